This is an optimization exercise on Yosys and OpenROAD, whose aim is small area, a short achievable clock period and few clock cycles, not a production implementation.
Where RTL was checked, it was by simulation tests only, not by an equivalence proof against the original.
Order is by start time. A run may have started before the one above it ended, and the first run may already hold edits.
Not every run is shown, and edits may drop behaviour that the tests do not exercise.
No functional check of the RTL was part of runs 2 and 3.
Power and IR drop assume default switching activity.

--- design/flow/config.mk ---
export PLATFORM = sky130hd
export DESIGN_NAME = huffman_codegen
export DESIGN_NICKNAME = huffman_codegen
export VERILOG_FILES = /design/flow/design.v
export SDC_FILE = /design/flow/constraint.sdc
export NUM_CORES = 8
export LEC_CHECK = 0
export CAP_MARGIN = 20
export CORE_MARGIN = 2
export CORE_UTILIZATION = 40
export PLACE_DENSITY = 0.6
export SLEW_MARGIN = 20
--- design/flow/constraint.sdc ---
create_clock -name core_clock -period 10.0 [get_ports {clk}]
set_input_delay 2.0000 -clock core_clock [delete_from_list [all_inputs] [get_ports {clk}]]
set_output_delay 2.0000 -clock core_clock [all_outputs]
set_load 0.01 [all_outputs]
--- design/flow/design.v ---
module huffman_codegen (
    input  wire       clk,
    input  wire       rst,           
    input  wire       start,
    input  wire [6:0] len,           
    output wire       ready,
    input  wire       in_valid,
    input  wire [7:0] in_data,
    output wire       in_ready,
    output wire       code_valid,
    output wire [7:0] code_sym,
    output wire [3:0] code_len,
    output wire [7:0] code_bits,     
    output wire       done,
    output wire       empty          
);
    localparam [3:0] S_IDLE   = 4'd0,
                     S_IN     = 4'd1,
                     S_SEED   = 4'd2,
                     S_FIND_A = 4'd3,
                     S_FIND_B = 4'd4,
                     S_MERGE  = 4'd5,
                     S_WALK   = 4'd6,
                     S_EMIT   = 4'd7,
                     S_DONE   = 4'd8;
    localparam integer NODES = 127;
    reg [6:0] cnt [0:255];
    reg [6:0] nfreq   [0:NODES-1];
    reg [6:0] nparent [0:NODES-1];
    reg       nright  [0:NODES-1];
    reg       nalive  [0:NODES-1];
    reg [7:0] nsym    [0:63];
    reg [3:0] state;
    reg [6:0] n_in;        
    reg [8:0] s;           
    reg [6:0] k;           
    reg [6:0] nn;          
    reg [6:0] j;           
    reg [6:0] min_idx;
    reg [6:0] min_freq;
    reg       min_found;
    reg [6:0] a_idx;
    reg [6:0] b_idx;
    reg [6:0] leaf;        
    reg [6:0] cur;
    reg [3:0] clen;
    reg [7:0] cbits;
    integer q;
    assign ready    = (state == S_IDLE);
    assign in_ready = (state == S_IN);
    wire [6:0] root = nn - 7'd1;
    always @(posedge clk) begin
        if (rst) begin
            state <= S_IDLE;
        end else begin
            case (state)
                S_IDLE: begin
                    if (start) begin
                        for (q = 0; q < 256; q = q + 1)
                            cnt[q] <= 7'd0;
                        for (q = 0; q < NODES; q = q + 1)
                            nalive[q] <= 1'b0;
                        n_in  <= len;
                        s     <= 9'd0;
                        k     <= 7'd0;
                        state <= (len == 7'd0) ? S_SEED : S_IN;
                    end
                end
                S_IN: begin
                    if (in_valid) begin
                        cnt[in_data] <= cnt[in_data] + 7'd1;
                        n_in <= n_in - 7'd1;
                        if (n_in == 7'd1)
                            state <= S_SEED;
                    end
                end
                S_SEED: begin
                    if (s == 9'd256) begin
                        nn <= k;
                        if (k == 7'd0) begin
                            state <= S_DONE;
                        end else if (k == 7'd1) begin
                            leaf  <= 7'd0;
                            clen  <= 4'd1;
                            cbits <= 8'd0;
                            state <= S_EMIT;
                        end else begin
                            j         <= 7'd0;
                            min_found <= 1'b0;
                            state     <= S_FIND_A;
                        end
                    end else begin
                        if (cnt[s[7:0]] != 7'd0) begin
                            nfreq[k]  <= cnt[s[7:0]];
                            nsym[k[5:0]] <= s[7:0];
                            nalive[k] <= 1'b1;
                            k         <= k + 7'd1;
                        end
                        s <= s + 9'd1;
                    end
                end
                S_FIND_A, S_FIND_B: begin
                    if (j == nn) begin
                        nalive[min_idx] <= 1'b0;
                        j         <= 7'd0;
                        min_found <= 1'b0;
                        if (state == S_FIND_A) begin
                            a_idx <= min_idx;
                            state <= S_FIND_B;
                        end else begin
                            b_idx <= min_idx;
                            state <= S_MERGE;
                        end
                    end else begin
                        if (nalive[j] && (!min_found || nfreq[j] < min_freq)) begin
                            min_found <= 1'b1;
                            min_idx   <= j;
                            min_freq  <= nfreq[j];
                        end
                        j <= j + 7'd1;
                    end
                end
                S_MERGE: begin
                    nfreq[nn]      <= nfreq[a_idx] + nfreq[b_idx];
                    nalive[nn]     <= 1'b1;
                    nparent[a_idx] <= nn;
                    nright[a_idx]  <= 1'b0;
                    nparent[b_idx] <= nn;
                    nright[b_idx]  <= 1'b1;
                    nn             <= nn + 7'd1;
                    j              <= 7'd0;
                    min_found      <= 1'b0;
                    if ({1'b0, nn} == {k, 1'b0} - 8'd2) begin
                        leaf  <= 7'd0;
                        cur   <= 7'd0;
                        clen  <= 4'd0;
                        cbits <= 8'd0;
                        state <= S_WALK;
                    end else begin
                        state <= S_FIND_A;
                    end
                end
                S_WALK: begin
                    if (cur == root) begin
                        state <= S_EMIT;
                    end else begin
                        cbits <= cbits | ({7'd0, nright[cur]} << clen);
                        clen  <= clen + 4'd1;
                        cur   <= nparent[cur];
                    end
                end
                S_EMIT: begin
                    if (leaf + 7'd1 == k) begin
                        state <= S_IDLE;
                    end else begin
                        leaf  <= leaf + 7'd1;
                        cur   <= leaf + 7'd1;
                        clen  <= 4'd0;
                        cbits <= 8'd0;
                        state <= S_WALK;
                    end
                end
                S_DONE: begin
                    state <= S_IDLE;
                end
                default: state <= S_IDLE;
            endcase
        end
    end
    assign code_valid = (state == S_EMIT);
    assign code_sym   = nsym[leaf[5:0]];
    assign code_len   = clen;
    assign code_bits  = cbits;
    assign done       = ((state == S_EMIT) && (leaf + 7'd1 == k)) || (state == S_DONE);
    assign empty      = (state == S_DONE);
endmodule
--- design/flow/run.sh ---
#!/bin/bash
# synth_recipe.tcl (not shown) runs the flow's synth.tcl, then flattens the netlist and writes it again
# the make line also repeats each setting of config.mk as NAME=value (left out here)
make -C /OpenROAD-flow-scripts/flow DESIGN_CONFIG=/design/flow/config.mk WORK_HOME=/design/flow/orfs CLKGATE_MAP_FILE= SYNTH_SCRIPT=/design/flow/synth_recipe.tcl finish
==> key figures, run 1 <==
Status
  • Outcome: timing/DRC/antenna clean

Clocking
  • Max clock buf depth: 4
  • H-tree lvl count: 5
  • CTS sink count: about 4500
  • Worst-path clk slew: about 0.06 ns
  • Post-CTS Setup Bufs: 0
  • Resize count post-CTS: 0
  • Hold-fix buffers at CTS: 0
  • TritonCTS clock tree: done
  • Skew-Pair Late Insertion Delay: 1.09 ns
  • Cts bufs inserted: approximately 460
  • CTS Root Buffer Type: clkbuf_16

Yosys
  • Syn Nets: between 10000 and 15000
  • Cell Area, Synth: between 200000 and 250000 µm²
  • Async set-reset flop share out of synthesis: 0%
  • Distinct cell type count after synthesis: 78
  • Yosys warning count: 1
  • Share of Yosys cell area claimed by the top area cell type: 59.3%
  • Primary FF master, synth: edfxtp_1
  • Most common cell in the netlist: edfxtp_1
  • Post-synthesis cell count: roughly 13000
  • Area contributors post-synth: edfxtp_1 59%, mux4_2 24%, nor2_1 2.5%
  • Number of flops mapped to enable cells by yosys: around 4300
  • Cell type with the largest total area after synthesis: edfxtp_1
  • Avg Inst Size Synth: ~17 µm²
  • Most instantiated cells after synthesis: 4302 x edfxtp_1, 2305 x mux4_2, 1473 x nor2_1, 1165 x nand2_1, 653 x clkbuf_1
  • Sequential-to-total area share from yosys stat: approximately three fifths
  • Synth Register Bits: 4475

Detailed routing
  • Post-detailed-route via-to-cell ratio: 6.42
  • DRT met1 WL: 271000 µm
  • Wire per inst: between 30 and 40 µm
  • Met3 routed WL: slightly above 70000 µm
  • Final ANT Viol Nets: 0
  • Met2 routed WL: roughly 320000 µm
  • Remaining DRCs: 0
  • Drt pass-1 iters: 8
  • DR vias: 132000
  • Top sig layer: met5
  • Total Routed Length: between 600000 and 700000 µm
  • Initial detailed-routing violation count: approximately 19000

GRT
  • Largest net degree at the start of global routing: 137
  • First-pass GRT wire length: roughly 980000 µm
  • Vias in the first global route: around 130k
  • Antenna violations before repair: 36
  • Global Route Usage Sum: ~25%
  • GRT overflow: 0

Floorplanning
  • Core area: between 500000 and 600000 µm²
  • Chip Width: 742 µm
  • I/O Pins: between 40 and 50
  • Initial Utilization: between 40% and 50%
  • Die extent in y: around 740 µm
  • Die area: 551000 µm²
  • Core Rows: roughly 270

Setup path
  • Kind of critical path: flip-flop to flip-flop
  • CP max stage cell: a2111oi_0
  • Reg2reg setup slack: roughly 2.2 ns
  • Critical Path RT: 10.63 ns
  • Crit start category: flip-flop
  • Critical path buffers and inverters: 3
  • CP most frequent cell: buf_4
  • CP delay by family, top: simple AND/OR/NAND/NOR gates
  • Setup crit end kind: flip-flop
  • Reg2Reg Depth: 12
  • CP max FO: 36
  • WP depth: 12
  • Max stage delay on crit path: 1.19 ns
  • Crit-path cells: buf_4, nor2_1, nand2_1, a2111oi_0, nor4_1, a22oi_1, a22oi_1, nand4_2, buf_4, nand2_2, buf_4, nor4_2
  • Critical Path AT: 8.44 ns

Power
  • Pleak: between 70 and 80 nW
  • Peak supply drop: roughly 440 µV
  • PwrDens: 220 nW/µm²

Timing
  • Fin crit share: 78.2%
  • Worst slew pin tran: 1.27 ns
  • Hold Vio Cnt, Final: 0
  • Max-slew violations: 0
  • Final setup viols: 0
  • Fmax: 128 MHz
  • Slew headroom: between 15 and 20%
  • Setup WS post-layout: 2.18 ns
  • Tmin final: around 7.8 ns
  • Clock Skew: 0.109 ns
  • RSZ-0062 raised after global routing: no
  • Setup tns final: 0 ns

Run
  • Max_cap viols: 0

Place
  • Routability-driven placement congestion ratio: around 0.9
  • DP HPWL: about 440000 µm
  • DP Worst Slack: between 2 and 3 ns
  • Buffers added on ports: between 40 and 50

Finish
  • Utilization after layout: 44.7%
  • # fillers: roughly 47000
  • Layout Area Growth over Synthesis: 11.5%
  • NumNets Final: around 13000
  • Layout cell share with drive strength beyond 1: around 30%

Worst hold path
  • Hold path depth: 2
  • Hold WC Path Type: flip-flop to flip-flop
## cell usage in the layout (no fill, tap or decap), types with 33 or more instances in the layout
cell and n:
edfxtp_1 4302, mux4_2 2305, nor2_1 1441, nand2_1 1161, clkbuf_16 467, buf_4 452, o21ai_0 378, nor3_2 321
and3_1 274, a22oi_1 158, nor4_1 157, nor3_1 147, mux2i_1 146, dfxtp_1 144, mux2_2 123, a21oi_1 121
clkinv_1 101, clkinv_2 94, clkbuf_1 93, nor2b_1 60, nand3_1 59, o22ai_1 52, bufinv_16 51, buf_12 50
nand2b_1 42, a211oi_1 40, clkdlybuf4s50_1 38, xnor2_1 33, o21ai_1 33
## layout make-up
type | instances | area, µm² | area share (%)
multi-input combinational | 7475 | 80900 | 33.3
antenna | 12 | 30.0 | 0.0124
clock buffer | 569 | 12200 | 5.00
inverter | 36 | 135 | 0.0556
clock inverter | 291 | 3020 | 1.24
timing repair buffer | 549 | 4910 | 2.02
sequential | 4475 | 133000 | 54.6
tap | 7234 | 9050 | 3.73
## stage by stage
stage               hold slack (ns)  total power [mW]  std cells  area [µm²]
global placement              0.431              35.9      19800      228000
floorplan                     0.417              31.2      13200      218000
global route                  0.457              54.8      20600      243000
finish                        0.445              53.5      20600      243000
detailed placement            0.437              36.0      19800      228000
CTS                           0.447              53.4      20600      243000
## report_power, final
group	leakage, nW	internal, mW	switching [mW]	total (mW)
clock	7.40	9.96	7.69	17.6
sequential	41.3	23.2	0.859	24.0
combinational	28.5	3.87	7.92	11.8
## worst min-delay path, delay by kind of cell (launching register included)
family	cells	cell delay, ns
flip-flops	1	0.31
AND/OR/NAND/NOR	2	0.09
## kinds of logic after synthesis
| logic type | share of synthesized area (%) |
|---|---|
| muxes | 25.1 |
| and+or+nand+nor | 8.32 |
| DFF | 60.9 |
| adders and majority gates | 0.158 |
| buffers and inverters | 2.53 |
| AOI/OAI and AO/OA | 2.70 |
| xor gates and xnor gates | 0.281 |
## layer usage
layer | vias to the layer above | GRT usage [%]
met1 | 70200 | 34.5
met4 | 8 | 9.21
li1 | 53100 | -
met5 | - | 0
met2 | 7801 | 38.0
met3 | 1363 | 5.07
## flip-flops by register name (all words and copies together) (netlist names), 8 cells and up, named ones only
register / flops
nright: 127
nfreq: 889
nparent: 889
nsym: 512
cbits: 8
cnt: 1792
s: 9
nalive: 128
## worst paths after layout
path | endpoint | startpoint
worst max-delay path | nsym[1][3] | flip-flop
worst min-delay path | nright[6] | nright[6]
worst max register to register | nsym[1][3] | flip-flop
worst min register to register | nright[6] | nright[6]
Testbench counts, summed over its fixed seeds: cycles 405,290.
==> inputs of run 2 (changes only) <==
==> design/flow/design.v (replaced) <==
module huffman_codegen (
    input  wire       clk,
    input  wire       rst,           
    input  wire       start,
    input  wire [6:0] len,           
    output wire       ready,
    input  wire       in_valid,
    input  wire [7:0] in_data,
    output wire       in_ready,
    output wire       code_valid,
    output wire [7:0] code_sym,
    output wire [3:0] code_len,
    output wire [7:0] code_bits,     
    output wire       done,
    output wire       empty          
);
    localparam integer N = 64;
    reg st_idle, st_in, st_last, st_merge, st_td, st_emit;
    reg  [6:0] nrem;         
    reg  [7:0] xr;           
    reg        xv;           
    reg  [6:0] cnt;          
    reg  [6:0] k;            
    reg  [8:0]   S [0:N-1];
    reg  [N-1:0] E;          
    reg  [N-1:0] C;
    reg  [255:0] bm;
    reg  [6:0] F;
    reg  [6:0] lp;           
    reg  [5:0] m;            
    reg        side;
    reg  [6:0] fa;
    reg  [8:0] fbuf [0:31];
    reg  [4:0] rp, wp;
    reg  [5:0] qn;
    reg  [8:0] H;
    wire [4:0] rp1 = rp + 5'd1;
    reg  [5:0] j;
    reg  [7:0] vj;
    reg  [6:0] ec;
    reg        code_valid_r, done_r, empty_r;
    reg  [7:0] code_sym_r, code_bits_r;
    reg  [3:0] code_len_r;
    assign ready      = st_idle;
    assign in_ready   = st_in;
    assign code_valid = code_valid_r;
    assign code_sym   = code_sym_r;
    assign code_len   = code_len_r;
    assign code_bits  = code_bits_r;
    assign done       = done_r;
    assign empty      = empty_r;
    function lt8;            
        input [7:0] a, b;
        integer t;
        reg r;
        begin
            r = 1'b0;
            for (t = 0; t < 8; t = t + 1)
                r = (~a[t] & b[t]) | (~(a[t] ^ b[t]) & r);
            lt8 = r;
        end
    endfunction
    wire [7:0] X = st_td ? {1'b0, j, 1'b0} : xr;
    reg  [8:0] W;
    always @(*) begin
        if (st_td)         W = {vj, 1'b0};
        else if (st_merge) W = {2'b00, m, side};
        else               W = {1'b0, xr};
    end
    wire [7:0] cgt_hi, ceq_hi, cgt_lo;
    genvar gi;
    generate
        for (gi = 0; gi < 8; gi = gi + 1) begin : g_pre
            assign cgt_hi[gi] = (cnt[6:3] > gi);
            assign ceq_hi[gi] = (cnt[6:3] == gi);
            assign cgt_lo[gi] = (cnt[2:0] > gi);
        end
    endgenerate
    wire [N-1:0] V;
    wire [N:0]   lt;         
    wire [N-1:0] eq, eqhi;
    wire [N-1:0] start_f, match, match2, Cn1, Cn2;
    wire [N-1:0] tm, sb0;
    assign lt[0] = 1'b0;
    generate
        for (gi = 0; gi < N; gi = gi + 1) begin : g_slot
            assign V[gi]     = cgt_hi[gi/8] | (ceq_hi[gi/8] & cgt_lo[gi%8]);
            assign lt[gi+1]  = !V[gi] || lt8(X, S[gi][7:0]);
            assign eqhi[gi]  = (X[7:1] == S[gi][7:1]);
            assign eq[gi]    = V[gi] && eqhi[gi] && (X[0] == S[gi][0]);
            assign sb0[gi]   = S[gi][0];
            if (gi == 0) begin : g_s0
                assign start_f[gi] = V[gi];
            end else begin : g_sn
                assign start_f[gi] = V[gi] && !E[gi-1];
            end
            if (gi < N-1) begin : g_c1
                assign Cn1[gi] = E[gi] && C[gi+1];
            end else begin : g_c1e
                assign Cn1[gi] = 1'b0;
            end
            if (gi < N-2) begin : g_c2
                assign Cn2[gi] = E[gi] && E[gi+1] && C[gi+2];
            end else begin : g_c2e
                assign Cn2[gi] = 1'b0;
            end
            assign match[gi]  = start_f[gi] && C[gi] && !Cn1[gi];
            assign match2[gi] = start_f[gi] && Cn1[gi] && !Cn2[gi];
            assign tm[gi]     = st_td && start_f[gi] && !C[gi] && eqhi[gi];
        end
    endgenerate
    wire [N-1:0] es    = start_f & C;
    wire [N-1:0] pr_in = st_emit ? es : match;
    wire [7:0]   pg_any;
    wire [7:0]   pg_before;
    wire [N-1:0] pr_before;
    generate
        for (gi = 0; gi < 8; gi = gi + 1) begin : g_pg
            assign pg_any[gi] = |pr_in[gi*8 +: 8];
            if (gi == 0) begin : g_pg0
                assign pg_before[gi] = 1'b0;
            end else begin : g_pgn
                assign pg_before[gi] = |pg_any[gi-1:0];
            end
        end
        for (gi = 0; gi < N; gi = gi + 1) begin : g_pr
            if (gi % 8 == 0) begin : g_pr0
                assign pr_before[gi] = pg_before[gi/8];
            end else begin : g_prn
                assign pr_before[gi] = pg_before[gi/8] | (|pr_in[gi-1 : gi - (gi%8)]);
            end
        end
    endgenerate
    wire [N-1:0] first = pr_in & ~pr_before;
    wire m1 = |pg_any;
    wire m2 = |match2;
    wire newsym = !(|eq);
    wire       q1exh = (lp == k);
    wire       q2ne  = (qn != 6'd0);
    wire [6:0] hf    = H[6:0];
    wire popq1 = st_merge && m1 && (!q2ne || F <= hf);
    wire popq2 = st_merge && !popq1 && q2ne && (q1exh || hf < F || (!m1 && hf <= F));
    wire pop   = popq1 || popq2;
    wire [6:0] pf = popq1 ? F : hf;
    wire last_merge = (m == k - 7'd2);
    wire L0 = |(tm & ~sb0);
    wire L1 = |(tm & sb0);
    wire I0 = !L0;
    wire I1 = !L1;
    wire [8:0] newent = {vj[6:0], I1, I0};
    wire [8:0] src      = q2ne ? H : newent;
    wire       src_a1   = src[1];
    wire [7:0] vnext    = {src[8:2], src_a1};
    wire [8:0] src_left = {src[8:2], 1'b0, src_a1 ? src[0] : 1'b0};
    wire       src_keep = src_left[0];
    reg        f_push, f_pop, f_mod;
    reg  [8:0] f_pdata, f_mdata;
    always @(*) begin
        f_push = 1'b0; f_pop = 1'b0; f_mod = 1'b0;
        f_pdata = 9'd0; f_mdata = 9'd0;
        if (st_merge) begin
            f_pop   = popq2;
            f_push  = pop && side && !last_merge;
            f_pdata = {2'b00, fa + pf};
        end else if (st_td && j != 6'd0) begin
            if (!q2ne) begin
                f_push  = src_keep;
                f_pdata = src_left;
            end else begin
                f_push  = I0 | I1;
                f_pdata = newent;
                f_pop   = !src_keep;
                f_mod   = src_keep;
                f_mdata = src_left;
            end
        end
    end
    reg [8:0] ev;
    integer q;
    always @(*) begin
        ev = 9'd0;
        for (q = 0; q < N; q = q + 1)
            ev = ev | (S[q] & {9{first[q]}});
    end
    wire [8:0] evc = (k == 7'd1) ? 9'd2 : ev;
    reg [3:0] elen;
    reg [7:0] ebits;
    always @(*) begin
        ebits = evc[7:0];
        if (evc[8])      begin elen = 4'd8;                       end
        else if (evc[7]) begin elen = 4'd7; ebits[7] = 1'b0;      end
        else if (evc[6]) begin elen = 4'd6; ebits[6] = 1'b0;      end
        else if (evc[5]) begin elen = 4'd5; ebits[5] = 1'b0;      end
        else if (evc[4]) begin elen = 4'd4; ebits[4] = 1'b0;      end
        else if (evc[3]) begin elen = 4'd3; ebits[3] = 1'b0;      end
        else if (evc[2]) begin elen = 4'd2; ebits[2] = 1'b0;      end
        else             begin elen = 4'd1; ebits[1] = 1'b0;      end
    end
    wire [15:0]  bg_any, bg_before;
    wire [255:0] bm_before;
    generate
        for (gi = 0; gi < 16; gi = gi + 1) begin : g_bg
            assign bg_any[gi] = |bm[gi*16 +: 16];
            if (gi == 0) begin : g_bg0
                assign bg_before[gi] = 1'b0;
            end else begin : g_bgn
                assign bg_before[gi] = |bg_any[gi-1:0];
            end
        end
        for (gi = 0; gi < 256; gi = gi + 1) begin : g_bp
            if (gi % 16 == 0) begin : g_bp0
                assign bm_before[gi] = bg_before[gi/16];
            end else begin : g_bpn
                assign bm_before[gi] = bg_before[gi/16] | (|bm[gi-1 : gi - (gi%16)]);
            end
        end
    endgenerate
    wire [255:0] bfirst = bm & ~bm_before;
    reg [7:0] esym;
    always @(*) begin
        esym = 8'd0;
        for (q = 0; q < 256; q = q + 1)
            esym = esym | (q[7:0] & {8{bfirst[q]}});
    end
    integer i;
    always @(posedge clk) begin
        for (i = 0; i < N; i = i + 1) begin
            if (xv && lt[i+1]) begin
                S[i] <= lt[i] ? ((i > 0) ? S[i-1] : W) : W;
            end else if (popq1 && first[i]) begin
                S[i] <= W;
            end else if (tm[i]) begin
                S[i][8:1] <= W[8:1];
            end
            if (xv) begin
                if (lt[i])
                    E[i] <= (i > 0) ? E[i-1] : 1'b0;
                else if (lt[i+1])
                    E[i] <= 1'b0;
                else if ((i < N-1) ? lt[i+2] : 1'b1)
                    E[i] <= eq[i];
            end
            if (xv)
                C[i] <= (i == 0) ? 1'b1 : V[i-1];
            else if (st_merge) begin
                if (popq1 && first[i])
                    C[i] <= 1'b0;
                else if (!m1)
                    C[i] <= m2 ? Cn1[i] : Cn2[i];
            end else if (tm[i])
                C[i] <= 1'b1;
            else if (st_emit && first[i])
                C[i] <= 1'b0;
        end
        if (st_idle)
            bm <= 256'd0;
        else if (xv)
            bm <= bm | (256'd1 << xr);
        else if (st_emit)
            bm <= bm & ~bfirst;
        if (f_push) begin
            fbuf[wp] <= f_pdata;
            wp <= wp + 5'd1;
        end
        if (f_pop)
            rp <= rp1;
        qn <= qn + {5'd0, f_push} - {5'd0, f_pop};
        if (f_pop)
            H <= (qn >= 6'd2) ? fbuf[rp1] : f_pdata;
        else if (f_mod)
            H <= f_mdata;
        else if (!q2ne && f_push)
            H <= f_pdata;
        xv <= st_in && in_valid;
        if (st_in && in_valid)
            xr <= in_data;
        if (xv) begin
            cnt <= cnt + 7'd1;
            k   <= k + {6'd0, newsym};
        end
        code_valid_r <= 1'b0;
        done_r       <= 1'b0;
        empty_r      <= 1'b0;
        if (st_idle) begin
            nrem <= len;
            cnt  <= 7'd0;
            k    <= 7'd0;
            if (start) begin
                if (len == 7'd0) begin
                    done_r  <= 1'b1;
                    empty_r <= 1'b1;
                end else begin
                    st_idle <= 1'b0;
                    st_in   <= 1'b1;
                end
            end
        end
        if (st_in && in_valid) begin
            nrem <= nrem - 7'd1;
            if (nrem == 7'd1) begin
                st_in   <= 1'b0;
                st_last <= 1'b1;
            end
        end
        if (st_last) begin
            F    <= 7'd1;
            lp   <= 7'd0;
            m    <= 6'd0;
            side <= 1'b0;
            qn   <= 6'd0;
            rp   <= 5'd0;
            wp   <= 5'd0;
            ec   <= 7'd0;
            st_last <= 1'b0;
            if (k + {6'd0, newsym} == 7'd1)
                st_emit <= 1'b1;
            else
                st_merge <= 1'b1;
        end
        if (st_merge) begin
            if (!m1)
                F <= m2 ? F + 7'd1 : F + 7'd2;
            if (popq1)
                lp <= lp + 7'd1;
            if (pop) begin
                side <= !side;
                if (!side)
                    fa <= pf;
                else begin
                    m <= m + 6'd1;
                    if (last_merge) begin
                        st_merge <= 1'b0;
                        st_td    <= 1'b1;
                        j        <= m;
                        vj       <= 8'd1;
                        qn       <= 6'd0;
                        rp       <= 5'd0;
                        wp       <= 5'd0;
                    end
                end
            end
        end
        if (st_td) begin
            if (j == 6'd0) begin
                st_td   <= 1'b0;
                st_emit <= 1'b1;
            end else begin
                j  <= j - 6'd1;
                vj <= vnext;
            end
        end
        if (st_emit) begin
            code_valid_r <= 1'b1;
            code_sym_r   <= esym;
            code_len_r   <= elen;
            code_bits_r  <= ebits;
            ec <= ec + 7'd1;
            if (ec + 7'd1 == k) begin
                done_r  <= 1'b1;
                st_emit <= 1'b0;
                st_idle <= 1'b1;
            end
        end
        if (rst) begin
            st_idle      <= 1'b1;
            st_in        <= 1'b0;
            st_last      <= 1'b0;
            st_merge     <= 1'b0;
            st_td        <= 1'b0;
            st_emit      <= 1'b0;
            code_valid_r <= 1'b0;
            done_r       <= 1'b0;
            empty_r      <= 1'b0;
            xv           <= 1'b0;
        end
    end
endmodule
==> run 2 against run 1 <==
Against the previous run: still clean on timing, DRC and antenna; combinational power down 88%; die area fell by 60%; clock skew fell by 0.033 ns; utilization grew 0.18 points; critical path depth increased by 9; largest power group unchanged.
==> key figures, run 2 <==
Power
  • Switching part of the total: roughly a quarter
  • Combinational fraction of design power: under 10%
  • Power share of the sequential group: between 40% and 50%
  • Cell Int Power: around 10 mW
  • PwrDens: ~150 nW/µm²
  • Peak supply drop: between 150 and 200 µV
  • Switch Pwr: 3.79 mW
  • Pleak: between 30 and 40 nW
  • Clk network pwr share: between 40 and 50%

Yosys
  • Primary FF master, synth: edfxtp_1
  • Post-synthesis cell count: 8822
  • Avg Inst Size Synth: 9.88 µm²
  • Sequential-to-total area share from yosys stat: between 40% and 50%
  • Yosys warning count: 2
  • Number of flops mapped to enable cells by yosys: ~1000
  • Post-synthesis compound-gate area fraction: about 16%
  • Most instantiated cells after synthesis: 1049 x edfxtp_1, 882 x nand2_1, 715 x nor2_1, 617 x a21oi_1, 558 x ha_1
  • Async set-reset flop share out of synthesis: 0%
  • Syn Nets: between 9000 and 10000
  • Cell type with the largest total area after synthesis: edfxtp_1
  • Cell Area, Synth: between 80000 and 90000 µm²
  • Combinational family with the most area after synthesis: simple AND/OR/NAND/NOR gates
  • Most common cell in the netlist: edfxtp_1
  • Area contributors post-synth: edfxtp_1 36%, ha_1 8.0%, dfxtp_1 7.6%
  • Simple-Gate Fraction of Synth Area: roughly 19%
  • Distinct cell type count after synthesis: 119
  • Synth Register Bits: 1380
  • Adder-Cell Fraction of Synth Area: 8.07%
  • Share of Yosys cell area claimed by the top area cell type: 36.2%
  • XOR/XNOR Fraction of Synth Area: less than 1%
  • Multiplexer area fraction after synthesis: around 8.8%

Worst hold path
  • Hold_sp: F[5]
  • Hold WC Path Type: flip-flop to flip-flop
  • Hold path depth: 1
  • Hold Crit Endpoint: F[5]

Floorplanning
  • Chip Width: ~470 µm
  • I/O Pins: 44
  • Die extent in y: 471 µm
  • Die area: ~220000 µm²
  • Core area: 217000 µm²
  • Initial Utilization: 40.2%
  • Core Rows: 171

GRT
  • First-pass GRT wire length: just over 600000 µm
  • Antenna violations before repair: 36
  • GRT overflow: 0
  • Global Route Usage Sum: between 30% and 40%
  • Largest net degree at the start of global routing: about 190
  • Vias in the first global route: 76000

Clocking
  • CTS sink count: approximately 1400
  • H-tree lvl count: 4
  • Max clock buf depth: 3
  • CTS Root Buffer Type: clkbuf_16
  • Cts bufs inserted: 164
  • Worst-path clk slew: 0.06 ns
  • Post-CTS Setup Bufs: 0
  • TritonCTS clock tree: done
  • Skew-Pair Late Insertion Delay: ~0.91 ns
  • Resize count post-CTS: 0
  • Hold-fix buffers at CTS: 0

Timing
  • Hold Vio Cnt, Final: 0
  • Worst slew pin tran: ~1.3 ns
  • Tmin final: between 8 and 9 ns
  • RSZ-0062 raised after global routing: no
  • Setup tns final: 0 ns
  • Clock Skew: 0.0764 ns
  • Max-slew violations: 0
  • Final setup viols: 0
  • Slew headroom: between 10% and 20%
  • Fmax: approximately 120 MHz
  • Fin crit share: 83.1%

Finish
  • Layout cell share with drive strength beyond 1: between 10% and 20%
  • Utilization after layout: between 40 and 50%
  • Most frequent cells in the layout: 1049 x edfxtp_1, 881 x nand2_1, 699 x nor2_1
  • Biggest register: S
  • Register area: between 30000 and 40000 µm²
  • Max FFs per register: 576
  • Area occupied by multi-input gates: 46900 µm²
  • # fillers: between 20000 and 25000
  • Layout Area Growth over Synthesis: 11.7%
  • Most common cell after layout, fill and taps aside: edfxtp_1
  • NumNets Final: between 9000 and 10000

Setup path
  • CP most frequent cell: a21o_1
  • CP max stage cell: dfxtp_1
  • Critical Path AT: approximately 9 ns
  • Worst flop-to-flop path startpoint: cnt[1]
  • CP delay by family, top: simple AND/OR/NAND/NOR gates
  • Crit-path cells: ha_1, nand2b_1, a311oi_1, o211ai_1, nand4b_2, nor4_1, nand3_4, or3_1, and3_4, nand2_1, o21ai_0, ha_1, fa_1, a21o_1, a21o_1, a21o_1, a21oi_1, xnor2_1, xnor2_1, o21ai_4, a21o_1
  • Kind of critical path: flip-flop to flip-flop
  • Reg2reg end: H[6]
  • Critical Path RT: roughly 11 ns
  • Setup crit end kind: flip-flop
  • CP max FO: 33
  • Reg2Reg Depth: 21
  • Reg2reg setup slack: 1.69 ns
  • Critical path buffers and inverters: 0
  • Max stage delay on crit path: approximately 0.96 ns
  • Crit start category: flip-flop

Run
  • Max_cap viols: 0

Detailed routing
  • Met3 routed WL: about 42000 µm
  • Total Routed Length: around 450000 µm
  • Final ANT Viol Nets: 0
  • DRT met1 WL: ~170000 µm
  • Post-detailed-route via-to-cell ratio: 6.88
  • Initial detailed-routing violation count: approximately 12000
  • Remaining DRCs: 0
  • Drt pass-1 iters: 10
  • Met2 routed WL: ~200000 µm
  • DR vias: 81400
  • Top sig layer: met5
  • Wire per inst: around 38 µm

Place
  • Routability-driven placement congestion ratio: 1.09
  • DP HPWL: between 300000 and 400000 µm
  • Buffers added on ports: 43

Status
  • Outcome: timing/DRC/antenna clean
-- run 2: how the worst max path moves through the flow --
stage / depth (start not counted) / from / endpoint
final: 21 / cnt[1] / H[6]
after global routing: 20 / cnt[1] / fbuf[11][6]
after CTS: 20 / cnt[1] / fbuf[11][6]
after detailed placement: 20 / cnt[1] / fbuf[26][6]
after global placement: 20 / cnt[1] / fbuf[24][6]
after floorplan: 28 / st_td / qn[4]
-- run 2: cell families after synthesis --
| group | Yosys count |
|---|---|
| compound gates | 2174 |
| xor+xnor | 66 |
| fa+ha+maj | 561 |
| buf+inv | 645 |
| flops | 1380 |
| mux | 599 |
| simple gates | 3397 |
-- run 2: per-layer routing --
metal  GRT usage, %  vias to the layer above
li1               -                    34100
met1           49.5                    40600
met2           59.9                     5342
met3           7.98                     1316
met4           26.6                       20
met5              0                        -
-- run 2: per-stage QoR --
| stage | cells | power [mW] | hold WS (ns) | setup WS, ns | cell area [µm²] |
|---|---|---|---|---|---|
| final | 11800 | 14.2 | 0.478 | 1.69 | 97300 |
| after global routing | 11800 | 14.5 | 0.504 | 1.41 | 97200 |
| after CTS | 11800 | 14.2 | 0.480 | 1.53 | 97100 |
| after detailed placement | 11500 | 7.92 | 0.466 | 1.56 | 91500 |
| after global placement | 11500 | 7.90 | 0.464 | 1.64 | 91400 |
| after floorplan | 8822 | 7.41 | 0.436 | 1.21 | 87100 |
-- run 2: power by group through the flow --
stage | Clock (mW) | Sequential (mW) | Combinational [mW]
finish | 6.34 | 6.46 | 1.37
global route | 6.58 | 6.47 | 1.47
floorplan | 0 | 6.45 | 0.966
CTS | 6.37 | 6.45 | 1.35
detailed placement | 0 | 6.58 | 1.34
global placement | 0 | 6.58 | 1.32
-- run 2: layout make-up --
| class | instances | area share, % |
|---|---|---|
| repair buffers | 258 | 2.29 |
| diodes | 26 | 0.0669 |
| flip-flops and latches | 1380 | 39.2 |
| clock buffers | 204 | 4.47 |
| inverters | 205 | 0.791 |
| multi-input cells | 6797 | 48.2 |
| well taps | 2854 | 3.67 |
| clock inverters | 100 | 1.30 |
==> inputs of run 3 (changes only) <==
--- a/design/flow/config.mk
+++ b/design/flow/config.mk
@@ -6,7 +6,9 @@
 export NUM_CORES = 8
 export LEC_CHECK = 0
+export ABC_CLOCK_PERIOD_IN_PS = 3500
 export CAP_MARGIN = 20
 export CORE_MARGIN = 2
-export CORE_UTILIZATION = 40
-export PLACE_DENSITY = 0.6
+export CORE_UTILIZATION = 60
+export PLACE_DENSITY = 0.7
+export SETUP_SLACK_MARGIN = 5
 export SLEW_MARGIN = 20
==> run 3 against run 2 <==
Against the previous run: the flow now stops in 5_1_grt; area after synthesis did not move; synthesized cell count did not move.
==> key figures, run 3 <==
Status
  • Outcome: stopped before the end
  • Failing step: 5_1_grt
  • Error message: [ERROR GRT-0116] Global routing finished with congestion. Check the congestion regions in the DRC Viewer.

Yosys
  • Sequential-to-total area share from yosys stat: 43.8%
  • Number of flops mapped to enable cells by yosys: 1049
  • Share of Yosys cell area claimed by the top area cell type: a little over a third
  • Avg Inst Size Synth: between 9 and 10 µm²
  • Post-synthesis cell count: 8822
  • Yosys warning count: 2
  • Primary FF master, synth: edfxtp_1
  • Distinct cell type count after synthesis: 119
  • Most common cell in the netlist: edfxtp_1
  • Area contributors post-synth: edfxtp_1 36%, ha_1 8.0%, dfxtp_1 7.6%
  • Async set-reset flop share out of synthesis: 0%
  • Synth Register Bits: ~1400
  • Most instantiated cells after synthesis: 1049 x edfxtp_1, 882 x nand2_1, 715 x nor2_1, 617 x a21oi_1, 558 x ha_1
  • Cell Area, Synth: 87100 µm²
  • Cell type with the largest total area after synthesis: edfxtp_1
  • Syn Nets: ~9400

Floorplanning
  • Initial Utilization: about 61%
  • Core Rows: between 100 and 150
  • I/O Pins: 44
  • Die extent in y: 385 µm
  • Chip Width: a little under 400 µm

Place
  • Routability-driven placement congestion ratio: ~1.2
  • Buffers added on ports: between 40 and 50
  • DP HPWL: between 300000 and 400000 µm

GRT
  • Vias in the first global route: between 90000 and 100k
  • Largest net degree at the start of global routing: 100
  • First-pass GRT wire length: approximately 730000 µm
  • Global Route Usage Sum: between 60 and 70%
  • GRT overflow: between 150 and 200

Clocking
  • Cts bufs inserted: roughly 150
  • CTS Root Buffer Type: clkbuf_16
  • CTS sink count: around 1400
  • H-tree lvl count: 4
  • Max clock buf depth: 3
## run 3: layer usage
| metal | GRT overflow | track usage, % |
|---|---|---|
| met5 | 2 | 20.1 |
| met4 | 78 | 57.0 |
| met3 | 7 | 52.7 |
| met2 | 79 | 85.1 |
| met1 | 16 | 75.6 |
## run 3: through the flow
| stage | setup slack (ns) | instance area, µm² | hold WS [ns] | std cells |
|---|---|---|---|---|
| 4_1_cts | 4.54 | 101000 | 0.493 | 11100 |
| 3_5_place_dp | 2.50 | 90400 | 0.486 | 10500 |
| 3_3_place_gp | 2.55 | 90300 | 0.464 | 10500 |
| 2_1_floorplan | 4.25 | 88000 | 0.436 | 8822 |
## run 3: repair_timing
item                                    CTS
setup buffers                           281
gates resized for setup                 389
setup endpoints to repair              1520
pin swaps                               131
gates cloned                             36
endpoints found under the hold margin     0
hold buffers                              0
## run 3: power groups by stage
stage                     clock network (mW)  registers [mW]  logic [mW]
after floorplan                            0            6.45       0.983
after global placement                     0            6.57        1.26
after detailed placement                   0            6.58        1.37
after CTS                               5.98            6.46        1.55
## run 3: cell families after synthesis
group                      share of synthesized area, %
xor gates and xnor gates                          0.663
buffers and inverters                              2.98
muxes                                              8.82
DFF                                                43.8
and+or+nand+nor                                    19.4
AOI/OAI and AO/OA                                  16.3
adders and majority gates                          8.07
## run 3: how the worst max path moves through the flow
stage,endpoint,cells after the start,from
after floorplan,qn[4],28,st_td
after detailed placement,H[6],21,cnt[4]
after CTS,H[6],23,cnt[6]
after global placement,code_bits_r[2],15,cnt[0]
==> inputs of run 4 (changes only) <==
==> design/flow/design.v (replaced) <==
module huffman_codegen (
    input  wire       clk,
    input  wire       rst,           
    input  wire       start,
    input  wire [6:0] len,           
    output wire       ready,
    input  wire       in_valid,
    input  wire [7:0] in_data,
    output wire       in_ready,
    output wire       code_valid,
    output wire [7:0] code_sym,
    output wire [3:0] code_len,
    output wire [7:0] code_bits,     
    output wire       done,
    output wire       empty          
);
    localparam integer N = 64;
    reg st_idle, st_in, st_last, st_merge, st_tdw, st_td, st_emit, st_out;
    reg  [6:0] nrem;         
    reg  [7:0] X;            
    reg        xv;           
    reg  [6:0] k;            
    reg  [8:0]   S [0:N-1];
    reg  [N-1:0] V;          
    reg  [N-1:0] E;          
    reg  [N-1:0] C;
    reg  [6:0] F;
    reg  [6:0] nq;           
    reg  [5:0] qi0, qi1, qi2, qi3;    
    reg  [5:0] qf0, qf1, qf2, qf3;    
    reg  [2:0] ql;           
    reg  [5:0] m;            
    reg        side;         
    reg  [5:0] fa;           
    reg        twa, twb;
    reg  [5:0] tia, tib;
    reg        tsa;
    reg  [5:0] tm_m;
    reg  [7:0] fb0 [0:15];
    reg  [7:0] fb1 [0:15];
    reg  [4:0] rp, wp;
    reg  [5:0] qn;
    reg  [7:0] H0, H1;       
    reg  [5:0] j;
    reg  [7:0] vj;
    reg  [6:0] ec;
    reg  [5:0] et;           
    reg        ev_last;
    reg  [8:0] ev_r;
    reg  [7:0] esym_r;
    reg  [6:0] ns;           
    reg        code_valid_r, done_r, empty_r;
    reg  [7:0] code_sym_r, code_bits_r;
    reg  [3:0] code_len_r;
    assign ready      = st_idle;
    assign in_ready   = st_in;
    assign code_valid = code_valid_r;
    assign code_sym   = code_sym_r;
    assign code_len   = code_len_r;
    assign code_bits  = code_bits_r;
    assign done       = done_r;
    assign empty      = empty_r;
    function lt8;            
        input [7:0] a, b;
        integer t;
        reg r;
        begin
            r = 1'b0;
            for (t = 0; t < 8; t = t + 1)
                r = (~a[t] & b[t]) | (~(a[t] ^ b[t]) & r);
            lt8 = r;
        end
    endfunction
    wire [8:0] W = st_td ? {vj, 1'b0} : (st_in | st_last ? {1'b0, X} : {2'b00, tm_m, 1'b0});
    wire [N:0]   lt;         
    wire [N-1:0] eq, eqhi;
    wire [N-1:0] start_f, match, match2, Cn1, Cn2;
    wire [N-1:0] tm, sb0, twa_i, twb_i;
    assign lt[0] = 1'b0;
    genvar gi;
    generate
        for (gi = 0; gi < N; gi = gi + 1) begin : g_slot
            assign lt[gi+1]  = !V[gi] || lt8(X, S[gi][7:0]);
            assign eqhi[gi]  = (X[7:1] == S[gi][7:1]);
            assign eq[gi]    = V[gi] && eqhi[gi] && (X[0] == S[gi][0]);
            assign sb0[gi]   = S[gi][0];
            if (gi == 0) begin : g_s0
                assign start_f[gi] = V[gi];
            end else begin : g_sn
                assign start_f[gi] = V[gi] && !E[gi-1];
            end
            if (gi < N-1) begin : g_c1
                assign Cn1[gi] = E[gi] && C[gi+1];
            end else begin : g_c1e
                assign Cn1[gi] = 1'b0;
            end
            if (gi < N-2) begin : g_c2
                assign Cn2[gi] = E[gi] && E[gi+1] && C[gi+2];
            end else begin : g_c2e
                assign Cn2[gi] = 1'b0;
            end
            assign match[gi]  = start_f[gi] && C[gi] && !Cn1[gi];
            assign match2[gi] = start_f[gi] && Cn1[gi] && !Cn2[gi];
            if (gi == 0) begin : g_t0
                assign tm[gi] = 1'b0;
            end else begin : g_tn
                assign tm[gi] = st_td && start_f[gi-1] && E[gi-1] && !C[gi] && eqhi[gi];
            end
            assign twa_i[gi]  = twa && (tia == gi);
            assign twb_i[gi]  = twb && (tib == gi);
        end
    endgenerate
    function [127:0] first2;     
        input [63:0] v;
        reg [7:0] ga, gt, ba, bt;
        reg [63:0] f1, f2;
        integer g, t;
        reg a, tw;
        begin
            for (g = 0; g < 8; g = g + 1) begin
                ga[g] = |v[g*8 +: 8];
                gt[g] = (v[g*8 +: 8] & (v[g*8 +: 8] - 8'd1)) != 8'd0;
            end
            ba[0] = 1'b0; bt[0] = 1'b0;
            for (g = 1; g < 8; g = g + 1) begin
                ba[g] = ba[g-1] | ga[g-1];
                bt[g] = bt[g-1] | gt[g-1] | (ba[g-1] & ga[g-1]);
            end
            for (g = 0; g < 8; g = g + 1) begin
                a = ba[g]; tw = bt[g];
                for (t = 0; t < 8; t = t + 1) begin
                    f1[g*8+t] = v[g*8+t] & !a;
                    f2[g*8+t] = v[g*8+t] & a & !tw;
                    tw = tw | (a & v[g*8+t]);
                    a  = a | v[g*8+t];
                end
            end
            first2 = {f2, f1};
        end
    endfunction
    function [63:0] first1;
        input [63:0] v;
        reg [7:0] ga, ba;
        integer g, t;
        reg a;
        begin
            for (g = 0; g < 8; g = g + 1)
                ga[g] = |v[g*8 +: 8];
            ba[0] = 1'b0;
            for (g = 1; g < 8; g = g + 1)
                ba[g] = ba[g-1] | ga[g-1];
            for (g = 0; g < 8; g = g + 1) begin
                a = ba[g];
                for (t = 0; t < 8; t = t + 1) begin
                    first1[g*8+t] = v[g*8+t] & !a;
                    a = a | v[g*8+t];
                end
            end
        end
    endfunction
    function [5:0] enc64;
        input [63:0] v;
        integer t;
        reg [5:0] r;
        begin
            r = 6'd0;
            for (t = 0; t < 64; t = t + 1)
                r = r | (t[5:0] & {6{v[t]}});
            enc64 = r;
        end
    endfunction
    wire m1 = |match;
    wire m2 = |match2;
    wire [127:0] pa = first2(m1 ? match : match2);
    wire [N-1:0] pf1 = pa[63:0];
    wire [N-1:0] pf2 = pa[127:64];
    wire         pc1 = m1 | m2;
    wire         pc2 = |pf2;
    wire [6:0]   F1  = F + 7'd1;
    wire [5:0]   pfq = m1 ? F[5:0] : F1[5:0];
    wire [5:0]   pi1 = enc64(pf1) + 6'd1;   
    wire [5:0]   pi2 = enc64(pf2) + 6'd1;
    wire         pdone = (nq == k);
    wire [6:0]   bound = pdone ? 7'd127 : F;
    wire       a0v = (ql != 3'd0);
    wire       a1v = (ql[2:1] != 2'd0);
    wire [6:0] f0 = {1'b0, qf0};
    wire [6:0] f1 = {1'b0, qf1};
    wire [6:0] h0 = {1'b0, H0[5:0]};
    wire [6:0] h1 = {1'b0, H1[5:0]};
    wire       qa = (qn != 6'd0);
    wire       qb = (qn[5:1] != 5'd0);       
    wire le00 = (f0 <= h0);
    wire le10 = (f1 <= h0);
    wire le01 = (f0 <= h1);
    wire bh0  = (h0 < bound);
    wire bh1  = (h1 < bound);
    wire p1l = st_merge && a0v && (!qa || le00);
    wire p1q = st_merge && !p1l && qa && (a0v ? !le00 : bh0);
    wire p2l_a = p1l && a1v && (!qa || le10);
    wire p2q_a = p1l && !p2l_a && qa && (a1v ? !le10 : bh0);
    wire p2l_b = p1q && a0v && (!qb || le01);
    wire p2q_b = p1q && !p2l_b && qb && (a0v ? !le01 : bh1);
    wire p2l = !side && (p2l_a || p2l_b);
    wire p2q = !side && (p2q_a || p2q_b);
    wire p1  = p1l || p1q;
    wire p2  = p2l || p2q;
    wire [1:0] nleaf = {1'b0, p1l} + {1'b0, p2l};
    wire [1:0] nq2   = {1'b0, p1q} + {1'b0, p2q};
    wire [6:0] s_ll = f0 + f1;
    wire [6:0] s_lq = f0 + h0;
    wire [6:0] s_qq = h0 + h1;
    wire [6:0] s_al = {1'b0, fa} + f0;
    wire [6:0] s_aq = {1'b0, fa} + h0;
    wire [6:0] msum = side ? (p1l ? s_al : s_aq)
                           : (p1l ? (p2l ? s_ll : s_lq) : (p2l ? s_lq : s_qq));
    wire done_merge = side ? p1 : p2;
    wire last_merge = (m == k - 7'd2);
    wire L0 = (|(tm & ~sb0)) || ({j, 1'b0} < ns);    
    wire L1 = |(tm & sb0);
    wire I0 = !L0;                           
    wire I1 = !L1;                           
    wire [7:0] cc1 = {vj[6:0], 1'b1};        
    wire [7:0] cc0 = {vj[6:0], 1'b0};        
    wire [7:0] vnext = qa ? H0 : (I1 ? cc1 : cc0);
    wire       td_end = (j == ns[6:1]);     
    reg  [1:0] f_push, f_pop;
    reg  [7:0] f_p0, f_p1;
    always @(*) begin
        f_push = 2'd0; f_pop = 2'd0;
        f_p0 = 8'd0; f_p1 = 8'd0;
        if (st_merge) begin
            f_pop  = nq2;
            f_push = {1'b0, done_merge && !last_merge};
            f_p0   = {2'b00, msum[5:0]};
        end else if (st_td) begin
            f_pop  = {1'b0, !td_end && j != 6'd0 && (qa || I0 || I1)};
            f_push = {1'b0, I1} + {1'b0, I0};
            f_p0   = I1 ? cc1 : cc0;
            f_p1   = cc0;
        end
    end
    wire [6:0] eidx = k - 7'd3 - {2'd0, et[5:1]};
    wire [4:0] ra = st_emit ? eidx[4:0] : rp + 5'd2;
    wire [4:0] rb = rp + 5'd3;
    wire [7:0] rd0 = fb0[ra[0] ? rb[4:1] : ra[4:1]];
    wire [7:0] rd1 = fb1[ra[0] ? ra[4:1] : rb[4:1]];
    wire [7:0] e2 = ra[0] ? rd1 : rd0;
    wire [7:0] e3 = ra[0] ? rd0 : rd1;
    wire [7:0] s0 = qa ? H0 : f_p0;
    wire [7:0] s1 = qb ? H1 : (qa ? f_p0 : f_p1);
    wire [7:0] s2 = (qn > 6'd2) ? e2 : ((qn == 6'd2) ? f_p0 : f_p1);
    wire [7:0] s3 = (qn > 6'd3) ? e3 : ((qn == 6'd3) ? f_p0 : f_p1);
    wire [4:0] wp1 = wp + 5'd1;
    wire [N-1:0] es = start_f & C;
    wire [N-1:0] efirst = first1(es);
    wire [N:0]   enext = {efirst, 1'b0};     
    reg [7:0] esy;
    reg [8:0] etag;
    reg       esingle;
    integer q;
    always @(*) begin
        esy = 8'd0;
        etag = 9'd0;
        esingle = 1'b0;
        for (q = 0; q < N; q = q + 1) begin
            esy     = esy  | (S[q][7:0] & {8{efirst[q]}});
            etag    = etag | (S[q] & {9{enext[q]}});
            esingle = esingle | (efirst[q] & !E[q]);
        end
    end
    wire [7:0] epar = ({1'b0, et[5:1]} == k - 7'd2) ? 8'd1 : e2;
    wire [8:0] ev = (k == 7'd1) ? 9'd2 : (esingle ? {epar, et[0]} : etag);
    reg [3:0] elen;
    reg [7:0] ebits;
    always @(*) begin
        ebits = ev_r[7:0];
        if (ev_r[8])      begin elen = 4'd8;                       end
        else if (ev_r[7]) begin elen = 4'd7; ebits[7] = 1'b0;      end
        else if (ev_r[6]) begin elen = 4'd6; ebits[6] = 1'b0;      end
        else if (ev_r[5]) begin elen = 4'd5; ebits[5] = 1'b0;      end
        else if (ev_r[4]) begin elen = 4'd4; ebits[4] = 1'b0;      end
        else if (ev_r[3]) begin elen = 4'd3; ebits[3] = 1'b0;      end
        else if (ev_r[2]) begin elen = 4'd2; ebits[2] = 1'b0;      end
        else              begin elen = 4'd1; ebits[1] = 1'b0;      end
    end
    wire [2:0] ql_c  = ql - {1'b0, nleaf};
    wire       prod  = st_merge && !pdone;
    wire [1:0] room  = (ql_c >= 3'd4) ? 2'd0 : ((ql_c == 3'd3) ? 2'd1 : 2'd2);
    wire [1:0] want  = pc2 ? 2'd2 : (pc1 ? 2'd1 : 2'd0);
    wire [1:0] nput  = prod ? ((want < room) ? want : room) : 2'd0;
    reg  [5:0] ci [0:3];
    reg  [5:0] cf [0:3];
    reg  [5:0] ni [0:3];
    reg  [5:0] nf [0:3];
    integer u;
    always @(*) begin
        case (nleaf)
            2'd0: begin ci[0]=qi0; ci[1]=qi1; ci[2]=qi2; ci[3]=qi3;
                        cf[0]=qf0; cf[1]=qf1; cf[2]=qf2; cf[3]=qf3; end
            2'd1: begin ci[0]=qi1; ci[1]=qi2; ci[2]=qi3; ci[3]=qi3;
                        cf[0]=qf1; cf[1]=qf2; cf[2]=qf3; cf[3]=qf3; end
            default: begin ci[0]=qi2; ci[1]=qi3; ci[2]=qi3; ci[3]=qi3;
                        cf[0]=qf2; cf[1]=qf3; cf[2]=qf3; cf[3]=qf3; end
        endcase
        for (u = 0; u < 4; u = u + 1) begin
            if (u < ql_c) begin
                ni[u] = ci[u]; nf[u] = cf[u];
            end else if (u == ql_c) begin
                ni[u] = pi1; nf[u] = pfq;
            end else begin
                ni[u] = pi2; nf[u] = pfq;
            end
        end
    end
    wire [N-1:0] putA = (nput != 2'd0) ? pf1 : {N{1'b0}};
    wire [N-1:0] putB = (nput == 2'd2) ? pf2 : {N{1'b0}};
    integer i;
    always @(posedge clk) begin
        for (i = 0; i < N; i = i + 1) begin
            if (xv && lt[i+1]) begin
                S[i][7:0] <= lt[i] ? ((i > 0) ? S[i-1][7:0] : W[7:0]) : W[7:0];
            end else if (twa_i[i] || twb_i[i]) begin
                S[i][8:1] <= W[8:1];
                S[i][0]   <= twb_i[i] ? 1'b1 : tsa;
            end else if (tm[i]) begin
                S[i][8:1] <= W[8:1];
            end
            if (st_idle)
                V[i] <= 1'b0;
            else if (xv)
                V[i] <= (i == 0) ? 1'b1 : V[i-1];
            if (xv) begin
                if (lt[i])
                    E[i] <= (i > 0) ? E[i-1] : 1'b0;
                else if (lt[i+1])
                    E[i] <= 1'b0;
                else if ((i < N-1) ? lt[i+2] : 1'b1)
                    E[i] <= eq[i];
            end
            if (xv)
                C[i] <= (i == 0) ? 1'b1 : V[i-1];
            else if (prod) begin
                if (putA[i] || putB[i])
                    C[i] <= 1'b0;
                else if (!m1)
                    C[i] <= m2 ? Cn1[i] : Cn2[i];
            end else if (tm[i] || st_td && start_f[i])
                C[i] <= 1'b1;
            else if (st_emit && efirst[i])
                C[i] <= 1'b0;
        end
        if (f_push != 2'd0) begin
            if (wp[0]) fb1[wp[4:1]] <= f_p0;
            else       fb0[wp[4:1]] <= f_p0;
        end
        if (f_push == 2'd2) begin
            if (wp1[0]) fb1[wp1[4:1]] <= f_p1;
            else        fb0[wp1[4:1]] <= f_p1;
        end
        wp <= wp + {3'd0, f_push};
        rp <= rp + {3'd0, f_pop};
        qn <= qn + {4'd0, f_push} - {4'd0, f_pop};
        case (f_pop)
            2'd0: begin H0 <= s0; H1 <= s1; end
            2'd1: begin H0 <= s1; H1 <= s2; end
            default: begin H0 <= s2; H1 <= s3; end
        endcase
        if (st_merge) begin
            qi0 <= ni[0]; qi1 <= ni[1]; qi2 <= ni[2]; qi3 <= ni[3];
            qf0 <= nf[0]; qf1 <= nf[1]; qf2 <= nf[2]; qf3 <= nf[3];
            ql  <= ql_c + {1'b0, nput};
            nq  <= nq + {5'd0, nput};
            if (pfq == 6'd1)
                ns <= ns + {5'd0, nput};
            if (prod && !m1)
                F <= m2 ? F1 : F + 7'd2;
        end
        twa  <= (p1l || p2l_b && !side) && (qf0 != 6'd1);
        twb  <= p2l_a && !side && (qf1 != 6'd1);
        tia  <= qi0;
        tib  <= qi1;
        tsa  <= p1l ? side : 1'b1;
        tm_m <= m;
        xv <= st_in && in_valid;
        if (st_in && in_valid)
            X <= in_data;
        if (xv)
            k <= k + {6'd0, !(|eq)};
        code_valid_r <= 1'b0;
        done_r       <= 1'b0;
        empty_r      <= 1'b0;
        if (st_idle) begin
            nrem <= len;
            k    <= 7'd0;
            if (start) begin
                if (len == 7'd0) begin
                    done_r  <= 1'b1;
                    empty_r <= 1'b1;
                end else begin
                    st_idle <= 1'b0;
                    st_in   <= 1'b1;
                end
            end
        end
        if (st_in && in_valid) begin
            nrem <= nrem - 7'd1;
            if (nrem == 7'd1) begin
                st_in   <= 1'b0;
                st_last <= 1'b1;
            end
        end
        if (st_last) begin
            F    <= 7'd1;
            nq   <= 7'd0;
            ns   <= 7'd0;
            et   <= 6'd0;
            ql   <= 3'd0;
            m    <= 6'd0;
            side <= 1'b0;
            qn   <= 6'd0;
            rp   <= 5'd0;
            wp   <= 5'd0;
            ec   <= 7'd0;
            st_last <= 1'b0;
            if (k + {6'd0, !(|eq)} == 7'd1)
                st_emit <= 1'b1;
            else
                st_merge <= 1'b1;
        end
        if (st_merge) begin
            if (p1 && !done_merge) begin
                side <= 1'b1;
                fa   <= p1l ? qf0 : H0[5:0];
            end
            if (done_merge) begin
                side <= 1'b0;
                m    <= m + 6'd1;
                if (last_merge) begin
                    st_merge <= 1'b0;
                    st_tdw   <= 1'b1;
                    j        <= m;
                    X        <= {1'b0, m, 1'b0};
                    vj       <= 8'd1;
                    qn       <= 6'd0;
                    rp       <= 5'd0;
                    wp       <= 5'd0;
                end
            end
        end
        if (st_tdw) begin
            st_tdw <= 1'b0;
            st_td  <= 1'b1;
        end
        if (st_td) begin
            j  <= j - 6'd1;
            X  <= {1'b0, j - 6'd1, 1'b0};
            vj <= vnext;
            if (td_end || j == 6'd0) begin
                st_td   <= 1'b0;
                st_emit <= 1'b1;
            end
        end
        if (st_emit) begin
            ev_r    <= ev;
            esym_r  <= esy;
            if (esingle)
                et <= et + 6'd1;
            ev_last <= (ec + 7'd1 == k);
            ec      <= ec + 7'd1;
            st_out  <= 1'b1;
            if (ec + 7'd1 == k)
                st_emit <= 1'b0;
        end else begin
            st_out  <= 1'b0;
        end
        if (st_out) begin
            code_valid_r <= 1'b1;
            code_sym_r   <= esym_r;
            code_len_r   <= elen;
            code_bits_r  <= ebits;
            if (ev_last) begin
                done_r  <= 1'b1;
                st_idle <= 1'b1;
            end
        end
        if (rst) begin
            st_idle      <= 1'b1;
            st_in        <= 1'b0;
            st_last      <= 1'b0;
            st_merge     <= 1'b0;
            st_tdw       <= 1'b0;
            st_td        <= 1'b0;
            st_emit      <= 1'b0;
            st_out       <= 1'b0;
            code_valid_r <= 1'b0;
            done_r       <= 1'b0;
            empty_r      <= 1'b0;
            xv           <= 1'b0;
            twa          <= 1'b0;
            twb          <= 1'b0;
        end
    end
endmodule
==> design/flow/config.mk (replaced) <==
export PLATFORM = sky130hd
export DESIGN_NAME = huffman_codegen
export DESIGN_NICKNAME = huffman_codegen
export VERILOG_FILES = /design/flow/design.v
export SDC_FILE = /design/flow/constraint.sdc
export NUM_CORES = 8
export LEC_CHECK = 0
export CAP_MARGIN = 20
export CORE_MARGIN = 2
export CORE_UTILIZATION = 40
export PLACE_DENSITY = 0.6
export SETUP_SLACK_MARGIN = 4
export SLEW_MARGIN = 20
==> run 4 against run 3 <==
Against the previous run: synthesized cell count up 6.2%; now clean on timing, DRC and antenna; area after synthesis up 3.1%.
==> key figures, run 4 <==
Yosys
  • Cell Area, Synth: 89900 µm²
  • Cell type with the largest total area after synthesis: edfxtp_1
  • Syn Nets: 10000
  • Primary FF master, synth: edfxtp_1
  • Most instantiated cells after synthesis: 1120 x nand2_1, 1086 x edfxtp_1, 710 x a21oi_1, 677 x nor2_1, 617 x ha_1
  • Avg Inst Size Synth: ~9.6 µm²
  • Yosys warning count: 6
  • Area contributors post-synth: edfxtp_1 36%, ha_1 8.6%, mux2_2 5.1%
  • Post-synthesis cell count: around 9400
  • Most common cell in the netlist: nand2_1
  • Async set-reset flop share out of synthesis: 0%
  • Distinct cell type count after synthesis: 120
  • Number of flops mapped to enable cells by yosys: 1086
  • Synth Register Bits: ~1300
  • Sequential-to-total area share from yosys stat: about two fifths
  • Share of Yosys cell area claimed by the top area cell type: a little over a third

Timing
  • Slew headroom: between 7 and 8%
  • Fin crit share: 64.1%
  • Max-slew violations: 0
  • Fmax: around 160 MHz
  • Hold Vio Cnt, Final: 0
  • RSZ-0062 raised after global routing: yes
  • Tmin final: around 6.4 ns
  • Final setup viols: 0
  • Setup tns final: 0 ns
  • Hold WS: roughly 0.31 ns
  • Worst slew pin tran: roughly 1.4 ns
  • Clock Skew: a little under 0.08 ns

Detailed routing
  • Final ANT Viol Nets: 0
  • Initial detailed-routing violation count: 14400
  • Post-detailed-route via-to-cell ratio: approximately 7.0
  • Wire per inst: just under 40 µm
  • DR vias: 90800
  • Total Routed Length: just over 500000 µm
  • Drt pass-1 iters: 10
  • Remaining DRCs: 0

Finish
  • NumNets Final: 10400
  • Most common cell after layout, fill and taps aside: edfxtp_1
  • Layout cell share with drive strength beyond 1: a little over a fifth
  • Layout Area Growth over Synthesis: 20.0%
  • Biggest register: S
  • Most frequent cells in the layout: 1086 x edfxtp_1, 1082 x nand2_1, 668 x a21oi_1
  • Max FFs per register: ~580

Clocking
  • Cts bufs inserted: between 150 and 200
  • Worst-path clk slew: 0.07 ns
  • TritonCTS clock tree: done
  • CTS sink count: 1260
  • Max clock buf depth: 3
  • Skew-Pair Late Insertion Delay: roughly 0.9 ns
  • CTS Root Buffer Type: clkbuf_16
  • H-tree lvl count: 4

Setup path
  • Critical Path RT: ~11 ns
  • Kind of critical path: flip-flop to flip-flop
  • CP most frequent cell: a221oi_2
  • Crit start category: flip-flop
  • Setup crit end kind: flip-flop
  • CP max FO: 22
  • Critical path buffers and inverters: 2
  • Max stage delay on crit path: 0.89 ns
  • Critical Path AT: about 7 ns
  • CP delay by family, top: compound AO/OA/AOI/OAI gates
  • Crit-path cells: and3b_1, buf_4, nor2_1, buf_4, a22oi_1, nor2_1, a221oi_2, nand3_1, a221oi_2, o21ai_0, a221o_1, a221oi_2, nand4_1, a2111oi_4, nand3_1, a221oi_1, and3_1, a211oi_1
  • CP max stage cell: nand4_1

GRT
  • Antenna violations before repair: 58
  • Global Route Usage Sum: ~43%
  • Vias in the first global route: 83700
  • Largest net degree at the start of global routing: 139
  • GRT overflow: 0
  • First-pass GRT wire length: between 600000 and 700000 µm

Run
  • Max_cap viols: 0

Place
  • Routability-driven placement congestion ratio: 1.08
  • Buffers added on ports: 43
  • DP HPWL: between 300000 and 400000 µm

Floorplanning
  • Core Rows: between 150 and 200
  • Core area: ~220000 µm²
  • I/O Pins: 44
  • Die extent in y: between 400 and 500 µm
  • Chip Width: ~480 µm
  • Initial Utilization: 40.3%
  • Die area: around 230000 µm²

Status
  • Outcome: timing/DRC/antenna clean

Worst hold path
  • Hold WC Path Type: flip-flop to flip-flop

Power
  • PwrDens: about 140 nW/µm²
  • Pleak: between 40 and 50 nW
  • Peak supply drop: ~200 µV
[run 4: cell types whose count changed after synthesis, moves of 58 or more]
cell,before,now
nor2b_1,145,288
nand2_1,882,1120
a22oi_1,90,159
dfxtp_1,331,174
and2_1,31,129
a21oi_1,617,710
o21ai_0,456,396
a221oi_1,31,145
ha_1,558,617
a222oi_1,19,77
nor3_1,328,146
[run 4: path summary, 6_finish.rpt]
| kind | from | end | slack (ns) | depth (start not counted) |
|---|---|---|---|---|
| setup / recovery | E[0] | ev_r[2] | 3.59 | 18 |
| hold / removal | qi0[5] | tia[5] | 0.31 | 0 |
| setup reg to reg | E[0] | ev_r[2] | 3.59 | 18 |
| hold reg to reg | qi0[5] | tia[5] | 0.31 | 0 |
[run 4: worst reg2reg max path: cells and delay by family (launching register included)]
kind                   cells  cell delay [ns]
flip-flops                 1             0.45
buffers and inverters      2             0.47
AO/OA/AOI/OAI              9             3.12
AND/OR/NAND/NOR            7             2.14
[run 4: repair_timing]
item / 4_1_cts / 5_1_grt
setup endpoints to repair: 558 / 448
resized for setup: 539 / 327
gates cloned: 15 / 2
setup buffers: 209 / 127
hold buffers: 0 / 0
pin swaps: 162 / 169
[run 4: per-stage QoR]
step	instance area (µm²)	cells	worst slack, ns	util [%]	power, mW
final	108000	12900	3.59	48.4	14.9
after global routing	108000	12900	3.71	48.3	15.3
after CTS	105000	12700	3.79	47.1	14.7
after detailed placement	95300	12200	1.64	42.8	8.78
after global placement	95200	12200	1.72	42.8	8.72
after floorplan	90000	9373	3.69	-	7.75
[run 4: power breakdown]
| group | switching, mW | leakage (nW) | internal (mW) |
|---|---|---|---|
| sequential | 0.218 | 11.2 | 5.88 |
| clock | 2.61 | 2.52 | 3.32 |
| combinational | 1.75 | 26.8 | 1.10 |
[run 4: kinds of logic after synthesis]
family,count (synthesis),synth area share (%)
compound gates,2531,19.0
simple gates,3600,19.9
xor+xnor,132,1.29
mux,573,7.84
fa+ha+maj,641,9.00
buf+inv,636,2.82
flops,1260,40.2
[run 4: layout make-up]
class	instances	area, µm²
fillers	20700	115000
clock buffers	191	4060
inverters	198	826
flip-flops and latches	1260	36100
diodes	55	138
multi-input cells	7485	55500
repair buffers	687	6260
well taps	2975	3720
clock inverters	86	1160
[run 4: routing by layer]
metal,vias to the layer above,global-route usage (%),part of all wire (%)
met3,1564,12.9,12
met5,-,0,0.13
li1,37200,-,-
met4,46,30.2,8.7
met2,6668,63.0,42
met1,45300,53.0,37
Testbench counts for the RTL of run 4, summed over its fixed seeds: cycles 22,602.
==> inputs of run 5 (changes only) <==
--- a/design/flow/design.v
+++ b/design/flow/design.v
@@ -16,15 +16,17 @@
 );
     localparam integer N = 64;
-    reg st_idle, st_in, st_last, st_merge, st_tdw, st_td, st_emit, st_out;
+    reg st_idle, st_in, st_merge, st_tdw, st_td, st_emit, st_out;
     reg  [6:0] nrem;         
     reg  [7:0] X;            
     reg        xv;           
     reg  [6:0] k;            
-    reg  [8:0]   S [0:N-1];
+    reg  [7:0]   S [0:N-1];
     reg  [N-1:0] V;          
     reg  [N-1:0] E;          
     reg  [N-1:0] C;
     reg  [6:0] F;
-    reg  [6:0] nq;           
+    reg  [1:0] nput_r;       
+    reg        pdone_r;
+    reg        p1_r;         
     reg  [5:0] qi0, qi1, qi2, qi3;    
     reg  [5:0] qf0, qf1, qf2, qf3;    
@@ -40,9 +42,11 @@
     reg  [7:0] fb1 [0:15];
     reg  [4:0] rp, wp;
-    reg  [5:0] qn;
+    reg  [5:0] qn;           
+    reg  [4:1] qt;           
     reg  [7:0] H0, H1;       
     reg  [5:0] j;
     reg  [7:0] vj;
     reg  [6:0] ec;
+    reg  [N-1:0] EF;
     reg  [5:0] et;           
     reg        ev_last;
@@ -72,5 +76,5 @@
         end
     endfunction
-    wire [8:0] W = st_td ? {vj, 1'b0} : (st_in | st_last ? {1'b0, X} : {2'b00, tm_m, 1'b0});
+    wire [7:0] W = st_td ? {vj[6:0], 1'b0} : (st_in ? X : {1'b0, tm_m, 1'b0});
     wire [N:0]   lt;         
     wire [N-1:0] eq, eqhi;
@@ -111,75 +115,76 @@
         end
     endgenerate
-    function [127:0] first2;     
+    function [129:0] first2;     
         input [63:0] v;
-        reg [7:0] ga, gt, ba, bt;
-        reg [63:0] f1, f2;
-        integer g, t;
-        reg a, tw;
+        reg [63:0] pa, pt, na, nt;
+        integer l, t, b;
         begin
-            for (g = 0; g < 8; g = g + 1) begin
-                ga[g] = |v[g*8 +: 8];
-                gt[g] = (v[g*8 +: 8] & (v[g*8 +: 8] - 8'd1)) != 8'd0;
-            end
-            ba[0] = 1'b0; bt[0] = 1'b0;
-            for (g = 1; g < 8; g = g + 1) begin
-                ba[g] = ba[g-1] | ga[g-1];
-                bt[g] = bt[g-1] | gt[g-1] | (ba[g-1] & ga[g-1]);
-            end
-            for (g = 0; g < 8; g = g + 1) begin
-                a = ba[g]; tw = bt[g];
-                for (t = 0; t < 8; t = t + 1) begin
-                    f1[g*8+t] = v[g*8+t] & !a;
-                    f2[g*8+t] = v[g*8+t] & a & !tw;
-                    tw = tw | (a & v[g*8+t]);
-                    a  = a | v[g*8+t];
+            pa = v; pt = 64'd0;
+            for (l = 0; l < 6; l = l + 1) begin
+                na = pa; nt = pt;
+                for (t = 0; t < 64; t = t + 1) begin
+                    if ((t >> l) & 1) begin
+                        b = ((t >> l) << l) - 1;
+                        na[t] = pa[t] | pa[b];
+                        nt[t] = pt[t] | pt[b] | (pa[t] & pa[b]);
+                    end
                 end
+                pa = na; pt = nt;
+            end
+            first2[0]  = v[0];
+            first2[64] = 1'b0;
+            first2[128] = pa[63];
+            first2[129] = pt[63];
+            for (t = 1; t < 64; t = t + 1) begin
+                first2[t]    = v[t] & !pa[t-1];
+                first2[64+t] = v[t] & pa[t-1] & !pt[t-1];
             end
-            first2 = {f2, f1};
         end
     endfunction
     function [63:0] first1;
         input [63:0] v;
-        reg [7:0] ga, ba;
-        integer g, t;
-        reg a;
+        reg [63:0] pa, na;
+        integer l, t, b;
         begin
-            for (g = 0; g < 8; g = g + 1)
-                ga[g] = |v[g*8 +: 8];
-            ba[0] = 1'b0;
-            for (g = 1; g < 8; g = g + 1)
-                ba[g] = ba[g-1] | ga[g-1];
-            for (g = 0; g < 8; g = g + 1) begin
-                a = ba[g];
-                for (t = 0; t < 8; t = t + 1) begin
-                    first1[g*8+t] = v[g*8+t] & !a;
-                    a = a | v[g*8+t];
-                end
-            end
+            pa = v;
+            for (l = 0; l < 6; l = l + 1) begin
+                na = pa;
+                for (t = 0; t < 64; t = t + 1)
+                    if ((t >> l) & 1) begin
+                        b = ((t >> l) << l) - 1;
+                        na[t] = pa[t] | pa[b];
+                    end
+                pa = na;
+            end
+            first1[0] = v[0];
+            for (t = 1; t < 64; t = t + 1)
+                first1[t] = v[t] & !pa[t-1];
         end
     endfunction
     function [5:0] enc64;
         input [63:0] v;
-        integer t;
-        reg [5:0] r;
+        reg [63:0] mk;
+        integer t, bt;
         begin
-            r = 6'd0;
-            for (t = 0; t < 64; t = t + 1)
-                r = r | (t[5:0] & {6{v[t]}});
-            enc64 = r;
+            for (bt = 0; bt < 6; bt = bt + 1) begin
+                for (t = 0; t < 64; t = t + 1)
+                    mk[t] = (t >> bt) & 1;
+                enc64[bt] = |(v & mk);
+            end
         end
     endfunction
     wire m1 = |match;
     wire m2 = |match2;
-    wire [127:0] pa = first2(m1 ? match : match2);
-    wire [N-1:0] pf1 = pa[63:0];
-    wire [N-1:0] pf2 = pa[127:64];
+    wire [129:0] pa = first2(match);
+    wire [129:0] pb = first2(match2);
+    wire [N-1:0] pf1 = m1 ? pa[63:0] : pb[63:0];
+    wire [N-1:0] pf2 = m1 ? pa[127:64] : pb[127:64];
     wire         pc1 = m1 | m2;
-    wire         pc2 = |pf2;
+    wire         pc2 = m1 ? pa[129] : pb[129];
     wire [6:0]   F1  = F + 7'd1;
     wire [5:0]   pfq = m1 ? F[5:0] : F1[5:0];
-    wire [5:0]   pi1 = enc64(pf1) + 6'd1;   
-    wire [5:0]   pi2 = enc64(pf2) + 6'd1;
-    wire         pdone = (nq == k);
+    wire [5:0]   pi1 = enc64({pf1[N-2:0], 1'b0});   
+    wire [5:0]   pi2 = enc64({pf2[N-2:0], 1'b0});
+    wire         pdone = pdone_r;            
     wire [6:0]   bound = pdone ? 7'd127 : F;
     wire       a0v = (ql != 3'd0);
@@ -189,6 +194,6 @@
     wire [6:0] h0 = {1'b0, H0[5:0]};
     wire [6:0] h1 = {1'b0, H1[5:0]};
-    wire       qa = (qn != 6'd0);
-    wire       qb = (qn[5:1] != 5'd0);       
+    wire       qa = qt[1];
+    wire       qb = qt[2];
     wire le00 = (f0 <= h0);
     wire le10 = (f1 <= h0);
@@ -250,26 +255,60 @@
     wire [7:0] s0 = qa ? H0 : f_p0;
     wire [7:0] s1 = qb ? H1 : (qa ? f_p0 : f_p1);
-    wire [7:0] s2 = (qn > 6'd2) ? e2 : ((qn == 6'd2) ? f_p0 : f_p1);
-    wire [7:0] s3 = (qn > 6'd3) ? e3 : ((qn == 6'd3) ? f_p0 : f_p1);
+    wire [7:0] s2 = qt[3] ? e2 : (qt[2] ? f_p0 : f_p1);
+    wire [7:0] s3 = qt[4] ? e3 : (qt[3] ? f_p0 : f_p1);
+    wire [7:0] qx;           
+    assign qx[0] = 1'b1;
+    assign qx[1] = 1'b1;
+    generate
+        for (gi = 2; gi < 8; gi = gi + 1) begin : g_qx
+            assign qx[gi] = (qn >= gi - 1);
+        end
+    endgenerate
+    reg  [4:1] qt_next;
+    reg  [5:0] qn_next;
+    integer z;
+    always @(*) begin
+        for (z = 1; z <= 4; z = z + 1)
+            case ({f_push, f_pop})
+                4'b0000, 4'b0101, 4'b1010: qt_next[z] = qx[z + 1];
+                4'b0100, 4'b1001:          qt_next[z] = qx[z];
+                4'b1000:                   qt_next[z] = qx[z - 1];
+                4'b0001, 4'b0110:          qt_next[z] = qx[z + 2];
+                default:                   qt_next[z] = qx[z + 3];
+            endcase
+        case ({f_push, f_pop})
+            4'b0000, 4'b0101, 4'b1010: qn_next = qn;
+            4'b0100, 4'b1001:          qn_next = qn + 6'd1;
+            4'b1000:                   qn_next = qn + 6'd2;
+            4'b0001, 4'b0110:          qn_next = qn - 6'd1;
+            default:                   qn_next = qn - 6'd2;
+        endcase
+    end
+    wire [4:0] rp_1 = rp + 5'd1;
+    wire [4:0] rp_2 = rp + 5'd2;
     wire [4:0] wp1 = wp + 5'd1;
     wire [N-1:0] es = start_f & C;
-    wire [N-1:0] efirst = first1(es);
+    wire [N-1:0] efirst = EF;
+    wire [N-1:0] ef_next = first1(es & ~(st_emit ? EF : {N{1'b0}}));
     wire [N:0]   enext = {efirst, 1'b0};     
     reg [7:0] esy;
-    reg [8:0] etag;
-    reg       esingle;
-    integer q;
+    reg [7:0] etag;
+    reg [N-1:0] col;
+    integer q, bq;
     always @(*) begin
-        esy = 8'd0;
-        etag = 9'd0;
-        esingle = 1'b0;
-        for (q = 0; q < N; q = q + 1) begin
-            esy     = esy  | (S[q][7:0] & {8{efirst[q]}});
-            etag    = etag | (S[q] & {9{enext[q]}});
-            esingle = esingle | (efirst[q] & !E[q]);
+        for (bq = 0; bq < 8; bq = bq + 1) begin
+            for (q = 0; q < N; q = q + 1)
+                col[q] = S[q][bq];
+            esy[bq] = |(col & efirst);
+        end
+        for (bq = 0; bq < 8; bq = bq + 1) begin
+            for (q = 0; q < N; q = q + 1)
+                col[q] = S[q][bq];
+            etag[bq] = |(col & enext[N-1:0]);
         end
     end
+    wire esingle = |(efirst & ~E);
     wire [7:0] epar = ({1'b0, et[5:1]} == k - 7'd2) ? 8'd1 : e2;
-    wire [8:0] ev = (k == 7'd1) ? 9'd2 : (esingle ? {epar, et[0]} : etag);
+    wire [8:0] ev = (k == 7'd1) ? 9'd2 : (esingle ? {epar, et[0]} : {1'b0, etag});
     reg [3:0] elen;
     reg [7:0] ebits;
@@ -287,5 +326,5 @@
     wire [2:0] ql_c  = ql - {1'b0, nleaf};
     wire       prod  = st_merge && !pdone;
-    wire [1:0] room  = (ql_c >= 3'd4) ? 2'd0 : ((ql_c == 3'd3) ? 2'd1 : 2'd2);
+    wire [1:0] room  = (ql >= 3'd4) ? 2'd0 : ((ql == 3'd3) ? 2'd1 : 2'd2);
     wire [1:0] want  = pc2 ? 2'd2 : (pc1 ? 2'd1 : 2'd0);
     wire [1:0] nput  = prod ? ((want < room) ? want : room) : 2'd0;
@@ -320,10 +359,10 @@
         for (i = 0; i < N; i = i + 1) begin
             if (xv && lt[i+1]) begin
-                S[i][7:0] <= lt[i] ? ((i > 0) ? S[i-1][7:0] : W[7:0]) : W[7:0];
+                S[i] <= lt[i] ? ((i > 0) ? S[i-1] : W) : W;
             end else if (twa_i[i] || twb_i[i]) begin
-                S[i][8:1] <= W[8:1];
+                S[i][7:1] <= W[7:1];
                 S[i][0]   <= twb_i[i] ? 1'b1 : tsa;
             end else if (tm[i]) begin
-                S[i][8:1] <= W[8:1];
+                S[i][7:1] <= W[7:1];
             end
             if (st_idle)
@@ -346,9 +385,14 @@
                 else if (!m1)
                     C[i] <= m2 ? Cn1[i] : Cn2[i];
-            end else if (tm[i] || st_td && start_f[i])
+            end else if (tm[i] || (st_tdw || st_td) && start_f[i])
                 C[i] <= 1'b1;
             else if (st_emit && efirst[i])
                 C[i] <= 1'b0;
         end
+        pdone_r <= !(|(start_f & C));
+        if (st_td || st_emit)
+            EF <= ef_next;
+        else
+            EF <= {{(N-1){1'b0}}, 1'b1};
         if (f_push != 2'd0) begin
             if (wp[0]) fb1[wp[4:1]] <= f_p0;
@@ -359,7 +403,8 @@
             else        fb0[wp1[4:1]] <= f_p1;
         end
-        wp <= wp + {3'd0, f_push};
-        rp <= rp + {3'd0, f_pop};
-        qn <= qn + {4'd0, f_push} - {4'd0, f_pop};
+        wp <= (f_push == 2'd0) ? wp : ((f_push == 2'd1) ? wp1 : wp + 5'd2);
+        rp <= (f_pop == 2'd0) ? rp : ((f_pop == 2'd1) ? rp_1 : rp_2);
+        qt <= qt_next;
+        qn <= qn_next;
         case (f_pop)
             2'd0: begin H0 <= s0; H1 <= s1; end
@@ -371,7 +416,8 @@
             qf0 <= nf[0]; qf1 <= nf[1]; qf2 <= nf[2]; qf3 <= nf[3];
             ql  <= ql_c + {1'b0, nput};
-            nq  <= nq + {5'd0, nput};
-            if (pfq == 6'd1)
-                ns <= ns + {5'd0, nput};
+            nput_r <= nput;
+            p1_r   <= (pfq == 6'd1);
+            if (p1_r)
+                ns <= ns + {5'd0, nput_r};
             if (prod && !m1)
                 F <= m2 ? F1 : F + 7'd2;
@@ -384,5 +430,5 @@
         tm_m <= m;
         xv <= st_in && in_valid;
-        if (st_in && in_valid)
+        if (st_in)
             X <= in_data;
         if (xv)
@@ -404,29 +450,26 @@
             end
         end
-        if (st_in && in_valid) begin
+        if (xv) begin
             nrem <= nrem - 7'd1;
             if (nrem == 7'd1) begin
-                st_in   <= 1'b0;
-                st_last <= 1'b1;
+                st_in <= 1'b0;
+                F    <= 7'd1;
+                nput_r <= 2'd0;
+                ns   <= 7'd0;
+                et   <= 6'd0;
+                ql   <= 3'd0;
+                m    <= 6'd0;
+                side <= 1'b0;
+                qt   <= 4'd0;
+                qn   <= 6'd0;
+                rp   <= 5'd0;
+                wp   <= 5'd0;
+                ec   <= 7'd0;
+                if (k + {6'd0, !(|eq)} == 7'd1)
+                    st_emit <= 1'b1;
+                else
+                    st_merge <= 1'b1;
             end
         end
-        if (st_last) begin
-            F    <= 7'd1;
-            nq   <= 7'd0;
-            ns   <= 7'd0;
-            et   <= 6'd0;
-            ql   <= 3'd0;
-            m    <= 6'd0;
-            side <= 1'b0;
-            qn   <= 6'd0;
-            rp   <= 5'd0;
-            wp   <= 5'd0;
-            ec   <= 7'd0;
-            st_last <= 1'b0;
-            if (k + {6'd0, !(|eq)} == 7'd1)
-                st_emit <= 1'b1;
-            else
-                st_merge <= 1'b1;
-        end
         if (st_merge) begin
             if (p1 && !done_merge) begin
@@ -443,4 +486,5 @@
                     X        <= {1'b0, m, 1'b0};
                     vj       <= 8'd1;
+                    qt       <= 4'd0;
                     qn       <= 6'd0;
                     rp       <= 5'd0;
@@ -488,5 +532,4 @@
             st_idle      <= 1'b1;
             st_in        <= 1'b0;
-            st_last      <= 1'b0;
             st_merge     <= 1'b0;
             st_tdw       <= 1'b0;
--- a/design/flow/config.mk
+++ b/design/flow/config.mk
@@ -10,4 +10,4 @@
 export CORE_UTILIZATION = 40
 export PLACE_DENSITY = 0.6
-export SETUP_SLACK_MARGIN = 4
+export SETUP_SLACK_MARGIN = 5
 export SLEW_MARGIN = 20
==> run 5 against run 4 <==
Against the previous run: now fails the layout checks on capacitance limit, slew limit; non-clock buffer count increased by 256; fmax grew 19%; utilization rose by 1.2 points; synthesized cell count increased by 2.7%; largest power group unchanged.
==> key figures, run 5 <==
Clocking
  • Skew-Pair Late Insertion Delay: ~0.9 ns
  • TritonCTS clock tree: done
  • Cts bufs inserted: 154
  • H-tree lvl count: 4
  • CTS sink count: approximately 1300
  • Worst-path clk slew: around 0.060 ns
  • Max clock buf depth: 3
  • Hold-fix buffers at CTS: 0
  • CTS Root Buffer Type: clkbuf_16

Finish
  • Layout cell share with drive strength beyond 1: about 24%
  • Biggest register: S
  • Layout Area Growth over Synthesis: 23.3%
  • Finished Layout Cells: roughly 13000
  • NumNets Final: 10800
  • Max FFs per register: slightly above 500
  • Most common cell after layout, fill and taps aside: edfxtp_1
  • Most frequent cells in the layout: 1022 x edfxtp_1, 938 x nand2_1, 751 x buf_4

Setup path
  • Kind of critical path: flip-flop to flip-flop
  • Worst flop-to-flop path startpoint: X[2]
  • Crit start category: flip-flop
  • Setup crit start: X[2]
  • Critical Path RT: approximately 11 ns
  • CP max FO: around 40
  • Setup crit end kind: flip-flop
  • Critical Path AT: 6.17 ns

Power
  • Switching part of the total: ~37%
  • Pleak: roughly 43 nW
  • Power share of the sequential group: 33.9%
  • PwrDens: 171 nW/µm²
  • Clk network pwr share: roughly 33%
  • Cell Int Power: between 10 and 15 mW
  • Switch Pwr: between 7 and 8 mW
  • Combinational fraction of design power: approximately a third
  • Power Total: between 15 and 20 mW
  • Peak supply drop: about 230 µV

Yosys
  • Synth Register Bits: ~1300
  • Sequential-to-total area share from yosys stat: between 30 and 40%
  • Yosys warning count: 6
  • Distinct cell type count after synthesis: 106
  • Most common cell in the netlist: edfxtp_1
  • Syn Nets: between 10000 and 15000
  • Cell type with the largest total area after synthesis: edfxtp_1
  • Cell Area, Synth: 91500 µm²
  • Primary FF master, synth: edfxtp_1
  • Share of Yosys cell area claimed by the top area cell type: around 34%
  • Most instantiated cells after synthesis: 1022 x edfxtp_1, 1010 x nand2_1, 628 x nor2_1, 610 x ha_1, 576 x a21oi_1
  • Avg Inst Size Synth: approximately 9.5 µm²
  • Area contributors post-synth: edfxtp_1 34%, ha_1 8.3%, mux2_2 5.8%
  • Post-synthesis cell count: 9624
  • Async set-reset flop share out of synthesis: 0%
  • Number of flops mapped to enable cells by yosys: roughly 1000

Place
  • DP HPWL: 515000 µm
  • Buffers added on ports: between 40 and 50
  • Placed Cells: around 13000
  • Routability-driven placement congestion ratio: approximately 1.2

Run
  • Max_cap viols: 1

Floorplanning
  • I/O Pins: 44
  • Core area: ~230000 µm²
  • Chip Width: 482 µm
  • Die extent in y: 482 µm
  • Die area: about 230000 µm²
  • Core Rows: between 150 and 200
  • Initial Utilization: about two fifths

Timing
  • Worst slew pin tran: around 1.5 ns
  • Slew headroom: -1.54%
  • Clock Skew: between 0.07 and 0.08 ns
  • Hold Vio Cnt, Final: 0
  • Max-slew violations: 3
  • RSZ-0062 raised after global routing: yes
  • Tmin final: about 5.4 ns
  • Setup tns final: 0 ns
  • Fin crit share: between 50% and 60%
  • Fmax: 185 MHz
  • Final setup viols: 0

Status
  • Outcome: failed layout checks
  • Fail Reasons: capacitance limit, slew limit

GRT
  • First-pass GRT wire length: roughly 880000 µm
  • Vias in the first global route: 92900
  • Largest net degree at the start of global routing: approximately 100
  • Global Route Usage Sum: between 50% and 60%
  • GRT overflow: 0
  • Antenna violations before repair: 168

Detailed routing
  • Remaining DRCs: 0
  • Total Routed Length: a little under 700000 µm
  • Drt pass-1 iters: 14
  • Final ANT Viol Nets: 0
  • DR vias: 106000
  • Wire per inst: just over 50 µm
  • Initial detailed-routing violation count: 20100
  • Post-detailed-route via-to-cell ratio: a little under 8

Worst hold path
  • Hold_sp: qi0[0]
  • Hold WC Path Type: flip-flop to flip-flop
run 5: cell count changes in the layout (fill, tap and decap cells not counted), moves of 64 or more:
cell	previous run	this run
a221oi_1	120	218
edfxtp_1	1086	1022
diode_2	55	164
and2_1	119	51
nand2_1	1082	938
a21oi_1	668	555
a22o_1	71	210
buf_4	530	751
run 5: worst max-delay path: stages, from the launching register on:
cell,delay [ns]
dfxtp_1,0.42
clkinvlp_4,0.16
buf_12,0.19
ha_4,0.37
nand3_4,0.24
nor2_1,0.12
nand3_2,0.18
nand4_1,0.66
nor4b_2,0.53
nand4_1,0.19
nor4_4,0.46
ha_2,0.31
ha_2,0.28
or4b_4,0.54
a21oi_4,0.16
a221oi_1,0.10
a211oi_1,0.21
run 5: routing by layer:
| layer | vias up | track usage [%] | share of wire (%) |
|---|---|---|---|
| li1 | 38800 | - | - |
| met1 | 51500 | 61.8 | 34 |
| met2 | 11300 | 74.0 | 37 |
| met3 | 3904 | 37.6 | 18 |
| met4 | 106 | 48.7 | 12 |
| met5 | - | 8.23 | 0.55 |
run 5: per-stage QoR:
stage                     cell area (µm²)  worst slack (ns)  hold slack [ns]  utilization, %
final                              113000              4.60            0.356            49.6
after global routing               113000              4.70            0.363            49.5
after CTS                          109000              4.87            0.356            47.8
after detailed placement            97600              2.75            0.331            42.9
after global placement              97500              2.54            0.335            42.9
after floorplan                     91600              4.97            0.323               -
run 5: what timing repair did:
action                                  CTS  global route
endpoints found under the hold margin     0             0
pin swaps                               131           193
setup buffers                           321           107
endpoints found under the setup margin  887           609
resized for setup                       531           461
cloned                                   15            14
run 5: layout make-up:
class	count	area [µm²]
Multi-Input combinational cell	7648	58200
Tap cell	3009	3760
Clock buffer	191	4140
Clock inverter	92	1380
Inverter	184	723
Antenna cell	164	410
Timing Repair Buffer	943	8720
Sequential cell	1258	35500
Fill cell	20500	115000
run 5: final timing paths:
check,end,slack [ns],cells after the start
worst max-delay path,st_emit,4.60,16
worst min-delay path,tia[0],0.36,0
worst max register to register,st_emit,4.60,16
worst min register to register,tia[0],0.36,0
run 5: power by group through the flow:
stage	combinational [mW]	sequential (mW)	clock, mW
2_1_floorplan	3.33	6.31	0
3_3_place_gp	5.04	6.61	0
3_5_place_dp	5.17	6.62	0
4_1_cts	5.70	6.48	6.22
5_1_grt	6.58	6.52	6.41
6_report	6.45	6.54	6.29
run 5: cells by family (layout without fill, tap and decap cells):
logic type | Yosys count | count (layout) | share of synthesized area, %
buf+inv | 727 | 1410 | 3.08
mux | 650 | 650 | 8.60
compound gates | 2488 | 2488 | 18.6
simple gates | 3724 | 3733 | 21.0
flops | 1258 | 1258 | 38.7
fa+ha+maj | 632 | 632 | 8.67
xor+xnor | 145 | 145 | 1.39
other cells | 0 | 164 | 0
Testbench counts for the RTL of run 5, summed over its fixed seeds: cycles 22,702.
==> inputs of run 6 (changes only) <==
--- a/design/flow/design.v
+++ b/design/flow/design.v
@@ -16,5 +16,6 @@
 );
     localparam integer N = 64;
-    reg st_idle, st_in, st_merge, st_tdw, st_td, st_emit, st_out;
+    reg st_idle, st_in, st_merge, st_td, st_emit;
+    reg mfirst, tdfirst;    
     reg  [6:0] nrem;         
     reg  [7:0] X;            
@@ -50,7 +51,5 @@
     reg  [N-1:0] EF;
     reg  [5:0] et;           
-    reg        ev_last;
-    reg  [8:0] ev_r;
-    reg  [7:0] esym_r;
+    reg        newsym_r;     
     reg  [6:0] ns;           
     reg        code_valid_r, done_r, empty_r;
@@ -80,5 +79,5 @@
     wire [N-1:0] eq, eqhi;
     wire [N-1:0] start_f, match, match2, Cn1, Cn2;
-    wire [N-1:0] tm, sb0, twa_i, twb_i;
+    wire [N-1:0] tm, tmn, pend, sb0, twa_i, twb_i;
     assign lt[0] = 1'b0;
     genvar gi;
@@ -107,10 +106,12 @@
             assign match2[gi] = start_f[gi] && Cn1[gi] && !Cn2[gi];
             if (gi == 0) begin : g_t0
-                assign tm[gi] = 1'b0;
+                assign tmn[gi] = 1'b0;
             end else begin : g_tn
-                assign tm[gi] = st_td && start_f[gi-1] && E[gi-1] && !C[gi] && eqhi[gi];
+                assign tmn[gi] = st_td && start_f[gi-1] && E[gi-1] && !C[gi] && eqhi[gi] && !pend[gi];
             end
             assign twa_i[gi]  = twa && (tia == gi);
             assign twb_i[gi]  = twb && (tib == gi);
+            assign pend[gi]   = tdfirst && (twa_i[gi] || twb_i[gi]);
+            assign tm[gi]     = tmn[gi] || st_td && pend[gi];
         end
     endgenerate
@@ -222,6 +223,6 @@
     wire done_merge = side ? p1 : p2;
     wire last_merge = (m == k - 7'd2);
-    wire L0 = (|(tm & ~sb0)) || ({j, 1'b0} < ns);    
-    wire L1 = |(tm & sb0);
+    wire L0 = (|(tmn & ~sb0)) || tdfirst && twa && !tsa || ({j, 1'b0} < ns);    
+    wire L1 = (|(tmn & sb0)) || tdfirst && (twa && tsa || twb);
     wire I0 = !L0;                           
     wire I1 = !L1;                           
@@ -290,5 +291,5 @@
     wire [N-1:0] es = start_f & C;
     wire [N-1:0] efirst = EF;
-    wire [N-1:0] ef_next = first1(es & ~(st_emit ? EF : {N{1'b0}}));
+    wire [N-1:0] ef_next = first1(st_emit ? (es & ~EF) : start_f);
     wire [N:0]   enext = {efirst, 1'b0};     
     reg [7:0] esy;
@@ -314,13 +315,13 @@
     reg [7:0] ebits;
     always @(*) begin
-        ebits = ev_r[7:0];
-        if (ev_r[8])      begin elen = 4'd8;                       end
-        else if (ev_r[7]) begin elen = 4'd7; ebits[7] = 1'b0;      end
-        else if (ev_r[6]) begin elen = 4'd6; ebits[6] = 1'b0;      end
-        else if (ev_r[5]) begin elen = 4'd5; ebits[5] = 1'b0;      end
-        else if (ev_r[4]) begin elen = 4'd4; ebits[4] = 1'b0;      end
-        else if (ev_r[3]) begin elen = 4'd3; ebits[3] = 1'b0;      end
-        else if (ev_r[2]) begin elen = 4'd2; ebits[2] = 1'b0;      end
-        else              begin elen = 4'd1; ebits[1] = 1'b0;      end
+        ebits = ev[7:0];
+        if (ev[8])      begin elen = 4'd8;                       end
+        else if (ev[7]) begin elen = 4'd7; ebits[7] = 1'b0;      end
+        else if (ev[6]) begin elen = 4'd6; ebits[6] = 1'b0;      end
+        else if (ev[5]) begin elen = 4'd5; ebits[5] = 1'b0;      end
+        else if (ev[4]) begin elen = 4'd4; ebits[4] = 1'b0;      end
+        else if (ev[3]) begin elen = 4'd3; ebits[3] = 1'b0;      end
+        else if (ev[2]) begin elen = 4'd2; ebits[2] = 1'b0;      end
+        else            begin elen = 4'd1; ebits[1] = 1'b0;      end
     end
     wire [2:0] ql_c  = ql - {1'b0, nleaf};
@@ -385,5 +386,5 @@
                 else if (!m1)
                     C[i] <= m2 ? Cn1[i] : Cn2[i];
-            end else if (tm[i] || (st_tdw || st_td) && start_f[i])
+            end else if (tm[i] || st_td && start_f[i])
                 C[i] <= 1'b1;
             else if (st_emit && efirst[i])
@@ -432,6 +433,6 @@
         if (st_in)
             X <= in_data;
-        if (xv)
-            k <= k + {6'd0, !(|eq)};
+        newsym_r <= xv && !(|eq);
+        k <= k + {6'd0, newsym_r};
         code_valid_r <= 1'b0;
         done_r       <= 1'b0;
@@ -466,11 +467,14 @@
                 wp   <= 5'd0;
                 ec   <= 7'd0;
-                if (k + {6'd0, !(|eq)} == 7'd1)
-                    st_emit <= 1'b1;
-                else
-                    st_merge <= 1'b1;
+                st_merge <= 1'b1;
+                mfirst   <= 1'b1;
             end
         end
         if (st_merge) begin
+            mfirst <= 1'b0;
+            if (mfirst && k + {6'd0, newsym_r} == 7'd1) begin
+                st_merge <= 1'b0;
+                st_emit  <= 1'b1;
+            end
             if (p1 && !done_merge) begin
                 side <= 1'b1;
@@ -482,5 +486,6 @@
                 if (last_merge) begin
                     st_merge <= 1'b0;
-                    st_tdw   <= 1'b1;
+                    st_td    <= 1'b1;
+                    tdfirst  <= 1'b1;
                     j        <= m;
                     X        <= {1'b0, m, 1'b0};
@@ -493,9 +498,6 @@
             end
         end
-        if (st_tdw) begin
-            st_tdw <= 1'b0;
-            st_td  <= 1'b1;
-        end
         if (st_td) begin
+            tdfirst <= 1'b0;
             j  <= j - 6'd1;
             X  <= {1'b0, j - 6'd1, 1'b0};
@@ -507,23 +509,14 @@
         end
         if (st_emit) begin
-            ev_r    <= ev;
-            esym_r  <= esy;
             if (esingle)
                 et <= et + 6'd1;
-            ev_last <= (ec + 7'd1 == k);
-            ec      <= ec + 7'd1;
-            st_out  <= 1'b1;
-            if (ec + 7'd1 == k)
-                st_emit <= 1'b0;
-        end else begin
-            st_out  <= 1'b0;
-        end
-        if (st_out) begin
+            ec           <= ec + 7'd1;
             code_valid_r <= 1'b1;
-            code_sym_r   <= esym_r;
+            code_sym_r   <= esy;
             code_len_r   <= elen;
             code_bits_r  <= ebits;
-            if (ev_last) begin
+            if (ec + 7'd1 == k) begin
                 done_r  <= 1'b1;
+                st_emit <= 1'b0;
                 st_idle <= 1'b1;
             end
@@ -533,8 +526,6 @@
             st_in        <= 1'b0;
             st_merge     <= 1'b0;
-            st_tdw       <= 1'b0;
             st_td        <= 1'b0;
             st_emit      <= 1'b0;
-            st_out       <= 1'b0;
             code_valid_r <= 1'b0;
             done_r       <= 1'b0;
==> run 6 against run 5 <==
Against the previous run: now clean on timing, DRC and antenna; wire length increased by 0.55%; highest routed layer unchanged; area after synthesis up 0.81%; combinational power down 35%; fmax decreased by 7.4%; design area about the same.
==> key figures, run 6 <==
Yosys
  • Cell type with the largest total area after synthesis: edfxtp_1
  • Simple-Gate Fraction of Synth Area: 20.5%
  • Post-synthesis compound-gate area fraction: about a fifth
  • Yosys warning count: 6
  • Most instantiated cells after synthesis: 1004 x edfxtp_1, 904 x nand2_1, 653 x a21oi_1, 610 x ha_1, 563 x nor2_1
  • Async set-reset flop share out of synthesis: 0%
  • Area contributors post-synth: edfxtp_1 33%, ha_1 8.3%, mux2_2 5.4%
  • Syn Nets: about 10000
  • Combinational family with the most area after synthesis: simple AND/OR/NAND/NOR gates
  • Cell Area, Synth: between 90000 and 100000 µm²
  • Primary FF master, synth: edfxtp_1
  • Adder-Cell Fraction of Synth Area: 8.54%
  • Number of flops mapped to enable cells by yosys: approximately 1000
  • Most common cell in the netlist: edfxtp_1
  • Avg Inst Size Synth: approximately 9.4 µm²
  • Share of Yosys cell area claimed by the top area cell type: 32.7%
  • XOR/XNOR Fraction of Synth Area: about 1.4%
  • Sequential-to-total area share from yosys stat: between 30% and 40%
  • Multiplexer area fraction after synthesis: approximately 8.4%
  • Post-synthesis cell count: 9775
  • Distinct cell type count after synthesis: ~110
  • Synth Register Bits: approximately 1200

Timing
  • Max-slew violations: 0
  • Fin crit share: approximately 60%
  • Fmax: approximately 170 MHz
  • Slew headroom: about 12%
  • Setup tns final: 0 ns
  • Worst slew pin tran: 1.31 ns
  • Setup WS post-layout: 4.17 ns
  • Hold Vio Cnt, Final: 0
  • Final setup viols: 0
  • RSZ-0062 raised after global routing: yes
  • Tmin final: slightly below 6 ns
  • Clock Skew: 0.0787 ns

Detailed routing
  • Wire per inst: between 50 and 60 µm
  • Post-detailed-route via-to-cell ratio: a little under 8
  • DR vias: 105000
  • Initial detailed-routing violation count: 19300
  • Drt pass-1 iters: 17
  • Final ANT Viol Nets: 0
  • Total Routed Length: roughly 700000 µm
  • Remaining DRCs: 0

Clocking
  • Hold-fix buffers at CTS: 0
  • TritonCTS clock tree: done
  • CTS Root Buffer Type: clkbuf_16
  • H-tree lvl count: 4
  • Skew-Pair Late Insertion Delay: 0.90 ns
  • Cts bufs inserted: approximately 150
  • Worst-path clk slew: approximately 0.060 ns
  • CTS sink count: between 1000 and 1500
  • Max clock buf depth: 3

Finish
  • NumNets Final: approximately 11000
  • Most common cell after layout, fill and taps aside: edfxtp_1
  • Most frequent cells in the layout: 1004 x edfxtp_1, 845 x nand2_1, 706 x buf_4
  • Biggest register: S
  • Layout cell share with drive strength beyond 1: 22.7%
  • Max FFs per register: ~510
  • Finished Layout Cells: between 10000 and 15000
  • Layout Area Growth over Synthesis: 22.2%

GRT
  • Largest net degree at the start of global routing: between 100 and 150
  • Global Route Usage Sum: a little under three fifths
  • GRT overflow: 0
  • Vias in the first global route: about 96000
  • Antenna violations before repair: ~150
  • First-pass GRT wire length: slightly below 900000 µm

Setup path
  • Critical Path AT: around 6.4 ns
  • CP max FO: 25
  • Kind of critical path: flip-flop to flip-flop
  • Worst flop-to-flop path startpoint: E[48]
  • Crit start category: flip-flop
  • Reg2reg setup slack: about 4.2 ns
  • Reg2Reg Depth: 21
  • Setup crit end kind: flip-flop
  • Critical Path RT: approximately 11 ns
  • Reg2reg end: C[60]
  • Setup crit start: E[48]

Run
  • Max_cap viols: 0

Place
  • DP HPWL: 526000 µm
  • Buffers added on ports: 43
  • Routability-driven placement congestion ratio: between 1 and 1.5
  • DP Worst Slack: 2.61 ns
  • Placed Cells: 12700

Power
  • Peak supply drop: 252 µV
  • PwrDens: 146 nW/µm²
  • Pleak: 42.9 nW

Floorplanning
  • Chip Width: between 400 and 500 µm
  • Core Rows: ~180
  • Initial Utilization: roughly 40%
  • Die extent in y: between 400 and 500 µm
  • Die area: about 230000 µm²
  • I/O Pins: 44
  • Core area: around 230000 µm²

Worst hold path
  • Hold path depth: 0
  • Hold Crit Endpoint: tm_m[5]
  • Hold_sp: m[5]
  • Hold WC Path Type: flip-flop to flip-flop

Status
  • Outcome: timing/DRC/antenna clean
[run 6: changes by cell type after synthesis, moves of 28 or more]
cell,before,now
a21oi_1,576,653
a22oi_1,174,220
a32oi_1,77,35
clkbuf_1,429,471
nand2_1,1010,904
nand2b_1,186,246
nand3_1,476,509
nand3b_1,105,148
nand4_1,278,246
nor2_1,628,563
o211ai_1,32,60
o21ai_0,455,511
o22a_1,4,45
or2_2,63,27
[run 6: routing by layer]
metal	up-vias	share of wire (%)	track usage, %	wire (µm)
met5	-	0.67	12.5	4690
met4	94	11	49.2	78000
met3	3617	17	33.7	115000
met2	10800	38	75.4	265000
met1	51500	33	60.9	233000
li1	39300	-	-	-
[run 6: area by class of cell]
cell class,count,area (µm²)
flip-flops and latches,1241,35000
clock inverters,83,1000
inverters,194,764
diodes,151,378
repair buffers,900,8450
multi-input cells,7782,59300
well taps,3026,3790
fillers,21200,117000
clock buffers,200,4100
[run 6: timing repair]
| action | in CTS | in global routing |
|---|---|---|
| pin swaps | 174 | 150 |
| setup buffers | 287 | 117 |
| resized for setup | 617 | 366 |
| setup endpoints to repair | 736 | 565 |
| cloned | 13 | 8 |
[run 6: worst max-delay path by stage]
stage / endpoint / slack (ns) / cells after the start
finish: C[60] / 4.17 / 21
floorplan: fb1[7][0] / 4.93 / 16
global placement: fb1[15][2] / 2.52 / 15
CTS: C[36] / 4.55 / 22
detailed placement: C[53] / 2.61 / 20
global route: C[40] / 4.26 / 19
[run 6: through the flow]
step | utilization (%) | hold slack, ns | instance area (µm²) | power [mW]
2_1_floorplan | - | 0.323 | 92400 | 8.34
4_1_cts | 47.6 | 0.456 | 109000 | 15.9
5_1_grt | 49.0 | 0.478 | 112000 | 16.6
6_report | 49.1 | 0.466 | 113000 | 16.4
3_5_place_dp | 42.8 | 0.452 | 98300 | 9.84
3_3_place_gp | 42.8 | 0.446 | 98200 | 9.75
[run 6: critical path: stages (launching register included)]
cell and delay [ns]:
edfxtp_1 0.32, buf_4 0.29, nand2_1 0.28, nand4_1 0.35, nor4bb_2 0.82, nand4_1 0.18, buf_4 0.31, nor3_2 0.56
a21oi_1 0.21, o22ai_2 0.21, inv_2 0.09, ha_4 0.29, o22ai_4 0.07, and3_4 0.22, buf_12 0.12, a31oi_4 0.26
inv_2 0.11, a21oi_2 0.18, buf_12 0.17, buf_16 0.18, a21oi_2 0.10, a2bb2oi_1 0.20
[run 6: kinds of logic after synthesis]
kind of cell | count (synthesis)
AO/OA/AOI/OAI | 2744
XOR/XNOR | 151
adder cells (fa/ha/maj) | 627
buffers and inverters | 754
flip-flops | 1241
multiplexers | 635
AND/OR/NAND/NOR | 3623
[run 6: power by group]
group / switching (mW) / leakage, nW / total [mW] / internal [mW]
combinational: 2.64 / 29.5 / 4.19 / 1.56
clock: 2.65 / 2.45 / 5.87 / 3.22
sequential: 0.467 / 11.0 / 6.37 / 5.90
total: 5.75 / 42.9 / 16.4 / 10.7
Testbench counts for the RTL of run 6, summed over its fixed seeds: cycles 22,328.
==> inputs of run 7 (changes only) <==
--- a/design/flow/design.v
+++ b/design/flow/design.v
@@ -26,4 +26,5 @@
     reg  [N-1:0] E;          
     reg  [N-1:0] C;
+    reg  [N-1:0] M;          
     reg  [6:0] F;
     reg  [1:0] nput_r;       
@@ -47,8 +48,12 @@
     reg  [7:0] H0, H1;       
     reg  [5:0] j;
-    reg  [7:0] vj;
+    reg        tdb;          
+    reg        L0r, L1r;
+    reg  [7:0] vjr;          
     reg  [6:0] ec;
     reg  [N-1:0] EF;
     reg  [5:0] et;           
+    reg  [6:0] fidx;         
+    reg        k_one;        
     reg        newsym_r;     
     reg  [6:0] ns;           
@@ -78,5 +83,5 @@
     wire [N:0]   lt;         
     wire [N-1:0] eq, eqhi;
-    wire [N-1:0] start_f, match, match2, Cn1, Cn2;
+    wire [N-1:0] start_f, match, match2, match3, Cn1, Cn2, Cn3;
     wire [N-1:0] tm, tmn, pend, sb0, twa_i, twb_i;
     assign lt[0] = 1'b0;
@@ -103,6 +108,12 @@
                 assign Cn2[gi] = 1'b0;
             end
+            if (gi < N-3) begin : g_c3
+                assign Cn3[gi] = E[gi] && E[gi+1] && E[gi+2] && C[gi+3];
+            end else begin : g_c3e
+                assign Cn3[gi] = 1'b0;
+            end
             assign match[gi]  = start_f[gi] && C[gi] && !Cn1[gi];
             assign match2[gi] = start_f[gi] && Cn1[gi] && !Cn2[gi];
+            assign match3[gi] = start_f[gi] && Cn2[gi] && !Cn3[gi];
             if (gi == 0) begin : g_t0
                 assign tmn[gi] = 1'b0;
@@ -175,14 +186,29 @@
         end
     endfunction
-    wire m1 = |match;
+    wire [N-1:0] V_nx, E_nx;
+    generate
+        for (gi = 0; gi < N; gi = gi + 1) begin : g_nx
+            if (gi == 0) begin : g_n0
+                assign V_nx[gi] = xv ? 1'b1 : V[gi];
+                assign E_nx[gi] = !xv ? E[gi] : (lt[gi+1] ? 1'b0 : (lt[gi+2] ? eq[gi] : E[gi]));
+            end else if (gi < N-1) begin : g_nm
+                assign V_nx[gi] = xv ? V[gi-1] : V[gi];
+                assign E_nx[gi] = !xv ? E[gi] : (lt[gi] ? E[gi-1] : (lt[gi+1] ? 1'b0 : (lt[gi+2] ? eq[gi] : E[gi])));
+            end else begin : g_nl
+                assign V_nx[gi] = xv ? V[gi-1] : V[gi];
+                assign E_nx[gi] = !xv ? E[gi] : (lt[gi] ? E[gi-1] : (lt[gi+1] ? 1'b0 : eq[gi]));
+            end
+        end
+    endgenerate
+    wire [N-1:0] single_nx = V_nx & ~E_nx & ~{E_nx[N-2:0], 1'b0};
     wire m2 = |match2;
-    wire [129:0] pa = first2(match);
-    wire [129:0] pb = first2(match2);
-    wire [N-1:0] pf1 = m1 ? pa[63:0] : pb[63:0];
-    wire [N-1:0] pf2 = m1 ? pa[127:64] : pb[127:64];
-    wire         pc1 = m1 | m2;
-    wire         pc2 = m1 ? pa[129] : pb[129];
+    wire [129:0] pa = first2(M);
+    wire [N-1:0] pf1 = pa[63:0];
+    wire [N-1:0] pf2 = pa[127:64];
+    wire         pc1 = |M;
+    wire         pc2 = pa[129];
+    wire         pc3 = |(M & ~pf1 & ~pf2);      
     wire [6:0]   F1  = F + 7'd1;
-    wire [5:0]   pfq = m1 ? F[5:0] : F1[5:0];
+    wire [5:0]   pfq = F[5:0];
     wire [5:0]   pi1 = enc64({pf1[N-2:0], 1'b0});   
     wire [5:0]   pi2 = enc64({pf2[N-2:0], 1'b0});
@@ -225,9 +251,9 @@
     wire L0 = (|(tmn & ~sb0)) || tdfirst && twa && !tsa || ({j, 1'b0} < ns);    
     wire L1 = (|(tmn & sb0)) || tdfirst && (twa && tsa || twb);
-    wire I0 = !L0;                           
-    wire I1 = !L1;                           
-    wire [7:0] cc1 = {vj[6:0], 1'b1};        
-    wire [7:0] cc0 = {vj[6:0], 1'b0};        
-    wire [7:0] vnext = qa ? H0 : (I1 ? cc1 : cc0);
+    wire I0 = !L0r;                          
+    wire I1 = !L1r;                          
+    wire [7:0] cc1 = {vjr[6:0], 1'b1};       
+    wire [7:0] cc0 = {vjr[6:0], 1'b0};       
+    wire [7:0] vj = tdfirst ? 8'd1 : (qa ? H0 : (I1 ? cc1 : cc0));
     wire       td_end = (j == ns[6:1]);     
     reg  [1:0] f_push, f_pop;
@@ -240,13 +266,12 @@
             f_push = {1'b0, done_merge && !last_merge};
             f_p0   = {2'b00, msum[5:0]};
-        end else if (st_td) begin
-            f_pop  = {1'b0, !td_end && j != 6'd0 && (qa || I0 || I1)};
-            f_push = {1'b0, I1} + {1'b0, I0};
+        end else begin
+            f_pop  = {1'b0, st_td && !tdfirst};
+            f_push = tdb ? ({1'b0, I1} + {1'b0, I0}) : 2'd0;
             f_p0   = I1 ? cc1 : cc0;
             f_p1   = cc0;
         end
     end
-    wire [6:0] eidx = k - 7'd3 - {2'd0, et[5:1]};
-    wire [4:0] ra = st_emit ? eidx[4:0] : rp + 5'd2;
+    wire [4:0] ra = st_emit ? fidx[4:0] : rp + 5'd2;
     wire [4:0] rb = rp + 5'd3;
     wire [7:0] rd0 = fb0[ra[0] ? rb[4:1] : ra[4:1]];
@@ -310,6 +335,6 @@
     end
     wire esingle = |(efirst & ~E);
-    wire [7:0] epar = ({1'b0, et[5:1]} == k - 7'd2) ? 8'd1 : e2;
-    wire [8:0] ev = (k == 7'd1) ? 9'd2 : (esingle ? {epar, et[0]} : {1'b0, etag});
+    wire [7:0] epar = fidx[6] ? 8'd1 : e2;      
+    wire [8:0] ev = k_one ? 9'd2 : (esingle ? {epar, et[0]} : {1'b0, etag});
     reg [3:0] elen;
     reg [7:0] ebits;
@@ -327,7 +352,7 @@
     wire [2:0] ql_c  = ql - {1'b0, nleaf};
     wire       prod  = st_merge && !pdone;
-    wire [1:0] room  = (ql >= 3'd4) ? 2'd0 : ((ql == 3'd3) ? 2'd1 : 2'd2);
-    wire [1:0] want  = pc2 ? 2'd2 : (pc1 ? 2'd1 : 2'd0);
-    wire [1:0] nput  = prod ? ((want < room) ? want : room) : 2'd0;
+    wire       room2 = prod && (ql <= 3'd2);
+    wire [1:0] nput  = room2 ? (pc2 ? 2'd2 : {1'b0, pc1}) : 2'd0;
+    wire       mout  = !pc1 || room2 && !pc3;
     reg  [5:0] ci [0:3];
     reg  [5:0] cf [0:3];
@@ -354,6 +379,6 @@
         end
     end
-    wire [N-1:0] putA = (nput != 2'd0) ? pf1 : {N{1'b0}};
-    wire [N-1:0] putB = (nput == 2'd2) ? pf2 : {N{1'b0}};
+    wire [N-1:0] putA = room2 ? pf1 : {N{1'b0}};
+    wire [N-1:0] putB = room2 ? pf2 : {N{1'b0}};
     integer i;
     always @(posedge clk) begin
@@ -369,21 +394,14 @@
             if (st_idle)
                 V[i] <= 1'b0;
-            else if (xv)
-                V[i] <= (i == 0) ? 1'b1 : V[i-1];
-            if (xv) begin
-                if (lt[i])
-                    E[i] <= (i > 0) ? E[i-1] : 1'b0;
-                else if (lt[i+1])
-                    E[i] <= 1'b0;
-                else if ((i < N-1) ? lt[i+2] : 1'b1)
-                    E[i] <= eq[i];
-            end
+            else
+                V[i] <= V_nx[i];
+            E[i] <= E_nx[i];
             if (xv)
                 C[i] <= (i == 0) ? 1'b1 : V[i-1];
             else if (prod) begin
-                if (putA[i] || putB[i])
-                    C[i] <= 1'b0;
-                else if (!m1)
+                if (mout)
                     C[i] <= m2 ? Cn1[i] : Cn2[i];
+                else if (putA[i] || putB[i])
+                    C[i] <= 1'b0;
             end else if (tm[i] || st_td && start_f[i])
                 C[i] <= 1'b1;
@@ -392,5 +410,5 @@
         end
         pdone_r <= !(|(start_f & C));
-        if (st_td || st_emit)
+        if (st_td || tdb || st_emit)
             EF <= ef_next;
         else
@@ -421,6 +439,9 @@
             if (p1_r)
                 ns <= ns + {5'd0, nput_r};
-            if (prod && !m1)
+            if (prod && mout) begin
+                M <= m2 ? match2 : match3;
                 F <= m2 ? F1 : F + 7'd2;
+            end else
+                M <= M & ~putA & ~putB;
         end
         twa  <= (p1l || p2l_b && !side) && (qf0 != 6'd1);
@@ -455,4 +476,5 @@
             if (nrem == 7'd1) begin
                 st_in <= 1'b0;
+                M     <= single_nx;
                 F    <= 7'd1;
                 nput_r <= 2'd0;
@@ -490,5 +512,5 @@
                     j        <= m;
                     X        <= {1'b0, m, 1'b0};
-                    vj       <= 8'd1;
+                    tdb      <= 1'b0;
                     qt       <= 4'd0;
                     qn       <= 6'd0;
@@ -498,17 +520,24 @@
             end
         end
+        tdb <= st_td;
         if (st_td) begin
             tdfirst <= 1'b0;
-            j  <= j - 6'd1;
-            X  <= {1'b0, j - 6'd1, 1'b0};
-            vj <= vnext;
-            if (td_end || j == 6'd0) begin
-                st_td   <= 1'b0;
-                st_emit <= 1'b1;
-            end
-        end
+            j   <= j - 6'd1;
+            X   <= {1'b0, j - 6'd1, 1'b0};
+            L0r <= L0;
+            L1r <= L1;
+            vjr <= vj;
+            if (td_end || j == 6'd0)
+                st_td <= 1'b0;
+        end
+        if (tdb && !st_td)
+            st_emit <= 1'b1;         
+        fidx  <= (st_emit) ? fidx : k - 7'd3;
+        k_one <= (k + {6'd0, newsym_r} == 7'd1);
         if (st_emit) begin
             if (esingle)
                 et <= et + 6'd1;
+            if (esingle && et[0])
+                fidx <= fidx - 7'd1;
             ec           <= ec + 7'd1;
             code_valid_r <= 1'b1;
@@ -527,4 +556,5 @@
             st_merge     <= 1'b0;
             st_td        <= 1'b0;
+            tdb          <= 1'b0;
             st_emit      <= 1'b0;
             code_valid_r <= 1'b0;
==> design/flow/flow/run.sh (new file) <==
#!/bin/bash
set -euo pipefail
bash standard.sh SETUP_SLACK_MARGIN=8 finish > standard_flow.log 2>&1
==> design/flow/standard.sh (new file) <==
#!/bin/bash
# synth_recipe.tcl (not shown) runs the flow's synth.tcl, then flattens the netlist and writes it again
# the make line also repeats each setting of config.mk as NAME=value (left out here)
make -C /OpenROAD-flow-scripts/flow DESIGN_CONFIG=/design/flow/config.mk WORK_HOME=/design/flow/orfs CLKGATE_MAP_FILE= SYNTH_SCRIPT=/design/flow/synth_recipe.tcl "${@:-finish}"
--- a/design/flow/config.mk
+++ b/design/flow/config.mk
@@ -6,8 +6,9 @@
 export NUM_CORES = 8
 export LEC_CHECK = 0
-export CAP_MARGIN = 20
+export CAP_MARGIN = 30
 export CORE_MARGIN = 2
 export CORE_UTILIZATION = 40
+export CTS_BUF_LIST = sky130_fd_sc_hd__clkbuf_8
 export PLACE_DENSITY = 0.6
-export SETUP_SLACK_MARGIN = 5
-export SLEW_MARGIN = 20
+export SLEW_MARGIN = 30
+export TNS_END_PERCENT = 0
removed: design/flow/run.sh
==> run 7 against run 6 <==
Against the previous run: now fails the layout checks on antenna rules; flip-flop and latch count grew 70; cell count rose by 0.95%; non-clock buffer count fell by 319; wire length shrank 3.4%; power increased by 0.68%; via count shrank 1.1%; design area down 5.0%; clock skew rose by 0.090 ns; sequential power up 7.5%; clock power about the same; critical path type unchanged; critical endpoint is now L0r; largest cell class unchanged.
==> key figures, run 7 <==
Floorplanning
  • Die area: between 200000 and 250000 µm²
  • Core Rows: around 180
  • Die extent in y: about 500 µm
  • Initial Utilization: slightly above 40%
  • I/O Pins: 44
  • Chip Width: between 400 and 500 µm
  • Core area: around 230000 µm²

Power
  • Power Total: about 17 mW
  • Peak supply drop: approximately 230 µV
  • PwrDens: 154 nW/µm²
  • Pleak: about 40 nW

Setup path
  • Setup crit end kind: flip-flop
  • Critical Path AT: 5.91 ns
  • CP most frequent cell: o22ai_1
  • CP max FO: 32
  • Kind of critical path: flip-flop to flip-flop
  • Crit start category: flip-flop
  • CP max stage cell: or3b_2
  • Max stage delay on crit path: between 0.8 and 0.9 ns
  • Crit-path cells: or3b_2, o22ai_1, nand2_1, nand3_1, o22ai_1, nor4_2, buf_4, nand4_1
  • Critical Path RT: about 11 ns

Finish
  • Most common cell after layout, fill and taps aside: edfxtp_1
  • Layout cell share with drive strength beyond 1: approximately 17%
  • Register area: between 30000 and 40000 µm²
  • Layout Area Growth over Synthesis: 14.5%
  • Most frequent cells in the layout: 942 x edfxtp_1, 873 x nand2_1, 701 x nor2_1
  • Max FFs per register: a little over 500
  • Biggest register: S
  • # fillers: 22300
  • NumNets Final: 10900
  • Area occupied by multi-input gates: roughly 56000 µm²
  • Utilization after layout: a little under half

Clocking
  • CTS Root Buffer Type: clkbuf_8
  • Skew-Pair Late Insertion Delay: ~1.2 ns
  • TritonCTS clock tree: done
  • CTS sink count: ~1300
  • Max clock buf depth: 3
  • Cts bufs inserted: about 240
  • Hold-fix buffers at CTS: 0
  • Worst-path clk slew: 0.07 ns
  • H-tree lvl count: 4

Place
  • Routability-driven placement congestion ratio: about 1.2
  • Buffers added on ports: between 40 and 50
  • DP Worst Slack: 3.09 ns
  • DP HPWL: about 510000 µm

Yosys
  • XOR/XNOR Fraction of Synth Area: 1.02%
  • Multiplexer area fraction after synthesis: 8.89%
  • Avg Inst Size Synth: 9.24 µm²
  • Area contributors post-synth: edfxtp_1 30%, ha_1 8.1%, dfxtp_1 7.9%
  • Async set-reset flop share out of synthesis: 0%
  • Adder-Cell Fraction of Synth Area: ~8.5%
  • Most instantiated cells after synthesis: 942 x edfxtp_1, 883 x nand2_1, 748 x nor2_1, 711 x a21oi_1, 608 x ha_1
  • Syn Nets: ~11000
  • Cell type with the largest total area after synthesis: edfxtp_1
  • Distinct cell type count after synthesis: 94
  • Combinational family with the most area after synthesis: compound AO/OA/AOI/OAI gates
  • Most common cell in the netlist: edfxtp_1
  • Primary FF master, synth: edfxtp_1
  • Cell Area, Synth: around 94000 µm²
  • Yosys warning count: 6
  • Post-synthesis compound-gate area fraction: around a fifth
  • Sequential-to-total area share from yosys stat: about two fifths
  • Simple-Gate Fraction of Synth Area: between 15 and 20%
  • Synth Register Bits: approximately 1300
  • Number of flops mapped to enable cells by yosys: 942
  • Post-synthesis cell count: 10100
  • Share of Yosys cell area claimed by the top area cell type: a little under a third

GRT
  • Vias in the first global route: ~93000
  • Antenna violations before repair: 180
  • First-pass GRT wire length: 868000 µm
  • Global Route Usage Sum: a little over half
  • GRT overflow: 0
  • Largest net degree at the start of global routing: about 150

Timing
  • Fin crit share: between 50% and 60%
  • Tmin final: between 5 and 6 ns
  • Fmax: a little under 200 MHz
  • Setup WS post-layout: about 4.8 ns
  • RSZ-0062 raised after global routing: yes
  • Max-slew violations: 0
  • Worst slew pin tran: roughly 1.3 ns
  • Setup tns final: 0 ns
  • Clock Skew: roughly 0.17 ns
  • Hold Vio Cnt, Final: 0
  • Final setup viols: 0
  • Hold WS: around 0.36 ns
  • Slew headroom: between 10% and 20%

Run
  • Max_cap viols: 0

Detailed routing
  • Post-detailed-route via-to-cell ratio: 7.61
  • Final ANT Viol Nets: 1
  • Total Routed Length: 672000 µm
  • Initial detailed-routing violation count: about 20000
  • Wire per inst: approximately 49 µm
  • Remaining DRCs: 0
  • DR vias: 104000
  • Drt pass-1 iters: 15

Worst hold path
  • Hold WC Path Type: flip-flop to flip-flop

Status
  • Fail Reasons: antenna rules
  • Outcome: failed layout checks
-- run 7: cells by family after synthesis --
logic type	Yosys count
xor gates and xnor gates	109
buffers and inverters	967
AOI/OAI and AO/OA	2927
and+or+nand+nor	3465
muxes	718
adders and majority gates	632
DFF	1311
-- run 7: report_power, final --
part           internal (mW)  switching, mW
Clock                   2.95           2.89
Sequential              6.15          0.696
Combinational           1.37           2.48
Total                   10.5           6.07
-- run 7: metrics by stage --
| stage | instance area, µm² | std cells |
|---|---|---|
| after CTS | 106000 | 13500 |
| after detailed placement | 98900 | 13000 |
| after global routing | 107000 | 13600 |
| after floorplan | 93700 | 10100 |
| after global placement | 98800 | 13000 |
| final | 107000 | 13700 |
-- run 7: area by class of cell --
| type | instances | area share, % |
|---|---|---|
| multi-input cells | 7855 | 52.1 |
| well taps | 3043 | 3.55 |
| diodes | 155 | 0.362 |
| clock inverters | 198 | 1.56 |
| inverters | 302 | 1.07 |
| clock buffers | 261 | 3.35 |
| flip-flops and latches | 1311 | 33.4 |
| repair buffers | 581 | 4.60 |
-- run 7: per-layer routing --
layer	wire length, µm	GRT usage, %	vias up
met5	2680	8.08	-
met4	60000	38.9	130
met3	115000	35.4	2898
met2	251000	70.3	10200
met1	243000	63.3	51600
li1	-	-	39400
-- run 7: critical path: cells and delay by family, from the launching register on --
family / cells / cell delay, ns
and+or+nand+nor: 5 / 2.55
AOI/OAI and AO/OA: 2 / 1.25
DFF: 1 / 0.65
buffers and inverters: 1 / 0.25
-- run 7: timing repair --
action                      CTS  global route
pin swaps                    36            37
cloned                        9             1
setup endpoints to repair  2134          2132
hold endpoints to repair      0             0
setup buffers                74            50
resized for setup           248            57
-- run 7: final timing paths --
kind | startpoint | slack (ns) | endpoint | depth (start not counted)
setup reg to reg | twb | 4.81 | L0r | 8
setup / recovery | twb | 4.81 | L0r | 8
hold / removal | qi0[4] | 0.36 | tia[4] | 0
hold reg to reg | qi0[4] | 0.36 | tia[4] | 0
Testbench counts for the RTL of run 7, summed over its fixed seeds: cycles 22,445.
==> inputs of run 8 (changes only) <==
==> design/flow/run.sh (new file) <==
#!/bin/bash
# synth_recipe.tcl (not shown) runs the flow's synth.tcl, then flattens the netlist and writes it again
# the make line also repeats each setting of config.mk as NAME=value (left out here)
make -C /OpenROAD-flow-scripts/flow DESIGN_CONFIG=/design/flow/config.mk WORK_HOME=/design/flow/orfs CLKGATE_MAP_FILE= SYNTH_SCRIPT=/design/flow/synth_recipe.tcl finish
--- a/design/flow/config.mk
+++ b/design/flow/config.mk
@@ -11,4 +11,5 @@
 export CTS_BUF_LIST = sky130_fd_sc_hd__clkbuf_8
 export PLACE_DENSITY = 0.6
+export SETUP_SLACK_MARGIN = 5
 export SLEW_MARGIN = 30
 export TNS_END_PERCENT = 0
removed: design/flow/flow/run.sh
removed: design/flow/standard.sh
==> run 8 against run 7 <==
Against the previous run: the run now finishes clean; hold slack improved by 0.035 ns; power rose by 0.17%; largest cell class unchanged; clock skew fell by 0.063 ns; sequential share of layout area rose by 0.43 points; via count fell by 0.97%; non-clock buffer count fell by 101; clock power rose by 1%; design area fell by 1.4%; combinational power fell by 2%; register-to-register slack got worse by 0.51 ns; cell count fell by 0.87%; largest power group unchanged; fmax fell by 8.9%.
==> key figures, run 8 <==
Finish
  • Max FFs per register: slightly above 500
  • Biggest register: S
  • # fillers: around 22000
  • Final instance area: 106000 µm²
  • Most common cell after layout, fill and taps aside: edfxtp_1
  • Utilization after layout: between 40% and 50%
  • NumNets Final: 10900
  • Layout cell share with drive strength beyond 1: between 10% and 20%
  • Layout Area Growth over Synthesis: 12.9%
  • Most frequent cells in the layout: 942 x edfxtp_1, 879 x nand2_1, 714 x nor2_1

Yosys
  • Most instantiated cells after synthesis: 942 x edfxtp_1, 883 x nand2_1, 748 x nor2_1, 711 x a21oi_1, 608 x ha_1
  • Synth Register Bits: 1311
  • Share of Yosys cell area claimed by the top area cell type: 30.2%
  • Yosys warning count: 6
  • Sequential-to-total area share from yosys stat: approximately two fifths
  • Area contributors post-synth: edfxtp_1 30%, ha_1 8.1%, dfxtp_1 7.9%
  • Distinct cell type count after synthesis: 94
  • Cell type with the largest total area after synthesis: edfxtp_1
  • Post-synthesis cell count: approximately 10000
  • Most common cell in the netlist: edfxtp_1
  • Syn Nets: 10800
  • Async set-reset flop share out of synthesis: 0%
  • Primary FF master, synth: edfxtp_1
  • Number of flops mapped to enable cells by yosys: between 900 and 1000
  • Cell Area, Synth: roughly 94000 µm²
  • Avg Inst Size Synth: around 9.2 µm²

Floorplanning
  • Core Rows: approximately 180
  • Chip Width: 488 µm
  • Die area: between 200000 and 250000 µm²
  • Die extent in y: between 400 and 500 µm
  • Core area: 233000 µm²
  • I/O Pins: 44
  • Initial Utilization: between 40% and 50%

GRT
  • Largest net degree at the start of global routing: 133
  • Global Route Usage Sum: 53.6%
  • Antenna violations before repair: 150
  • Vias in the first global route: a little over 90000
  • First-pass GRT wire length: ~860000 µm
  • GRT overflow: 0

Place
  • Post-place instance area: approximately 99000 µm²
  • Buffers added on ports: 43
  • Routability-driven placement congestion ratio: 1.17
  • DP HPWL: 507000 µm

Detailed routing
  • Total Routed Length: 660000 µm
  • Final ANT Viol Nets: 0
  • Drt pass-1 iters: 17
  • Post-detailed-route via-to-cell ratio: 7.60
  • Initial detailed-routing violation count: 18700
  • Remaining DRCs: 0
  • Wire per inst: between 40 and 50 µm
  • DR vias: 103000

Setup path
  • Crit start category: flip-flop
  • Setup crit end kind: flip-flop
  • Reg2reg end: L1r
  • Worst flop-to-flop path startpoint: tib[3]
  • Reg2reg setup slack: 4.30 ns
  • Critical Path AT: between 6 and 7 ns
  • Critical Path RT: about 11 ns
  • Max stage delay on crit path: between 0.7 and 0.8 ns
  • Reg2Reg Depth: 9
  • CP max stage cell: dfxtp_1
  • Kind of critical path: flip-flop to flip-flop
  • CP max FO: 8
  • Crit-path cells: nor2b_1, nand2_1, o22ai_1, nand2_1, nand3_1, o22ai_1, a221oi_1, nand4_1, or4_1
  • Critical path buffers and inverters: 0
  • CP delay by family, top: simple AND/OR/NAND/NOR gates

Power
  • Pleak: approximately 41 nW
  • Power Total: 16.6 mW
  • Peak supply drop: roughly 170 µV
  • PwrDens: 157 nW/µm²

Timing
  • Clock Skew: between 0.1 and 0.15 ns
  • Setup tns final: 0 ns
  • Fmax: 175 MHz
  • Fin crit share: about 57%
  • Worst slew pin tran: 1.25 ns
  • RSZ-0062 raised after global routing: yes
  • Final setup viols: 0
  • Max-slew violations: 0
  • Tmin final: around 5.7 ns
  • Hold Vio Cnt, Final: 0
  • Slew headroom: between 10% and 20%

Clocking
  • Max clock buf depth: 4
  • Worst-path clk slew: 0.07 ns
  • CTS sink count: between 1000 and 1500
  • H-tree lvl count: 5
  • CTS Root Buffer Type: clkbuf_8
  • Skew-Pair Late Insertion Delay: ~1.1 ns
  • Cts bufs inserted: roughly 280
  • TritonCTS clock tree: done

Worst hold path
  • Hold path depth: 0
  • Hold WC Path Type: flip-flop to flip-flop
  • Hold Crit Endpoint: tia[0]
  • Hold_sp: qi0[0]

Run
  • Max_cap viols: 0

Status
  • Outcome: timing/DRC/antenna clean
run 8: cell families after synthesis:
family / synth area share [%]
AND/OR/NAND/NOR: 18.5
flip-flops: 38.1
multiplexers: 8.89
XOR/XNOR: 1.02
AO/OA/AOI/OAI: 21.0
buffers and inverters: 3.93
adder cells (fa/ha/maj): 8.46
run 8: worst max-delay path by stage:
stage / start / end / slack (ns) / cells past startpoint
finish: tib[3] / L1r / 4.30 / 9
global route: M[36] / C[19] / 4.75 / 14
global placement: M[40] / C[16] / 2.93 / 13
CTS: M[1] / M[49] / 4.78 / 14
floorplan: H0[4] / qf0[0] / 5.08 / 21
detailed placement: M[32] / C[16] / 2.76 / 13
run 8: worst reg2reg max path, delay by kind of cell (launching register included):
family,cells,cell delay [ns]
AND/OR/NAND/NOR,6,2.99
AO/OA/AOI/OAI,3,1.62
flip-flops,1,0.77
run 8: through the flow:
step / worst slack (ns) / cells / hold slack [ns]
6_report: 4.30 / 13600 / 0.399
5_1_grt: 4.75 / 13500 / 0.410
4_1_cts: 4.78 / 13400 / 0.394
3_5_place_dp: 2.76 / 12900 / 0.377
3_3_place_gp: 2.93 / 12900 / 0.380
2_1_floorplan: 5.08 / 10100 / 0.323
run 8: area by class of cell:
class / instances / area, µm² / share of cell area [%]
multi-input cells: 7853 / 55400 / 52.4
flip-flops and latches: 1311 / 35700 / 33.8
clock buffers: 305 / 4200 / 3.97
repair buffers: 480 / 3980 / 3.77
well taps: 3043 / 3810 / 3.60
inverters: 302 / 1140 / 1.08
clock inverters: 156 / 1020 / 0.965
diodes: 137 / 343 / 0.324
run 8: layer usage:
layer	GRT usage, %	vias up	part of all wire, %
met2	69.6	10100	37
met5	11.4	-	0.64
li1	-	39300	-
met3	33.4	2803	17
met1	62.6	51000	36
met4	37.8	120	8.9
run 8: what timing repair did:
action | CTS | global route
hold endpoints to repair | 0 | 0
hold buffers | 0 | 0
pin swaps | 16 | 10
setup buffers | 33 | 14
resized for setup | 128 | 82
gates cloned | 3 | 0
endpoints found under the setup margin | 642 | 635
run 8: power breakdown:
| part | switching [mW] | total [mW] | internal (mW) |
|---|---|---|---|
| Combinational | 2.43 | 3.76 | 1.33 |
| Sequential | 0.737 | 6.89 | 6.16 |
| Clock | 2.79 | 5.91 | 3.12 |
| Total | 5.96 | 16.6 | 10.6 |
==> inputs of run 9 (changes only) <==
--- a/design/flow/design.v
+++ b/design/flow/design.v
@@ -28,7 +28,7 @@
     reg  [N-1:0] M;          
     reg  [6:0] F;
-    reg  [1:0] nput_r;       
     reg        pdone_r;
-    reg        p1_r;         
+    reg  [5:0] n2;           
+    reg        v1, v2;       
     reg  [5:0] qi0, qi1, qi2, qi3;    
     reg  [5:0] qf0, qf1, qf2, qf3;    
@@ -58,4 +58,5 @@
     reg        newsym_r;     
     reg  [6:0] ns;           
+    reg        hs_r;         
     reg        code_valid_r, done_r, empty_r;
     reg  [7:0] code_sym_r, code_bits_r;
@@ -83,5 +84,5 @@
     wire [N:0]   lt;         
     wire [N-1:0] eq, eqhi;
-    wire [N-1:0] start_f, match, match2, match3, Cn1, Cn2, Cn3;
+    wire [N-1:0] start_f, match2, match3, Cn1, Cn2, Cn3;
     wire [N-1:0] tm, tmn, pend, sb0, twa_i, twb_i;
     assign lt[0] = 1'b0;
@@ -113,5 +114,4 @@
                 assign Cn3[gi] = 1'b0;
             end
-            assign match[gi]  = start_f[gi] && C[gi] && !Cn1[gi];
             assign match2[gi] = start_f[gi] && Cn1[gi] && !Cn2[gi];
             assign match3[gi] = start_f[gi] && Cn2[gi] && !Cn3[gi];
@@ -201,5 +201,6 @@
         end
     endgenerate
-    wire [N-1:0] single_nx = V_nx & ~E_nx & ~{E_nx[N-2:0], 1'b0};
+    wire [N-1:0] double_nx = V_nx & E_nx & ~{E_nx[N-2:0], 1'b0} & ~{1'b0, E_nx[N-1:1]};
+    wire [N-1:0] single = start_f & ~E;
     wire m2 = |match2;
     wire [129:0] pa = first2(M);
@@ -219,13 +220,14 @@
     wire [6:0] f0 = {1'b0, qf0};
     wire [6:0] f1 = {1'b0, qf1};
-    wire [6:0] h0 = {1'b0, H0[5:0]};
-    wire [6:0] h1 = {1'b0, H1[5:0]};
-    wire       qa = qt[1];
-    wire       qb = qt[2];
-    wire le00 = (f0 <= h0);
-    wire le10 = (f1 <= h0);
-    wire le01 = (f0 <= h1);
-    wire bh0  = (h0 < bound);
-    wire bh1  = (h1 < bound);
+    wire [6:0] r0 = {1'b0, H0[5:0]};
+    wire [6:0] r1 = {1'b0, H1[5:0]};
+    wire [6:0] h0 = v1 ? 7'd2 : r0;
+    wire       qa = v1 || qt[1];
+    wire       qb = v2 || v1 && qt[1] || qt[2];
+    wire le00 = v1 ? (f0 <= 7'd2) : (f0 <= r0);
+    wire le10 = v1 ? (f1 <= 7'd2) : (f1 <= r0);
+    wire le01 = v2 ? (f0 <= 7'd2) : (v1 ? (f0 <= r0) : (f0 <= r1));
+    wire bh0  = v1 ? (7'd2 < bound) : (r0 < bound);
+    wire bh1  = v2 ? (7'd2 < bound) : (v1 ? (r0 < bound) : (r1 < bound));
     wire p1l = st_merge && a0v && (!qa || le00);
     wire p1q = st_merge && !p1l && qa && (a0v ? !le00 : bh0);
@@ -240,13 +242,19 @@
     wire [1:0] nleaf = {1'b0, p1l} + {1'b0, p2l};
     wire [1:0] nq2   = {1'b0, p1q} + {1'b0, p2q};
+    wire [1:0] vpop  = v2 ? nq2 : {1'b0, v1 && (nq2 != 2'd0)};
+    wire [1:0] rpop  = v2 ? 2'd0 : (v1 ? {1'b0, p1q && p2q} : nq2);
     wire [6:0] s_ll = f0 + f1;
-    wire [6:0] s_lq = f0 + h0;
-    wire [6:0] s_qq = h0 + h1;
+    wire [6:0] s_lq = v1 ? f0 + 7'd2 : f0 + r0;
+    wire [6:0] s_qq = v2 ? 7'd4 : (v1 ? r0 + 7'd2 : r0 + r1);
     wire [6:0] s_al = {1'b0, fa} + f0;
-    wire [6:0] s_aq = {1'b0, fa} + h0;
+    wire [6:0] s_aq = v1 ? {1'b0, fa} + 7'd2 : {1'b0, fa} + r0;
     wire [6:0] msum = side ? (p1l ? s_al : s_aq)
                            : (p1l ? (p2l ? s_ll : s_lq) : (p2l ? s_lq : s_qq));
     wire done_merge = side ? p1 : p2;
     wire last_merge = (m == k - 7'd2);
+    wire [6:0] kf  = k + {6'd0, newsym_r};             
+    wire [6:0] nsf = ns + {6'd0, newsym_r} - {6'd0, hs_r};
+    wire [5:0] n2_next = (mfirst && kf == 7'd2 && nsf == 7'd2) ? 6'd0 :
+                         (mfirst ? nsf[6:1] : n2 - {4'd0, vpop});
     wire L0 = (|(tmn & ~sb0)) || tdfirst && twa && !tsa || ({j, 1'b0} < ns);    
     wire L1 = (|(tmn & sb0)) || tdfirst && (twa && tsa || twb);
@@ -255,5 +263,5 @@
     wire [7:0] cc1 = {vjr[6:0], 1'b1};       
     wire [7:0] cc0 = {vjr[6:0], 1'b0};       
-    wire [7:0] vj = tdfirst ? 8'd1 : (qa ? H0 : (I1 ? cc1 : cc0));
+    wire [7:0] vj = tdfirst ? 8'd1 : (qt[1] ? H0 : (I1 ? cc1 : cc0));
     wire       td_end = (j == ns[6:1]);     
     reg  [1:0] f_push, f_pop;
@@ -263,5 +271,5 @@
         f_p0 = 8'd0; f_p1 = 8'd0;
         if (st_merge) begin
-            f_pop  = nq2;
+            f_pop  = rpop;
             f_push = {1'b0, done_merge && !last_merge};
             f_p0   = {2'b00, msum[5:0]};
@@ -279,6 +287,6 @@
     wire [7:0] e2 = ra[0] ? rd1 : rd0;
     wire [7:0] e3 = ra[0] ? rd0 : rd1;
-    wire [7:0] s0 = qa ? H0 : f_p0;
-    wire [7:0] s1 = qb ? H1 : (qa ? f_p0 : f_p1);
+    wire [7:0] s0 = qt[1] ? H0 : f_p0;
+    wire [7:0] s1 = qt[2] ? H1 : (qt[1] ? f_p0 : f_p1);
     wire [7:0] s2 = qt[3] ? e2 : (qt[2] ? f_p0 : f_p1);
     wire [7:0] s3 = qt[4] ? e3 : (qt[3] ? f_p0 : f_p1);
@@ -335,5 +343,7 @@
     end
     wire esingle = |(efirst & ~E);
-    wire [7:0] epar = fidx[6] ? 8'd1 : e2;      
+    wire       fw0 = tdb && (f_push != 2'd0) && (fidx[4:0] == wp);
+    wire       fw1 = tdb && (f_push == 2'd2) && (fidx[4:0] == wp1);
+    wire [7:0] epar = fidx[6] ? 8'd1 : (fw0 ? f_p0 : (fw1 ? f_p1 : e2));    
     wire [8:0] ev = k_one ? 9'd2 : (esingle ? {epar, et[0]} : {1'b0, etag});
     reg [3:0] elen;
@@ -398,5 +408,5 @@
             E[i] <= E_nx[i];
             if (xv)
-                C[i] <= (i == 0) ? 1'b1 : V[i-1];
+                C[i] <= V_nx[i] && E_nx[i];
             else if (prod) begin
                 if (mout)
@@ -435,8 +445,4 @@
             qf0 <= nf[0]; qf1 <= nf[1]; qf2 <= nf[2]; qf3 <= nf[3];
             ql  <= ql_c + {1'b0, nput};
-            nput_r <= nput;
-            p1_r   <= (pfq == 6'd1);
-            if (p1_r)
-                ns <= ns + {5'd0, nput_r};
             if (prod && mout) begin
                 M <= m2 ? match2 : match3;
@@ -455,4 +461,6 @@
             X <= in_data;
         newsym_r <= xv && !(|eq);
+        hs_r     <= xv && (|(eq & single));
+        ns       <= ns + {6'd0, newsym_r} - {6'd0, hs_r};
         k <= k + {6'd0, newsym_r};
         code_valid_r <= 1'b0;
@@ -462,4 +470,5 @@
             nrem <= len;
             k    <= 7'd0;
+            ns   <= 7'd0;
             if (start) begin
                 if (len == 7'd0) begin
@@ -476,8 +485,9 @@
             if (nrem == 7'd1) begin
                 st_in <= 1'b0;
-                M     <= single_nx;
-                F    <= 7'd1;
-                nput_r <= 2'd0;
-                ns   <= 7'd0;
+                M     <= double_nx;
+                F    <= 7'd2;
+                n2   <= 6'd0;
+                v1   <= 1'b0;
+                v2   <= 1'b0;
                 et   <= 6'd0;
                 ql   <= 3'd0;
@@ -495,11 +505,29 @@
         if (st_merge) begin
             mfirst <= 1'b0;
-            if (mfirst && k + {6'd0, newsym_r} == 7'd1) begin
+            if (mfirst) begin
+                m    <= nsf[6:1];
+                side <= nsf[0];
+                fa   <= 6'd1;
+            end
+            if (mfirst && kf == 7'd1) begin
                 st_merge <= 1'b0;
                 st_emit  <= 1'b1;
             end
+            if (mfirst && kf == 7'd2 && nsf == 7'd2) begin
+                st_merge <= 1'b0;
+                st_td    <= 1'b1;
+                tdfirst  <= 1'b1;
+                j        <= 6'd0;
+                X        <= 8'd0;
+                tdb      <= 1'b0;
+            end
+            n2 <= n2_next;
+            v1 <= mfirst ? (nsf[6:1] != 6'd0) && !(kf == 7'd2 && nsf == 7'd2)
+                         : (vpop == 2'd0 ? v1 : (vpop == 2'd1 ? v2 : (n2 >= 6'd3)));
+            v2 <= mfirst ? (nsf[6:2] != 5'd0)
+                         : (vpop == 2'd0 ? v2 : (vpop == 2'd1 ? (n2 >= 6'd3) : (n2 >= 6'd4)));
             if (p1 && !done_merge) begin
                 side <= 1'b1;
-                fa   <= p1l ? qf0 : H0[5:0];
+                fa   <= p1l ? qf0 : h0[5:0];
             end
             if (done_merge) begin
@@ -528,9 +556,9 @@
             L1r <= L1;
             vjr <= vj;
-            if (td_end || j == 6'd0)
-                st_td <= 1'b0;
+            if (td_end || j == 6'd0) begin
+                st_td   <= 1'b0;
+                st_emit <= 1'b1;
+            end
         end
-        if (tdb && !st_td)
-            st_emit <= 1'b1;         
         fidx  <= (st_emit) ? fidx : k - 7'd3;
         k_one <= (k + {6'd0, newsym_r} == 7'd1);
==> design/flow/flow/run.sh (new file) <==
#!/bin/bash
set -euo pipefail
bash standard.sh SETUP_SLACK_MARGIN=8 MAX_REPAIR_ANTENNAS_ITER_GRT=15 MAX_REPAIR_ANTENNAS_ITER_DRT=15 finish > standard_flow.log 2>&1
==> design/flow/standard.sh (new file) <==
#!/bin/bash
# synth_recipe.tcl (not shown) runs the flow's synth.tcl, then flattens the netlist and writes it again
# the make line also repeats each setting of config.mk as NAME=value (left out here)
make -C /OpenROAD-flow-scripts/flow DESIGN_CONFIG=/design/flow/config.mk WORK_HOME=/design/flow/orfs CLKGATE_MAP_FILE= SYNTH_SCRIPT=/design/flow/synth_recipe.tcl "${@:-finish}"
--- a/design/flow/config.mk
+++ b/design/flow/config.mk
@@ -9,7 +9,7 @@
 export CORE_MARGIN = 2
 export CORE_UTILIZATION = 40
-export CTS_BUF_LIST = sky130_fd_sc_hd__clkbuf_8
+export CTS_CLUSTER_DIAMETER = 120
+export CTS_CLUSTER_SIZE = 16
 export PLACE_DENSITY = 0.6
-export SETUP_SLACK_MARGIN = 5
 export SLEW_MARGIN = 30
 export TNS_END_PERCENT = 0
removed: design/flow/run.sh
==> run 9 against run 8 <==
Against the previous run: non-clock buffer count is 187 higher; design area grew 3.5%; worst setup slack improved by 0.49 ns; critical path type unchanged; count of clock-buffer cells in the layout decreased by 162.
==> key figures, run 9 <==
Status
  • Outcome: timing/DRC/antenna clean

Floorplanning
  • Initial Utilization: between 40% and 50%
  • Chip Width: just under 500 µm
  • Core area: 240000 µm²
  • Die area: roughly 250000 µm²
  • Core Rows: 180
  • Die extent in y: between 400 and 500 µm
  • I/O Pins: 44

Detailed routing
  • Remaining DRCs: 0
  • Total Routed Length: 708000 µm
  • Wire per inst: between 40 and 50 µm
  • Initial detailed-routing violation count: roughly 22000
  • Drt pass-1 iters: 12
  • Final ANT Viol Nets: 0
  • DR vias: between 100k and 150k
  • Post-detailed-route via-to-cell ratio: 7.79

Finish
  • Area occupied by multi-input gates: 59100 µm²
  • Biggest register: S
  • Max FFs per register: slightly above 500
  • NumNets Final: about 11000
  • Finished Layout Cells: around 14000
  • Most frequent cells in the layout: 950 x edfxtp_1, 846 x nand2_1, 845 x a21oi_1
  • Layout cell share with drive strength beyond 1: 16.6%
  • Register area: around 36000 µm²
  • Most common cell after layout, fill and taps aside: edfxtp_1
  • # fillers: between 20000 and 25000
  • Layout Area Growth over Synthesis: 13.2%
  • Final instance area: approximately 110000 µm²

Clocking
  • Max clock buf depth: 3
  • Skew-Pair Late Insertion Delay: approximately 0.9 ns
  • H-tree lvl count: 3
  • Hold-fix buffers at CTS: 0
  • CTS Root Buffer Type: clkbuf_16
  • Worst-path clk slew: about 0.08 ns
  • TritonCTS clock tree: done
  • CTS sink count: 1317
  • Cts bufs inserted: 96

Yosys
  • Syn Nets: 11300
  • Cell Area, Synth: between 90000 and 100000 µm²
  • Adder-Cell Fraction of Synth Area: 8.43%
  • Synth Register Bits: about 1300
  • Area contributors post-synth: edfxtp_1 30%, ha_1 8.0%, dfxtp_1 7.6%
  • Distinct cell type count after synthesis: roughly 100
  • Share of Yosys cell area claimed by the top area cell type: between 20% and 30%
  • Combinational family with the most area after synthesis: compound AO/OA/AOI/OAI gates
  • Avg Inst Size Synth: slightly above 9 µm²
  • Post-synthesis compound-gate area fraction: between 20% and 30%
  • Most instantiated cells after synthesis: 950 x edfxtp_1, 864 x nand2_1, 859 x a21oi_1, 812 x nor2_1, 619 x ha_1
  • Yosys warning count: 6
  • Most common cell in the netlist: edfxtp_1
  • Cell type with the largest total area after synthesis: edfxtp_1
  • XOR/XNOR Fraction of Synth Area: 1.07%
  • Number of flops mapped to enable cells by yosys: 950
  • Async set-reset flop share out of synthesis: 0%
  • Primary FF master, synth: edfxtp_1
  • Simple-Gate Fraction of Synth Area: between 15 and 20%
  • Multiplexer area fraction after synthesis: 8.81%
  • Post-synthesis cell count: approximately 11000
  • Sequential-to-total area share from yosys stat: between 30% and 40%

GRT
  • Met2 Use GR: a little under three quarters
  • Antenna violations before repair: roughly 160
  • GRT overflow: 0
  • Global Route Usage Sum: around 55%
  • GR Util met1: between 60% and 70%
  • Largest net degree at the start of global routing: ~140
  • Grt peak-use layer: met2
  • First-pass GRT wire length: approximately 910000 µm
  • Vias in the first global route: approximately 97000
  • Grt met3 use: around a third

Setup path
  • Kind of critical path: flip-flop to flip-flop
  • Crit start category: flip-flop
  • Critical Path RT: between 10 and 15 ns
  • CP max FO: 44
  • Critical Path AT: a little under 6 ns
  • Reg2reg setup slack: 4.78 ns
  • Setup crit end kind: flip-flop

Place
  • Routability-driven placement congestion ratio: 1.21
  • Post-place instance area: between 100000 and 150000 µm²
  • Placed Cells: ~14000
  • Buffers added on ports: 43
  • DP HPWL: around 540000 µm

Timing
  • Worst slew pin tran: approximately 1.3 ns
  • Fmax: approximately 190 MHz
  • Fin crit share: a little over half
  • Clock Skew: around 0.14 ns
  • Hold Vio Cnt, Final: 0
  • Max-slew violations: 0
  • Final setup viols: 0
  • Slew headroom: 11.0%
  • Tmin final: roughly 5.2 ns
  • Hold WS: between 0.3 and 0.4 ns
  • Setup tns final: 0 ns
  • RSZ-0062 raised after global routing: yes

Power
  • PwrDens: roughly 130 nW/µm²
  • Pleak: 40.4 nW
  • Peak supply drop: between 150 and 200 µV

Worst hold path
  • Hold WC Path Type: flip-flop to flip-flop

Run
  • Max_cap viols: 0
-- run 9: cell types whose count changed after synthesis, sizes merged, moves of 31 or more --
cell    delta
a21o      -76
a21oi    +148
a31oi     +36
a32oi     +32
mux2      +44
mux2i     +37
nand3     +65
nor2      +65
nor2b     +82
nor3      +46
o21a      -31
o311ai    -31
-- run 9: worst max-delay path: stages (launching register included) --
cell      delay (ns)
dfxtp_4         0.59
buf_4           0.67
inv_4           0.43
buf_4           0.43
nor4_1          0.66
nand3_1         0.89
o22ai_1         0.44
a221oi_1        0.11
nand4_1         0.18
or4_1           0.47
-- run 9: power breakdown --
group	switching, mW	total, mW	internal, mW
clock	2.41	4.28	1.87
combinational	2.44	3.61	1.17
sequential	0.554	6.60	6.05
total	5.40	14.5	9.09
-- run 9: cell type report --
class	instances	share of cell area [%]
timing repair buffer	667	5.16
clock buffer	143	2.39
inverter	311	1.08
sequential	1317	32.9
antenna	196	0.449
clock inverter	19	0.267
multi-input combinational	8335	54.1
tap	3185	3.64
-- run 9: path summary, 6_finish.rpt --
| kind | from | end | cells after the start |
|---|---|---|---|
| min | qi0[3] | tia[3] | 0 |
| max | st_td | L1r | 9 |
| min reg2reg | qi0[3] | tia[3] | 0 |
| max reg2reg | st_td | L1r | 9 |
-- run 9: what timing repair did --
| item | 4_1_cts | 5_1_grt |
|---|---|---|
| setup buffers | 118 | 34 |
| setup endpoints to repair | 2156 | 2165 |
| pin swaps | 52 | 35 |
| resized for setup | 303 | 109 |
| cloned | 12 | 2 |
-- run 9: metal layers --
metal  up-vias  share of wire (%)
li1      41200                  -
met1     54200                 36
met2     11400                 37
met3      3477                 17
met4       109                9.8
met5         -               0.61
-- run 9: through the flow --
step	total power, mW	util (%)	setup slack [ns]
after floorplan	8.31	-	5.83
after global placement	9.81	42.6	3.16
after detailed placement	9.89	42.7	3.16
after CTS	14.1	44.9	5.29
after global routing	14.6	45.3	5.10
final	14.5	45.5	4.78
-- run 9: cell families after synthesis --
group / after synthesis
adders and majority gates: 649
xor gates and xnor gates: 118
AOI/OAI and AO/OA: 3024
DFF: 1317
and+or+nand+nor: 3770
buffers and inverters: 980
muxes: 769
Testbench counts for the RTL of run 9, summed over its fixed seeds: cycles 21,272.
==> inputs of run 10 (changes only) <==
==> design/flow/run.sh (new file) <==
#!/bin/bash
# synth_recipe.tcl (not shown) runs the flow's synth.tcl, then flattens the netlist and writes it again
# the make line also repeats each setting of config.mk as NAME=value (left out here)
make -C /OpenROAD-flow-scripts/flow DESIGN_CONFIG=/design/flow/config.mk WORK_HOME=/design/flow/orfs CLKGATE_MAP_FILE= SYNTH_SCRIPT=/design/flow/synth_recipe.tcl finish
--- a/design/flow/config.mk
+++ b/design/flow/config.mk
@@ -12,4 +12,5 @@
 export CTS_CLUSTER_SIZE = 16
 export PLACE_DENSITY = 0.6
+export SETUP_SLACK_MARGIN = 5
 export SLEW_MARGIN = 30
 export TNS_END_PERCENT = 0
removed: design/flow/flow/run.sh
removed: design/flow/standard.sh
==> run 10 against run 9 <==
Against the previous run: utilization decreased by 0.87 points; largest cell class unchanged; via count shrank 0.34%; critical path type unchanged; worst setup slack got worse by 0.36 ns; area after synthesis unchanged; critical endpoint is now code_len_r[1]; highest routed layer unchanged.
==> key figures, run 10 <==
Status
  • Outcome: timing/DRC/antenna clean

Setup path
  • Setup crit end kind: flip-flop
  • Crit-path cells: inv_1, a22o_1, a221oi_1, nand3_1, or4_1, buf_4, a21oi_1, o41a_1, o31ai_2, and2_1, nand2_1, a31oi_1
  • Critical Path AT: a little over 6 ns
  • CP max FO: 17
  • Critical Path RT: roughly 11 ns
  • Max stage delay on crit path: 0.96 ns
  • Crit start category: flip-flop
  • Reg2reg setup slack: about 4.4 ns
  • Kind of critical path: flip-flop to flip-flop
  • CP delay by family, top: compound AO/OA/AOI/OAI gates
  • Critical path buffers and inverters: 2
  • CP max stage cell: a21oi_1

Power
  • Combinational fraction of design power: 24.8%
  • Clk network pwr share: 29.2%
  • Power Total: ~14 mW
  • Cell Int Power: between 9 and 10 mW
  • Switch Pwr: 5.30 mW
  • Pleak: about 40 nW
  • PwrDens: about 130 nW/µm²
  • Switching part of the total: between 30% and 40%
  • Power share of the sequential group: 46.0%
  • Peak supply drop: roughly 170 µV

Detailed routing
  • DR vias: 110000
  • Drt pass-1 iters: 13
  • Total Routed Length: a little over 700000 µm
  • Initial detailed-routing violation count: 21800
  • Final ANT Viol Nets: 0
  • Remaining DRCs: 0
  • Wire per inst: between 50 and 60 µm
  • Post-detailed-route via-to-cell ratio: 7.82

Timing
  • Worst slew pin tran: between 1 and 1.5 ns
  • Tmin final: 5.57 ns
  • Fmax: roughly 180 MHz
  • Hold Vio Cnt, Final: 0
  • Setup WS post-layout: 4.43 ns
  • Fin crit share: 55.7%
  • Max-slew violations: 0
  • Setup tns final: 0 ns
  • RSZ-0062 raised after global routing: yes
  • Final setup viols: 0
  • Clock Skew: between 0.06 and 0.07 ns
  • Slew headroom: a little under an eighth

Clocking
  • Worst-path clk slew: ~0.09 ns
  • TritonCTS clock tree: done
  • CTS Root Buffer Type: clkbuf_16
  • Max clock buf depth: 3
  • Hold-fix buffers at CTS: 0
  • H-tree lvl count: 3
  • Skew-Pair Late Insertion Delay: 0.86 ns
  • CTS sink count: roughly 1300
  • Cts bufs inserted: 95

Floorplanning
  • I/O Pins: 44
  • Die area: ~250000 µm²
  • Die extent in y: approximately 500 µm
  • Core Rows: 180
  • Initial Utilization: between 40% and 50%
  • Core area: around 240000 µm²
  • Chip Width: slightly below 500 µm

Run
  • Max_cap viols: 0

Finish
  • NumNets Final: between 10000 and 15000
  • Biggest register: S
  • Most frequent cells in the layout: 950 x edfxtp_1, 852 x nand2_1, 849 x a21oi_1
  • Layout Area Growth over Synthesis: 11.1%
  • Most common cell after layout, fill and taps aside: edfxtp_1
  • Layout cell share with drive strength beyond 1: between 10% and 20%
  • Max FFs per register: 512

GRT
  • Antenna violations before repair: about 160
  • First-pass GRT wire length: around 910000 µm
  • Largest net degree at the start of global routing: about 120
  • GRT overflow: 0
  • Global Route Usage Sum: around 55%
  • Vias in the first global route: between 90000 and 100k

Yosys
  • Adder-Cell Fraction of Synth Area: around 8.4%
  • Simple-Gate Fraction of Synth Area: about a fifth
  • Avg Inst Size Synth: 9.08 µm²
  • Combinational family with the most area after synthesis: compound AO/OA/AOI/OAI gates
  • Async set-reset flop share out of synthesis: 0%
  • Syn Nets: about 11000
  • XOR/XNOR Fraction of Synth Area: under 10%
  • Multiplexer area fraction after synthesis: just under 9%
  • Primary FF master, synth: edfxtp_1
  • Yosys warning count: 6
  • Post-synthesis compound-gate area fraction: roughly a fifth
  • Cell Area, Synth: ~97000 µm²
  • Share of Yosys cell area claimed by the top area cell type: roughly 30%
  • Distinct cell type count after synthesis: about 100
  • Post-synthesis cell count: around 11000
  • Sequential-to-total area share from yosys stat: 37.2%
  • Synth Register Bits: roughly 1300
  • Most common cell in the netlist: edfxtp_1
  • Cell type with the largest total area after synthesis: edfxtp_1
  • Most instantiated cells after synthesis: 950 x edfxtp_1, 864 x nand2_1, 859 x a21oi_1, 812 x nor2_1, 619 x ha_1
  • Area contributors post-synth: edfxtp_1 30%, ha_1 8.0%, dfxtp_1 7.6%
  • Number of flops mapped to enable cells by yosys: 950

Place
  • DP Worst Slack: between 3 and 4 ns
  • Buffers added on ports: 43
  • DP HPWL: 548000 µm
  • Routability-driven placement congestion ratio: about 1.3

Worst hold path
  • Hold WC Path Type: flip-flop to flip-flop
-- run 10: changes by cell type in the layout (fill, tap and decap cells not counted), sizes merged, moves of 2 or more --
cell	change
buf	-81
clkbuf	+5
clkinv	-6
diode	-23
nor2	-2
-- run 10: worst register-to-register path, delay by kind of cell (launching register included) --
| family | cells | cell delay (ns) |
|---|---|---|
| simple gates | 4 | 1.05 |
| compound gates | 6 | 3.00 |
| buf+inv | 2 | 0.60 |
| flops | 1 | 0.61 |
-- run 10: final timing paths --
check | from | to | cells past startpoint
max reg2reg | E[20] | code_len_r[1] | 12
max | E[20] | code_len_r[1] | 12
min reg2reg | qi0[5] | tia[5] | 0
min | qi0[5] | tia[5] | 0
-- run 10: kinds of logic after synthesis --
logic type               after synthesis
AND/OR/NAND/NOR                     3770
AO/OA/AOI/OAI                       3024
flip-flops                          1317
XOR/XNOR                             118
buffers and inverters                980
adder cells (fa/ha/maj)              649
multiplexers                         769
-- run 10: power groups by stage --
| stage | sequential (mW) | combinational [mW] | clock (mW) |
|---|---|---|---|
| after detailed placement | 6.64 | 3.24 | 0 |
| after CTS | 6.52 | 3.29 | 4.09 |
| final | 6.58 | 3.56 | 4.18 |
| after floorplan | 6.29 | 2.00 | 0 |
| after global routing | 6.55 | 3.64 | 4.27 |
| after global placement | 6.63 | 3.16 | 0 |
-- run 10: repair_timing --
item | CTS | global route
endpoints found under the setup margin | 626 | 478
setup buffers | 27 | 34
gates resized for setup | 118 | 78
endpoints found under the hold margin | 0 | 0
pin swaps | 13 | 16
gates cloned | 1 | 4
-- run 10: metrics by stage --
step | cell area, µm² | hold WS, ns | utilization [%] | instances
detailed placement | 102000 | 0.329 | 42.6 | 13700
global placement | 102000 | 0.326 | 42.5 | 13700
CTS | 106000 | 0.345 | 44.1 | 13800
global route | 107000 | 0.363 | 44.5 | 13900
finish | 107000 | 0.346 | 44.6 | 14100
floorplan | 96600 | 0.323 | - | 10600
-- run 10: final cells by class --
cell class,count,area [µm²]
antenna,173,433
clock buffer,147,2600
clock inverter,13,240
fill,23200,133000
inverter,311,1170
multi-input combinational,8330,58100
sequential,1317,35900
tap,3185,3990
timing repair buffer,586,4810
-- run 10: metal layers --
layer / share of wire [%] / global-route usage [%] / vias up
li1: - / - / 41000
met1: 36 / 65.0 / 54000
met2: 37 / 71.2 / 11600
met3: 18 / 35.2 / 3294
met4: 9.5 / 40.5 / 104
met5: 0.43 / 7.77 / -
==> inputs of run 11 (changes only) <==
--- a/design/flow/design.v
+++ b/design/flow/design.v
@@ -49,5 +49,6 @@
     reg  [5:0] j;
     reg        tdb;          
-    reg        L0r, L1r;
+    reg  [7:0] l0g, l1g;     
+    reg        l0x, l1x;
     reg  [7:0] vjr;          
     reg  [6:0] ec;
@@ -56,7 +57,8 @@
     reg  [6:0] fidx;         
     reg        k_one;        
-    reg        newsym_r;     
+    reg        xv_r;         
+    reg  [7:0] eqg;          
     reg  [6:0] ns;           
-    reg        hs_r;         
+    reg  [7:0] hsg;          
     reg        code_valid_r, done_r, empty_r;
     reg  [7:0] code_sym_r, code_bits_r;
@@ -253,10 +255,12 @@
     wire done_merge = side ? p1 : p2;
     wire last_merge = (m == k - 7'd2);
+    wire       newsym_r = xv_r && !(|eqg);     
+    wire       hs_r     = |hsg;                
     wire [6:0] kf  = k + {6'd0, newsym_r};             
     wire [6:0] nsf = ns + {6'd0, newsym_r} - {6'd0, hs_r};
     wire [5:0] n2_next = (mfirst && kf == 7'd2 && nsf == 7'd2) ? 6'd0 :
                          (mfirst ? nsf[6:1] : n2 - {4'd0, vpop});
-    wire L0 = (|(tmn & ~sb0)) || tdfirst && twa && !tsa || ({j, 1'b0} < ns);    
-    wire L1 = (|(tmn & sb0)) || tdfirst && (twa && tsa || twb);
+    wire L0r = (|l0g) || l0x;
+    wire L1r = (|l1g) || l1x;
     wire I0 = !L0r;                          
     wire I1 = !L1r;                          
@@ -460,6 +464,9 @@
         if (st_in)
             X <= in_data;
-        newsym_r <= xv && !(|eq);
-        hs_r     <= xv && (|(eq & single));
+        xv_r <= xv;
+        for (i = 0; i < 8; i = i + 1) begin
+            eqg[i] <= xv && (|eq[i*8 +: 8]);
+            hsg[i] <= xv && (|(eq[i*8 +: 8] & single[i*8 +: 8]));
+        end
         ns       <= ns + {6'd0, newsym_r} - {6'd0, hs_r};
         k <= k + {6'd0, newsym_r};
@@ -553,6 +560,10 @@
             j   <= j - 6'd1;
             X   <= {1'b0, j - 6'd1, 1'b0};
-            L0r <= L0;
-            L1r <= L1;
+            for (i = 0; i < 8; i = i + 1) begin
+                l0g[i] <= |(tmn[i*8 +: 8] & ~sb0[i*8 +: 8]);
+                l1g[i] <= |(tmn[i*8 +: 8] & sb0[i*8 +: 8]);
+            end
+            l0x <= tdfirst && twa && !tsa || ({j, 1'b0} < ns);
+            l1x <= tdfirst && (twa && tsa || twb);
             vjr <= vj;
             if (td_end || j == 6'd0) begin
==> design/flow/flow/run.sh (new file) <==
#!/bin/bash
set -euo pipefail
bash standard.sh SETUP_SLACK_MARGIN=8 MAX_REPAIR_ANTENNAS_ITER_GRT=15 MAX_REPAIR_ANTENNAS_ITER_DRT=15 finish > standard_flow.log 2>&1
==> design/flow/standard.sh (new file) <==
#!/bin/bash
# synth_recipe.tcl (not shown) runs the flow's synth.tcl, then flattens the netlist and writes it again
# the make line also repeats each setting of config.mk as NAME=value (left out here)
make -C /OpenROAD-flow-scripts/flow DESIGN_CONFIG=/design/flow/config.mk WORK_HOME=/design/flow/orfs CLKGATE_MAP_FILE= SYNTH_SCRIPT=/design/flow/synth_recipe.tcl "${@:-finish}"
--- a/design/flow/config.mk
+++ b/design/flow/config.mk
@@ -12,5 +12,4 @@
 export CTS_CLUSTER_SIZE = 16
 export PLACE_DENSITY = 0.6
-export SETUP_SLACK_MARGIN = 5
 export SLEW_MARGIN = 30
 export TNS_END_PERCENT = 0
removed: design/flow/run.sh
==> run 11 against run 10 <==
Against the previous run: still clean; flip-flop and latch count increased by 31; power rose by 3.2%; first-iteration DRC count fell by 9.0%; combinational power barely moved; clock power grew 3%; via count decreased by 4.3%; worst setup slack better by 0.46 ns; utilization is 0.66 points higher; sequential share of layout area increased by 0.21 points; synthesized cell count decreased by 1.2%; design area up 1.8%; largest cell class unchanged; largest power group unchanged.
==> key figures, run 11 <==
Timing
  • Hold Vio Cnt, Final: 0
  • Setup tns final: 0 ns
  • Hold WS: roughly 0.36 ns
  • Fmax: 196 MHz
  • Clock Skew: between 0.09 and 0.1 ns
  • Final setup viols: 0
  • Max-slew violations: 0
  • Tmin final: just over 5 ns
  • Fin crit share: approximately half
  • RSZ-0062 raised after global routing: yes
  • Slew headroom: roughly 16%
  • Worst slew pin tran: 1.26 ns

Power
  • Pleak: roughly 41 nW
  • PwrDens: 135 nW/µm²
  • Switch Pwr: ~5.5 mW
  • Switching part of the total: a little under two fifths
  • Cell Int Power: about 9.3 mW
  • Clk network pwr share: between 20 and 30%
  • Peak supply drop: 159 µV
  • Combinational fraction of design power: between 20% and 30%
  • Power share of the sequential group: 46.6%

Yosys
  • Avg Inst Size Synth: around 9.2 µm²
  • Distinct cell type count after synthesis: 100
  • Syn Nets: approximately 11000
  • Share of Yosys cell area claimed by the top area cell type: 29.9%
  • Most common cell in the netlist: edfxtp_1
  • Area contributors post-synth: edfxtp_1 30%, ha_1 8.0%, dfxtp_1 7.9%
  • Cell Area, Synth: roughly 97000 µm²
  • Synth Register Bits: around 1300
  • Post-synthesis cell count: approximately 10000
  • Yosys warning count: 6
  • Most instantiated cells after synthesis: 966 x edfxtp_1, 858 x nand2_1, 834 x nor2_1, 799 x a21oi_1, 623 x ha_1
  • Cell type with the largest total area after synthesis: edfxtp_1
  • Sequential-to-total area share from yosys stat: 37.8%
  • Async set-reset flop share out of synthesis: 0%
  • Number of flops mapped to enable cells by yosys: roughly 970
  • Primary FF master, synth: edfxtp_1

Floorplanning
  • I/O Pins: 44
  • Core area: approximately 240000 µm²
  • Die area: between 200000 and 250000 µm²
  • Initial Utilization: approximately two fifths
  • Core Rows: between 150 and 200
  • Chip Width: 497 µm
  • Die extent in y: between 400 and 500 µm

Detailed routing
  • Post-detailed-route via-to-cell ratio: about 7.6
  • DR vias: 105000
  • Initial detailed-routing violation count: around 20000
  • Wire per inst: around 48 µm
  • Drt pass-1 iters: 12
  • Total Routed Length: around 670000 µm
  • Remaining DRCs: 0
  • Final ANT Viol Nets: 0

Setup path
  • CP max FO: roughly 130
  • Kind of critical path: flip-flop to flip-flop
  • Worst flop-to-flop path startpoint: E[58]
  • Reg2reg setup slack: between 4 and 5 ns
  • Crit start category: flip-flop
  • Setup crit end kind: flip-flop
  • Reg2Reg Depth: 12
  • Reg2reg end: M[20]
  • Critical Path AT: about 5.8 ns
  • Critical Path RT: around 11 ns

Status
  • Outcome: timing/DRC/antenna clean

Finish
  • Max FFs per register: a little over 500
  • # fillers: roughly 23000
  • Most common cell after layout, fill and taps aside: edfxtp_1
  • NumNets Final: around 11000
  • Layout cell share with drive strength beyond 1: roughly 15%
  • Most frequent cells in the layout: 966 x edfxtp_1, 846 x nand2_1, 782 x a21oi_1
  • Biggest register: S
  • Register area: 36800 µm²
  • Layout Area Growth over Synthesis: 12.4%
  • Area occupied by multi-input gates: 58700 µm²
  • Finished Layout Cells: between 10000 and 15000

GRT
  • Global Route Usage Sum: between 50% and 60%
  • GRT overflow: 0
  • First-pass GRT wire length: just under 900000 µm
  • Grt met3 use: between 30 and 40%
  • Grt peak-use layer: met2
  • Largest net degree at the start of global routing: ~130
  • Antenna violations before repair: about 140
  • Vias in the first global route: ~94000
  • GR Util met1: 64.4%
  • Met2 Use GR: between 60 and 70%

Clocking
  • Skew-Pair Late Insertion Delay: 0.88 ns
  • Cts bufs inserted: just under 100
  • Max clock buf depth: 3
  • Worst-path clk slew: about 0.10 ns
  • CTS sink count: ~1300
  • H-tree lvl count: 3
  • CTS Root Buffer Type: clkbuf_16
  • TritonCTS clock tree: done

Run
  • Max_cap viols: 0

Worst hold path
  • Hold_sp: qi0[4]
  • Hold Crit Endpoint: tia[4]
  • Hold path depth: 0
  • Hold WC Path Type: flip-flop to flip-flop

Place
  • Buffers added on ports: 43
  • DP HPWL: just over 500000 µm
  • Routability-driven placement congestion ratio: approximately 1.2
  • Placed Cells: between 10000 and 15000
run 11: cell types whose count changed after synthesis, sizes merged, moves of 26 or more:
cell	delta
and4	+29
or3	+26
a22o	+37
nor2b	-30
nand4	-43
nand3	-63
a21o	+69
nand2b	-44
a21oi	-60
a31oi	-31
mux2	-41
mux4	+31
run 11: kinds of logic after synthesis:
kind of cell	share of synthesized area, %
compound gates	21.1
xor+xnor	1.16
fa+ha+maj	8.46
buf+inv	3.72
flops	37.8
mux	9.06
simple gates	18.8
run 11: layout make-up:
class	instances	share of cell area, %
diodes	87	0.200
clock buffers	149	2.40
clock inverters	19	0.310
inverters	288	1.03
multi-input cells	8212	53.8
flip-flops and latches	1348	33.7
well taps	3185	3.65
repair buffers	590	4.87
repair inverters	1	0.00459
run 11: layer usage:
| metal | wire [µm] | vias to the layer above |
|---|---|---|
| met5 | 2110 | - |
| met4 | 49500 | 100 |
| met3 | 117000 | 2527 |
| met2 | 251000 | 9846 |
| met1 | 251000 | 52200 |
| li1 | - | 40500 |
run 11: worst max-delay path by stage:
stage,from,end,slack [ns]
2_1_floorplan,st_emit,EF[62],5.42
3_3_place_gp,M[2],C[20],2.94
3_5_place_dp,M[2],C[20],3.08
4_1_cts,st_emit,EF[63],5.34
5_1_grt,H0[4],qn[4],5.07
6_report,E[58],M[20],4.89
run 11: power by group through the flow:
stage,sequential [mW],combinational [mW],clock [mW]
after floorplan,6.45,2.09,0
after global placement,6.93,3.17,0
after detailed placement,6.93,3.26,0
after CTS,6.81,3.34,4.26
after global routing,6.86,3.66,4.42
final,6.89,3.57,4.31
run 11: per-stage QoR:
| stage | total power, mW | cell area [µm²] | util (%) | setup slack [ns] |
|---|---|---|---|---|
| final | 14.8 | 109000 | 45.3 | 4.89 |
| after global routing | 14.9 | 109000 | 45.2 | 5.07 |
| after CTS | 14.4 | 109000 | 45.1 | 5.34 |
| after detailed placement | 10.2 | 102000 | 42.5 | 3.08 |
| after global placement | 10.1 | 102000 | 42.4 | 2.94 |
| after floorplan | 8.54 | 97200 | - | 5.42 |
run 11: what timing repair did:
item                       in CTS  in global routing
setup endpoints to repair    2201               2199
hold buffers                    0                  0
pin swaps                      53                 14
gates resized for setup       434                 33
setup buffers                 124                 17
gates cloned                   23                  1
run 11: worst max-delay path, cell delays in order (launching register included):
cell	delay, ns
dfxtp_1	0.93
nor2_1	0.34
nand3_1	0.54
o2111ai_1	0.19
or4_1	0.45
nor4_2	0.57
nand4_1	0.24
buf_12	0.32
nand2_1	0.18
o22ai_1	0.09
nand2_1	0.61
a2bb2oi_1	0.19
o21ai_0	0.09
Testbench counts for the RTL of run 11, summed over its fixed seeds: cycles 21,272.
==> inputs of run 12 (changes only) <==
--- a/design/flow/config.mk
+++ b/design/flow/config.mk
@@ -8,8 +8,8 @@
 export CAP_MARGIN = 30
 export CORE_MARGIN = 2
-export CORE_UTILIZATION = 40
+export CORE_UTILIZATION = 45
 export CTS_CLUSTER_DIAMETER = 120
 export CTS_CLUSTER_SIZE = 16
-export PLACE_DENSITY = 0.6
+export PLACE_DENSITY = 0.7
 export SLEW_MARGIN = 30
 export TNS_END_PERCENT = 0
==> run 12 against run 11 <==
Against the previous run: synthesized cell count is the same; first-iteration DRC count grew 19%; global-route usage grew 4.9 points; non-clock buffer count shrank 27; power shrank 0.62%; count of clock-buffer cells in the layout shrank 2; sequential power is essentially flat; via count grew 3.5%; critical endpoint is now M[32].
==> key figures, run 12 <==
Status
  • Outcome: timing/DRC/antenna clean

Timing
  • Clock Skew: 0.124 ns
  • Fin crit share: about 50%
  • Hold Vio Cnt, Final: 0
  • Fmax: 198 MHz
  • Setup tns final: 0 ns
  • RSZ-0062 raised after global routing: yes
  • Slew headroom: between 15 and 20%
  • Worst slew pin tran: 1.23 ns
  • Tmin final: a little over 5 ns
  • Max-slew violations: 0
  • Final setup viols: 0

Floorplanning
  • Die area: around 220000 µm²
  • Core area: 214000 µm²
  • Die extent in y: 468 µm
  • Chip Width: 468 µm
  • Initial Utilization: between 40% and 50%
  • Core Rows: 170
  • I/O Pins: 44

Yosys
  • Post-synthesis cell count: between 10000 and 15000
  • Yosys warning count: 6
  • Synth Register Bits: between 1000 and 1500
  • Share of Yosys cell area claimed by the top area cell type: ~30%
  • Syn Nets: 11200
  • Async set-reset flop share out of synthesis: 0%
  • Most instantiated cells after synthesis: 966 x edfxtp_1, 858 x nand2_1, 834 x nor2_1, 799 x a21oi_1, 623 x ha_1
  • Sequential-to-total area share from yosys stat: 37.8%
  • Cell Area, Synth: between 90000 and 100000 µm²
  • Number of flops mapped to enable cells by yosys: 966
  • Area contributors post-synth: edfxtp_1 30%, ha_1 8.0%, dfxtp_1 7.9%
  • Cell type with the largest total area after synthesis: edfxtp_1
  • Avg Inst Size Synth: 9.24 µm²
  • Most common cell in the netlist: edfxtp_1
  • Distinct cell type count after synthesis: 100
  • Primary FF master, synth: edfxtp_1

GRT
  • GRT overflow: 0
  • Global Route Usage Sum: between 50 and 60%
  • Antenna violations before repair: between 100 and 150
  • First-pass GRT wire length: roughly 850000 µm
  • Vias in the first global route: between 90000 and 100k
  • Largest net degree at the start of global routing: 150

Power
  • Power share of the sequential group: a little under half
  • Peak supply drop: around 190 µV
  • Pleak: around 41 nW
  • Combinational fraction of design power: around a quarter
  • Clk network pwr share: between 20 and 30%
  • Switch Pwr: between 5 and 6 mW
  • Cell Int Power: approximately 9 mW
  • Switching part of the total: between 30% and 40%
  • PwrDens: between 100 and 150 nW/µm²

Clocking
  • Worst-path clk slew: roughly 0.09 ns
  • CTS sink count: between 1000 and 1500
  • Max clock buf depth: 3
  • Skew-Pair Late Insertion Delay: 0.91 ns
  • TritonCTS clock tree: done
  • H-tree lvl count: 3
  • CTS Root Buffer Type: clkbuf_16
  • Cts bufs inserted: 97

Setup path
  • Setup crit end kind: flip-flop
  • Reg2reg end: M[32]
  • Crit start category: flip-flop
  • Reg2Reg Depth: 14
  • Crit-path cells: inv_2, buf_4, buf_6, ha_1, nand4_1, nor2_2, and3_1, mux2i_1, o31ai_1, mux2i_1, buf_4, nor4b_2, o21ai_0, a21oi_1
  • CP max FO: 34
  • Reg2reg setup slack: slightly below 5 ns
  • Max stage delay on crit path: roughly 0.57 ns
  • Kind of critical path: flip-flop to flip-flop
  • Critical Path AT: 5.75 ns
  • Critical Path RT: 10.69 ns
  • Setup crit start: X[4]
  • Worst flop-to-flop path startpoint: X[4]
  • CP max stage cell: buf_4

Detailed routing
  • DRT met1 WL: around 230000 µm
  • Final ANT Viol Nets: 0
  • DR vias: ~110k
  • Remaining DRCs: 0
  • Top sig layer: met5
  • Wire per inst: 48.6 µm
  • Post-detailed-route via-to-cell ratio: a little over 8
  • Met3 routed WL: around 120000 µm
  • Initial detailed-routing violation count: roughly 24000
  • Met2 routed WL: around 240000 µm
  • Total Routed Length: between 600000 and 700000 µm
  • Drt pass-1 iters: 15

Finish
  • Biggest register: S
  • Most common cell after layout, fill and taps aside: edfxtp_1
  • Final instance area: 109000 µm²
  • Finished Layout Cells: about 14000
  • Most frequent cells in the layout: 966 x edfxtp_1, 842 x nand2_1, 780 x a21oi_1
  • Layout Area Growth over Synthesis: 12.0%
  • NumNets Final: 11200
  • Layout cell share with drive strength beyond 1: between 10% and 20%
  • Max FFs per register: 512
  • # fillers: 19500

Place
  • Post-place instance area: a little over 100000 µm²
  • Placed Cells: 13100
  • Routability-driven placement congestion ratio: about 1.2
  • Buffers added on ports: between 40 and 50
  • DP HPWL: slightly below 500000 µm

Worst hold path
  • Hold_sp: qi0[1]
  • Hold WC Path Type: flip-flop to flip-flop
  • Hold Crit Endpoint: tia[1]
  • Hold path depth: 0

Run
  • Max_cap viols: 0
## run 12: stage by stage
stage	utilization [%]	setup WS, ns	power, mW	hold slack, ns
global route	50.6	5.09	14.8	0.365
finish	50.7	4.94	14.7	0.353
floorplan	-	5.42	8.54	0.323
CTS	50.1	5.28	14.2	0.352
global placement	47.4	3.32	9.99	0.329
detailed placement	47.4	3.20	10.1	0.334
## run 12: logic make-up after synthesis
logic type / synth area share [%]
muxes: 9.06
AOI/OAI and AO/OA: 21.1
xor gates and xnor gates: 1.16
buffers and inverters: 3.72
DFF: 37.8
and+or+nand+nor: 18.8
adders and majority gates: 8.46
## run 12: critical path, delay by kind of cell, from the launching register on
kind / cells / cell delay, ns
buffers and inverters: 4 / 1.57
AND/OR/NAND/NOR: 4 / 1.35
AO/OA/AOI/OAI: 3 / 0.88
flip-flops: 1 / 0.45
multiplexers: 2 / 0.32
adder cells (fa/ha/maj): 1 / 0.26
## run 12: cell type report
type                    count  area, µm²  area share (%)
diodes                    125        313           0.288
clock buffers             147       2630            2.42
clock inverters            16        292           0.268
inverters                 288       1120            1.03
multi-input cells        8211      58900            54.2
flip-flops and latches   1348      36800            33.8
well taps                2838       3550            3.27
repair buffers            563       5060            4.66
repair inverters            1       5.00         0.00461
## run 12: power groups by stage
| stage | logic (mW) | registers [mW] | clock network (mW) |
|---|---|---|---|
| 2_1_floorplan | 2.09 | 6.45 | 0 |
| 3_3_place_gp | 3.05 | 6.95 | 0 |
| 3_5_place_dp | 3.16 | 6.95 | 0 |
| 4_1_cts | 3.23 | 6.82 | 4.14 |
| 5_1_grt | 3.59 | 6.88 | 4.31 |
| 6_report | 3.51 | 6.92 | 4.24 |
## run 12: worst max path at each step
stage / depth (start not counted) / endpoint / slack (ns)
finish: 14 / M[32] / 4.94
global route: 16 / C[10] / 5.09
CTS: 13 / EF[62] / 5.28
detailed placement: 14 / C[42] / 3.20
global placement: 13 / F[2] / 3.32
floorplan: 15 / EF[62] / 5.42
## run 12: per-layer routing
layer	track usage [%]	vias up
met1	66.9	52800
li1	-	40500
met2	73.5	12100
met3	36.6	3460
met4	40.4	112
met5	12.4	-
## run 12: repair_timing
item,4_1_cts,5_1_grt
gates cloned,18,5
pin swaps,56,38
gates resized for setup,378,111
endpoints found under the hold margin,0,0
setup endpoints to repair,2200,2189
setup buffers,114,29
hold buffers,0,0
==> inputs of run 13 (changes only) <==
==> design/flow/run.sh (new file) <==
#!/bin/bash
# synth_recipe.tcl (not shown) runs the flow's synth.tcl, then flattens the netlist and writes it again
# the make line also repeats each setting of config.mk as NAME=value (left out here)
make -C /OpenROAD-flow-scripts/flow DESIGN_CONFIG=/design/flow/config.mk WORK_HOME=/design/flow/orfs CLKGATE_MAP_FILE= SYNTH_SCRIPT=/design/flow/synth_recipe.tcl finish
--- a/design/flow/config.mk
+++ b/design/flow/config.mk
@@ -8,8 +8,9 @@
 export CAP_MARGIN = 30
 export CORE_MARGIN = 2
-export CORE_UTILIZATION = 45
+export CORE_UTILIZATION = 40
 export CTS_CLUSTER_DIAMETER = 120
 export CTS_CLUSTER_SIZE = 16
-export PLACE_DENSITY = 0.7
+export PLACE_DENSITY = 0.6
+export SETUP_SLACK_MARGIN = 5
 export SLEW_MARGIN = 30
 export TNS_END_PERCENT = 0
removed: design/flow/flow/run.sh
removed: design/flow/standard.sh
==> run 13 against run 12 <==
Against the previous run: global-route usage down 5.2 points; hold slack got worse by 0.020 ns; clock skew is 0.020 ns lower; wire length rose by 1.9%; cell count rose by 1.8%; critical path type unchanged; critical endpoint is now l0g[5].
==> key figures, run 13 <==
Floorplanning
  • Die extent in y: roughly 500 µm
  • Core area: ~240000 µm²
  • Initial Utilization: between 40% and 50%
  • Core Rows: 180
  • Die area: around 250000 µm²
  • I/O Pins: between 40 and 50
  • Chip Width: a little under 500 µm

Clocking
  • TritonCTS clock tree: done
  • H-tree lvl count: 3
  • Skew-Pair Late Insertion Delay: around 0.91 ns
  • CTS Root Buffer Type: clkbuf_16
  • Cts bufs inserted: 98
  • Worst-path clk slew: about 0.08 ns
  • Max clock buf depth: 3
  • CTS sink count: 1348

Detailed routing
  • DR vias: 105000
  • Drt pass-1 iters: 12
  • Initial detailed-routing violation count: about 20000
  • Post-detailed-route via-to-cell ratio: roughly 7.6
  • Final ANT Viol Nets: 0
  • Wire per inst: around 49 µm
  • Total Routed Length: ~670000 µm
  • Remaining DRCs: 0

Timing
  • Max-slew violations: 0
  • Fin crit share: a little over half
  • Setup tns final: 0 ns
  • Fmax: ~180 MHz
  • Worst slew pin tran: 1.29 ns
  • Hold Vio Cnt, Final: 0
  • RSZ-0062 raised after global routing: yes
  • Tmin final: between 5 and 6 ns
  • Slew headroom: 13.7%
  • Final setup viols: 0
  • Hold WS: 0.334 ns
  • Clock Skew: 0.104 ns

Worst hold path
  • Hold_sp: qi0[4]
  • Hold Crit Endpoint: tia[4]
  • Hold WC Path Type: flip-flop to flip-flop
  • Hold path depth: 0

Setup path
  • Critical Path AT: roughly 6 ns
  • Critical path buffers and inverters: 3
  • CP max FO: 26
  • Worst flop-to-flop path startpoint: X[3]
  • Setup crit end kind: flip-flop
  • CP delay by family, top: simple AND/OR/NAND/NOR gates
  • Reg2Reg Depth: 10
  • Kind of critical path: flip-flop to flip-flop
  • CP max stage cell: nor2_1
  • Max stage delay on crit path: slightly above 0.9 ns
  • Reg2reg end: l0g[5]
  • Crit-path cells: inv_2, buf_4, buf_4, ha_1, nand4_1, nor2_1, and4_1, o2bb2ai_1, a221o_1, a2111o_1
  • CP most frequent cell: buf_4
  • Crit start category: flip-flop
  • Critical Path RT: around 11 ns
  • WP depth: 10
  • Reg2reg setup slack: between 4 and 5 ns

GRT
  • Global Route Usage Sum: approximately 52%
  • Antenna violations before repair: roughly 150
  • Vias in the first global route: 92800
  • Grt met3 use: 29.7%
  • Largest net degree at the start of global routing: 113
  • GRT overflow: 0
  • First-pass GRT wire length: between 800000 and 900000 µm
  • Grt peak-use layer: met2
  • Met2 Use GR: approximately 69%
  • GR Util met1: roughly 64%

Yosys
  • XOR/XNOR Fraction of Synth Area: under 10%
  • Number of flops mapped to enable cells by yosys: approximately 970
  • Distinct cell type count after synthesis: 100
  • Cell type with the largest total area after synthesis: edfxtp_1
  • Area contributors post-synth: edfxtp_1 30%, ha_1 8.0%, dfxtp_1 7.9%
  • Post-synthesis cell count: approximately 10000
  • Most common cell in the netlist: edfxtp_1
  • Primary FF master, synth: edfxtp_1
  • Combinational family with the most area after synthesis: compound AO/OA/AOI/OAI gates
  • Post-synthesis compound-gate area fraction: between 20% and 30%
  • Adder-Cell Fraction of Synth Area: roughly 8.5%
  • Synth Register Bits: around 1300
  • Cell Area, Synth: roughly 97000 µm²
  • Most instantiated cells after synthesis: 966 x edfxtp_1, 858 x nand2_1, 834 x nor2_1, 799 x a21oi_1, 623 x ha_1
  • Avg Inst Size Synth: 9.24 µm²
  • Simple-Gate Fraction of Synth Area: a little under a fifth
  • Syn Nets: around 11000
  • Async set-reset flop share out of synthesis: 0%
  • Sequential-to-total area share from yosys stat: 37.8%
  • Yosys warning count: 6
  • Multiplexer area fraction after synthesis: 9.06%
  • Share of Yosys cell area claimed by the top area cell type: between 20% and 30%

Finish
  • Biggest register: S
  • Area occupied by multi-input gates: just under 60000 µm²
  • Register area: around 37000 µm²
  • Max FFs per register: between 500 and 600
  • Layout Area Growth over Synthesis: 10.4%
  • Most frequent cells in the layout: 966 x edfxtp_1, 850 x nand2_1, 809 x nor2_1
  • Layout cell share with drive strength beyond 1: between 10% and 20%
  • Most common cell after layout, fill and taps aside: edfxtp_1
  • Finished Layout Cells: ~14000
  • NumNets Final: 11100
  • # fillers: about 23000

Place
  • Placed Cells: between 10000 and 15000
  • Buffers added on ports: 43
  • Routability-driven placement congestion ratio: 1.15
  • DP HPWL: between 500000 and 600000 µm

Power
  • Power Total: around 15 mW
  • PwrDens: 137 nW/µm²
  • Peak supply drop: ~150 µV
  • Pleak: 40.5 nW

Status
  • Outcome: timing/DRC/antenna clean

Run
  • Max_cap viols: 0
## run 13: metal layers
layer	share of wire, %	vias to the layer above
met1	37	52500
met4	7.7	103
li1	-	40300
met2	38	9893
met3	17	2332
met5	0.30	-
## run 13: cell type report
cell class                      instances  share of cell area [%]
Multi-Input combinational cell       8209                    54.2
Clock buffer                          152                    2.49
Timing Repair Buffer                  504                    3.90
Clock inverter                         16                   0.283
Antenna cell                           76                   0.177
Inverter                              288                    1.02
Tap cell                             3185                    3.72
Sequential cell                      1348                    34.3
## run 13: how the worst max path moves through the flow
| stage | start | to |
|---|---|---|
| 6_report | X[3] | l0g[5] |
| 5_1_grt | M[41] | F[6] |
| 4_1_cts | M[21] | C[31] |
| 3_5_place_dp | H0[2] | qi0[0] |
| 3_3_place_gp | M[17] | C[42] |
| 2_1_floorplan | H0[1] | qf2[0] |
## run 13: repair_timing
action                                  CTS  global route
resized for setup                       131            92
gates cloned                              4             5
hold buffers                              0             0
pin swaps                                14            11
endpoints found under the setup margin  637           592
setup buffers                            41            20
## run 13: logic make-up after synthesis
logic type	count (synthesis)
DFF	1348
and+or+nand+nor	3624
muxes	764
buffers and inverters	947
AOI/OAI and AO/OA	3031
adders and majority gates	656
xor gates and xnor gates	129
## run 13: through the flow
stage | setup WS [ns] | instance area, µm² | utilization, %
finish | 4.52 | 107000 | 44.5
global route | 4.72 | 107000 | 44.4
CTS | 4.80 | 106000 | 44.1
detailed placement | 3.32 | 102000 | 42.5
global placement | 3.39 | 102000 | 42.4
floorplan | 4.81 | 97100 | -
## run 13: report_power, final
part / total (mW) / internal (mW) / switching [mW]
Clock: 4.33 / 1.88 / 2.46
Sequential: 6.87 / 6.20 / 0.671
Combinational: 3.50 / 1.14 / 2.36
Total: 14.7 / 9.22 / 5.49

==> re-timing with driven ports <==
The flow's constraints put no driver on any port. The routed layouts listed below were extracted and timed again, unchanged, in two steps.
Step 1: set_driving_cell puts a clkbuf_16 on clk and a buf_2 on each other input, an assumption about the parent block.
Step 2 moves the port delays by t, midway between the first and last clock arrival at a register: inputs arrive t later, outputs are due t later. That takes back most of the time a late clock gives input paths.
a / b / c = no drivers / after step 1 / after step 2; a / b = the first two.
run | t, ns | setup slack, ns | clock arrival spread, ns | worst register clock-pin slew, ns | pins driven straight from the clock port
run 1 | 1.177 | 2.182 / 2.182 / 2.182 | 0.109 / 0.110 | 0.07 / 0.07 | 1
run 2 | 0.971 | 1.692 / 1.692 / 1.692 | 0.077 / 0.076 | 0.07 / 0.07 | 1
run 4 | 0.970 | 3.593 / 3.593 / 3.593 | 0.077 / 0.078 | 0.07 / 0.07 | 1
run 5 | 0.998 | 4.602 / 4.602 / 4.602 | 0.075 / 0.076 | 0.09 / 0.09 | 1
run 6 | 0.969 | 4.171 / 4.171 / 4.171 | 0.080 / 0.080 | 0.07 / 0.07 | 1
run 7 | 1.183 | 4.809 / 4.809 / 4.809 | 0.179 / 0.179 | 0.09 / 0.09 | 1
run 8 | 1.208 | 4.299 / 4.299 / 4.299 | 0.137 / 0.137 | 0.10 / 0.10 | 1
run 9 | 0.954 | 4.785 / 4.785 / 4.785 | 0.145 / 0.144 | 0.10 / 0.10 | 1
run 10 | 0.937 | 4.429 / 4.429 / 4.429 | 0.066 / 0.066 | 0.11 / 0.11 | 1
run 11 | 0.950 | 4.887 / 4.887 / 4.887 | 0.096 / 0.095 | 0.10 / 0.10 | 1
run 12 | 0.934 | 4.945 / 4.945 / 4.945 | 0.127 / 0.127 | 0.10 / 0.10 | 1
run 13 | 0.977 | 4.524 / 4.524 / 4.524 | 0.107 / 0.107 | 0.11 / 0.11 | 1
